Context: an optimization exercise on an open-source flow, tuned for a short achievable clock period and few clock cycles per item. The choices shown serve that exercise and are no tape-out recipe. Where RTL was checked, it was by simulation tests only, not by an equivalence proof against the original. The runs stand in the order in which they began. Some may have run side by side, so a run need not build on the results above it, and the first need not be the original design. Some runs may be left out. An edit can pass the tests and still lose a function that they never use. Function not checked in run 2: the RTL went through the layout flow alone. No activity file was given, so power comes from the tool's default toggle rates.

--- flow/run.sh ---
#!/bin/bash
# synth_recipe.tcl (not shown) runs the flow's synth.tcl, then flattens the netlist and writes it again
# the make line also repeats each setting of config.mk as NAME=value (left out here)
make -C /OpenROAD-flow-scripts/flow DESIGN_CONFIG=/design/flow/config.mk WORK_HOME=/design/flow/orfs CLKGATE_MAP_FILE= SYNTH_SCRIPT=/design/flow/synth_recipe.tcl finish
--- flow/config.mk ---
export PLATFORM = sky130hd
export DESIGN_NAME = py_rast
export DESIGN_NICKNAME = py_rast
export VERILOG_FILES = /design/flow/design.v
export SDC_FILE = /design/flow/constraint.sdc
export NUM_CORES = 4
export LEC_CHECK = 0
export CAP_MARGIN = 20
export CORE_MARGIN = 2
export CORE_UTILIZATION = 40
export SLEW_MARGIN = 20
--- flow/constraint.sdc ---
create_clock -name core_clock -period 7.0 [get_ports {clk}]
set_input_delay 1.4000 -clock core_clock [delete_from_list [all_inputs] [get_ports {clk}]]
set_output_delay 1.4000 -clock core_clock [all_outputs]
set_load 0.01 [all_outputs]
--- flow/design.v ---
module py_rast (
    input  wire        clk,
    input  wire        rst,           
    input  wire        start,         
    input  wire        flip_screen,
    input  wire [15:0] clear_index,   
    input  wire [9:0]  fb_w,          
    input  wire [8:0]  fb_h,          
    input  wire [9:0]  clip_min_x,
    input  wire [9:0]  clip_max_x,
    input  wire [8:0]  clip_min_y,
    input  wire [8:0]  clip_max_y,
    output reg         busy,
    output reg         done,          
    output reg  [7:0]  result,        
    output reg  [11:0] ram_addr,
    input  wire [7:0]  ram_rdata,
    output reg  [13:0] rom_addr,
    input  wire [7:0]  rom_rdata,
    output reg         fb_we,
    output reg  [8:0]  fb_x,
    output reg  [7:0]  fb_y,
    output reg  [15:0] fb_data
);
    localparam [3:0] S_IDLE   = 4'd0,
                     S_CHECK  = 4'd1,
                     S_CLEAR  = 4'd2,
                     S_CELL   = 4'd3,    
                     S_SPRITE = 4'd4,    
                     S_PX0    = 4'd5,    
                     S_PX1    = 4'd6,    
                     S_PX2    = 4'd7,    
                     S_DONE   = 4'd8;
    reg [3:0]  state;
    reg [2:0]  step;         
    reg [9:0]  cx;
    reg [8:0]  cy;
    reg [4:0]  cell_r, cell_c;
    reg        bank;         
    reg [5:0]  entry;
    reg        in_sprites;   
    reg [7:0]  tile;
    reg [11:0] pbase;
    reg [7:0]  spr_y;
    reg signed [10:0] dst_x, dst_y;
    reg [3:0]  tx, ty;
    reg [7:0]  lo_byte;
    wire fb_bad   = (fb_w == 10'd0) || (fb_w > 10'd512) ||
                    (fb_h == 9'd0)  || (fb_h > 9'd256);
    wire clip_bad = !(clip_min_x < clip_max_x && clip_max_x <= fb_w &&
                      clip_min_y < clip_max_y && clip_max_y <= fb_h);
    wire [3:0] last_t = in_sprites ? 4'd15 : 4'd7;
    wire [3:0] sx     = flip_screen ? (last_t - tx) : tx;
    wire [3:0] sy     = flip_screen ? (last_t - ty) : ty;
    wire [12:0] chr_byte = {1'b0, tile, 4'b0} + {9'b0, sy} + (sx[2] ? 13'd8 : 13'd0);
    wire [12:0] spr_byte = {1'b0, tile[5:0], 6'b0} + {7'b0, sy[3], 5'b0} + {10'b0, sy[2:0]}
                         + {8'b0, sx[3:2], 3'b0};
    wire [13:0] lo_addr  = in_sprites ? {1'b1, spr_byte} : {1'b0, chr_byte};
    wire [13:0] hi_addr  = lo_addr + 14'h1000;   
    wire [1:0] s = sx[1:0];
    wire [3:0] decoded = {rom_rdata[3 - s], rom_rdata[7 - s],
                          lo_byte[3 - s],   lo_byte[7 - s]};
    wire signed [10:0] px = dst_x + $signed({7'b0, tx});
    wire signed [10:0] py = dst_y + $signed({7'b0, ty});
    wire in_clip = (px >= $signed({1'b0, clip_min_x})) && (px < $signed({1'b0, clip_max_x})) &&
                   (py >= $signed({2'b0, clip_min_y})) && (py < $signed({2'b0, clip_max_y}));
    always @(*) begin
        ram_addr = 12'd0;
        rom_addr = 14'd0;
        case (state)
            S_CELL: begin
                if (step == 3'd0) ram_addr = {2'b00, cell_r, cell_c};
                else              ram_addr = {2'b01, cell_r, cell_c};
            end
            S_SPRITE: ram_addr = {3'b100, bank, entry, step[1:0]};
            S_PX0:    rom_addr = lo_addr;
            S_PX1:    rom_addr = hi_addr;
            default: ;
        endcase
    end
    always @(posedge clk) begin
        if (rst) begin
            state      <= S_IDLE;
            busy       <= 1'b0;
            done       <= 1'b0;
            result     <= 8'd0;
            fb_we      <= 1'b0;
            fb_x       <= 9'd0;
            fb_y       <= 8'd0;
            fb_data    <= 16'd0;
            step       <= 3'd0;
            cx         <= 10'd0;
            cy         <= 9'd0;
            cell_r     <= 5'd0;
            cell_c     <= 5'd0;
            bank       <= 1'b0;
            entry      <= 6'd0;
            in_sprites <= 1'b0;
            tile       <= 8'd0;
            pbase      <= 12'd0;
            spr_y      <= 8'd0;
            dst_x      <= 11'sd0;
            dst_y      <= 11'sd0;
            tx         <= 4'd0;
            ty         <= 4'd0;
            lo_byte    <= 8'd0;
        end else begin
            done  <= 1'b0;
            fb_we <= 1'b0;
            case (state)
                S_IDLE: begin
                    if (start) begin
                        busy  <= 1'b1;
                        state <= S_CHECK;
                    end
                end
                S_CHECK: begin
                    if (fb_bad) begin
                        result <= 8'h02;
                        state  <= S_DONE;
                    end else if (clip_bad) begin
                        result <= 8'h03;
                        state  <= S_DONE;
                    end else begin
                        result <= 8'h00;
                        cx     <= clip_min_x;
                        cy     <= clip_min_y;
                        state  <= S_CLEAR;
                    end
                end
                S_CLEAR: begin
                    fb_we   <= 1'b1;
                    fb_x    <= cx[8:0];
                    fb_y    <= cy[7:0];
                    fb_data <= clear_index;
                    if (cx + 10'd1 == clip_max_x) begin
                        cx <= clip_min_x;
                        if (cy + 9'd1 == clip_max_y) begin
                            cell_r     <= 5'd0;
                            cell_c     <= 5'd0;
                            step       <= 3'd0;
                            in_sprites <= 1'b0;
                            state      <= S_CELL;
                        end else begin
                            cy <= cy + 9'd1;
                        end
                    end else begin
                        cx <= cx + 10'd1;
                    end
                end
                S_CELL: begin
                    case (step)
                        3'd0: step <= 3'd1;
                        3'd1: begin
                            tile <= ram_rdata;
                            step <= 3'd2;
                        end
                        default: begin
                            pbase <= {ram_rdata, 4'b0};
                            if (flip_screen) begin
                                dst_x <= $signed({3'b0, ~cell_c, 3'b0});
                                dst_y <= $signed({3'b0, ~cell_r, 3'b0});
                            end else begin
                                dst_x <= $signed({3'b0, cell_c, 3'b0});
                                dst_y <= $signed({3'b0, cell_r, 3'b0});
                            end
                            tx    <= 4'd0;
                            ty    <= 4'd0;
                            step  <= 3'd0;
                            state <= S_PX0;
                        end
                    endcase
                end
                S_SPRITE: begin
                    case (step)
                        3'd0: step <= 3'd1;
                        3'd1: begin
                            tile <= ram_rdata;
                            step <= 3'd2;
                        end
                        3'd2: begin
                            pbase <= {ram_rdata, 4'b0};
                            step  <= 3'd3;
                        end
                        3'd3: begin
                            spr_y <= ram_rdata;
                            step  <= 3'd4;
                        end
                        default: begin
                            if (flip_screen) begin
                                dst_x <= 11'sd240 - $signed({3'b0, ram_rdata});
                                dst_y <= 11'sd240 - $signed({3'b0, spr_y});
                            end else begin
                                dst_x <= $signed({3'b0, ram_rdata});
                                dst_y <= $signed({3'b0, spr_y});
                            end
                            tx    <= 4'd0;
                            ty    <= 4'd0;
                            step  <= 3'd0;
                            state <= S_PX0;
                        end
                    endcase
                end
                S_PX0: state <= S_PX1;
                S_PX1: begin
                    lo_byte <= rom_rdata;
                    state   <= S_PX2;
                end
                S_PX2: begin
                    if (decoded != 4'd0 && in_clip) begin
                        fb_we   <= 1'b1;
                        fb_x    <= px[8:0];
                        fb_y    <= py[7:0];
                        fb_data <= {4'b0, pbase | {8'b0, decoded}};
                    end
                    state <= S_PX0;
                    if (tx == last_t) begin
                        tx <= 4'd0;
                        if (ty == last_t) begin
                            ty <= 4'd0;
                            if (!in_sprites) begin
                                state <= S_CELL;
                                if (cell_c == 5'd31) begin
                                    cell_c <= 5'd0;
                                    if (cell_r == 5'd31) begin
                                        in_sprites <= 1'b1;
                                        bank       <= 1'b0;
                                        entry      <= 6'd0;
                                        state      <= S_SPRITE;
                                    end else begin
                                        cell_r <= cell_r + 5'd1;
                                    end
                                end else begin
                                    cell_c <= cell_c + 5'd1;
                                end
                            end else begin
                                state <= S_SPRITE;
                                if (entry == 6'd63) begin
                                    entry <= 6'd0;
                                    if (bank) state <= S_DONE;
                                    else      bank  <= 1'b1;
                                end else begin
                                    entry <= entry + 6'd1;
                                end
                            end
                        end else begin
                            ty <= ty + 4'd1;
                        end
                    end else begin
                        tx <= tx + 4'd1;
                    end
                end
                S_DONE: begin
                    done  <= 1'b1;
                    busy  <= 1'b0;
                    state <= S_IDLE;
                end
                default: state <= S_IDLE;
            endcase
        end
    end
endmodule
==> run_results.csv, run 1 <==
group,metric,value,unit
layout,top_register,"fb_data",
sta,finalMaxSlewViolations,0,
critical_path,critPathLaunchType,"input port",
critical_path,cp_max_fo,3,
detailed_routing,dr.first_iter.drc_count,900,
sta,setup_tns,0,ps
cts,clock_latency,440,ps
sta,hold_viol,0,
floorplan,initial_utilization,40.43,%
floorplan,rows,60,
critical_path,worstPathRequired,5600,ps
sta,clock.fmax,0.1883,GHz
detailed_routing,vias,10510,
detailed_routing,ant_nets,0,
sta,layout_worst_path_cycle_share,75.88,%
critical_path,cpPeakStageDelay,510,ps
sta,relSlewSlack,31.69,%
synth,netlist_area,10840,sq um
sta,post-route-min-period,5311,ps
sta,finClkSkew,10.28,ps
synth,ys_seq_area_share,25.87,%
cts,post-cts-setup-buffers,0,
detailed_routing,drt_wl_total,34.24,mm
synth,ys_warn_count,1,
detailed_routing,top_layer,"met4",
synth,synth_flop_cell,"dfxtp_1",
detailed_routing,dr_wl_met3,1.794,mm
critical_path,path_common_cell,"nor2_1",
global_routing,grt_pass1_vias,9912,
power,irDropWorstVdd,122.5,uV
critical_path,worstRegToRegCells,15,
flow_run,cap_violations,0,
layout,layout_commonest_cell,"clkdlybuf4s50_1",
global_routing,grt_first_pass_wirelength,54.12,mm
critical_path,rr_startpoint,"tx[0]",
floorplan,die_x,168.6,microns
detailed_routing,met1Wirelength,15.94,mm
synth,syn-instance-count,1387,
layout,fillCellCount,2650,
power,p_leak,5.341,nW
place,pre_cts_ws,1716,ps
cts,clockBufferDepth,2,
hold_path,holdPathStages,2,
layout,layout_common_cells,"155 x clkdlybuf4s50_1, 152 x nor2_1, 140 x nand2_1, 140 x dfxtp_1, 106 x a21oi_1",
detailed_routing,viasPerCell,5.720,
sta,rsz0062_at_grt,"no",
cts,cts.hold.buffers_added,0,
cts,h-tree-depth,4,
sta,finalSetupViolCount,0,
critical_path,end_kind,"output pin",
synth,ys_types,91,
synth,ys_ff_latch,140,
cts,numCtsBuffers,17,
cts,cts.reportedPaths.clkPinSlew,70,ps
power,powerDensity,150.1,nW/um^2
power,total_power,1.964,mW
layout,final_util,48.82,%
place,hpwl,25.73,mm
layout,drive_above_1_share,6.680,%
sta,worst_pin_slew,1025,ps
cts,cts_tree,"built",
hold_path,hp-start,"lo_byte[6]",
detailed_routing,drcViolationCount,0,
sta,timing.final.ws_setup,1689,ps
outcome,status,"complete, no violations",
detailed_routing,wl_per_cell,18.63,microns
layout,largest_registers,"fb_data (16), cx (10)",
layout,diodes,0,
cts,clock_sink_count,140,
global_routing,grt_use_total,23.92,%
global_routing,grt_max_degree,82,
floorplan,die_h,168.6,microns
critical_path,crit_start,"flip_screen",
layout,area_growth_syn_to_layout,20.75,%
hold_path,hold_class,"flop to flop",
critical_path,cp_cell_sequence,"clkdlybuf4s50_1, nand2_1, xnor2_1, ha_1, and3_1, nand3_1, nor2_1, nand4_1, nor2_1, mux2i_1, nor2_1, clkdlybuf4s50_1",
critical_path,cpMaxStageDelayCell,"clkdlybuf4s50_1",
floorplan,core_area,26800,sq um
cts,cts-root-buf,"clkbuf_16",
detailed_routing,firstDrtPassIters,5,
place,port_buffers,156,
synth,synthArstFlopShare,0,%
detailed_routing,met2WireLength,15.73,mm
layout,largest_reg_flops,16,
place,gp_congestion,0.8796,
critical_path,critPathKind,"input port to output pin",
critical_path,arrival,3910,ps
cts,postCtsResizedCells,0,
layout,nNetsFinal,1672,
global_routing,grt-ovfl-total,0,
floorplan,io_pins,163,
synth,synth_edf_count,0,
global_routing,antenna_found_initial,0,
synth,syn_area_per_cell,7.812,sq um
floorplan,die-area,28420,sq um
==> report_power, final <==
group | internal, mW | switching, mW
logic | 0.118 | 0.132
clock network | 0.474 | 0.427
registers | 0.803 | 0.0110
total | 1.39 | 0.569
==> layout make-up <==
cell class	count	area [sq um]	area share, %
flip-flops and latches	140	2803	21.42
multi-input cells	1080	7347	56.15
inverters	78	292.8	2.238
clock inverters	15	147.6	1.128
clock buffers	17	425.4	3.251
well taps	341	426.7	3.261
repair buffers	167	1642	12.55
==> critical path, delay by kind of cell <==
| kind | cells | cell delay [ps] |
|---|---|---|
| XOR/XNOR | 1 | 200 |
| AND/OR/NAND/NOR | 7 | 910 |
| buffers and inverters | 2 | 990 |
| multiplexers | 1 | 190 |
| adder cells (fa/ha/maj) | 1 | 220 |
==> path summary, 6_finish.rpt <==
path	endpoint	slack, ps
setup / recovery	rom_addr[12]	1690
hold / removal	lo_byte[6]	470
setup reg to reg	fb_y[4]	2080
hold reg to reg	lo_byte[6]	470
==> routing by layer <==
metal  vias up  global-route usage [%]
met3        56                   3.227
met4         0                   7.684
met5         -                       0
met2       337                   39.18
met1      4984                   32.64
li1       5137                       -
==> cell families (layout without fill, tap and decap cells) <==
group,Yosys count,count (layout),share of synthesized area (%)
adder cells (fa/ha/maj),95,95,11.11
flip-flops,140,140,25.87
buffers and inverters,172,277,6.593
AO/OA/AOI/OAI,321,321,20.09
multiplexers,59,59,6.189
XOR/XNOR,83,83,6.778
other,1,6,0.03461
AND/OR/NAND/NOR,516,516,23.34
==> cells in the mapped netlist (11+ instances only) <==
cell      number  share of area [%]
a21oi_1      106                4.9
o21ai_0       51                2.4
xnor2_1       57                4.6
nor2b_1       39                2.3
clkbuf_1      59                2.0
buf_4         14               0.97
or3_1         12               0.69
ha_1          93                 11
nand3_1       37                1.7
o31ai_1       21                1.5
nand4_1       21                1.2
inv_1         76                2.6
nor2_1       152                5.3
mux2_2        22                2.3
mux2i_1       31                2.9
dfxtp_1      140                 26
buf_2         11               0.51
nor3_1        31                1.4
nand2_1      140                4.8
nand2b_1      13               0.75
and3_1        15               0.87
a21o_1        11               0.76
xor2_1        25                2.0
a211oi_1      19                1.3
==> stage by stage <==
step,cells,hold slack [ps],instance area [sq um]
6_report,1838,465.2,13080
5_1_grt,1838,479.1,13080
4_1_cts,1838,460.5,13080
3_5_place_dp,1806,451.2,12510
3_3_place_gp,1806,445.7,12510
2_1_floorplan,1392,433.1,10850
Testbench counts, summed over its fixed seeds: cycles 8,641,608, frames 24.
==> run 2: changes to the inputs <==
==> flow/design.v (replaced) <==
module py_rast (
    input  wire        clk,
    input  wire        rst,           
    input  wire        start,         
    input  wire        flip_screen,
    input  wire [15:0] clear_index,   
    input  wire [9:0]  fb_w,          
    input  wire [8:0]  fb_h,          
    input  wire [9:0]  clip_min_x,
    input  wire [9:0]  clip_max_x,
    input  wire [8:0]  clip_min_y,
    input  wire [8:0]  clip_max_y,
    output reg         busy,
    output reg         done,          
    output reg  [7:0]  result,        
    output reg  [11:0] ram_addr,
    input  wire [7:0]  ram_rdata,
    output reg  [13:0] rom_addr,
    input  wire [7:0]  rom_rdata,
    output reg         fb_we,
    output reg  [8:0]  fb_x,
    output reg  [7:0]  fb_y,
    output reg  [15:0] fb_data
);
    localparam NB = 272;             
    localparam NQ = NB / 4;          
    localparam [1:0] M_IDLE = 2'd0, M_CHECK = 2'd1, M_LOADY = 2'd2, M_RUN = 2'd3;
    localparam [1:0] B_IDLE = 2'd0, B_HIT = 2'd1, B_RUN = 2'd2, B_READY = 2'd3;
    localparam [1:0] F_T = 2'd0, F_Y = 2'd1, F_PB = 2'd2, F_X = 2'd3;
    reg [1:0]  mode;
    reg        flip;
    reg [15:0] clr;
    reg [9:0]  fbw, cminx, cmaxx;
    reg [8:0]  fbh, cminy, cmaxy;
    reg [9:0]  cmaxx_m1;
    reg [7:0]  lb_last;
    reg [10:0] xk_spr;               
    reg [10:0] xk_til;               
    reg        rt0_v, rt1_v;
    reg        rt0_ly, rt1_ly;       
    reg [1:0]  rt0_f, rt1_f;
    reg        rt0_last, rt1_last;
    reg [8*128-1:0] ysr;
    reg [6:0]  ly_cnt;
    reg        ly_issue;
    reg [1:0]  bst;
    reg [7:0]  lb;                   
    reg [9:0]  lbp;                  
    reg [4:0]  trow;                 
    reg [2:0]  tsy;                  
    reg [127:0] hitv;                
    reg [15:0] gany;                 
    reg [47:0] glo;
    reg [6:0]  k_reg;                
    reg        k_any;
    reg [1:0]  k_wait;
    reg        f_busy;
    reg [1:0]  f_i;
    reg        f_spr;
    reg [4:0]  f_c;
    reg [6:0]  f_k;
    reg [5:0]  fc;                   
    reg        nxt_v, nxt_spr;
    reg [7:0]  nxt_t, nxt_pb, nxt_y, nxt_x;
    reg        cur_v, cur_spr;
    reg [7:0]  cur_t, cur_pb;
    reg [3:0]  cur_sy;
    reg [10:0] cur_dx;
    reg [2:0]  cur_n;
    reg        p0_v, p1_v, p2_v, p3_v, p4_v;
    reg [7:0]  p0_pb, p1_pb, p2_pb, p3_pb;
    reg [10:0] p0_wb, p1_wb, p2_wb;
    reg [NQ:0] p3_e;                 
    reg [1:0]  p3_f;
    reg [7:0]  lo_reg, hi_reg;
    reg [NB-1:0] p4_we;
    reg [47:0] p4_wd;                
    reg [NB*12-1:0] bbuf;            
    reg [NB*12-1:0] obuf;            
    reg        o_act;
    reg [9:0]  ox;
    reg [7:0]  oy;
    wire fb_bad   = (fbw == 10'd0) || (fbw > 10'd512) ||
                    (fbh == 9'd0)  || (fbh > 9'd256);
    wire clip_bad = !(cminx < cmaxx && cmaxx <= fbw &&
                      cminy < cmaxy && cmaxy <= fbh);
    wire accept  = (mode == M_IDLE) && start;
    wire o_last  = o_act && (ox == cmaxx_m1);
    wire swap    = (bst == B_READY) && (!o_act || o_last);
    wire cur_last = cur_v && (cur_spr ? (cur_n == 3'd7) : (cur_n == 3'd3));
    wire consume  = nxt_v && (!cur_v || cur_last);
    wire tiles_left = !fc[5];
    wire spr_ready  = k_any && (k_wait == 2'd0);
    wire f_start    = (bst == B_RUN) && !f_busy && (!nxt_v || consume) &&
                      (tiles_left || spr_ready);
    wire f_spr_now  = !tiles_left;
    wire fetch_done = !tiles_left && !k_any && (k_wait == 2'd0) && !f_busy;
    wire drained    = fetch_done && !nxt_v && !cur_v &&
                      !p0_v && !p1_v && !p2_v && !p3_v && !p4_v;
    reg [127:0] hit_now;
    integer hk;
    always @(*) begin
        for (hk = 0; hk < 128; hk = hk + 1)
            hit_now[hk] = ((lbp - {2'b00, ysr[hk*8 +: 8]}) >> 4) == 10'd0;
    end
    reg [15:0] ga_n;
    reg [47:0] gl_n;
    integer gg, gb;
    always @(*) begin
        for (gg = 0; gg < 16; gg = gg + 1) begin
            ga_n[gg] = |hitv[gg*8 +: 8];
            gl_n[gg*3 +: 3] = 3'd0;
            for (gb = 7; gb >= 0; gb = gb - 1)
                if (hitv[gg*8 + gb]) gl_n[gg*3 +: 3] = gb[2:0];
        end
    end
    reg [3:0] gsel;
    always @(*) begin
        gsel = 4'd0;
        for (gg = 15; gg >= 0; gg = gg - 1)
            if (gany[gg]) gsel = gg[3:0];
    end
    wire [3:0]  nty    = lbp[3:0] - (nxt_y[3:0] ^ {4{flip}});
    wire [3:0]  n_sy   = nxt_spr ? (nty ^ {4{flip}}) : {1'b0, tsy};
    wire [4:0]  n_col  = nxt_x[4:0] ^ {5{flip}};
    wire [10:0] n_dxa  = nxt_spr ? ({3'b000, nxt_x} ^ {11{flip}}) : {3'b000, n_col, 3'b000};
    wire [10:0] n_dx   = n_dxa + (nxt_spr ? xk_spr : xk_til);
    wire [1:0]  cur_g  = cur_spr ? cur_n[2:1] : {1'b0, cur_n[1]};
    wire [1:0]  gmask  = flip ? (cur_spr ? 2'b11 : 2'b01) : 2'b00;
    wire [1:0]  wg     = cur_g ^ gmask;
    wire [13:0] slot_addr = cur_spr ? {1'b1, cur_n[0], cur_t[5:0], cur_sy[3], cur_n[2:1], cur_sy[2:0]}
                                    : {1'b0, cur_n[0], cur_t, cur_n[1], cur_sy[2:0]};
    wire signed [8:0] p2_q1 = $signed(p2_wb[10:2]) + 9'sd1;
    reg [NQ:0] e_n;
    integer ei;
    always @(*) begin
        for (ei = 0; ei <= NQ; ei = ei + 1)
            e_n[ei] = p2_v && (p2_q1 == ei);
    end
    reg [15:0] pdv;
    reg [NB-1:0] we_n;
    reg [47:0] wd_n;
    reg [3:0]  op_n;
    integer pj, ps, pr, pq;
    always @(*) begin
        for (pj = 0; pj < 4; pj = pj + 1) begin
            ps = flip ? 3 - pj : pj;
            pdv[pj*4 +: 4] = {hi_reg[3 - ps], hi_reg[7 - ps], lo_reg[3 - ps], lo_reg[7 - ps]};
        end
        for (pr = 0; pr < 4; pr = pr + 1) begin
            wd_n[pr*12 +: 12] = {p3_pb, pdv[((pr - p3_f) & 3)*4 +: 4]};
            op_n[pr] = |pdv[((pr - p3_f) & 3)*4 +: 4];
        end
        for (pq = 0; pq < NQ; pq = pq + 1)
            for (pr = 0; pr < 4; pr = pr + 1)
                we_n[pq*4 + pr] = op_n[pr] && ((pr >= p3_f) ? p3_e[pq + 1] : p3_e[pq]);
    end
    wire b_clear = swap || accept;
    genvar gi;
    generate
        for (gi = 0; gi < NB; gi = gi + 1) begin : g_b
            always @(posedge clk) begin
                if (b_clear)
                    bbuf[gi*12 +: 12] <= 12'd0;
                else if (p4_we[gi])
                    bbuf[gi*12 +: 12] <= p4_wd[(gi % 4)*12 +: 12];
            end
        end
    endgenerate
    always @(posedge clk) begin
        if (swap)
            obuf <= bbuf;
        else if (o_act)
            obuf <= {12'd0, obuf[NB*12-1:12]};
    end
    always @(posedge clk) begin
        if (accept) begin
            flip  <= flip_screen;
            clr   <= clear_index;
            fbw   <= fb_w;
            fbh   <= fb_h;
            cminx <= clip_min_x;
            cmaxx <= clip_max_x;
            cminy <= clip_min_y;
            cmaxy <= clip_max_y;
        end
        if (mode == M_CHECK) begin
            cmaxx_m1 <= cmaxx - 10'd1;
            lb_last  <= cmaxy[7:0] - 8'd1;
            xk_spr   <= (flip ? 11'd241 : 11'd0) - {1'b0, cminx};
            xk_til   <= 11'd0 - {1'b0, cminx};
        end
        if (rt1_v && rt1_ly)
            ysr <= {ram_rdata ^ {8{flip}}, ysr[8*128-1:8]};
        if (p1_v) lo_reg <= rom_rdata;
        if (p2_v) hi_reg <= rom_rdata;
        gany  <= ga_n;
        glo   <= gl_n;
        k_reg <= {gsel, glo[gsel*3 +: 3]};
        k_any <= |gany;
        if (rt1_v && !rt1_ly) begin
            case (rt1_f)
                F_T:  nxt_t  <= ram_rdata;
                F_Y:  nxt_y  <= ram_rdata;
                F_PB: nxt_pb <= ram_rdata;
                default: nxt_x <= ram_rdata;
            endcase
        end
        if (f_start) begin
            nxt_spr <= f_spr_now;
            if (!f_spr_now) nxt_x <= {3'b000, fc[4:0]};
        end
        if (consume) begin
            cur_spr <= nxt_spr;
            cur_t   <= nxt_t;
            cur_pb  <= nxt_pb;
            cur_sy  <= n_sy;
            cur_dx  <= n_dx;
        end
        p0_pb <= cur_pb;
        p0_wb <= cur_dx + {7'd0, wg, 2'b00};
        p1_pb <= p0_pb;  p1_wb <= p0_wb;
        p2_pb <= p1_pb;  p2_wb <= p1_wb;
        p3_pb <= p2_pb;
        p3_e  <= e_n;
        p3_f  <= p2_wb[1:0];
        p4_wd <= wd_n;
    end
    always @(posedge clk) begin
        if (rst) begin
            mode    <= M_IDLE;
            busy    <= 1'b0;
            done    <= 1'b0;
            result  <= 8'd0;
            fb_we   <= 1'b0;
            fb_x    <= 9'd0;
            fb_y    <= 8'd0;
            fb_data <= 16'd0;
            ram_addr <= 12'd0;
            rom_addr <= 14'd0;
            rt0_v   <= 1'b0;
            rt1_v   <= 1'b0;
            rt0_ly  <= 1'b0;
            rt1_ly  <= 1'b0;
            rt0_f   <= 2'd0;
            rt1_f   <= 2'd0;
            rt0_last <= 1'b0;
            rt1_last <= 1'b0;
            ly_cnt  <= 7'd0;
            ly_issue <= 1'b0;
            bst     <= B_IDLE;
            lb      <= 8'd0;
            lbp     <= 10'd0;
            trow    <= 5'd0;
            tsy     <= 3'd0;
            hitv    <= 128'd0;
            k_wait  <= 2'd0;
            f_busy  <= 1'b0;
            f_i     <= 2'd0;
            f_spr   <= 1'b0;
            f_c     <= 5'd0;
            f_k     <= 7'd0;
            fc      <= 6'd32;
            nxt_v   <= 1'b0;
            cur_v   <= 1'b0;
            cur_n   <= 3'd0;
            p0_v    <= 1'b0;
            p1_v    <= 1'b0;
            p2_v    <= 1'b0;
            p3_v    <= 1'b0;
            p4_v    <= 1'b0;
            p4_we   <= {NB{1'b0}};
            o_act   <= 1'b0;
            ox      <= 10'd0;
            oy      <= 8'd0;
        end else begin
            done  <= 1'b0;
            fb_we <= 1'b0;
            rt0_v <= 1'b0;
            rt1_v <= rt0_v;
            rt1_ly <= rt0_ly;
            rt1_f <= rt0_f;
            rt1_last <= rt0_last;
            case (mode)
                M_IDLE: begin
                    if (start) begin
                        busy <= 1'b1;
                        mode <= M_CHECK;
                    end
                end
                M_CHECK: begin
                    if (fb_bad) begin
                        result <= 8'h02;
                        done   <= 1'b1;
                        busy   <= 1'b0;
                        mode   <= M_IDLE;
                    end else if (clip_bad) begin
                        result <= 8'h03;
                        done   <= 1'b1;
                        busy   <= 1'b0;
                        mode   <= M_IDLE;
                    end else begin
                        result   <= 8'h00;
                        ly_cnt   <= 7'd0;
                        ly_issue <= 1'b1;
                        mode     <= M_LOADY;
                    end
                end
                M_LOADY: begin
                    if (ly_issue) begin
                        ram_addr <= {1'b1, 2'b00, ly_cnt[6], ly_cnt[5:0], 2'b10};
                        rt0_v    <= 1'b1;
                        rt0_ly   <= 1'b1;
                        rt0_last <= (ly_cnt == 7'd127);
                        ly_cnt   <= ly_cnt + 7'd1;
                        if (ly_cnt == 7'd127) ly_issue <= 1'b0;
                    end
                    if (rt1_v && rt1_last) begin
                        mode <= M_RUN;
                        lb   <= cminy[7:0];
                        lbp  <= {2'b00, cminy[7:0]} + (flip ? 10'd15 : 10'd0);
                        bst  <= B_HIT;
                    end
                end
                default: ;    
            endcase
            if (k_wait != 2'd0) k_wait <= k_wait - 2'd1;
            if (bst == B_HIT) begin
                hitv   <= hit_now;
                k_wait <= 2'd2;
                trow   <= lb[7:3] ^ {5{flip}};
                tsy    <= lb[2:0] ^ {3{flip}};
                fc     <= 6'd0;
                bst    <= B_RUN;
            end
            if (f_start) begin
                f_busy <= 1'b1;
                f_i    <= 2'd1;
                f_spr  <= f_spr_now;
                f_c    <= fc[4:0];
                f_k    <= k_reg;
                rt0_v  <= 1'b1;
                rt0_ly <= 1'b0;
                rt0_f  <= F_T;
                rt0_last <= 1'b0;
                if (f_spr_now) begin
                    ram_addr <= {1'b1, 2'b00, k_reg[6], k_reg[5:0], 2'b00};
                    hitv[k_reg] <= 1'b0;
                    k_wait <= 2'd2;
                end else begin
                    ram_addr <= {2'b00, trow, fc[4:0]};
                    fc <= fc + 6'd1;
                end
            end else if (f_busy && f_i != 2'd0) begin
                rt0_v  <= 1'b1;
                rt0_ly <= 1'b0;
                if (f_spr) begin
                    case (f_i)
                        2'd1: begin
                            ram_addr <= {1'b1, 2'b00, f_k[6], f_k[5:0], 2'b10};
                            rt0_f <= F_Y;
                            rt0_last <= 1'b0;
                        end
                        2'd2: begin
                            ram_addr <= {1'b1, 2'b00, f_k[6], f_k[5:0], 2'b01};
                            rt0_f <= F_PB;
                            rt0_last <= 1'b0;
                        end
                        default: begin
                            ram_addr <= {1'b1, 2'b00, f_k[6], f_k[5:0], 2'b11};
                            rt0_f <= F_X;
                            rt0_last <= 1'b1;
                        end
                    endcase
                    f_i <= f_i + 2'd1;
                end else begin
                    ram_addr <= {2'b01, trow, f_c};
                    rt0_f    <= F_PB;
                    rt0_last <= 1'b1;
                    f_i      <= 2'd0;
                end
            end
            if (rt1_v && !rt1_ly && rt1_last) begin
                nxt_v  <= 1'b1;
                f_busy <= 1'b0;
            end
            if (cur_v) begin
                rom_addr <= slot_addr;
                cur_n    <= cur_n + 3'd1;
                if (cur_last) cur_v <= 1'b0;
            end
            p0_v <= cur_v && !cur_n[0];
            if (consume) begin
                cur_v <= 1'b1;
                cur_n <= 3'd0;
                nxt_v <= 1'b0;
            end
            p1_v <= p0_v;
            p2_v <= p1_v;
            p3_v <= p2_v;
            p4_v <= p3_v;
            p4_we <= p3_v ? we_n : {NB{1'b0}};
            if (bst == B_RUN && drained)
                bst <= B_READY;
            if (o_act) begin
                fb_we   <= 1'b1;
                fb_x    <= ox[8:0];
                fb_y    <= oy;
                fb_data <= (obuf[3:0] != 4'd0) ? {4'd0, obuf[11:0]} : clr;
                ox      <= ox + 10'd1;
                if (o_last) begin
                    o_act <= 1'b0;
                    if (oy == lb_last && bst == B_IDLE) begin
                        done <= 1'b1;
                        busy <= 1'b0;
                        mode <= M_IDLE;
                    end
                end
            end
            if (swap) begin
                o_act <= 1'b1;
                ox    <= cminx;
                oy    <= lb;
                if (lb == lb_last) begin
                    bst <= B_IDLE;
                end else begin
                    lb  <= lb + 8'd1;
                    lbp <= lbp + 10'd1;
                    bst <= B_HIT;
                end
            end
        end
    end
endmodule
==> run_results.csv, run 2 <==
group,metric,value,unit
critical_path,worstPathRequired,8000,ps
power,p_int,85.96,mW
detailed_routing,firstDrtPassIters,6,
floorplan,io_pins,163,
place,port_buffers,156,
power,clock_power_share,41.5,%
detailed_routing,ant_nets,0,
sta,finalMaxSlewViolations,0,
detailed_routing,vias,230800,
synth,syn-instance-count,33320,
synth,synth_flop_cell,"edfxtp_1",
sta,relSlewSlack,8.093,%
power,p_leak,155.4,nW
power,swShare,24.69,%
cts,h-tree-depth,6,
synth,synthArstFlopShare,0,%
sta,clock.fmax,0.2264,GHz
sta,hold_ws,317.6,ps
cts,clock_latency,1210,ps
synth,ys_top_cells_by_count,"10,320 x nand2_1, 4,471 x edfxtp_1, 4,069 x dfxtp_1, 3,920 x nor2_1, 3,594 x mux2i_1",
layout,layout_common_cells,"10,320 x nand2_1, 4,471 x edfxtp_1, 4,032 x dfxtp_1",
power,p_comb_share,7.8,%
cts,cts.reportedPaths.clkPinSlew,60,ps
layout,nNetsFinal,33820,
cts,postCtsResizedCells,0,
layout,fin_area,391600,sq um
power,irDropWorstVdd,277.6,uV
floorplan,core_area,872100,sq um
floorplan,die_x,939.4,microns
synth,ys_types,87,
floorplan,rows,343,
critical_path,critPathKind,"flop to flop",
synth,syn_area_per_cell,10.50,sq um
global_routing,grt_pass1_vias,228800,
layout,drive_above_1_share,5.734,%
synth,ys_ff_latch,8540,
power,powerDensity,291.5,nW/um^2
place,pre_cts_ws,2749,ps
layout,final_util,44.90,%
synth,synth_edf_count,4471,
critical_path,arrival,5410,ps
power,power_frac_seq,50.7,%
synth,ys_seq_area_share,61.64,%
global_routing,grt_max_degree,196,
synth,synth_area_leaders,"edfxtp_1 38%, dfxtp_1 23%, nand2_1 11%, mux2i_1 10%, nor2_1 4.2%",
layout,area_growth_syn_to_layout,11.88,%
cts,clock_sink_count,8540,
critical_path,critPathLaunchType,"flop",
global_routing,grt-ovfl-total,0,
cts,clockBufferDepth,4,
flow_run,cap_violations,0,
sta,finalSetupViolCount,0,
detailed_routing,wl_per_cell,20.37,microns
synth,ys_warn_count,1,
synth,synth_top_area_cell,"edfxtp_1",
cts,post-cts-setup-buffers,0,
layout,largest_registers,"bbuf (3264), obuf (3264), ysr (1024)",
detailed_routing,drcViolationCount,0,
critical_path,cp_max_fo,27,
sta,rsz0062_at_grt,"no",
sta,worst_pin_slew,1379,ps
floorplan,die_h,939.4,microns
sta,layout_worst_path_cycle_share,63.09,%
synth,yosys.area.top_type_share,38.36,%
power,net-switching-power,28.18,mW
cts,cts_tree,"built",
critical_path,cp_cell_sequence,"ha_1, nand2b_1, a31oi_2, nand2_1, inv_2, nand2_1, nor2_1, buf_4, a221oi_1",
layout,layout_commonest_cell,"nand2_1",
detailed_routing,viasPerCell,5.118,
sta,hold_viol,0,
cts,cts-root-buf,"clkbuf_16",
place,gp_congestion,0.8173,
hold_path,hold_class,"flop to flop",
floorplan,initial_utilization,40.13,%
synth,yosysMostFrequentCell,"nand2_1",
global_routing,grt_first_pass_wirelength,1402,mm
outcome,status,"complete, no violations",
critical_path,end_kind,"flop",
synth,netlist_area,350000,sq um
sta,post-route-min-period,4416,ps
place,dpl_cell_area,362200,sq um
critical_path,cpPeakStageDelay,600,ps
sta,finClkSkew,93.65,ps
power,total_power,114.1,mW
detailed_routing,drt_wl_total,918.7,mm
floorplan,die-area,882400,sq um
critical_path,path_common_cell,"nand2_1",
critical_path,cpMaxStageDelayCell,"edfxtp_1",
place,hpwl,523.4,mm
cts,cts.hold.buffers_added,0,
global_routing,grt_use_total,20.05,%
sta,timing.final.ws_setup,2584,ps
detailed_routing,dr.first_iter.drc_count,18900,
cts,numCtsBuffers,871,
global_routing,antenna_found_initial,31,
==> run 2: changes by cell type in the layout (fill, tap and decap cells not counted), sizes merged, moves of 1041 or more <==
cell and change:
nor2 +3767, inv +1041, dfxtp +3929, clkbuf +1333, edfxtp +4471, mux2i +3563
nand2 +10180
==> run 2: logic make-up after synthesis <==
family / count (synthesis) / share of synthesized area (%)
other: 1 / 0.001071
AOI/OAI and AO/OA: 1648 / 3.160
buffers and inverters: 3063 / 3.619
and+or+nand+nor: 15160 / 16.89
adders and majority gates: 980 / 3.512
muxes: 3631 / 10.45
xor gates and xnor gates: 292 / 0.7307
DFF: 8540 / 61.64
==> run 2: path summary, 6_finish.rpt <==
| kind | from | to | slack (ps) | cells past startpoint |
|---|---|---|---|---|
| max | cur_spr | hitv[2] | 2580 | 9 |
| min | p2_pb[2] | p3_pb[2] | 320 | 0 |
| max reg2reg | cur_spr | hitv[2] | 2580 | 9 |
| min reg2reg | p2_pb[2] | p3_pb[2] | 320 | 0 |
==> run 2: stage by stage <==
stage / setup TNS [ps] / std cells
floorplan: -3908380 / 33320
global placement: 0 / 43430
detailed placement: 0 / 43430
CTS: 0 / 45090
global route: 0 / 45100
finish: 0 / 45100
==> run 2: cell type report <==
class | count | area, sq um
Sequential cell | 8540 | 215800
Timing Repair Buffer | 514 | 5864
Clock inverter | 311 | 3393
Antenna cell | 4 | 10.01
Multi-Input combinational cell | 21720 | 121800
Clock buffer | 1350 | 26010
Fill cell | 80440 | 480500
Inverter | 1101 | 4159
Tap cell | 11560 | 14460
==> run 2: critical path: cells and delay by family, from the launching register on <==
kind                       cells  cell delay [ps]
adders and majority gates      1              370
AOI/OAI and AO/OA              2              600
buffers and inverters          2              830
and+or+nand+nor                4             1800
DFF                            1              600
==> run 2: power groups by stage <==
| stage | clock (mW) | sequential (mW) | combinational [mW] |
|---|---|---|---|
| finish | 47.4 | 57.9 | 8.88 |
| CTS | 48.2 | 57.9 | 9.00 |
| global placement | 0 | 58.9 | 8.85 |
| detailed placement | 0 | 58.9 | 8.95 |
| global route | 50.2 | 58.1 | 9.92 |
| floorplan | 0 | 59.4 | 5.72 |
==> run 2: metal layers <==
layer	up-vias	GRT usage (%)	part of all wire (%)	wire length (microns)
li1	109800	-	-	-
met1	114200	27.99	46	421800
met2	5484	32.83	46	420900
met3	1369	2.562	5.1	47140
met4	4	5.793	3.1	28850
met5	-	0	0.0023	21
==> run 3: changes to the inputs <==
--- a/flow/design.v
+++ b/flow/design.v
@@ -32,7 +32,8 @@
     reg [15:0] clr;
     reg [9:0]  fbw, cminx, cmaxx;
     reg [8:0]  fbh, cminy, cmaxy;
-    reg [9:0]  cmaxx_m1;
+    reg [9:0]  cmaxx_m2;
+    reg        one_px;               
     reg [7:0]  lb_last;
     reg [10:0] xk_spr;               
     reg [10:0] xk_til;               
@@ -78,6 +79,10 @@
     reg [NB*12-1:0] bbuf;            
     reg [NB*12-1:0] obuf;            
     reg        o_act;
+    reg        o_last_r;             
+    reg        b_ready;              
+    reg        hc_v;                 
+    reg [6:0]  hc_k;
     reg [9:0]  ox;
     reg [7:0]  oy;
     wire fb_bad   = (fbw == 10'd0) || (fbw > 10'd512) ||
@@ -85,8 +90,8 @@
     wire clip_bad = !(cminx < cmaxx && cmaxx <= fbw &&
                       cminy < cmaxy && cmaxy <= fbh);
     wire accept  = (mode == M_IDLE) && start;
-    wire o_last  = o_act && (ox == cmaxx_m1);
-    wire swap    = (bst == B_READY) && (!o_act || o_last);
+    wire o_last  = o_last_r;
+    wire swap    = b_ready && (!o_act || o_last_r);
     wire cur_last = cur_v && (cur_spr ? (cur_n == 3'd7) : (cur_n == 3'd3));
     wire consume  = nxt_v && (!cur_v || cur_last);
     wire tiles_left = !fc[5];
@@ -170,7 +175,7 @@
     always @(posedge clk) begin
         if (swap)
             obuf <= bbuf;
-        else if (o_act)
+        else
             obuf <= {12'd0, obuf[NB*12-1:12]};
     end
     always @(posedge clk) begin
@@ -185,7 +190,8 @@
             cmaxy <= clip_max_y;
         end
         if (mode == M_CHECK) begin
-            cmaxx_m1 <= cmaxx - 10'd1;
+            cmaxx_m2 <= cmaxx - 10'd2;
+            one_px   <= (cmaxx - cminx) == 10'd1;
             lb_last  <= cmaxy[7:0] - 8'd1;
             xk_spr   <= (flip ? 11'd241 : 11'd0) - {1'b0, cminx};
             xk_til   <= 11'd0 - {1'b0, cminx};
@@ -271,6 +277,10 @@
             p4_v    <= 1'b0;
             p4_we   <= {NB{1'b0}};
             o_act   <= 1'b0;
+            o_last_r <= 1'b0;
+            b_ready <= 1'b0;
+            hc_v    <= 1'b0;
+            hc_k    <= 7'd0;
             ox      <= 10'd0;
             oy      <= 8'd0;
         end else begin
@@ -327,12 +337,15 @@
             if (k_wait != 2'd0) k_wait <= k_wait - 2'd1;
             if (bst == B_HIT) begin
                 hitv   <= hit_now;
-                k_wait <= 2'd2;
+                k_wait <= 2'd3;
                 trow   <= lb[7:3] ^ {5{flip}};
                 tsy    <= lb[2:0] ^ {3{flip}};
                 fc     <= 6'd0;
                 bst    <= B_RUN;
             end
+            hc_v <= f_start && f_spr_now;
+            hc_k <= k_reg;
+            if (hc_v) hitv[hc_k] <= 1'b0;
             if (f_start) begin
                 f_busy <= 1'b1;
                 f_i    <= 2'd1;
@@ -345,8 +358,7 @@
                 rt0_last <= 1'b0;
                 if (f_spr_now) begin
                     ram_addr <= {1'b1, 2'b00, k_reg[6], k_reg[5:0], 2'b00};
-                    hitv[k_reg] <= 1'b0;
-                    k_wait <= 2'd2;
+                    k_wait <= 2'd3;
                 end else begin
                     ram_addr <= {2'b00, trow, fc[4:0]};
                     fc <= fc + 6'd1;
@@ -400,16 +412,20 @@
             p3_v <= p2_v;
             p4_v <= p3_v;
             p4_we <= p3_v ? we_n : {NB{1'b0}};
-            if (bst == B_RUN && drained)
-                bst <= B_READY;
+            if (bst == B_RUN && drained) begin
+                bst     <= B_READY;
+                b_ready <= 1'b1;
+            end
             if (o_act) begin
                 fb_we   <= 1'b1;
                 fb_x    <= ox[8:0];
                 fb_y    <= oy;
                 fb_data <= (obuf[3:0] != 4'd0) ? {4'd0, obuf[11:0]} : clr;
                 ox      <= ox + 10'd1;
+                o_last_r <= (ox == cmaxx_m2);
                 if (o_last) begin
                     o_act <= 1'b0;
+                    o_last_r <= 1'b0;
                     if (oy == lb_last && bst == B_IDLE) begin
                         done <= 1'b1;
                         busy <= 1'b0;
@@ -419,6 +435,8 @@
             end
             if (swap) begin
                 o_act <= 1'b1;
+                o_last_r <= one_px;
+                b_ready <= 1'b0;
                 ox    <= cminx;
                 oy    <= lb;
                 if (lb == lb_last) begin
--- a/flow/config.mk
+++ b/flow/config.mk
@@ -5,7 +5,9 @@
 export SDC_FILE = /design/flow/constraint.sdc
 export NUM_CORES = 4
 export LEC_CHECK = 0
+export ABC_CLOCK_PERIOD_IN_PS = 3000
 export CAP_MARGIN = 20
 export CORE_MARGIN = 2
-export CORE_UTILIZATION = 40
+export CORE_UTILIZATION = 55
+export SETUP_SLACK_MARGIN = 3.8
 export SLEW_MARGIN = 20
==> run_results.csv, run 3 <==
group,metric,value,unit
cts,cts.reportedPaths.clkPinSlew,60,ps
floorplan,die_h,761.5,microns
layout,fillCellCount,48400,
detailed_routing,drt_wl_total,852.8,mm
critical_path,critPathLaunchType,"flop",
global_routing,grt-ovfl-total,0,
sta,clock.fmax,0.3011,GHz
synth,syn_area_per_cell,9.437,sq um
global_routing,grt_use_total,28.29,%
synth,yosysMostFrequentCell,"nand2_1",
detailed_routing,vias,219100,
detailed_routing,viasPerCell,5.331,
layout,final_cells,41100,
layout,largest_registers,"bbuf (3264), obuf (3264), ysr (1024)",
sta,layout_worst_path_cycle_share,47.45,%
cts,clock_sink_count,8551,
place,dp.cells,39480,
place,gp_congestion,0.8369,
synth,ys_seq_area_share,58.08,%
synth,netlist_area,315600,sq um
sta,relSlewSlack,18.19,%
sta,setup_tns,0,ps
critical_path,cp_cell_sequence,"buf_4, buf_4, bufbuf_16, mux4_2, mux2_2, o41ai_4, buf_4, nor2_1",
critical_path,worstPathRequired,8000,ps
cts,numCtsBuffers,840,
floorplan,io_pins,163,
sta,worst_pin_slew,1227,ps
synth,synthArstFlopShare,0,%
synth,ys_top_cells_by_count,"10,460 x nand2_1, 7,343 x dfxtp_1, 3,940 x nor2_1, 3,480 x mux2i_1, 1,884 x clkbuf_1",
sta,rsz0062_at_grt,"yes",
layout,drive_above_1_share,6.094,%
synth,synth_flop_cell,"dfxtp_1",
synth,synth_area_leaders,"dfxtp_1 47%, nand2_1 12%, edfxtp_1 11%, mux2i_1 11%, nor2_1 4.7%",
layout,nNetsFinal,33890,
hold_path,hold_class,"flop to flop",
detailed_routing,firstDrtPassIters,8,
detailed_routing,dr_wl_met3,41.74,mm
sta,hold_ws,311.4,ps
synth,ys_ff_latch,8551,
floorplan,die_x,761.5,microns
cts,h-tree-depth,6,
sta,finalSetupViolCount,0,
outcome,status,"complete, no violations",
synth,ys_types,79,
detailed_routing,met1Wirelength,408.6,mm
cts,clock_latency,1150,ps
place,port_buffers,156,
synth,ys_warn_count,1,
floorplan,rows,278,
layout,layout_commonest_cell,"nand2_1",
sta,timing.final.ws_setup,3678,ps
cts,cts_tree,"built",
sta,post-route-min-period,3322,ps
global_routing,grt_first_pass_wirelength,1290,mm
layout,fin_area,352300,sq um
critical_path,crit_buf_inv,4,
power,irDropWorstVdd,281.6,uV
global_routing,antenna_found_initial,29,
global_routing,grt_max_degree,187,
place,hpwl,486.8,mm
floorplan,core_area,572500,sq um
detailed_routing,dr.first_iter.drc_count,16880,
detailed_routing,met2WireLength,380.9,mm
floorplan,die-area,579800,sq um
detailed_routing,top_layer,"met5",
synth,synth_edf_count,1208,
cts,clockBufferDepth,4,
synth,synth_top_area_cell,"dfxtp_1",
critical_path,path_common_cell,"buf_4",
detailed_routing,drcViolationCount,0,
sta,finClkSkew,59.98,ps
layout,layout_common_cells,"10,450 x nand2_1, 7,274 x dfxtp_1, 3,932 x nor2_1",
critical_path,end_kind,"flop",
power,powerDensity,293.5,nW/um^2
sta,hold_viol,0,
power,p_leak,149.2,nW
cts,cts-root-buf,"clkbuf_16",
detailed_routing,wl_per_cell,20.75,microns
critical_path,arrival,4320,ps
detailed_routing,ant_nets,0,
critical_path,cp_max_fo,16,
place,dpl_cell_area,322700,sq um
sta,finalMaxSlewViolations,0,
critical_path,cpMaxStageDelayCell,"o41ai_4",
layout,area_growth_syn_to_layout,11.64,%
floorplan,initial_utilization,55.12,%
critical_path,critPathKind,"flop to flop",
place,pre_cts_ws,2524,ps
global_routing,grt_pass1_vias,210200,
synth,syn-instance-count,33440,
flow_run,cap_violations,0,
critical_path,cpPeakStageDelay,550,ps
synth,yosys.area.top_type_share,46.58,%
critical_path,path_delay_family,"buffers and inverters",
==> run 3: changes by cell type after synthesis, moves of 124 or more <==
cell and change:
a21o_1 -217, a21oi_1 +124, buf_2 -835, clkbuf_1 +851, dfxtp_1 +3274, edfxtp_1 -3263
nand2_1 +138, o21ai_0 +186
==> run 3: worst paths after layout <==
path | start | cells after the start | slack (ps) | endpoint
setup / recovery | flip | 8 | 3680 | p4_we[0]
hold / removal | p3_pb[5] | 0 | 310 | p4_wd[45]
setup reg to reg | flip | 8 | 3680 | p4_we[0]
hold reg to reg | p3_pb[5] | 0 | 310 | p4_wd[45]
==> run 3: worst register-to-register path: stages (launching register included) <==
cell,delay [ps]
edfxtp_1,470
buf_4,150
buf_4,170
bufbuf_16,400
mux4_2,380
mux2_2,320
o41ai_4,550
buf_4,530
nor2_1,210
==> run 3: logic make-up (layout without fill, tap and decap cells) <==
group | count (synthesis) | count (layout) | share of synthesized area (%)
other | 1 | 19 | 0.001188
adders and majority gates | 983 | 983 | 3.909
xor gates and xnor gates | 308 | 308 | 0.8548
muxes | 3520 | 3520 | 11.24
DFF | 8551 | 8551 | 58.08
and+or+nand+nor | 15350 | 15350 | 18.93
AOI/OAI and AO/OA | 1679 | 1679 | 3.313
buffers and inverters | 3051 | 3127 | 3.671
==> run 3: layer usage <==
metal / global-route usage (%) / vias to the layer above
li1: - / 106700
met1: 41.67 / 106300
met2: 44.55 / 4886
met3: 3.216 / 1198
met4: 7.001 / 6
met5: 0 / -
==> run 3: cell type report <==
| class | instances | area, sq um | share of cell area, % |
|---|---|---|---|
| clock buffers | 1245 | 24980 | 7.090 |
| clock inverters | 306 | 3456 | 0.9809 |
| multi-input cells | 21850 | 121100 | 34.38 |
| diodes | 13 | 32.53 | 0.009234 |
| repair inverters | 1 | 5.005 | 0.001421 |
| well taps | 7560 | 9459 | 2.685 |
| inverters | 1077 | 4056 | 1.151 |
| repair buffers | 498 | 5692 | 1.616 |
| flip-flops and latches | 8551 | 183500 | 52.08 |
==> run 3: what timing repair did <==
item,4_1_cts,5_1_grt
hold buffers,0,0
gates cloned,10,5
pin swaps,2,4
gates resized for setup,313,55
endpoints found under the setup margin,5465,319
setup buffers,19,15
==> run 3: power by group <==
group / switching [mW] / leakage [nW] / internal, mW / total [mW]
Combinational: 5.80 / 67.1 / 1.41 / 7.20
Sequential: 0.357 / 68.0 / 49.9 / 50.3
Clock: 19.4 / 14.1 / 26.5 / 45.9
==> run 3: per-stage QoR <==
| step | utilization, % | power [mW] |
|---|---|---|
| after floorplan | - | 55.58 |
| after global placement | 56.37 | 58.20 |
| after detailed placement | 56.37 | 58.22 |
| after CTS | 61.45 | 104.0 |
| after global routing | 61.53 | 106.6 |
| final | 61.53 | 103.4 |
Testbench counts for the RTL of run 3, summed over its fixed seeds: cycles 1,483,654, frames 24.
==> run 4: changes to the inputs <==
==> flow/design.v (replaced) <==
module py_rast (
    input  wire        clk,
    input  wire        rst,           
    input  wire        start,         
    input  wire        flip_screen,
    input  wire [15:0] clear_index,   
    input  wire [9:0]  fb_w,          
    input  wire [8:0]  fb_h,          
    input  wire [9:0]  clip_min_x,
    input  wire [9:0]  clip_max_x,
    input  wire [8:0]  clip_min_y,
    input  wire [8:0]  clip_max_y,
    output reg         busy,
    output reg         done,          
    output reg  [7:0]  result,        
    output reg  [11:0] ram_addr,
    input  wire [7:0]  ram_rdata,
    output reg  [13:0] rom_addr,
    input  wire [7:0]  rom_rdata,
    output reg         fb_we,
    output reg  [8:0]  fb_x,
    output reg  [7:0]  fb_y,
    output reg  [15:0] fb_data
);
    localparam NS = 16;              
    localparam [1:0] M_IDLE = 2'd0, M_CHECK = 2'd1, M_LOADY = 2'd2, M_RUN = 2'd3;
    localparam [1:0] L_IDLE = 2'd0, L_HIT = 2'd1, L_RUN = 2'd2, L_READY = 2'd3;
    localparam [1:0] O_LY = 2'd0, O_TILE = 2'd1, O_SPR = 2'd2;
    localparam [1:0] F_T = 2'd0, F_Y = 2'd1, F_PB = 2'd2, F_X = 2'd3;
    reg [1:0]  mode;
    reg        flip;
    reg [15:0] clr;
    reg [9:0]  fbw, cminx, cmaxx;
    reg [8:0]  fbh, cminy, cmaxy;
    reg [9:0]  cmaxx_m2;
    reg        one_px;               
    reg [7:0]  lb_last;
    reg [10:0] relk;                 
    reg        has_tiles;            
    reg [4:0]  tx0, tx1;             
    reg        rt0_v, rt1_v;
    reg [1:0]  rt0_o, rt1_o;
    reg [1:0]  rt0_f, rt1_f;         
    reg        rt0_a, rt1_a;         
    reg        rt0_last, rt1_last;
    reg        ot0_v, ot1_v;
    reg        ot0_t, ot1_t;         
    reg [2:0]  ot0_i, ot1_i;         
    reg [1:0]  ot0_s, ot1_s;         
    reg [8*128-1:0] ysr;
    reg [6:0]  ly_cnt;
    reg        ly_issue;
    reg        te_run;
    reg [7:0]  te_line;
    reg [4:0]  te_x;                 
    reg [2:0]  te_occ;               
    reg [1:0]  te_wp, te_rp;
    reg [5:0]  te_sh;                
    reg [4:0]  te_ac;                
    reg [4:0]  te_ar;
    reg [1:0]  te_as;
    reg [2:0]  te_ssy;               
    reg [7:0]  te_code;              
    reg [2:0]  te_csy;
    reg [1:0]  te_cs;
    reg [3:0]  tf_v;
    reg [8*4-1:0]  tf_attr;
    reg [32*4-1:0] tf_b;             
    reg [1:0]  lst;
    reg [7:0]  l_line;
    reg [9:0]  lbp;                  
    reg        l_first;
    reg        l_more;
    reg [4:0]  p_cnt;                
    reg [127:0] hitv;
    reg [15:0] gany;
    reg [47:0] glo;
    reg [6:0]  k_reg;
    reg        k_any;
    reg [1:0]  k_wait;
    reg        hc_v;
    reg [6:0]  hc_k;
    reg        f_busy;
    reg [1:0]  f_i;
    reg [6:0]  f_k;
    reg        nxt_v;
    reg [7:0]  nxt_t, nxt_pb, nxt_y, nxt_x;
    reg        cur_v;
    reg [5:0]  cur_t;
    reg [7:0]  cur_pb;
    reg [3:0]  cur_sy;
    reg [10:0] cur_rel;
    reg [2:0]  cur_n;
    reg [63:0] stg;                  
    reg [7:0]  cp_pb;
    reg [10:0] cp_rel;
    reg        cm_pend;
    reg [NS-1:0]    sh_v;
    reg [NS*64-1:0] sh_pat;
    reg [NS*8-1:0]  sh_pb;
    reg [NS*11-1:0] sh_rel;
    reg [NS-1:0]    ac_v;
    reg [NS*64-1:0] ac_pat;
    reg [NS*8-1:0]  ac_pb;
    reg [NS*11-1:0] ac_rel;
    reg             pb_ld;
    reg        o_act;
    reg [9:0]  ox;
    reg        o_last_r;
    reg [7:0]  o_line;
    reg        o_first, o_final;
    reg        q_v, q_first, q_flast;
    reg [8:0]  q_x;
    reg [7:0]  q_y;
    reg [3:0]  q_td;
    reg [7:0]  q_ta;
    reg        q_top;
    reg [NS*4-1:0] q_sd;
    reg [NS-1:0]   q_sop;
    wire fb_bad   = (fbw == 10'd0) || (fbw > 10'd512) ||
                    (fbh == 9'd0)  || (fbh > 9'd256);
    wire clip_bad = !(cminx < cmaxx && cmaxx <= fbw &&
                      cminy < cmaxy && cmaxy <= fbh);
    wire t_start   = (mode == M_RUN) && te_run && (te_occ != 3'd4) &&
                     !(te_sh[0] || te_sh[1] || te_sh[2]);
    wire t_ram     = t_start || te_sh[0];
    wire t_rom     = te_sh[2] || te_sh[3] || te_sh[4] || te_sh[5];
    wire [1:0] t_ri = te_sh[3] ? 2'd1 : te_sh[4] ? 2'd2 : te_sh[5] ? 2'd3 : 2'd0;
    wire       o_tile  = o_first && !ox[9] && !ox[8];
    wire [1:0] hd_s    = te_rp;
    wire       hd_v    = tf_v[hd_s];
    wire       adv     = o_act && (!o_tile || hd_v);
    wire       pop     = adv && o_tile && ((ox[2:0] == 3'd7) || o_last_r);
    wire       swap    = (lst == L_READY) && (!o_act || (adv && o_last_r));
    wire cur_fin   = cur_v && (cur_n == 3'd7) && !t_rom;
    wire consume   = nxt_v && (!cur_v || cur_fin);
    wire spr_ready = k_any && (k_wait == 2'd0);
    wire f_start   = (lst == L_RUN) && !f_busy && (!nxt_v || consume) &&
                     spr_ready && !p_cnt[4] && !t_ram;
    wire picks_end = p_cnt[4] || (!k_any && (k_wait == 2'd0));
    wire l_drained = picks_end && (k_wait == 2'd0) && !f_busy && !nxt_v && !cur_v &&
                     !(ot0_v && !ot0_t) && !(ot1_v && !ot1_t) && !cm_pend && !hc_v;
    reg [127:0] hit_now;
    integer hk;
    always @(*) begin
        for (hk = 0; hk < 128; hk = hk + 1)
            hit_now[hk] = ((lbp - {2'b00, ysr[hk*8 +: 8]}) >> 4) == 10'd0;
    end
    reg [15:0] ga_n;
    reg [47:0] gl_n;
    integer gg, gb;
    always @(*) begin
        for (gg = 0; gg < 16; gg = gg + 1) begin
            ga_n[gg] = |hitv[gg*8 +: 8];
            gl_n[gg*3 +: 3] = 3'd0;
            for (gb = 7; gb >= 0; gb = gb - 1)
                if (hitv[gg*8 + gb]) gl_n[gg*3 +: 3] = gb[2:0];
        end
    end
    reg [3:0] gsel;
    always @(*) begin
        gsel = 4'd0;
        for (gg = 15; gg >= 0; gg = gg - 1)
            if (gany[gg]) gsel = gg[3:0];
    end
    wire [3:0]  nty   = lbp[3:0] - (nxt_y[3:0] ^ {4{flip}});
    wire [3:0]  n_sy  = nty ^ {4{flip}};
    wire [10:0] n_rel = ({3'b000, nxt_x} ^ {11{~flip}}) + relk;
    wire [4:0] te_r  = te_line[7:3] ^ {5{flip}};
    wire [2:0] te_sy = te_line[2:0] ^ {3{flip}};
    wire [4:0] te_c  = te_x ^ {5{flip}};
    wire [31:0] hd_b  = tf_b[hd_s*32 +: 32];
    wire [2:0]  t_sx  = ox[2:0] ^ {3{flip}};
    wire [7:0]  t_lo  = t_sx[2] ? hd_b[23:16] : hd_b[7:0];
    wire [7:0]  t_hi  = t_sx[2] ? hd_b[31:24] : hd_b[15:8];
    wire [3:0]  t_d   = {t_hi[3 - t_sx[1:0]], t_hi[7 - t_sx[1:0]],
                         t_lo[3 - t_sx[1:0]], t_lo[7 - t_sx[1:0]]};
    reg [NS*4-1:0] s_d;
    reg [NS-1:0]   s_op;
    reg [3:0]  sx_i;
    reg [10:0] rel_i;
    reg [63:0] pat_i;
    reg [7:0]  lo_i, hi_i;
    integer si;
    always @(*) begin
        for (si = 0; si < NS; si = si + 1) begin
            rel_i = ac_rel[si*11 +: 11];
            pat_i = ac_pat[si*64 +: 64];
            sx_i  = rel_i[3:0] ^ {4{flip}};
            lo_i  = pat_i[sx_i[3:2]*16 +: 8];
            hi_i  = pat_i[sx_i[3:2]*16 + 8 +: 8];
            s_d[si*4 +: 4] = {hi_i[3 - sx_i[1:0]], hi_i[7 - sx_i[1:0]],
                              lo_i[3 - sx_i[1:0]], lo_i[7 - sx_i[1:0]]};
            s_op[si] = ac_v[si] && (rel_i[10:4] == 7'd0) && (s_d[si*4 +: 4] != 4'd0);
        end
    end
    reg        w_any;
    reg [11:0] w_val;
    integer wi;
    always @(*) begin
        w_any = 1'b0;
        w_val = 12'd0;
        for (wi = 0; wi < NS; wi = wi + 1)
            if (q_sop[wi]) begin
                w_any = 1'b1;
                w_val = {ac_pb[wi*8 +: 8], q_sd[wi*4 +: 4]};
            end
    end
    integer ai;
    always @(posedge clk) begin
        if (mode == M_IDLE && start) begin
            flip  <= flip_screen;
            clr   <= clear_index;
            fbw   <= fb_w;
            fbh   <= fb_h;
            cminx <= clip_min_x;
            cmaxx <= clip_max_x;
            cminy <= clip_min_y;
            cmaxy <= clip_max_y;
        end
        if (mode == M_CHECK) begin
            cmaxx_m2  <= cmaxx - 10'd2;
            one_px    <= (cmaxx - cminx) == 10'd1;
            lb_last   <= cmaxy[7:0] - 8'd1;
            relk      <= flip ? ({1'b0, cminx} - 11'd240) : ({1'b0, cminx} + 11'd1);
            has_tiles <= !cminx[9] && !cminx[8];
            tx0       <= cminx[7:3];
            tx1       <= (cmaxx > 10'd256) ? 5'd31 : ((cmaxx - 10'd1) >> 3);
        end
        if (rt1_v && rt1_o == O_LY)
            ysr <= {ram_rdata ^ {8{flip}}, ysr[8*128-1:8]};
        gany  <= ga_n;
        glo   <= gl_n;
        k_reg <= {gsel, glo[gsel*3 +: 3]};
        k_any <= |gany;
        if (t_start) begin
            te_ac  <= te_c;
            te_ar  <= te_r;
            te_as  <= te_wp;
            te_ssy <= te_sy;
        end
        if (rt1_v && rt1_o == O_TILE) begin
            if (!rt1_a) begin
                te_code <= ram_rdata;
                te_csy  <= te_ssy;
                te_cs   <= rt1_f;
            end else begin
                tf_attr[rt1_f*8 +: 8] <= ram_rdata;
            end
        end
        if (ot1_v && ot1_t)
            tf_b[{ot1_s, ot1_i[1:0]}*8 +: 8] <= rom_rdata;
        if (rt1_v && rt1_o == O_SPR) begin
            case (rt1_f)
                F_T:  nxt_t  <= ram_rdata;
                F_Y:  nxt_y  <= ram_rdata;
                F_PB: nxt_pb <= ram_rdata;
                default: nxt_x <= ram_rdata;
            endcase
        end
        if (consume) begin
            cur_t   <= nxt_t[5:0];
            cur_pb  <= nxt_pb;
            cur_sy  <= n_sy;
            cur_rel <= n_rel;
        end
        if (cur_v && !t_rom && cur_n == 3'd7) begin
            cp_pb  <= cur_pb;
            cp_rel <= cur_rel;
        end
        if (ot1_v && !ot1_t)
            stg[ot1_i*8 +: 8] <= rom_rdata;
        if (cm_pend) begin
            sh_pat <= {stg, sh_pat[NS*64-1:64]};
            sh_pb  <= {cp_pb, sh_pb[NS*8-1:8]};
            sh_rel <= {cp_rel, sh_rel[NS*11-1:11]};
        end
        if (swap) begin
            ac_pat <= sh_pat;
        end
        if (pb_ld)
            ac_pb <= sh_pb;
        if (swap) begin
            ac_rel <= sh_rel;
        end else if (adv) begin
            for (ai = 0; ai < NS; ai = ai + 1)
                ac_rel[ai*11 +: 11] <= ac_rel[ai*11 +: 11] + 11'd1;
        end
        q_x     <= ox[8:0];
        q_y     <= o_line;
        q_first <= o_first;
        q_flast <= o_final && o_last_r;
        q_td    <= t_d;
        q_ta    <= tf_attr[hd_s*8 +: 8];
        q_top   <= o_tile && (t_d != 4'd0);
        q_sd    <= s_d;
        q_sop   <= s_op;
    end
    always @(posedge clk) begin
        if (rst) begin
            mode     <= M_IDLE;
            busy     <= 1'b0;
            done     <= 1'b0;
            result   <= 8'd0;
            fb_we    <= 1'b0;
            fb_x     <= 9'd0;
            fb_y     <= 8'd0;
            fb_data  <= 16'd0;
            ram_addr <= 12'd0;
            rom_addr <= 14'd0;
            rt0_v    <= 1'b0;
            rt1_v    <= 1'b0;
            rt0_o    <= 2'd0;
            rt1_o    <= 2'd0;
            rt0_f    <= 2'd0;
            rt1_f    <= 2'd0;
            rt0_a    <= 1'b0;
            rt1_a    <= 1'b0;
            rt0_last <= 1'b0;
            rt1_last <= 1'b0;
            ot0_v    <= 1'b0;
            ot1_v    <= 1'b0;
            ot0_t    <= 1'b0;
            ot1_t    <= 1'b0;
            ot0_i    <= 3'd0;
            ot1_i    <= 3'd0;
            ot0_s    <= 2'd0;
            ot1_s    <= 2'd0;
            ly_cnt   <= 7'd0;
            ly_issue <= 1'b0;
            te_run   <= 1'b0;
            te_line  <= 8'd0;
            te_x     <= 5'd0;
            te_occ   <= 3'd0;
            te_wp    <= 2'd0;
            te_rp    <= 2'd0;
            te_sh    <= 6'd0;
            tf_v     <= 4'd0;
            lst      <= L_IDLE;
            l_line   <= 8'd0;
            lbp      <= 10'd0;
            l_first  <= 1'b0;
            l_more   <= 1'b0;
            p_cnt    <= 5'd0;
            hitv     <= 128'd0;
            k_wait   <= 2'd0;
            hc_v     <= 1'b0;
            hc_k     <= 7'd0;
            f_busy   <= 1'b0;
            f_i      <= 2'd0;
            f_k      <= 7'd0;
            nxt_v    <= 1'b0;
            cur_v    <= 1'b0;
            cur_n    <= 3'd0;
            cm_pend  <= 1'b0;
            sh_v     <= {NS{1'b0}};
            ac_v     <= {NS{1'b0}};
            pb_ld    <= 1'b0;
            o_act    <= 1'b0;
            ox       <= 10'd0;
            o_last_r <= 1'b0;
            o_line   <= 8'd0;
            o_first  <= 1'b0;
            o_final  <= 1'b0;
            q_v      <= 1'b0;
        end else begin
            done  <= 1'b0;
            fb_we <= 1'b0;
            rt0_v <= 1'b0;
            rt1_v <= rt0_v;
            rt1_o <= rt0_o;
            rt1_f <= rt0_f;
            rt1_a <= rt0_a;
            rt1_last <= rt0_last;
            ot0_v <= 1'b0;
            ot1_v <= ot0_v;
            ot1_t <= ot0_t;
            ot1_i <= ot0_i;
            ot1_s <= ot0_s;
            case (mode)
                M_IDLE: begin
                    if (start) begin
                        busy <= 1'b1;
                        mode <= M_CHECK;
                    end
                end
                M_CHECK: begin
                    if (fb_bad) begin
                        result <= 8'h02;
                        done   <= 1'b1;
                        busy   <= 1'b0;
                        mode   <= M_IDLE;
                    end else if (clip_bad) begin
                        result <= 8'h03;
                        done   <= 1'b1;
                        busy   <= 1'b0;
                        mode   <= M_IDLE;
                    end else begin
                        result   <= 8'h00;
                        ly_cnt   <= 7'd0;
                        ly_issue <= 1'b1;
                        mode     <= M_LOADY;
                    end
                end
                M_LOADY: begin
                    if (ly_issue) begin
                        ram_addr <= {1'b1, 2'b00, ly_cnt[6], ly_cnt[5:0], 2'b10};
                        rt0_v    <= 1'b1;
                        rt0_o    <= O_LY;
                        rt0_last <= (ly_cnt == 7'd127);
                        ly_cnt   <= ly_cnt + 7'd1;
                        if (ly_cnt == 7'd127) ly_issue <= 1'b0;
                    end
                    if (rt1_v && rt1_last) begin
                        mode    <= M_RUN;
                        l_line  <= cminy[7:0];
                        lbp     <= {2'b00, cminy[7:0]} + (flip ? 10'd15 : 10'd0);
                        lst     <= L_HIT;
                        te_run  <= has_tiles;
                        te_line <= cminy[7:0];
                        te_x    <= tx0;
                        te_occ  <= 3'd0;
                        te_wp   <= 2'd0;
                        te_rp   <= 2'd0;
                        tf_v    <= 4'd0;
                        sh_v    <= {NS{1'b0}};
                    end
                end
                default: ;
            endcase
            te_sh <= {te_sh[4:0], t_start};
            if (t_start) begin
                ram_addr <= {2'b00, te_r, te_c};
                rt0_v    <= 1'b1;
                rt0_o    <= O_TILE;
                rt0_a    <= 1'b0;
                rt0_f    <= te_wp;
                rt0_last <= 1'b0;
                te_wp    <= te_wp + 2'd1;
                if (te_x == tx1) begin
                    te_x    <= tx0;
                    te_line <= te_line + 8'd1;
                    if (te_line == lb_last) te_run <= 1'b0;
                end else begin
                    te_x <= te_x + 5'd1;
                end
            end else if (te_sh[0]) begin
                ram_addr <= {2'b01, te_ar, te_ac};
                rt0_v    <= 1'b1;
                rt0_o    <= O_TILE;
                rt0_a    <= 1'b1;
                rt0_f    <= te_as;
                rt0_last <= 1'b0;
            end
            if (t_rom) begin
                rom_addr <= {1'b0, t_ri[0], te_code, t_ri[1], te_csy};
                ot0_v    <= 1'b1;
                ot0_t    <= 1'b1;
                ot0_i    <= {1'b0, t_ri};
                ot0_s    <= te_cs;
            end
            if (ot1_v && ot1_t && ot1_i[1:0] == 2'd3)
                tf_v[ot1_s] <= 1'b1;
            if (pop) begin
                tf_v[te_rp] <= 1'b0;
                te_rp <= te_rp + 2'd1;
            end
            te_occ <= te_occ + (t_start ? 3'd1 : 3'd0) - (pop ? 3'd1 : 3'd0);
            if (k_wait != 2'd0) k_wait <= k_wait - 2'd1;
            if (lst == L_HIT) begin
                hitv    <= hit_now;
                k_wait  <= 2'd3;
                p_cnt   <= 5'd0;
                l_first <= 1'b1;
                lst     <= L_RUN;
            end
            hc_v <= f_start;
            hc_k <= k_reg;
            if (hc_v) hitv[hc_k] <= 1'b0;
            if (f_start) begin
                f_busy   <= 1'b1;
                f_i      <= 2'd1;
                f_k      <= k_reg;
                k_wait   <= 2'd3;
                p_cnt    <= p_cnt + 5'd1;
                ram_addr <= {1'b1, 2'b00, k_reg[6], k_reg[5:0], 2'b00};
                rt0_v    <= 1'b1;
                rt0_o    <= O_SPR;
                rt0_f    <= F_T;
                rt0_a    <= 1'b0;
                rt0_last <= 1'b0;
            end else if (f_busy && f_i != 2'd0 && !t_ram) begin
                rt0_v <= 1'b1;
                rt0_o <= O_SPR;
                rt0_a <= 1'b0;
                case (f_i)
                    2'd1: begin
                        ram_addr <= {1'b1, 2'b00, f_k[6], f_k[5:0], 2'b10};
                        rt0_f    <= F_Y;
                        rt0_last <= 1'b0;
                    end
                    2'd2: begin
                        ram_addr <= {1'b1, 2'b00, f_k[6], f_k[5:0], 2'b01};
                        rt0_f    <= F_PB;
                        rt0_last <= 1'b0;
                    end
                    default: begin
                        ram_addr <= {1'b1, 2'b00, f_k[6], f_k[5:0], 2'b11};
                        rt0_f    <= F_X;
                        rt0_last <= 1'b1;
                    end
                endcase
                f_i <= f_i + 2'd1;
            end
            if (rt1_v && rt1_o == O_SPR && rt1_last) begin
                nxt_v  <= 1'b1;
                f_busy <= 1'b0;
            end
            if (cur_v && !t_rom) begin
                rom_addr <= {1'b1, cur_n[0], cur_t, cur_sy[3], cur_n[2:1], cur_sy[2:0]};
                ot0_v    <= 1'b1;
                ot0_t    <= 1'b0;
                ot0_i    <= cur_n;
                cur_n    <= cur_n + 3'd1;
                if (cur_n == 3'd7) cur_v <= 1'b0;
            end
            if (consume) begin
                cur_v <= 1'b1;
                cur_n <= 3'd0;
                nxt_v <= 1'b0;
            end
            cm_pend <= ot1_v && !ot1_t && (ot1_i == 3'd7);
            if (cm_pend)
                sh_v <= {1'b1, sh_v[NS-1:1]};
            if (lst == L_RUN && l_drained) begin
                lst    <= L_READY;
                l_more <= k_any;
            end
            pb_ld <= swap;
            q_v   <= adv;
            if (adv) begin
                ox <= ox + 10'd1;
                o_last_r <= (ox == cmaxx_m2);
                if (o_last_r) begin
                    o_act    <= 1'b0;
                    o_last_r <= 1'b0;
                end
            end
            if (swap) begin
                o_act    <= 1'b1;
                ox       <= cminx;
                o_last_r <= one_px;
                o_line   <= l_line;
                o_first  <= l_first;
                o_final  <= (l_line == lb_last) && !l_more;
                ac_v     <= sh_v;
                sh_v     <= {NS{1'b0}};
                p_cnt    <= 5'd0;
                if (l_more) begin
                    l_first <= 1'b0;
                    lst     <= L_RUN;
                end else if (l_line == lb_last) begin
                    lst     <= L_IDLE;
                end else begin
                    l_line  <= l_line + 8'd1;
                    lbp     <= lbp + 10'd1;
                    lst     <= L_HIT;
                end
            end
            if (q_v) begin
                fb_we   <= q_first || w_any;
                fb_x    <= q_x;
                fb_y    <= q_y;
                fb_data <= w_any ? {4'd0, w_val} : (q_top ? {4'd0, q_ta, q_td} : clr);
                if (q_flast) begin
                    done <= 1'b1;
                    busy <= 1'b0;
                    mode <= M_IDLE;
                end
            end
        end
    end
endmodule
==> run_results.csv, run 4 <==
group,metric,value,unit
outcome,status,"complete, no violations",
critical_path,path_delay_family,"simple AND/OR/NAND/NOR gates",
synth,synth_top_area_cell,"edfxtp_1",
sta,relSlewSlack,21.18,%
power,irDropWorstVdd,286.2,uV
layout,multi_input_area,58990,sq um
critical_path,crit_buf_inv,2,
cts,cts.reportedPaths.clkPinSlew,60,ps
flow_run,cap_violations,0,
synth,ys_warn_count,1,
place,hpwl,355.9,mm
place,gp_congestion,0.9768,
cts,cts-root-buf,"clkbuf_16",
detailed_routing,ant_nets,0,
sta,rsz0062_at_grt,"yes",
floorplan,core_area,361700,sq um
detailed_routing,firstDrtPassIters,8,
cts,cts_tree,"built",
synth,synthArstFlopShare,0,%
floorplan,initial_utilization,55.17,%
global_routing,grt-ovfl-total,0,
power,p_leak,84.92,nW
global_routing,grt_first_pass_wirelength,754.3,mm
sta,setup_tns,0,ps
synth,synth_area_leaders,"edfxtp_1 62%, ha_1 6.3%, dfxtp_1 5.5%, mux2i_1 2.3%, inv_1 2.2%",
synth,ys_top_cells_by_count,"4,121 x edfxtp_1, 1,173 x inv_1, 1,052 x nand2_1, 1,007 x ha_1, 689 x o21ai_0",
critical_path,critPathKind,"flop to flop",
synth,ys_types,89,
floorplan,die-area,367600,sq um
critical_path,cpPeakStageDelay,610,ps
synth,ys_seq_area_share,67.56,%
sta,finalSetupViolCount,0,
cts,h-tree-depth,5,
cts,clock_sink_count,4673,
detailed_routing,dr.first_iter.drc_count,11600,
synth,yosysMostFrequentCell,"edfxtp_1",
sta,post-route-min-period,3205,ps
sta,worst_pin_slew,1178,ps
hold_path,hold_class,"flop to flop",
layout,fin_area,224400,sq um
sta,finClkSkew,68.22,ps
layout,nNetsFinal,15690,
critical_path,end_kind,"flop",
synth,netlist_area,199500,sq um
critical_path,cp_cell_sequence,"or3b_1, o21ai_1, nand2_1, nand3_4, inv_16, buf_12",
synth,syn-instance-count,14120,
floorplan,die_x,606.3,microns
critical_path,critPathLaunchType,"flop",
global_routing,antenna_found_initial,16,
critical_path,cpMaxStageDelayCell,"buf_12",
floorplan,rows,221,
layout,fillCellCount,26790,
cts,clockBufferDepth,4,
layout,layout_common_cells,"4,121 x edfxtp_1, 1,171 x inv_1, 1,050 x nand2_1",
sta,layout_worst_path_cycle_share,45.78,%
detailed_routing,viasPerCell,5.990,
power,powerDensity,256.1,nW/um^2
floorplan,die_h,606.3,microns
sta,finalMaxSlewViolations,0,
place,dpl_cell_area,207200,sq um
critical_path,arrival,3820,ps
sta,clock.fmax,0.3120,GHz
synth,synth_edf_count,4121,
critical_path,cp_max_fo,168,
critical_path,worstPathRequired,7610,ps
synth,ys_ff_latch,4673,
detailed_routing,drt_wl_total,516.7,mm
detailed_routing,drcViolationCount,0,
detailed_routing,vias,118600,
global_routing,grt_use_total,27.59,%
floorplan,io_pins,163,
cts,clock_latency,1010,ps
layout,layout_commonest_cell,"edfxtp_1",
layout,area_growth_syn_to_layout,12.48,%
synth,yosys.area.top_type_share,62.02,%
layout,largest_registers,"ac_pat (1024), sh_pat (1024), ysr (1024)",
cts,numCtsBuffers,470,
detailed_routing,wl_per_cell,26.10,microns
layout,ff_latch_area,134900,sq um
place,port_buffers,156,
synth,synth_flop_cell,"edfxtp_1",
global_routing,grt_pass1_vias,117500,
synth,syn_area_per_cell,14.13,sq um
global_routing,grt_max_degree,234,
layout,drive_above_1_share,10.02,%
sta,hold_viol,0,
## run 4: cells by family (layout without fill, tap and decap cells)
family          Yosys count  count (layout)  share of synthesized area [%]
other cells               1              19                       0.001879
mux                     733             733                          4.808
fa+ha+maj              1012            1012                          6.365
simple gates           3026            3028                          7.253
xor+xnor                457             458                          2.181
flops                  4673            4673                          67.56
compound gates         2597            2597                          8.628
buf+inv                1617            2482                          3.203
## run 4: layout make-up
class / instances / share of cell area (%)
Clock buffer: 607 / 5.683
Timing Repair Buffer: 426 / 2.078
Tap cell: 4794 / 2.673
Timing Repair inverter: 1 / 0.003903
Clock inverter: 271 / 1.175
Antenna cell: 13 / 0.01450
Multi-Input combinational cell: 7834 / 26.28
Sequential cell: 4673 / 60.11
Inverter: 1177 / 1.979
## run 4: report_power, final
group	total (mW)	switching, mW	internal [mW]	leakage (nW)
clock	25.1	10.7	14.4	7.52
sequential	30.4	0.256	30.2	39.5
combinational	1.98	1.29	0.697	38.0
total	57.5	12.2	45.2	84.9
## run 4: layer usage
metal / vias to the layer above / GRT usage [%] / wire length, microns
li1: 54160 / - / -
met1: 59400 / 38.37 / 220900
met2: 4136 / 44.58 / 243800
met3: 873 / 3.737 / 32190
met4: 0 / 10.18 / 19830
met5: - / 0 / 0
## run 4: worst reg2reg max path: cells and delay by family, from the launching register on
family | cells | cell delay (ps)
and+or+nand+nor | 3 | 920
DFF | 1 | 430
AOI/OAI and AO/OA | 1 | 110
buffers and inverters | 2 | 1100
## run 4: path summary, 6_finish.rpt
kind                                start          end  slack (ps)  cells after the start
worst max-delay path                ox[8]  ac_pat[918]        3800                      6
worst max register to register      ox[8]  ac_pat[918]        3800                      6
worst min register to register  o_line[4]       q_y[4]         350                      0
worst min-delay path            o_line[4]       q_y[4]         350                      0
## run 4: what timing repair did
action                                  in CTS  in global routing
pin swaps                                    3                  6
gates resized for setup                    207                 72
cloned                                       7                  8
hold buffers                                 0                  0
endpoints found under the setup margin    1395                717
setup buffers                               32                 36
## run 4: per-stage QoR
step	hold WS [ps]	power (mW)	setup slack, ps	utilization (%)	cells
6_report	351.1	57.47	3795	62.05	19800
5_1_grt	364.0	59.10	3619	62.05	19790
4_1_cts	350.2	57.84	3731	61.80	19740
3_5_place_dp	342.9	32.88	2930	57.29	18820
3_3_place_gp	337.6	32.84	2989	57.29	18820
2_1_floorplan	329.0	32.18	-9197	-	14120
Testbench counts for the RTL of run 4, summed over its fixed seeds: cycles 1,487,431, frames 24.
==> run 5: changes to the inputs <==
--- a/flow/design.v
+++ b/flow/design.v
@@ -32,8 +32,7 @@
     reg [15:0] clr;
     reg [9:0]  fbw, cminx, cmaxx;
     reg [8:0]  fbh, cminy, cmaxy;
-    reg [9:0]  cmaxx_m2;
-    reg        one_px;               
+    reg [9:0]  wm1;                  
     reg [7:0]  lb_last;
     reg [10:0] relk;                 
     reg        has_tiles;            
@@ -69,6 +68,9 @@
     reg [1:0]  lst;
     reg [7:0]  l_line;
     reg [9:0]  lbp;                  
+    reg [4:0]  h_hi, h_lo;           
+    reg [3:0]  h_l;
+    reg        h_pend;               
     reg        l_first;
     reg        l_more;
     reg [4:0]  p_cnt;                
@@ -95,6 +97,11 @@
     reg [7:0]  cp_pb;
     reg [10:0] cp_rel;
     reg        cm_pend;
+    reg signed [10:0] sp_min, sp_max;
+    reg [1:0]  rdy_cnt;
+    reg [9:0]  ps_ms, ps_me;
+    reg [9:0]  ps_ox0, ps_pm1;
+    reg        ps_one;
     reg [NS-1:0]    sh_v;
     reg [NS*64-1:0] sh_pat;
     reg [NS*8-1:0]  sh_pb;
@@ -107,6 +114,7 @@
     reg        o_act;
     reg [9:0]  ox;
     reg        o_last_r;
+    reg [9:0]  o_pm1;                
     reg [7:0]  o_line;
     reg        o_first, o_final;
     reg        q_v, q_first, q_flast;
@@ -131,7 +139,7 @@
     wire       hd_v    = tf_v[hd_s];
     wire       adv     = o_act && (!o_tile || hd_v);
     wire       pop     = adv && o_tile && ((ox[2:0] == 3'd7) || o_last_r);
-    wire       swap    = (lst == L_READY) && (!o_act || (adv && o_last_r));
+    wire       swap    = (lst == L_READY) && (rdy_cnt == 2'd0) && (!o_act || (adv && o_last_r));
     wire cur_fin   = cur_v && (cur_n == 3'd7) && !t_rom;
     wire consume   = nxt_v && (!cur_v || cur_fin);
     wire spr_ready = k_any && (k_wait == 2'd0);
@@ -144,7 +152,8 @@
     integer hk;
     always @(*) begin
         for (hk = 0; hk < 128; hk = hk + 1)
-            hit_now[hk] = ((lbp - {2'b00, ysr[hk*8 +: 8]}) >> 4) == 10'd0;
+            hit_now[hk] = ((ysr[hk*8 + 4 +: 4] == h_hi) && (ysr[hk*8 +: 4] <= h_l)) ||
+                          ((ysr[hk*8 + 4 +: 4] == h_lo) && (ysr[hk*8 +: 4] >  h_l));
     end
     reg [15:0] ga_n;
     reg [47:0] gl_n;
@@ -169,8 +178,21 @@
     wire [4:0] te_r  = te_line[7:3] ^ {5{flip}};
     wire [2:0] te_sy = te_line[2:0] ^ {3{flip}};
     wire [4:0] te_c  = te_x ^ {5{flip}};
+    reg [63:0] stg_s;
+    integer rp, rq, rb0, rb1;
+    always @(*) begin
+        for (rp = 0; rp < 16; rp = rp + 1)
+            for (rq = 0; rq < 4; rq = rq + 1) begin
+                rb0 = 16*(rp/4) + ((rq >= 2) ? 8 : 0) + ((rq % 2) ? 3 : 7) - (rp % 4);
+                rb1 = 16*((15-rp)/4) + ((rq >= 2) ? 8 : 0) + ((rq % 2) ? 3 : 7) - ((15-rp) % 4);
+                stg_s[rb0] = flip ? stg[rb1] : stg[rb0];
+            end
+    end
+    wire [7:0] rom_tf = flip ? {rom_rdata[4], rom_rdata[5], rom_rdata[6], rom_rdata[7],
+                                rom_rdata[0], rom_rdata[1], rom_rdata[2], rom_rdata[3]}
+                             : rom_rdata;
     wire [31:0] hd_b  = tf_b[hd_s*32 +: 32];
-    wire [2:0]  t_sx  = ox[2:0] ^ {3{flip}};
+    wire [2:0]  t_sx  = ox[2:0];
     wire [7:0]  t_lo  = t_sx[2] ? hd_b[23:16] : hd_b[7:0];
     wire [7:0]  t_hi  = t_sx[2] ? hd_b[31:24] : hd_b[15:8];
     wire [3:0]  t_d   = {t_hi[3 - t_sx[1:0]], t_hi[7 - t_sx[1:0]],
@@ -186,7 +208,7 @@
         for (si = 0; si < NS; si = si + 1) begin
             rel_i = ac_rel[si*11 +: 11];
             pat_i = ac_pat[si*64 +: 64];
-            sx_i  = rel_i[3:0] ^ {4{flip}};
+            sx_i  = rel_i[3:0];
             lo_i  = pat_i[sx_i[3:2]*16 +: 8];
             hi_i  = pat_i[sx_i[3:2]*16 + 8 +: 8];
             s_d[si*4 +: 4] = {hi_i[3 - sx_i[1:0]], hi_i[7 - sx_i[1:0]],
@@ -219,8 +241,7 @@
             cmaxy <= clip_max_y;
         end
         if (mode == M_CHECK) begin
-            cmaxx_m2  <= cmaxx - 10'd2;
-            one_px    <= (cmaxx - cminx) == 10'd1;
+            wm1       <= cmaxx - cminx - 10'd1;
             lb_last   <= cmaxy[7:0] - 8'd1;
             relk      <= flip ? ({1'b0, cminx} - 11'd240) : ({1'b0, cminx} + 11'd1);
             has_tiles <= !cminx[9] && !cminx[8];
@@ -229,6 +250,9 @@
         end
         if (rt1_v && rt1_o == O_LY)
             ysr <= {ram_rdata ^ {8{flip}}, ysr[8*128-1:8]};
+        h_hi <= lbp[8:4];
+        h_lo <= lbp[8:4] - 5'd1;
+        h_l  <= lbp[3:0];
         gany  <= ga_n;
         glo   <= gl_n;
         k_reg <= {gsel, glo[gsel*3 +: 3]};
@@ -249,7 +273,7 @@
             end
         end
         if (ot1_v && ot1_t)
-            tf_b[{ot1_s, ot1_i[1:0]}*8 +: 8] <= rom_rdata;
+            tf_b[{ot1_s, ot1_i[1:0]}*8 +: 8] <= rom_tf;
         if (rt1_v && rt1_o == O_SPR) begin
             case (rt1_f)
                 F_T:  nxt_t  <= ram_rdata;
@@ -270,8 +294,31 @@
         end
         if (ot1_v && !ot1_t)
             stg[ot1_i*8 +: 8] <= rom_rdata;
+        if (swap) begin
+            sp_min <= 11'sd1023;
+            sp_max <= -11'sd1024;
+        end else if (cm_pend) begin
+            if (-$signed(cp_rel) < sp_min) sp_min <= -$signed(cp_rel);
+            if (-$signed(cp_rel) > sp_max) sp_max <= -$signed(cp_rel);
+        end
+        if (rdy_cnt == 2'd2) begin
+            if (l_first) begin
+                ps_ms <= 10'd0;
+                ps_me <= wm1;
+            end else begin
+                ps_ms <= (sp_min < 0) ? 10'd0 :
+                         (sp_min > $signed({1'b0, wm1})) ? wm1 : sp_min[9:0];
+                ps_me <= (sp_max + 11'sd15 > $signed({1'b0, wm1})) ? wm1 :
+                         (sp_max + 11'sd15 < 0) ? 10'd0 : sp_max[9:0] + 10'd15;
+            end
+        end
+        if (rdy_cnt == 2'd1) begin
+            ps_ox0 <= cminx + ps_ms;
+            ps_pm1 <= cminx + ((ps_me < ps_ms) ? ps_ms : ps_me) - 10'd1;
+            ps_one <= (ps_me <= ps_ms);
+        end
         if (cm_pend) begin
-            sh_pat <= {stg, sh_pat[NS*64-1:64]};
+            sh_pat <= {stg_s, sh_pat[NS*64-1:64]};
             sh_pb  <= {cp_pb, sh_pb[NS*8-1:8]};
             sh_rel <= {cp_rel, sh_rel[NS*11-1:11]};
         end
@@ -281,7 +328,8 @@
         if (pb_ld)
             ac_pb <= sh_pb;
         if (swap) begin
-            ac_rel <= sh_rel;
+            for (ai = 0; ai < NS; ai = ai + 1)
+                ac_rel[ai*11 +: 11] <= sh_rel[ai*11 +: 11] + {1'b0, ps_ms};
         end else if (adv) begin
             for (ai = 0; ai < NS; ai = ai + 1)
                 ac_rel[ai*11 +: 11] <= ac_rel[ai*11 +: 11] + 11'd1;
@@ -341,7 +389,9 @@
             lbp      <= 10'd0;
             l_first  <= 1'b0;
             l_more   <= 1'b0;
+            h_pend   <= 1'b0;
             p_cnt    <= 5'd0;
+            rdy_cnt  <= 2'd0;
             hitv     <= 128'd0;
             k_wait   <= 2'd0;
             hc_v     <= 1'b0;
@@ -416,6 +466,7 @@
                         l_line  <= cminy[7:0];
                         lbp     <= {2'b00, cminy[7:0]} + (flip ? 10'd15 : 10'd0);
                         lst     <= L_HIT;
+                        h_pend  <= 1'b1;
                         te_run  <= has_tiles;
                         te_line <= cminy[7:0];
                         te_x    <= tx0;
@@ -453,7 +504,7 @@
                 rt0_last <= 1'b0;
             end
             if (t_rom) begin
-                rom_addr <= {1'b0, t_ri[0], te_code, t_ri[1], te_csy};
+                rom_addr <= {1'b0, t_ri[0], te_code, t_ri[1] ^ flip, te_csy};
                 ot0_v    <= 1'b1;
                 ot0_t    <= 1'b1;
                 ot0_i    <= {1'b0, t_ri};
@@ -467,7 +518,9 @@
             end
             te_occ <= te_occ + (t_start ? 3'd1 : 3'd0) - (pop ? 3'd1 : 3'd0);
             if (k_wait != 2'd0) k_wait <= k_wait - 2'd1;
-            if (lst == L_HIT) begin
+            if (lst == L_HIT && h_pend) begin
+                h_pend  <= 1'b0;
+            end else if (lst == L_HIT) begin
                 hitv    <= hit_now;
                 k_wait  <= 2'd3;
                 p_cnt   <= 5'd0;
@@ -532,15 +585,17 @@
             cm_pend <= ot1_v && !ot1_t && (ot1_i == 3'd7);
             if (cm_pend)
                 sh_v <= {1'b1, sh_v[NS-1:1]};
+            if (rdy_cnt != 2'd0) rdy_cnt <= rdy_cnt - 2'd1;
             if (lst == L_RUN && l_drained) begin
-                lst    <= L_READY;
-                l_more <= k_any;
+                lst     <= L_READY;
+                l_more  <= k_any;
+                rdy_cnt <= 2'd2;
             end
             pb_ld <= swap;
             q_v   <= adv;
             if (adv) begin
                 ox <= ox + 10'd1;
-                o_last_r <= (ox == cmaxx_m2);
+                o_last_r <= (ox == o_pm1);
                 if (o_last_r) begin
                     o_act    <= 1'b0;
                     o_last_r <= 1'b0;
@@ -548,8 +603,9 @@
             end
             if (swap) begin
                 o_act    <= 1'b1;
-                ox       <= cminx;
-                o_last_r <= one_px;
+                ox       <= ps_ox0;
+                o_last_r <= ps_one;
+                o_pm1    <= ps_pm1;
                 o_line   <= l_line;
                 o_first  <= l_first;
                 o_final  <= (l_line == lb_last) && !l_more;
@@ -565,6 +621,7 @@
                     l_line  <= l_line + 8'd1;
                     lbp     <= lbp + 10'd1;
                     lst     <= L_HIT;
+                    h_pend  <= 1'b1;
                 end
             end
             if (q_v) begin
==> flow/config.mk (replaced) <==
export PLATFORM = sky130hd
export DESIGN_NAME = py_rast
export DESIGN_NICKNAME = py_rast
export VERILOG_FILES = /design/flow/design.v
export SDC_FILE = /design/flow/constraint.sdc
export NUM_CORES = 4
export LEC_CHECK = 0
export ABC_CLOCK_PERIOD_IN_PS = 2800
export CAP_MARGIN = 20
export CORE_MARGIN = 2
export CORE_UTILIZATION = 60
export SETUP_SLACK_MARGIN = 3.9
export SLEW_MARGIN = 20
==> run_results.csv, run 5 <==
group,metric,value,unit
place,port_buffers,156,
place,gp_congestion,0.8837,
outcome,status,"complete, no violations",
place,dp.cells,17550,
sta,layout_worst_path_cycle_share,55.35,%
critical_path,worstPathRequired,7680,ps
global_routing,grt_pass1_vias,116300,
floorplan,die-area,340800,sq um
floorplan,die_h,583.8,microns
floorplan,core_area,334000,sq um
critical_path,cp_cell_sequence,"inv_2, ha_4, nor2b_4, o21ai_2, nand2b_1, a21oi_2, o21ai_2, a21oi_1, o21ai_1, buf_6, mux2i_1, ha_1, inv_2, ha_4, fa_2, a21oi_2, nor2_2, nor2_2, nor2b_1, o21ai_2, a21oi_2, xnor2_1, xnor2_1",
sta,worst_pin_slew,1129,ps
power,powerDensity,261.4,nW/um^2
power,clock_power_share,42.6,%
detailed_routing,drt_wl_total,505.9,mm
synth,synth_top_area_cell,"edfxtp_1",
sta,post-route-min-period,3874,ps
power,net-switching-power,12.89,mW
cts,numCtsBuffers,472,
critical_path,arrival,4550,ps
sta,hold_viol,0,
power,power_frac_seq,52.8,%
flow_run,cap_violations,0,
synth,syn_area_per_cell,15.15,sq um
synth,synth_area_leaders,"edfxtp_1 62%, dfxtp_1 5.9%, ha_1 5.4%, xnor2_1 4.5%, mux4_2 4.2%",
power,p_comb_share,4.5,%
layout,nNetsFinal,14710,
sta,hold_ws,363.4,ps
power,irDropWorstVdd,214.3,uV
detailed_routing,ant_nets,0,
detailed_routing,firstDrtPassIters,6,
power,swShare,21.76,%
critical_path,critPathLaunchType,"flop",
floorplan,initial_utilization,60.40,%
global_routing,grt_max_degree,210,
critical_path,cpMaxStageDelayCell,"fa_2",
detailed_routing,dr.first_iter.drc_count,10480,
synth,ys_types,79,
layout,layout_common_cells,"4,171 x edfxtp_1, 1,035 x xnor2_1, 857 x ha_1",
layout,largest_registers,"ac_pat (1024), sh_pat (1024), ysr (1024)",
cts,cts.hold.buffers_added,0,
critical_path,end_kind,"flop",
detailed_routing,vias,114600,
synth,synth_edf_count,4171,
critical_path,path_delay_family,"adder cells",
layout,drive_above_1_share,12.00,%
layout,area_growth_syn_to_layout,12.31,%
floorplan,die_x,583.8,microns
sta,setup_tns,0,ps
global_routing,grt_first_pass_wirelength,742.7,mm
critical_path,crit_buf_inv,3,
synth,yosysMostFrequentCell,"edfxtp_1",
sta,finClkSkew,94.44,ps
hold_path,hold_class,"flop to flop",
synth,netlist_area,201700,sq um
layout,fillCellCount,22580,
cts,cts-root-buf,"clkbuf_16",
cts,cts.reportedPaths.clkPinSlew,60,ps
synth,yosys.area.top_type_share,62.09,%
place,hpwl,333.7,mm
critical_path,critPathKind,"flop to flop",
synth,synth_flop_cell,"edfxtp_1",
synth,ys_top_cells_by_count,"4,171 x edfxtp_1, 1,042 x xnor2_1, 868 x ha_1, 611 x nor2_1, 591 x dfxtp_1",
synth,ys_seq_area_share,67.96,%
sta,finalSetupViolCount,0,
power,p_int,46.33,mW
detailed_routing,drcViolationCount,0,
layout,final_cells,18530,
sta,finalMaxSlewViolations,0,
synth,ys_warn_count,1,
cts,h-tree-depth,5,
layout,layout_commonest_cell,"edfxtp_1",
critical_path,cpPeakStageDelay,410,ps
synth,syn-instance-count,13320,
floorplan,rows,212,
cts,clock_sink_count,4762,
sta,rsz0062_at_grt,"yes",
floorplan,io_pins,163,
sta,clock.fmax,0.2581,GHz
synth,ys_ff_latch,4762,
power,p_leak,75.53,nW
cts,clock_latency,1010,ps
sta,relSlewSlack,24.07,%
global_routing,grt-ovfl-total,0,
synth,synthArstFlopShare,0,%
cts,clockBufferDepth,4,
global_routing,grt_use_total,29.20,%
cts,cts_tree,"built",
critical_path,cp_max_fo,3,
detailed_routing,viasPerCell,6.185,
detailed_routing,wl_per_cell,27.30,microns
global_routing,antenna_found_initial,16,
run 5: power groups by stage:
stage,registers [mW],clock network (mW),logic (mW)
floorplan,31.8,0,1.50
global placement,31.9,0,2.44
detailed placement,31.9,0,2.47
CTS,31.3,25.6,2.56
global route,31.3,26.7,2.87
finish,31.3,25.2,2.68
run 5: path summary, 6_finish.rpt:
kind,start,slack [ps],endpoint,cells past startpoint
setup / recovery,ps_ms[1],3130,ps_pm1[9],23
hold / removal,sh_pat[694],360,ac_pat[694],0
setup reg to reg,ps_ms[1],3130,ps_pm1[9],23
hold reg to reg,sh_pat[694],360,ac_pat[694],0
run 5: timing repair:
item,CTS,global route
setup buffers,34,40
endpoints found under the setup margin,1354,788
pin swaps,33,56
gates cloned,9,7
resized for setup,276,136
run 5: per-layer routing:
layer  vias up  wire, microns  track usage, %
li1      51750              -               -
met1     58090         195700           36.38
met2      3701         257200           51.05
met3      1049          26880           3.697
met4         8          26120           13.23
met5         -             54               0
run 5: cell type report:
type                       instances  area [sq um]  share of cell area (%)
clock buffer                     637         13060                   5.767
sequential                      4762        137200                   60.55
timing repair buffer             428          4431                   1.956
inverter                         450          1770                  0.7815
antenna                            8         20.02                0.008837
clock inverter                   245          2451                   1.082
multi-input combinational       7611         62130                   27.42
timing repair inverter             1         8.758                0.003866
tap                             4387          5489                   2.423
run 5: cells by family after synthesis:
group                      synth area share (%)
DFF                                       67.96
and+or+nand+nor                           6.636
AOI/OAI and AO/OA                         6.708
xor gates and xnor gates                  6.179
buffers and inverters                     1.840
adders and majority gates                 5.612
muxes                                     5.064
other                                  0.001859
run 5: metrics by stage:
step	setup WS (ps)	util, %	power [mW]	instance area [sq um]
floorplan	-9197	-	33.28	201800
global route	2915	67.83	60.84	226500
finish	3126	67.84	59.22	226500
CTS	3101	67.53	59.48	225500
detailed placement	2355	62.55	34.36	208900
global placement	2158	62.55	34.32	208900
run 5: worst register-to-register path, cell delays in order, from the launching register on:
cell	delay (ps)
edfxtp_1	400
inv_2	100
ha_4	200
nor2b_4	120
o21ai_2	120
nand2b_1	90
a21oi_2	160
o21ai_2	80
a21oi_1	140
o21ai_1	90
buf_6	150
mux2i_1	130
ha_1	320
inv_2	40
ha_4	150
fa_2	410
a21oi_2	170
nor2_2	50
nor2_2	120
nor2b_1	70
o21ai_2	160
a21oi_2	90
xnor2_1	140
xnor2_1	130
Testbench counts for the RTL of run 5, summed over its fixed seeds: cycles 1,484,443, frames 24.
==> run 6: changes to the inputs <==
--- a/flow/design.v
+++ b/flow/design.v
@@ -37,15 +37,16 @@
     reg [10:0] relk;                 
     reg        has_tiles;            
     reg [4:0]  tx0, tx1;             
-    reg        rt0_v, rt1_v;
-    reg [1:0]  rt0_o, rt1_o;
-    reg [1:0]  rt0_f, rt1_f;         
-    reg        rt0_a, rt1_a;         
-    reg        rt0_last, rt1_last;
-    reg        ot0_v, ot1_v;
-    reg        ot0_t, ot1_t;         
-    reg [2:0]  ot0_i, ot1_i;         
-    reg [1:0]  ot0_s, ot1_s;         
+    reg        rt0_v, rt1_v, rt2_v;
+    reg [1:0]  rt0_o, rt1_o, rt2_o;
+    reg [1:0]  rt0_f, rt1_f, rt2_f;  
+    reg        rt0_a, rt1_a, rt2_a;  
+    reg        rt0_last, rt1_last, rt2_last;
+    reg [7:0]  ram_q, rom_q;
+    reg        ot0_v, ot1_v, ot2_v;
+    reg        ot0_t, ot1_t, ot2_t;  
+    reg [2:0]  ot0_i, ot1_i, ot2_i;  
+    reg [1:0]  ot0_s, ot1_s, ot2_s;  
     reg [8*128-1:0] ysr;
     reg [6:0]  ly_cnt;
     reg        ly_issue;
@@ -54,7 +55,7 @@
     reg [4:0]  te_x;                 
     reg [2:0]  te_occ;               
     reg [1:0]  te_wp, te_rp;
-    reg [5:0]  te_sh;                
+    reg [6:0]  te_sh;                
     reg [4:0]  te_ac;                
     reg [4:0]  te_ar;
     reg [1:0]  te_as;
@@ -97,9 +98,11 @@
     reg [7:0]  cp_pb;
     reg [10:0] cp_rel;
     reg        cm_pend;
-    reg signed [10:0] sp_min, sp_max;
+    reg signed [10:0] sp_min, sp_max;    
+    reg signed [10:0] cp_ns, cp_ne;      
     reg [1:0]  rdy_cnt;
-    reg [9:0]  ps_ms, ps_me;
+    reg [9:0]  ps_ms, ps_me, ps_me0;
+    reg [9:0]  cminx_m1;
     reg [9:0]  ps_ox0, ps_pm1;
     reg        ps_one;
     reg [NS-1:0]    sh_v;
@@ -110,13 +113,17 @@
     reg [NS*64-1:0] ac_pat;
     reg [NS*8-1:0]  ac_pb;
     reg [NS*11-1:0] ac_rel;
+    reg [NS-1:0]    ac_cov;          
     reg             pb_ld;
+    reg             l_go;            
+    reg             hv_r;            
     reg        o_act;
     reg [9:0]  ox;
     reg        o_last_r;
     reg [9:0]  o_pm1;                
     reg [7:0]  o_line;
     reg        o_first, o_final;
+    reg        o_tile_r;             
     reg        q_v, q_first, q_flast;
     reg [8:0]  q_x;
     reg [7:0]  q_y;
@@ -125,6 +132,11 @@
     reg        q_top;
     reg [NS*4-1:0] q_sd;
     reg [NS-1:0]   q_sop;
+    reg        r_v, r_first, r_flast, r_any, r_top;
+    reg [8:0]  r_x;
+    reg [7:0]  r_y;
+    reg [11:0] r_val;
+    reg [11:0] r_tv;
     wire fb_bad   = (fbw == 10'd0) || (fbw > 10'd512) ||
                     (fbh == 9'd0)  || (fbh > 9'd256);
     wire clip_bad = !(cminx < cmaxx && cmaxx <= fbw &&
@@ -132,14 +144,17 @@
     wire t_start   = (mode == M_RUN) && te_run && (te_occ != 3'd4) &&
                      !(te_sh[0] || te_sh[1] || te_sh[2]);
     wire t_ram     = t_start || te_sh[0];
-    wire t_rom     = te_sh[2] || te_sh[3] || te_sh[4] || te_sh[5];
-    wire [1:0] t_ri = te_sh[3] ? 2'd1 : te_sh[4] ? 2'd2 : te_sh[5] ? 2'd3 : 2'd0;
-    wire       o_tile  = o_first && !ox[9] && !ox[8];
+    wire t_rom     = te_sh[3] || te_sh[4] || te_sh[5] || te_sh[6];
+    wire [1:0] t_ri = te_sh[4] ? 2'd1 : te_sh[5] ? 2'd2 : te_sh[6] ? 2'd3 : 2'd0;
+    wire       o_tile  = o_tile_r;
     wire [1:0] hd_s    = te_rp;
-    wire       hd_v    = tf_v[hd_s];
-    wire       adv     = o_act && (!o_tile || hd_v);
+    wire       adv     = o_act && (!o_tile || hv_r);
     wire       pop     = adv && o_tile && ((ox[2:0] == 3'd7) || o_last_r);
-    wire       swap    = (lst == L_READY) && (rdy_cnt == 2'd0) && (!o_act || (adv && o_last_r));
+    wire       swap    = l_go && (!o_act || (adv && o_last_r));
+    wire       tf_set  = ot2_v && ot2_t && (ot2_i[1:0] == 2'd3);
+    wire [3:0] tf_v_n  = (tf_v | (tf_set ? (4'd1 << ot2_s) : 4'd0)) &
+                         ~(pop ? (4'd1 << te_rp) : 4'd0);
+    wire [1:0] rp_n    = te_rp + {1'b0, pop};
     wire cur_fin   = cur_v && (cur_n == 3'd7) && !t_rom;
     wire consume   = nxt_v && (!cur_v || cur_fin);
     wire spr_ready = k_any && (k_wait == 2'd0);
@@ -147,7 +162,7 @@
                      spr_ready && !p_cnt[4] && !t_ram;
     wire picks_end = p_cnt[4] || (!k_any && (k_wait == 2'd0));
     wire l_drained = picks_end && (k_wait == 2'd0) && !f_busy && !nxt_v && !cur_v &&
-                     !(ot0_v && !ot0_t) && !(ot1_v && !ot1_t) && !cm_pend && !hc_v;
+                     !(ot0_v && !ot0_t) && !(ot1_v && !ot1_t) && !(ot2_v && !ot2_t) && !cm_pend && !hc_v;
     reg [127:0] hit_now;
     integer hk;
     always @(*) begin
@@ -188,32 +203,48 @@
                 stg_s[rb0] = flip ? stg[rb1] : stg[rb0];
             end
     end
-    wire [7:0] rom_tf = flip ? {rom_rdata[4], rom_rdata[5], rom_rdata[6], rom_rdata[7],
-                                rom_rdata[0], rom_rdata[1], rom_rdata[2], rom_rdata[3]}
-                             : rom_rdata;
-    wire [31:0] hd_b  = tf_b[hd_s*32 +: 32];
-    wire [2:0]  t_sx  = ox[2:0];
-    wire [7:0]  t_lo  = t_sx[2] ? hd_b[23:16] : hd_b[7:0];
-    wire [7:0]  t_hi  = t_sx[2] ? hd_b[31:24] : hd_b[15:8];
-    wire [3:0]  t_d   = {t_hi[3 - t_sx[1:0]], t_hi[7 - t_sx[1:0]],
-                         t_lo[3 - t_sx[1:0]], t_lo[7 - t_sx[1:0]]};
+    wire [7:0] rom_tf = flip ? {rom_q[4], rom_q[5], rom_q[6], rom_q[7],
+                                rom_q[0], rom_q[1], rom_q[2], rom_q[3]}
+                             : rom_q;
+    reg  [31:0] hd_b;
+    reg  [7:0]  hd_a;
+    always @(*) begin
+        case (hd_s)
+            2'd0: begin hd_b = tf_b[31:0];   hd_a = tf_attr[7:0];   end
+            2'd1: begin hd_b = tf_b[63:32];  hd_a = tf_attr[15:8];  end
+            2'd2: begin hd_b = tf_b[95:64];  hd_a = tf_attr[23:16]; end
+            default: begin hd_b = tf_b[127:96]; hd_a = tf_attr[31:24]; end
+        endcase
+    end
+    function [3:0] pix4;
+        input [15:0] g;    
+        input [1:0]  p;
+        case (p)
+            2'd0: pix4 = {g[11], g[15], g[3], g[7]};
+            2'd1: pix4 = {g[10], g[14], g[2], g[6]};
+            2'd2: pix4 = {g[9],  g[13], g[1], g[5]};
+            default: pix4 = {g[8], g[12], g[0], g[4]};
+        endcase
+    endfunction
+    wire [3:0]  t_d   = pix4(ox[2] ? hd_b[31:16] : hd_b[15:0], ox[1:0]);
     reg [NS*4-1:0] s_d;
     reg [NS-1:0]   s_op;
     reg [3:0]  sx_i;
     reg [10:0] rel_i;
     reg [63:0] pat_i;
-    reg [7:0]  lo_i, hi_i;
     integer si;
     always @(*) begin
         for (si = 0; si < NS; si = si + 1) begin
             rel_i = ac_rel[si*11 +: 11];
             pat_i = ac_pat[si*64 +: 64];
             sx_i  = rel_i[3:0];
-            lo_i  = pat_i[sx_i[3:2]*16 +: 8];
-            hi_i  = pat_i[sx_i[3:2]*16 + 8 +: 8];
-            s_d[si*4 +: 4] = {hi_i[3 - sx_i[1:0]], hi_i[7 - sx_i[1:0]],
-                              lo_i[3 - sx_i[1:0]], lo_i[7 - sx_i[1:0]]};
-            s_op[si] = ac_v[si] && (rel_i[10:4] == 7'd0) && (s_d[si*4 +: 4] != 4'd0);
+            case (sx_i[3:2])
+                2'd0: s_d[si*4 +: 4] = pix4(pat_i[15:0],  sx_i[1:0]);
+                2'd1: s_d[si*4 +: 4] = pix4(pat_i[31:16], sx_i[1:0]);
+                2'd2: s_d[si*4 +: 4] = pix4(pat_i[47:32], sx_i[1:0]);
+                default: s_d[si*4 +: 4] = pix4(pat_i[63:48], sx_i[1:0]);
+            endcase
+            s_op[si] = ac_v[si] && ac_cov[si] && (s_d[si*4 +: 4] != 4'd0);
         end
     end
     reg        w_any;
@@ -242,14 +273,17 @@
         end
         if (mode == M_CHECK) begin
             wm1       <= cmaxx - cminx - 10'd1;
+            cminx_m1  <= cminx - 10'd1;
             lb_last   <= cmaxy[7:0] - 8'd1;
             relk      <= flip ? ({1'b0, cminx} - 11'd240) : ({1'b0, cminx} + 11'd1);
             has_tiles <= !cminx[9] && !cminx[8];
             tx0       <= cminx[7:3];
             tx1       <= (cmaxx > 10'd256) ? 5'd31 : ((cmaxx - 10'd1) >> 3);
         end
-        if (rt1_v && rt1_o == O_LY)
-            ysr <= {ram_rdata ^ {8{flip}}, ysr[8*128-1:8]};
+        ram_q <= ram_rdata;
+        rom_q <= rom_rdata;
+        if (rt2_v && rt2_o == O_LY)
+            ysr <= {ram_q ^ {8{flip}}, ysr[8*128-1:8]};
         h_hi <= lbp[8:4];
         h_lo <= lbp[8:4] - 5'd1;
         h_l  <= lbp[3:0];
@@ -263,23 +297,25 @@
             te_as  <= te_wp;
             te_ssy <= te_sy;
         end
-        if (rt1_v && rt1_o == O_TILE) begin
-            if (!rt1_a) begin
-                te_code <= ram_rdata;
+        if (rt2_v && rt2_o == O_TILE) begin
+            if (!rt2_a) begin
+                te_code <= ram_q;
                 te_csy  <= te_ssy;
-                te_cs   <= rt1_f;
-            end else begin
-                tf_attr[rt1_f*8 +: 8] <= ram_rdata;
+                te_cs   <= rt2_f;
             end
         end
-        if (ot1_v && ot1_t)
-            tf_b[{ot1_s, ot1_i[1:0]}*8 +: 8] <= rom_tf;
-        if (rt1_v && rt1_o == O_SPR) begin
-            case (rt1_f)
-                F_T:  nxt_t  <= ram_rdata;
-                F_Y:  nxt_y  <= ram_rdata;
-                F_PB: nxt_pb <= ram_rdata;
-                default: nxt_x <= ram_rdata;
+        for (ai = 0; ai < 4; ai = ai + 1)
+            if (rt2_v && rt2_o == O_TILE && rt2_a && rt2_f == ai)
+                tf_attr[ai*8 +: 8] <= ram_q;
+        for (ai = 0; ai < 16; ai = ai + 1)
+            if (ot2_v && ot2_t && {ot2_s, ot2_i[1:0]} == ai)
+                tf_b[ai*8 +: 8] <= rom_tf;
+        if (rt2_v && rt2_o == O_SPR) begin
+            case (rt2_f)
+                F_T:  nxt_t  <= ram_q;
+                F_Y:  nxt_y  <= ram_q;
+                F_PB: nxt_pb <= ram_q;
+                default: nxt_x <= ram_q;
             endcase
         end
         if (consume) begin
@@ -291,36 +327,45 @@
         if (cur_v && !t_rom && cur_n == 3'd7) begin
             cp_pb  <= cur_pb;
             cp_rel <= cur_rel;
+            cp_ns  <= 11'sd0 - $signed(cur_rel);
+            cp_ne  <= 11'sd15 - $signed(cur_rel);
         end
-        if (ot1_v && !ot1_t)
-            stg[ot1_i*8 +: 8] <= rom_rdata;
+        for (ai = 0; ai < 8; ai = ai + 1)
+            if (ot2_v && !ot2_t && ot2_i == ai)
+                stg[ai*8 +: 8] <= rom_q;
         if (swap) begin
             sp_min <= 11'sd1023;
             sp_max <= -11'sd1024;
         end else if (cm_pend) begin
-            if (-$signed(cp_rel) < sp_min) sp_min <= -$signed(cp_rel);
-            if (-$signed(cp_rel) > sp_max) sp_max <= -$signed(cp_rel);
+            if (cp_ns < sp_min) sp_min <= cp_ns;
+            if (cp_ne > sp_max) sp_max <= cp_ne;
         end
-        if (rdy_cnt == 2'd2) begin
+        if (rdy_cnt == 2'd3) begin
             if (l_first) begin
-                ps_ms <= 10'd0;
-                ps_me <= wm1;
+                ps_ms  <= 10'd0;
+                ps_me0 <= wm1;
             end else begin
-                ps_ms <= (sp_min < 0) ? 10'd0 :
-                         (sp_min > $signed({1'b0, wm1})) ? wm1 : sp_min[9:0];
-                ps_me <= (sp_max + 11'sd15 > $signed({1'b0, wm1})) ? wm1 :
-                         (sp_max + 11'sd15 < 0) ? 10'd0 : sp_max[9:0] + 10'd15;
+                ps_ms  <= (sp_min < 0) ? 10'd0 :
+                          (sp_min > $signed({1'b0, wm1})) ? wm1 : sp_min[9:0];
+                ps_me0 <= (sp_max > $signed({1'b0, wm1})) ? wm1 :
+                          (sp_max < 0) ? 10'd0 : sp_max[9:0];
             end
         end
-        if (rdy_cnt == 2'd1) begin
+        if (rdy_cnt == 2'd2) begin
+            ps_me  <= (ps_me0 < ps_ms) ? ps_ms : ps_me0;
             ps_ox0 <= cminx + ps_ms;
-            ps_pm1 <= cminx + ((ps_me < ps_ms) ? ps_ms : ps_me) - 10'd1;
-            ps_one <= (ps_me <= ps_ms);
+        end
+        if (rdy_cnt == 2'd1) begin
+            ps_pm1 <= cminx_m1 + ps_me;
+            ps_one <= (ps_me == ps_ms);
         end
         if (cm_pend) begin
             sh_pat <= {stg_s, sh_pat[NS*64-1:64]};
             sh_pb  <= {cp_pb, sh_pb[NS*8-1:8]};
             sh_rel <= {cp_rel, sh_rel[NS*11-1:11]};
+        end else if (rdy_cnt == 2'd1) begin
+            for (ai = 0; ai < NS; ai = ai + 1)
+                sh_rel[ai*11 +: 11] <= sh_rel[ai*11 +: 11] + {1'b0, ps_ms};
         end
         if (swap) begin
             ac_pat <= sh_pat;
@@ -328,21 +373,33 @@
         if (pb_ld)
             ac_pb <= sh_pb;
         if (swap) begin
+            ac_rel <= sh_rel;
             for (ai = 0; ai < NS; ai = ai + 1)
-                ac_rel[ai*11 +: 11] <= sh_rel[ai*11 +: 11] + {1'b0, ps_ms};
+                ac_cov[ai] <= sh_rel[ai*11 + 4 +: 7] == 7'd0;
         end else if (adv) begin
-            for (ai = 0; ai < NS; ai = ai + 1)
+            for (ai = 0; ai < NS; ai = ai + 1) begin
                 ac_rel[ai*11 +: 11] <= ac_rel[ai*11 +: 11] + 11'd1;
+                ac_cov[ai] <= (ac_rel[ai*11 +: 11] == 11'h7FF) ||
+                              ((ac_rel[ai*11 + 4 +: 7] == 7'd0) && (ac_rel[ai*11 +: 4] != 4'hF));
+            end
         end
         q_x     <= ox[8:0];
         q_y     <= o_line;
         q_first <= o_first;
         q_flast <= o_final && o_last_r;
         q_td    <= t_d;
-        q_ta    <= tf_attr[hd_s*8 +: 8];
+        q_ta    <= hd_a;
         q_top   <= o_tile && (t_d != 4'd0);
         q_sd    <= s_d;
         q_sop   <= s_op;
+        r_x     <= q_x;
+        r_y     <= q_y;
+        r_first <= q_first;
+        r_flast <= q_flast;
+        r_any   <= w_any;
+        r_val   <= w_val;
+        r_top   <= q_top;
+        r_tv    <= {q_ta, q_td};
     end
     always @(posedge clk) begin
         if (rst) begin
@@ -358,22 +415,31 @@
             rom_addr <= 14'd0;
             rt0_v    <= 1'b0;
             rt1_v    <= 1'b0;
+            rt2_v    <= 1'b0;
             rt0_o    <= 2'd0;
             rt1_o    <= 2'd0;
+            rt2_o    <= 2'd0;
             rt0_f    <= 2'd0;
             rt1_f    <= 2'd0;
+            rt2_f    <= 2'd0;
             rt0_a    <= 1'b0;
             rt1_a    <= 1'b0;
+            rt2_a    <= 1'b0;
             rt0_last <= 1'b0;
             rt1_last <= 1'b0;
+            rt2_last <= 1'b0;
             ot0_v    <= 1'b0;
             ot1_v    <= 1'b0;
+            ot2_v    <= 1'b0;
             ot0_t    <= 1'b0;
             ot1_t    <= 1'b0;
+            ot2_t    <= 1'b0;
             ot0_i    <= 3'd0;
             ot1_i    <= 3'd0;
+            ot2_i    <= 3'd0;
             ot0_s    <= 2'd0;
             ot1_s    <= 2'd0;
+            ot2_s    <= 2'd0;
             ly_cnt   <= 7'd0;
             ly_issue <= 1'b0;
             te_run   <= 1'b0;
@@ -382,7 +448,7 @@
             te_occ   <= 3'd0;
             te_wp    <= 2'd0;
             te_rp    <= 2'd0;
-            te_sh    <= 6'd0;
+            te_sh    <= 7'd0;
             tf_v     <= 4'd0;
             lst      <= L_IDLE;
             l_line   <= 8'd0;
@@ -406,12 +472,16 @@
             sh_v     <= {NS{1'b0}};
             ac_v     <= {NS{1'b0}};
             pb_ld    <= 1'b0;
+            l_go     <= 1'b0;
+            hv_r     <= 1'b0;
+            r_v      <= 1'b0;
             o_act    <= 1'b0;
             ox       <= 10'd0;
             o_last_r <= 1'b0;
             o_line   <= 8'd0;
             o_first  <= 1'b0;
             o_final  <= 1'b0;
+            o_tile_r <= 1'b0;
             q_v      <= 1'b0;
         end else begin
             done  <= 1'b0;
@@ -422,11 +492,20 @@
             rt1_f <= rt0_f;
             rt1_a <= rt0_a;
             rt1_last <= rt0_last;
+            rt2_v <= rt1_v;
+            rt2_o <= rt1_o;
+            rt2_f <= rt1_f;
+            rt2_a <= rt1_a;
+            rt2_last <= rt1_last;
             ot0_v <= 1'b0;
             ot1_v <= ot0_v;
             ot1_t <= ot0_t;
             ot1_i <= ot0_i;
             ot1_s <= ot0_s;
+            ot2_v <= ot1_v;
+            ot2_t <= ot1_t;
+            ot2_i <= ot1_i;
+            ot2_s <= ot1_s;
             case (mode)
                 M_IDLE: begin
                     if (start) begin
@@ -461,7 +540,7 @@
                         ly_cnt   <= ly_cnt + 7'd1;
                         if (ly_cnt == 7'd127) ly_issue <= 1'b0;
                     end
-                    if (rt1_v && rt1_last) begin
+                    if (rt2_v && rt2_last) begin
                         mode    <= M_RUN;
                         l_line  <= cminy[7:0];
                         lbp     <= {2'b00, cminy[7:0]} + (flip ? 10'd15 : 10'd0);
@@ -472,14 +551,12 @@
                         te_x    <= tx0;
                         te_occ  <= 3'd0;
                         te_wp   <= 2'd0;
-                        te_rp   <= 2'd0;
-                        tf_v    <= 4'd0;
                         sh_v    <= {NS{1'b0}};
                     end
                 end
                 default: ;
             endcase
-            te_sh <= {te_sh[4:0], t_start};
+            te_sh <= {te_sh[5:0], t_start};
             if (t_start) begin
                 ram_addr <= {2'b00, te_r, te_c};
                 rt0_v    <= 1'b1;
@@ -510,13 +587,15 @@
                 ot0_i    <= {1'b0, t_ri};
                 ot0_s    <= te_cs;
             end
-            if (ot1_v && ot1_t && ot1_i[1:0] == 2'd3)
-                tf_v[ot1_s] <= 1'b1;
-            if (pop) begin
-                tf_v[te_rp] <= 1'b0;
-                te_rp <= te_rp + 2'd1;
-            end
+            tf_v  <= tf_v_n;
+            te_rp <= rp_n;
+            hv_r  <= tf_v_n[rp_n];
             te_occ <= te_occ + (t_start ? 3'd1 : 3'd0) - (pop ? 3'd1 : 3'd0);
+            if (mode == M_LOADY) begin
+                te_rp <= 2'd0;
+                tf_v  <= 4'd0;
+                hv_r  <= 1'b0;
+            end
             if (k_wait != 2'd0) k_wait <= k_wait - 2'd1;
             if (lst == L_HIT && h_pend) begin
                 h_pend  <= 1'b0;
@@ -565,7 +644,7 @@
                 endcase
                 f_i <= f_i + 2'd1;
             end
-            if (rt1_v && rt1_o == O_SPR && rt1_last) begin
+            if (rt2_v && rt2_o == O_SPR && rt2_last) begin
                 nxt_v  <= 1'b1;
                 f_busy <= 1'b0;
             end
@@ -582,20 +661,22 @@
                 cur_n <= 3'd0;
                 nxt_v <= 1'b0;
             end
-            cm_pend <= ot1_v && !ot1_t && (ot1_i == 3'd7);
+            cm_pend <= ot2_v && !ot2_t && (ot2_i == 3'd7);
             if (cm_pend)
                 sh_v <= {1'b1, sh_v[NS-1:1]};
             if (rdy_cnt != 2'd0) rdy_cnt <= rdy_cnt - 2'd1;
+            if (lst == L_READY && rdy_cnt == 2'd1) l_go <= 1'b1;
             if (lst == L_RUN && l_drained) begin
                 lst     <= L_READY;
                 l_more  <= k_any;
-                rdy_cnt <= 2'd2;
+                rdy_cnt <= 2'd3;
             end
             pb_ld <= swap;
             q_v   <= adv;
             if (adv) begin
                 ox <= ox + 10'd1;
                 o_last_r <= (ox == o_pm1);
+                o_tile_r <= o_first && !ox[9] && !ox[8] && (ox[7:0] != 8'hFF);
                 if (o_last_r) begin
                     o_act    <= 1'b0;
                     o_last_r <= 1'b0;
@@ -608,8 +689,10 @@
                 o_pm1    <= ps_pm1;
                 o_line   <= l_line;
                 o_first  <= l_first;
+                o_tile_r <= l_first && !ps_ox0[9] && !ps_ox0[8];
                 o_final  <= (l_line == lb_last) && !l_more;
                 ac_v     <= sh_v;
+                l_go     <= 1'b0;
                 sh_v     <= {NS{1'b0}};
                 p_cnt    <= 5'd0;
                 if (l_more) begin
@@ -624,12 +707,13 @@
                     h_pend  <= 1'b1;
                 end
             end
-            if (q_v) begin
-                fb_we   <= q_first || w_any;
-                fb_x    <= q_x;
-                fb_y    <= q_y;
-                fb_data <= w_any ? {4'd0, w_val} : (q_top ? {4'd0, q_ta, q_td} : clr);
-                if (q_flast) begin
+            r_v <= q_v;
+            if (r_v) begin
+                fb_we   <= r_first || r_any;
+                fb_x    <= r_x;
+                fb_y    <= r_y;
+                fb_data <= r_any ? {4'd0, r_val} : (r_top ? {4'd0, r_tv} : clr);
+                if (r_flast) begin
                     done <= 1'b1;
                     busy <= 1'b0;
                     mode <= M_IDLE;
==> flow/config.mk (replaced) <==
export PLATFORM = sky130hd
export DESIGN_NAME = py_rast
export DESIGN_NICKNAME = py_rast
export VERILOG_FILES = /design/flow/design.v
export SDC_FILE = /design/flow/constraint.sdc
export NUM_CORES = 4
export LEC_CHECK = 0
export ABC_CLOCK_PERIOD_IN_PS = 2600
export CAP_MARGIN = 20
export CORE_MARGIN = 2
export CORE_UTILIZATION = 60
export SETUP_SLACK_MARGIN = 4.5
export SLEW_MARGIN = 20
export TNS_END_PERCENT = 20
==> run_results.csv, run 6 <==
group,metric,value,unit
outcome,status,"complete, no violations",
layout,area_growth_syn_to_layout,14.63,%
flow_run,cap_violations,0,
synth,ys_top_cells_by_count,"4,227 x edfxtp_1, 983 x xnor2_1, 901 x ha_1, 775 x nand2_1, 700 x o21ai_0",
critical_path,cpMaxStageDelayCell,"dfxtp_4",
critical_path,cp_cell_sequence,"buf_6",
power,p_leak,79.11,nW
sta,worst_pin_slew,1265,ps
synth,yosysMostFrequentCell,"edfxtp_1",
critical_path,crit_buf_inv,1,
floorplan,die_h,590.6,microns
cts,cts.reportedPaths.clkPinSlew,60,ps
power,power_frac_seq,51.4,%
cts,clock_latency,1010,ps
layout,largest_registers,"ac_pat (1024), sh_pat (1024), ysr (1024)",
synth,syn-instance-count,14460,
critical_path,end_kind,"output pin",
synth,syn_area_per_cell,14.28,sq um
place,hpwl,338.8,mm
sta,finalMaxSlewViolations,0,
global_routing,grt_use_total,30.82,%
floorplan,rows,215,
cts,clockBufferDepth,4,
synth,ys_ff_latch,4898,
layout,layout_common_cells,"4,227 x edfxtp_1, 979 x xnor2_1, 801 x ha_1",
critical_path,worstPathRequired,5600,ps
cts,cts-root-buf,"clkbuf_16",
floorplan,die_x,590.6,microns
global_routing,antenna_found_initial,35,
synth,netlist_area,206500,sq um
detailed_routing,vias,126600,
sta,hold_ws,313.9,ps
detailed_routing,wl_per_cell,27.78,microns
detailed_routing,dr.first_iter.drc_count,14870,
sta,clock.fmax,0.3426,GHz
cts,h-tree-depth,5,
synth,ys_seq_area_share,67.98,%
power,powerDensity,274.9,nW/um^2
cts,clock_sink_count,4898,
cts,numCtsBuffers,482,
detailed_routing,firstDrtPassIters,9,
sta,post-route-min-period,2919,ps
detailed_routing,drt_wl_total,557.3,mm
power,swShare,24.13,%
sta,finalSetupViolCount,0,
layout,layout_commonest_cell,"edfxtp_1",
global_routing,grt_pass1_vias,123600,
power,net-switching-power,15.70,mW
place,port_buffers,156,
place,dpl_cell_area,213200,sq um
layout,drive_above_1_share,13.70,%
critical_path,critPathLaunchType,"flop",
synth,synth_top_area_cell,"edfxtp_1",
layout,fillCellCount,23160,
floorplan,core_area,342700,sq um
cts,cts.hold.buffers_added,0,
synth,synth_area_leaders,"edfxtp_1 61%, dfxtp_1 6.5%, ha_1 5.5%, xnor2_1 4.2%, xor2_1 2.0%",
power,irDropWorstVdd,224.7,uV
floorplan,io_pins,163,
synth,yosys.area.top_type_share,61.47,%
synth,ys_warn_count,1,
cts,cts_tree,"built",
sta,finClkSkew,54.53,ps
power,p_comb_share,9.5,%
sta,rsz0062_at_grt,"yes",
global_routing,grt_first_pass_wirelength,800.1,mm
layout,nNetsFinal,16090,
critical_path,arrival,1520,ps
sta,hold_viol,0,
critical_path,rrSetupSlack,4200,ps
layout,fin_area,236700,sq um
power,p_int,49.36,mW
place,pre_cts_ws,3395,ps
detailed_routing,viasPerCell,6.311,
synth,synthArstFlopShare,0,%
critical_path,path_delay_family,"flip-flops",
synth,ys_types,97,
place,gp_congestion,0.8874,
floorplan,die-area,348900,sq um
power,clock_power_share,39.1,%
global_routing,grt_max_degree,197,
critical_path,cp_max_fo,2,
hold_path,hold_class,"flop to flop",
floorplan,initial_utilization,60.25,%
sta,timing.final.ws_setup,4081,ps
power,total_power,65.06,mW
detailed_routing,drcViolationCount,0,
sta,relSlewSlack,15.66,%
sta,setup_tns,0,ps
synth,synth_edf_count,4227,
critical_path,critPathKind,"flop to output pin",
global_routing,grt-ovfl-total,0,
synth,synth_flop_cell,"edfxtp_1",
sta,layout_worst_path_cycle_share,41.69,%
detailed_routing,ant_nets,0,
critical_path,cpPeakStageDelay,380,ps
run 6: cell types whose count changed after synthesis, moves of 126 or more:
cell | before | now
mux2i_1 | 98 | 253
a22o_1 | 155 | 10
o21ai_0 | 462 | 700
a41oi_1 | 129 | 1
mux4_2 | 373 | 31
a222oi_1 | 9 | 205
nand2_1 | 451 | 775
nand4_1 | 37 | 163
o21a_1 | 52 | 345
run 6: worst reg2reg max path: stages (launching register included):
cell	delay [ps]
edfxtp_1	420
buf_6	150
buf_12	140
buf_16	160
buf_12	160
ha_4	170
inv_2	60
fa_2	220
nor2b_2	50
o21a_1	190
o21ai_2	200
a21oi_2	100
buf_4	140
buf_4	120
buf_4	120
o31ai_1	240
run 6: path summary, 6_finish.rpt:
check / start / to / depth (start not counted)
max: fb_x[2] / fb_x[2] / 1
min: q_x[7] / r_x[7] / 0
max reg2reg: ps_ms[0] / sh_rel[105] / 15
min reg2reg: q_x[7] / r_x[7] / 0
run 6: per-stage QoR:
stage / instances / util, %
6_report: 20060 / 69.07
3_3_place_gp: 18750 / 62.20
3_5_place_dp: 18760 / 62.21
5_1_grt: 20050 / 69.06
2_1_floorplan: 14470 / -
4_1_cts: 19830 / 67.89
run 6: power by group through the flow:
stage                     Combinational [mW]  Sequential, mW  Clock (mW)
after floorplan                         3.81            33.7           0
after global placement                  5.18            34.0           0
after detailed placement                5.36            34.0           0
after CTS                               5.78            33.4        25.7
after global routing                    6.74            33.5        26.9
final                                   6.19            33.4        25.4
run 6: repair_timing:
action                     in CTS  in global routing
pin swaps                     168                177
setup endpoints to repair    3471               3345
gates cloned                   35                 14
resized for setup             918                508
setup buffers                 136                199
run 6: final cells by class:
| class | instances | area [sq um] | area share [%] |
|---|---|---|---|
| repair buffers | 668 | 7873 | 3.326 |
| flip-flops and latches | 4898 | 140600 | 59.39 |
| multi-input cells | 8541 | 64970 | 27.45 |
| well taps | 4557 | 5702 | 2.409 |
| clock inverters | 242 | 2038 | 0.8611 |
| repair inverters | 11 | 178.9 | 0.07559 |
| diodes | 16 | 40.04 | 0.01692 |
| inverters | 467 | 1881 | 0.7945 |
| clock buffers | 663 | 13440 | 5.676 |
run 6: kinds of logic (layout without fill, tap and decap cells):
group	after synthesis	in the layout	share of synthesized area [%]
other cells	1	22	0.001816
xor+xnor	1453	1453	6.163
mux	462	462	2.535
fa+ha+maj	924	924	5.682
buf+inv	1033	2051	1.953
compound gates	2540	2541	8.328
simple gates	3151	3155	7.361
flops	4898	4898	67.98
run 6: routing by layer:
| metal | track usage, % | share of wire, % | wire length, microns |
|---|---|---|---|
| met1 | 43.59 | 42 | 231600 |
| met2 | 48.90 | 46 | 258200 |
| met3 | 5.186 | 8.5 | 47310 |
| met4 | 10.24 | 3.6 | 20140 |
| met5 | 0 | 0.017 | 97 |
Testbench counts for the RTL of run 6, summed over its fixed seeds: cycles 1,484,893, frames 24.
==> run 7: changes to the inputs <==
--- a/flow/config.mk
+++ b/flow/config.mk
@@ -8,7 +8,7 @@
 export ABC_CLOCK_PERIOD_IN_PS = 2600
 export CAP_MARGIN = 20
 export CORE_MARGIN = 2
-export CORE_UTILIZATION = 60
-export SETUP_SLACK_MARGIN = 4.5
+export CORE_UTILIZATION = 70
+export SETUP_SLACK_MARGIN = 4.6
 export SLEW_MARGIN = 20
 export TNS_END_PERCENT = 20
==> run_results.csv, run 7 <==
group,metric,value,unit
cts,h-tree-depth,5,
synth,ys_types,97,
sta,hold_viol,0,
cts,cts_tree,"built",
critical_path,worstRegToRegCells,7,
layout,nNetsFinal,16180,
hold_path,hold_class,"flop to flop",
sta,finalMaxSlewViolations,0,
detailed_routing,wl_per_cell,29.29,microns
global_routing,grt_max_degree,189,
sta,relSlewSlack,22.92,%
sta,clock.fmax,0.3457,GHz
sta,finClkSkew,84.38,ps
synth,ys_seq_area_share,67.98,%
hold_path,hp-start,"q_ta[1]",
detailed_routing,drt_wl_total,571.3,mm
synth,synthArstFlopShare,0,%
synth,yosysMostFrequentCell,"edfxtp_1",
place,pre_cts_ws,3331,ps
power,p_leak,79.64,nW
flow_run,cap_violations,0,
sta,post-route-min-period,2893,ps
critical_path,worstPathRequired,7850,ps
sta,finalSetupViolCount,0,
sta,setup_tns,0,ps
critical_path,endpoint,"q_sop[2]",
detailed_routing,drcViolationCount,0,
synth,ys_top_cells_by_count,"4,227 x edfxtp_1, 983 x xnor2_1, 901 x ha_1, 775 x nand2_1, 700 x o21ai_0",
synth,syn-instance-count,14460,
cts,cts.hold.buffers_added,0,
power,total_power,65.72,mW
floorplan,rows,199,
critical_path,crit_start,"ac_rel[23]",
detailed_routing,dr.first_iter.drc_count,19300,
synth,ys_ff_latch,4898,
detailed_routing,firstDrtPassIters,10,
place,port_buffers,156,
floorplan,die_x,547.1,microns
place,dp.cells,18120,
detailed_routing,vias,131700,
layout,final_util,80.70,%
layout,layout_common_cells,"4,227 x edfxtp_1, 976 x xnor2_1, 792 x ha_1",
sta,timing.final.ws_setup,4107,ps
layout,area_growth_syn_to_layout,14.83,%
global_routing,grt-ovfl-total,0,
critical_path,critPathLaunchType,"flop",
cts,numCtsBuffers,464,
floorplan,initial_utilization,70.28,%
critical_path,critPathKind,"flop to flop",
layout,final_cells,19510,
floorplan,die-area,299400,sq um
critical_path,rr_startpoint,"ac_rel[23]",
cts,clock_sink_count,4898,
global_routing,grt_first_pass_wirelength,811.9,mm
detailed_routing,ant_nets,0,
synth,yosys.area.top_type_share,61.47,%
cts,cts.reportedPaths.clkPinSlew,60,ps
layout,largest_registers,"ac_pat (1024), sh_pat (1024), ysr (1024)",
global_routing,grt_pass1_vias,127500,
sta,rsz0062_at_grt,"yes",
synth,synth_flop_cell,"edfxtp_1",
synth,ys_warn_count,1,
floorplan,io_pins,163,
cts,clock_latency,1030,ps
sta,layout_worst_path_cycle_share,41.32,%
critical_path,end_kind,"flop",
global_routing,antenna_found_initial,36,
floorplan,core_area,293800,sq um
global_routing,grt_use_total,36.36,%
critical_path,r2r-end,"q_sop[2]",
synth,synth_edf_count,4227,
layout,layout_commonest_cell,"edfxtp_1",
synth,synth_area_leaders,"edfxtp_1 61%, dfxtp_1 6.5%, ha_1 5.5%, xnor2_1 4.2%, xor2_1 2.0%",
detailed_routing,viasPerCell,6.752,
power,irDropWorstVdd,249.7,uV
sta,worst_pin_slew,1156,ps
layout,drive_above_1_share,14.88,%
synth,synth_top_area_cell,"edfxtp_1",
cts,clockBufferDepth,4,
cts,cts-root-buf,"clkbuf_16",
critical_path,arrival,3740,ps
power,powerDensity,277.2,nW/um^2
synth,syn_area_per_cell,14.28,sq um
place,gp_congestion,0.9089,
place,hpwl,334.9,mm
floorplan,die_h,547.1,microns
synth,netlist_area,206500,sq um
critical_path,cp_max_fo,6,
outcome,status,"complete, no violations",
critical_path,rrSetupSlack,4110,ps
==> run 7: cell counts after synthesis <==
Identical to the previous run, type by type.
==> run 7: cell type report <==
| type | count | area, sq um |
|---|---|---|
| Timing Repair inverter | 10 | 111.4 |
| Tap cell | 3919 | 4903 |
| Timing Repair Buffer | 782 | 8686 |
| Antenna cell | 11 | 27.53 |
| Inverter | 467 | 1882 |
| Multi-Input combinational cell | 8542 | 65570 |
| Fill cell | 15380 | 56700 |
| Sequential cell | 4898 | 140600 |
| Clock inverter | 266 | 2651 |
| Clock buffer | 610 | 12710 |
==> run 7: kinds of logic after synthesis <==
family / Yosys count / synth area share, %
mux: 462 / 2.535
xor+xnor: 1453 / 6.163
buf+inv: 1033 / 1.953
other cells: 1 / 0.001816
simple gates: 3151 / 7.361
fa+ha+maj: 924 / 5.682
flops: 4898 / 67.98
compound gates: 2540 / 8.328
==> run 7: report_power, final <==
part	switching (mW)	internal, mW	leakage [nW]	total [mW]
Sequential	1.02	32.5	41.4	33.5
Combinational	3.82	2.73	30.7	6.56
Clock	11.2	14.4	7.53	25.6
==> run 7: worst min path at each step <==
stage / end / cells past startpoint
final: r_tv[5] / 0
after floorplan: r_first / 0
after detailed placement: r_tv[6] / 0
after global routing: r_tv[8] / 0
after global placement: r_x[2] / 0
after CTS: r_tv[8] / 0
==> run 7: critical path: stages, from the launching register on <==
cell      delay (ps)
edfxtp_1         500
inv_2            110
ha_4             230
buf_6            150
a222oi_1         470
mux2i_2          310
mux4_2           650
o41a_1           340
==> run 7: timing repair <==
action / in CTS / in global routing
pin swaps: 180 / 332
cloned: 43 / 7
hold endpoints to repair: 0 / 0
gates resized for setup: 1061 / 500
setup endpoints to repair: 3637 / 2896
setup buffers: 197 / 250
==> run 7: layer usage <==
metal  track usage [%]  part of all wire (%)
met3             6.733                    11
met5                 0                 0.025
met2             56.96                    46
met1             50.28                    37
met4             16.37                   5.4
==> run 7: per-stage QoR <==
step           cell area [sq um]  hold slack (ps)
3_3_place_gp              212300            313.3
5_1_grt                   237100            322.8
2_1_floorplan             206500            309.6
3_5_place_dp              212300            312.1
6_report                  237100            310.1
4_1_cts                   232700            319.9
==> run 8: changes to the inputs <==
--- a/flow/design.v
+++ b/flow/design.v
@@ -71,7 +71,8 @@
     reg [9:0]  lbp;                  
     reg [4:0]  h_hi, h_lo;           
     reg [3:0]  h_l;
-    reg        h_pend;               
+    reg [1:0]  h_pend;               
+    reg [127:0] hit_pre;
     reg        l_first;
     reg        l_more;
     reg [4:0]  p_cnt;                
@@ -103,6 +104,7 @@
     reg [1:0]  rdy_cnt;
     reg [9:0]  ps_ms, ps_me, ps_me0;
     reg [9:0]  cminx_m1;
+    reg [NS-1:0] rc6;                
     reg [9:0]  ps_ox0, ps_pm1;
     reg        ps_one;
     reg [NS-1:0]    sh_v;
@@ -132,11 +134,17 @@
     reg        q_top;
     reg [NS*4-1:0] q_sd;
     reg [NS-1:0]   q_sop;
-    reg        r_v, r_first, r_flast, r_any, r_top;
+    reg        r_v, r_first, r_flast, r_top;
     reg [8:0]  r_x;
     reg [7:0]  r_y;
-    reg [11:0] r_val;
+    reg [3:0]  r_gany;
+    reg [47:0] r_gval;
     reg [11:0] r_tv;
+    reg        u_v, u_first, u_flast, u_any, u_top;
+    reg [8:0]  u_x;
+    reg [7:0]  u_y;
+    reg [11:0] u_val;
+    reg [11:0] u_tv;
     wire fb_bad   = (fbw == 10'd0) || (fbw > 10'd512) ||
                     (fbh == 9'd0)  || (fbh > 9'd256);
     wire clip_bad = !(cminx < cmaxx && cmaxx <= fbw &&
@@ -247,16 +255,29 @@
             s_op[si] = ac_v[si] && ac_cov[si] && (s_d[si*4 +: 4] != 4'd0);
         end
     end
+    reg [3:0]  g_any;
+    reg [47:0] g_val;
+    integer wi, wg;
+    always @(*) begin
+        for (wg = 0; wg < 4; wg = wg + 1) begin
+            g_any[wg] = 1'b0;
+            g_val[wg*12 +: 12] = 12'd0;
+            for (wi = 0; wi < 4; wi = wi + 1)
+                if (q_sop[wg*4 + wi]) begin
+                    g_any[wg] = 1'b1;
+                    g_val[wg*12 +: 12] = {ac_pb[(wg*4 + wi)*8 +: 8], q_sd[(wg*4 + wi)*4 +: 4]};
+                end
+        end
+    end
     reg        w_any;
     reg [11:0] w_val;
-    integer wi;
     always @(*) begin
         w_any = 1'b0;
         w_val = 12'd0;
-        for (wi = 0; wi < NS; wi = wi + 1)
-            if (q_sop[wi]) begin
+        for (wg = 0; wg < 4; wg = wg + 1)
+            if (r_gany[wg]) begin
                 w_any = 1'b1;
-                w_val = {ac_pb[wi*8 +: 8], q_sd[wi*4 +: 4]};
+                w_val = r_gval[wg*12 +: 12];
             end
     end
     integer ai;
@@ -287,6 +308,7 @@
         h_hi <= lbp[8:4];
         h_lo <= lbp[8:4] - 5'd1;
         h_l  <= lbp[3:0];
+        hit_pre <= hit_now;
         gany  <= ga_n;
         glo   <= gl_n;
         k_reg <= {gsel, glo[gsel*3 +: 3]};
@@ -363,9 +385,12 @@
             sh_pat <= {stg_s, sh_pat[NS*64-1:64]};
             sh_pb  <= {cp_pb, sh_pb[NS*8-1:8]};
             sh_rel <= {cp_rel, sh_rel[NS*11-1:11]};
+        end else if (rdy_cnt == 2'd2) begin
+            for (ai = 0; ai < NS; ai = ai + 1)
+                {rc6[ai], sh_rel[ai*11 +: 6]} <= {1'b0, sh_rel[ai*11 +: 6]} + {1'b0, ps_ms[5:0]};
         end else if (rdy_cnt == 2'd1) begin
             for (ai = 0; ai < NS; ai = ai + 1)
-                sh_rel[ai*11 +: 11] <= sh_rel[ai*11 +: 11] + {1'b0, ps_ms};
+                sh_rel[ai*11 + 6 +: 5] <= sh_rel[ai*11 + 6 +: 5] + {1'b0, ps_ms[9:6]} + {4'd0, rc6[ai]};
         end
         if (swap) begin
             ac_pat <= sh_pat;
@@ -396,10 +421,18 @@
         r_y     <= q_y;
         r_first <= q_first;
         r_flast <= q_flast;
-        r_any   <= w_any;
-        r_val   <= w_val;
+        r_gany  <= g_any;
+        r_gval  <= g_val;
         r_top   <= q_top;
         r_tv    <= {q_ta, q_td};
+        u_x     <= r_x;
+        u_y     <= r_y;
+        u_first <= r_first;
+        u_flast <= r_flast;
+        u_any   <= w_any;
+        u_val   <= w_val;
+        u_top   <= r_top;
+        u_tv    <= r_tv;
     end
     always @(posedge clk) begin
         if (rst) begin
@@ -455,7 +488,7 @@
             lbp      <= 10'd0;
             l_first  <= 1'b0;
             l_more   <= 1'b0;
-            h_pend   <= 1'b0;
+            h_pend   <= 2'd0;
             p_cnt    <= 5'd0;
             rdy_cnt  <= 2'd0;
             hitv     <= 128'd0;
@@ -475,6 +508,7 @@
             l_go     <= 1'b0;
             hv_r     <= 1'b0;
             r_v      <= 1'b0;
+            u_v      <= 1'b0;
             o_act    <= 1'b0;
             ox       <= 10'd0;
             o_last_r <= 1'b0;
@@ -545,7 +579,7 @@
                         l_line  <= cminy[7:0];
                         lbp     <= {2'b00, cminy[7:0]} + (flip ? 10'd15 : 10'd0);
                         lst     <= L_HIT;
-                        h_pend  <= 1'b1;
+                        h_pend  <= 2'd2;
                         te_run  <= has_tiles;
                         te_line <= cminy[7:0];
                         te_x    <= tx0;
@@ -597,10 +631,10 @@
                 hv_r  <= 1'b0;
             end
             if (k_wait != 2'd0) k_wait <= k_wait - 2'd1;
-            if (lst == L_HIT && h_pend) begin
-                h_pend  <= 1'b0;
+            if (lst == L_HIT && h_pend != 2'd0) begin
+                h_pend  <= h_pend - 2'd1;
             end else if (lst == L_HIT) begin
-                hitv    <= hit_now;
+                hitv    <= hit_pre;
                 k_wait  <= 2'd3;
                 p_cnt   <= 5'd0;
                 l_first <= 1'b1;
@@ -704,16 +738,17 @@
                     l_line  <= l_line + 8'd1;
                     lbp     <= lbp + 10'd1;
                     lst     <= L_HIT;
-                    h_pend  <= 1'b1;
+                    h_pend  <= 2'd2;
                 end
             end
             r_v <= q_v;
-            if (r_v) begin
-                fb_we   <= r_first || r_any;
-                fb_x    <= r_x;
-                fb_y    <= r_y;
-                fb_data <= r_any ? {4'd0, r_val} : (r_top ? {4'd0, r_tv} : clr);
-                if (r_flast) begin
+            u_v <= r_v;
+            if (u_v) begin
+                fb_we   <= u_first || u_any;
+                fb_x    <= u_x;
+                fb_y    <= u_y;
+                fb_data <= u_any ? {4'd0, u_val} : (u_top ? {4'd0, u_tv} : clr);
+                if (u_flast) begin
                     done <= 1'b1;
                     busy <= 1'b0;
                     mode <= M_IDLE;
--- a/flow/config.mk
+++ b/flow/config.mk
@@ -8,7 +8,7 @@
 export ABC_CLOCK_PERIOD_IN_PS = 2600
 export CAP_MARGIN = 20
 export CORE_MARGIN = 2
-export CORE_UTILIZATION = 70
+export CORE_UTILIZATION = 60
 export SETUP_SLACK_MARGIN = 4.6
 export SLEW_MARGIN = 20
 export TNS_END_PERCENT = 20
==> run_results.csv, run 8 <==
group,metric,value,unit
outcome,status,"complete, no violations",
critical_path,arrival,1530,ps
layout,nNetsFinal,16290,
critical_path,cp_max_fo,2,
global_routing,grt_pass1_vias,122900,
critical_path,crit_buf_inv,1,
detailed_routing,met2WireLength,242.6,mm
flow_run,cap_violations,0,
cts,h-tree-depth,6,
power,power_frac_seq,50.5,%
power,p_comb_share,8.3,%
power,powerDensity,285.7,nW/um^2
layout,layout_common_cells,"4,243 x edfxtp_1, 1,180 x nand2_1, 998 x xnor2_1",
cts,clockBufferDepth,4,
detailed_routing,ant_nets,0,
synth,synth_top_area_cell,"edfxtp_1",
synth,syn-instance-count,14650,
power,total_power,69.00,mW
synth,synth_edf_count,4243,
critical_path,worstRegToRegCells,6,
critical_path,cpMaxStageDelayCell,"dfxtp_4",
detailed_routing,dr_wl_met3,38.36,mm
global_routing,antenna_found_initial,22,
layout,area_growth_syn_to_layout,14.61,%
detailed_routing,dr.first_iter.drc_count,13810,
detailed_routing,firstDrtPassIters,8,
critical_path,r2r-end,"hitv[74]",
power,p_int,52.86,mW
cts,clock_latency,1050,ps
synth,ys_warn_count,1,
synth,netlist_area,210700,sq um
critical_path,worstPathRequired,5600,ps
global_routing,grt_first_pass_wirelength,776.9,mm
layout,layout_commonest_cell,"edfxtp_1",
detailed_routing,top_layer,"met5",
cts,cts.reportedPaths.clkPinSlew,60,ps
critical_path,critPathLaunchType,"flop",
detailed_routing,met1Wirelength,229.9,mm
power,clock_power_share,41.2,%
global_routing,grt_use_total,28.95,%
synth,ys_top_cells_by_count,"4,243 x edfxtp_1, 1,188 x nand2_1, 1,000 x xnor2_1, 885 x dfxtp_1, 885 x ha_1",
synth,synthArstFlopShare,0,%
place,gp_congestion,0.9068,
detailed_routing,vias,124700,
floorplan,core_area,349400,sq um
critical_path,end_kind,"output pin",
floorplan,io_pins,163,
cts,numCtsBuffers,534,
detailed_routing,drcViolationCount,0,
place,port_buffers,156,
place,dpl_cell_area,217700,sq um
critical_path,rrSetupSlack,4190,ps
critical_path,path_delay_family,"flip-flops",
sta,setup_tns,0,ps
synth,ys_seq_area_share,68.86,%
synth,synth_area_leaders,"edfxtp_1 60%, dfxtp_1 8.4%, ha_1 5.3%, xnor2_1 4.2%, nand2_1 2.1%",
hold_path,hp-start,"q_first",
detailed_routing,wl_per_cell,26.10,microns
layout,fin_area,241500,sq um
synth,syn_area_per_cell,14.38,sq um
power,irDropWorstVdd,314.7,uV
floorplan,die_h,596.7,microns
cts,clock_sink_count,5128,
cts,cts-root-buf,"clkbuf_16",
floorplan,initial_utilization,60.31,%
sta,layout_worst_path_cycle_share,41.87,%
hold_path,holdPathStages,0,
layout,largest_registers,"ac_pat (1024), sh_pat (1024), ysr (1024)",
power,p_leak,81.73,nW
critical_path,rr_startpoint,"hc_k[5]",
detailed_routing,drt_wl_total,530.0,mm
global_routing,grt-ovfl-total,0,
sta,finalMaxSlewViolations,0,
synth,yosysMostFrequentCell,"edfxtp_1",
floorplan,rows,217,
global_routing,grt_max_degree,189,
floorplan,die_x,596.7,microns
cts,cts_tree,"built",
layout,drive_above_1_share,13.02,%
sta,clock.fmax,0.3412,GHz
floorplan,die-area,356000,sq um
sta,worst_pin_slew,1192,ps
synth,ys_ff_latch,5128,
synth,synth_flop_cell,"edfxtp_1",
hold_path,min_to,"r_first",
power,swShare,23.39,%
sta,relSlewSlack,20.12,%
critical_path,critPathKind,"flop to output pin",
hold_path,hold_class,"flop to flop",
sta,hold_viol,0,
critical_path,cp_cell_sequence,"buf_6",
critical_path,cpPeakStageDelay,400,ps
detailed_routing,viasPerCell,6.140,
sta,post-route-min-period,2931,ps
sta,finalSetupViolCount,0,
place,hpwl,338.5,mm
sta,rsz0062_at_grt,"yes",
sta,finClkSkew,56.46,ps
synth,ys_types,94,
sta,hold_ws,324.6,ps
synth,yosys.area.top_type_share,60.46,%
power,net-switching-power,16.14,mW
## run 8: cell count changes in the layout (fill, tap and decap cells not counted), sizes merged, moves of 133 or more
cell / delta
a211oi: -139
buf: -133
dfxtp: +214
nand2: +414
nor2: -146
nor4: -149
o21a: -334
## run 8: cell type report
cell class | count | area, sq um
clock inverter | 252 | 2571
inverter | 485 | 1916
antenna | 5 | 12.51
tap | 4599 | 5754
clock buffer | 729 | 15110
timing repair inverter | 6 | 60.06
multi-input combinational | 8454 | 63420
timing repair buffer | 648 | 7365
fill | 23650 | 107900
sequential | 5128 | 145300
## run 8: cell families (layout without fill, tap and decap cells)
group                    Yosys count  count (layout)  share of synthesized area, %
AO/OA/AOI/OAI                   2417            2418                         7.851
XOR/XNOR                        1464            1464                         6.097
adder cells (fa/ha/maj)          940             940                         5.777
buffers and inverters           1084            2120                         1.970
flip-flops                      5128            5128                         68.86
multiplexers                     448             448                         2.441
other                              1              11                      0.001779
AND/OR/NAND/NOR                 3171            3178                         6.999
## run 8: worst max path at each step
stage	from	to	slack, ps	depth (start not counted)
floorplan	rt2_v	ysr[0]	-19400	1
global placement	cminx[7]	ly_cnt[1]	3370	8
detailed placement	cminx[7]	ly_cnt[1]	3320	8
CTS	rom_addr[4]	rom_addr[4]	4000	1
global route	rom_addr[4]	rom_addr[4]	4040	1
finish	rom_addr[4]	rom_addr[4]	4070	1
## run 8: per-layer routing
metal	vias up	GRT usage, %
li1	56180	-
met1	62770	42.00
met2	4793	45.17
met3	934	4.344
met4	8	9.659
met5	-	0
## run 8: metrics by stage
step	setup slack [ps]	std cells	util [%]
final	4069	20310	69.12
after global routing	4040	20300	69.12
after CTS	4003	20090	68.18
after detailed placement	3321	18980	62.30
after global placement	3374	18980	62.29
after floorplan	-19400	14660	-
## run 8: timing repair
| item | in CTS | in global routing |
|---|---|---|
| pin swaps | 54 | 133 |
| setup buffers | 97 | 189 |
| gates cloned | 29 | 20 |
| endpoints found under the setup margin | 3760 | 2610 |
| resized for setup | 663 | 359 |
| hold endpoints to repair | 0 | 0 |
| hold buffers | 0 | 0 |
## run 8: power by group through the flow
stage | Combinational [mW] | Clock [mW] | Sequential [mW]
finish | 5.72 | 28.4 | 34.9
global route | 6.30 | 30.0 | 34.9
floorplan | 3.61 | 0 | 35.2
CTS | 5.44 | 28.8 | 34.8
detailed placement | 5.08 | 0 | 35.5
global placement | 4.90 | 0 | 35.5
Testbench counts for the RTL of run 8, summed over its fixed seeds: cycles 1,484,944, frames 24.
==> run 9: changes to the inputs <==
--- a/flow/config.mk
+++ b/flow/config.mk
@@ -8,7 +8,7 @@
 export ABC_CLOCK_PERIOD_IN_PS = 2600
 export CAP_MARGIN = 20
 export CORE_MARGIN = 2
-export CORE_UTILIZATION = 60
+export CORE_UTILIZATION = 70
 export SETUP_SLACK_MARGIN = 4.6
 export SLEW_MARGIN = 20
 export TNS_END_PERCENT = 20
==> run_results.csv, run 9 <==
group,metric,value,unit
global_routing,grt_max_degree,202,
sta,finClkSkew,74.76,ps
cts,numCtsBuffers,518,
synth,synth_area_leaders,"edfxtp_1 60%, dfxtp_1 8.4%, ha_1 5.3%, xnor2_1 4.2%, nand2_1 2.1%",
detailed_routing,dr.first_iter.drc_count,17440,
hold_path,holdPathStages,0,
synth,synth_edf_count,4243,
outcome,status,"complete, no violations",
floorplan,initial_utilization,70.30,%
power,irDropWorstVdd,257.2,uV
detailed_routing,vias,128000,
global_routing,grt_pass1_vias,127300,
synth,ys_top_cells_by_count,"4,243 x edfxtp_1, 1,188 x nand2_1, 1,000 x xnor2_1, 885 x dfxtp_1, 885 x ha_1",
detailed_routing,ant_nets,0,
synth,syn-instance-count,14650,
place,dpl_cell_area,216800,sq um
layout,nNetsFinal,16220,
synth,ys_ff_latch,5128,
cts,cts-root-buf,"clkbuf_16",
floorplan,die-area,305500,sq um
critical_path,worstRegToRegCells,7,
sta,finalSetupViolCount,0,
cts,clockBufferDepth,4,
critical_path,crit_buf_inv,1,
global_routing,grt_use_total,34.05,%
cts,h-tree-depth,6,
layout,fin_area,239500,sq um
critical_path,cp_max_fo,2,
critical_path,critPathLaunchType,"flop",
detailed_routing,drt_wl_total,536.0,mm
synth,netlist_area,210700,sq um
synth,ys_types,94,
synth,ys_seq_area_share,68.86,%
detailed_routing,viasPerCell,6.543,
synth,synth_flop_cell,"edfxtp_1",
layout,layout_common_cells,"4,243 x edfxtp_1, 1,178 x nand2_1, 995 x xnor2_1",
critical_path,cp_cell_sequence,"buf_6",
floorplan,rows,201,
layout,final_cells,19570,
layout,final_util,79.89,%
critical_path,cpPeakStageDelay,390,ps
cts,cts_tree,"built",
flow_run,cap_violations,0,
sta,worst_pin_slew,1189,ps
detailed_routing,drcViolationCount,0,
hold_path,hold_class,"flop to flop",
critical_path,path_depth,1,
synth,synthArstFlopShare,0,%
critical_path,worstPathRequired,5600,ps
layout,layout_commonest_cell,"edfxtp_1",
synth,yosysMostFrequentCell,"edfxtp_1",
synth,synth_top_area_cell,"edfxtp_1",
place,gp_congestion,0.9671,
place,port_buffers,156,
critical_path,arrival,1510,ps
sta,layout_worst_path_cycle_share,41.60,%
power,p_leak,81.15,nW
sta,post-route-min-period,2912,ps
critical_path,critPathKind,"flop to output pin",
floorplan,die_x,552.7,microns
power,powerDensity,284.5,nW/um^2
sta,setup_tns,0,ps
cts,cts.hold.buffers_added,0,
sta,rsz0062_at_grt,"yes",
floorplan,core_area,299800,sq um
place,hpwl,328.5,mm
layout,largest_registers,"ac_pat (1024), sh_pat (1024), ysr (1024)",
detailed_routing,firstDrtPassIters,11,
critical_path,end_kind,"output pin",
place,dp.cells,18340,
sta,hold_viol,0,
synth,ys_warn_count,1,
synth,yosys.area.top_type_share,60.46,%
synth,syn_area_per_cell,14.38,sq um
critical_path,path_delay_family,"flip-flops",
floorplan,io_pins,163,
detailed_routing,wl_per_cell,27.39,microns
floorplan,die_h,552.7,microns
cts,cts.reportedPaths.clkPinSlew,60,ps
sta,clock.fmax,0.3434,GHz
global_routing,grt_first_pass_wirelength,785.0,mm
sta,hold_ws,321.5,ps
layout,drive_above_1_share,12.41,%
global_routing,grt-ovfl-total,0,
global_routing,antenna_found_initial,11,
cts,clock_sink_count,5128,
critical_path,cpMaxStageDelayCell,"dfxtp_4",
cts,clock_latency,1070,ps
sta,relSlewSlack,20.57,%
layout,area_growth_syn_to_layout,13.64,%
sta,finalMaxSlewViolations,0,
[run 9: cell counts after synthesis]
Identical to the previous run, type by type.
[run 9: report_power, final]
| part | internal, mW | leakage [nW] | total (mW) | switching (mW) |
|---|---|---|---|---|
| clock network | 15.8 | 8.25 | 27.6 | 11.8 |
| registers | 34.0 | 43.3 | 34.8 | 0.884 |
| logic | 2.30 | 29.6 | 5.72 | 3.42 |
[run 9: final cells by class]
| cell class | instances | area, sq um |
|---|---|---|
| Sequential cell | 5128 | 145400 |
| Multi-Input combinational cell | 8452 | 63310 |
| Fill cell | 16110 | 60280 |
| Clock buffer | 710 | 14530 |
| Timing Repair Buffer | 594 | 6998 |
| Tap cell | 3958 | 4952 |
| Clock inverter | 229 | 2390 |
| Inverter | 485 | 1897 |
| Timing Repair inverter | 5 | 55.05 |
| Antenna cell | 5 | 12.51 |
[run 9: per-stage QoR]
| step | setup WS (ps) | total power [mW] |
|---|---|---|
| 2_1_floorplan | -19400 | 38.85 |
| 3_3_place_gp | 3585 | 40.27 |
| 3_5_place_dp | 3475 | 40.52 |
| 4_1_cts | 4027 | 67.93 |
| 5_1_grt | 4045 | 70.01 |
| 6_report | 4088 | 68.14 |
[run 9: path summary, 6_finish.rpt]
kind	start	end	slack [ps]
worst min register to register	q_x[7]	r_x[7]	320
worst max-delay path	rom_addr[4]	rom_addr[4]	4090
worst max register to register	ac_rel[99]	q_sop[9]	4130
worst min-delay path	q_x[7]	r_x[7]	320
[run 9: kinds of logic (layout without fill, tap and decap cells)]
logic type               Yosys count  after routing  synth area share, %
other                              1             11             0.001779
AND/OR/NAND/NOR                 3171           3176                6.999
buffers and inverters           1084           2023                1.970
adder cells (fa/ha/maj)          940            940                5.777
multiplexers                     448            448                2.441
flip-flops                      5128           5128                68.86
XOR/XNOR                        1464           1464                6.097
AO/OA/AOI/OAI                   2417           2418                7.851
[run 9: metal layers]
| metal | global-route usage, % | wire (microns) | vias to the layer above |
|---|---|---|---|
| met3 | 5.683 | 50570 | 1284 |
| met4 | 14.87 | 25950 | 6 |
| met2 | 53.22 | 249000 | 7120 |
| li1 | - | - | 55970 |
| met1 | 47.81 | 210500 | 63650 |
| met5 | 0 | 34 | - |
[run 9: what timing repair did]
| action | in CTS | in global routing |
|---|---|---|
| resized for setup | 676 | 306 |
| endpoints found under the setup margin | 3985 | 2586 |
| cloned | 35 | 16 |
| setup buffers | 102 | 133 |
| pin swaps | 58 | 75 |

-- re-timing with driven ports --
The flow's constraints put no driver on any port. The routed layouts listed below were extracted and timed again, unchanged, in two steps. Step 1 assumes that a clkbuf_16 drives the clock port and a buf_2 every other input. Step 2 adds t to the input delays and takes it off the output delays; t is the mean of the earliest and latest rising clock arrival at the registers after step 1. Input paths then give back, and output paths get back, about the clock's delay inside the block. a / b / c = ideal ports / drivers / drivers and shift; a / b = the first two.
run	shift t [ns]	setup slack, ns	latest minus earliest clock arrival (ns)	worst data-port slew with drivers (ns)
run 1	0.478	1.689 / 1.630 / 1.630	0.011 / 0.011	0.06
run 2	1.299	2.584 / 2.584 / 2.584	0.106 / 0.106	0.08
run 3	1.243	3.678 / 3.678 / 2.746	0.073 / 0.072	0.11
run 4	1.085	3.795 / 3.763 / 3.521	0.080 / 0.081	0.21
run 5	1.089	3.126 / 3.126 / 3.100	0.110 / 0.110	0.24
run 6	1.107	4.081 / 3.962 / 3.448	0.066 / 0.066	0.09
run 7	1.100	4.107 / 4.019 / 3.374	0.102 / 0.102	0.09
run 8	1.126	4.069 / 3.962 / 3.445	0.061 / 0.060	0.05
run 9	1.145	4.088 / 3.970 / 3.548	0.076 / 0.076	0.05
After both steps setup and hold are still met in every run listed. The setup slack of run 3, which loses most, moves by 0.000 ns with the drivers and by -0.932 ns with both steps.
